What follows belongs to an exercise in optimizing a design on an open flow for small area, a short achievable clock period and few clock cycles per item; a production flow would make more cautious choices.
RTL that was checked went through simulation tests only; none was proved equivalent to the original.
The runs stand in the order in which they began. Some may have run side by side, so a run need not build on the results above it, and the first need not be the original design.
The series may have gaps, and a smaller design here may also do less where the tests do not look.
Only the layout flow was run in run 6; the RTL was not checked for function there.

===== flow/config.mk =====
export PLATFORM = sky130hd
export DESIGN_NAME = otsu_threshold
export DESIGN_NICKNAME = otsu_threshold
export VERILOG_FILES = /design/flow/design.v
export SDC_FILE = /design/flow/constraint.sdc
export NUM_CORES = 8
export LEC_CHECK = 0
export CAP_MARGIN = 20
export CORE_MARGIN = 2
export CORE_UTILIZATION = 30
export PLACE_DENSITY = 0.45
export SLEW_MARGIN = 20

===== flow/constraint.sdc =====
create_clock -name core_clock -period 45.0 [get_ports {clk}]
set_input_delay 9.0000 -clock core_clock [delete_from_list [all_inputs] [get_ports {clk}]]
set_output_delay 9.0000 -clock core_clock [all_outputs]
set_load 0.01 [all_outputs]

===== flow/design.v =====
module otsu_threshold (
    input  wire        clk,
    input  wire        rst,         
    input  wire        in_valid,
    output wire        in_ready,
    input  wire [31:0] in_data,
    input  wire        in_last,     
    input  wire [1:0]  in_count,    
    output wire        out_valid,
    input  wire        out_ready,
    output wire [7:0]  out_level
);
    localparam [1:0] S_LOAD = 2'd0,
                     S_SCAN = 2'd1,
                     S_DONE = 2'd2;
    reg  [1:0]  state;
    reg  [256*12-1:0] hist;
    reg  [31:0] buf_data;
    reg  [2:0]  buf_n;           
    reg         buf_last;        
    reg  [11:0] np;              
    reg  [19:0] sum;             
    reg  [7:0]  t;
    reg  [11:0] wb;
    reg  [19:0] sumb;
    reg  [63:0] best_num;
    reg  [23:0] best_den;
    reg  [7:0]  level;
    wire        pix_valid = (state == S_LOAD) && (buf_n != 3'd0);
    wire [7:0]  pix       = buf_data[7:0];
    wire        last_pix  = pix_valid && (buf_n == 3'd1) && buf_last;
    assign in_ready  = (state == S_LOAD) &&
                       ((buf_n == 3'd0) || ((buf_n == 3'd1) && !buf_last));
    wire        accept   = in_valid && in_ready;
    assign out_valid = (state == S_DONE);
    assign out_level = level;
    wire        clear    = rst || (out_valid && out_ready);
    wire [7:0]  rd_idx   = (state == S_SCAN) ? t : pix;
    wire [11:0] rd_val   = hist[rd_idx*12 +: 12];
    wire [11:0] wb_n     = wb + rd_val;
    wire [19:0] sumb_n   = sumb + t * rd_val;
    wire [11:0] wf_n     = np - wb_n;
    wire [31:0] prod_b   = sumb_n * np;
    wire [31:0] prod_a   = sum * wb_n;
    wire [31:0] adiff    = (prod_b >= prod_a) ? prod_b - prod_a : prod_a - prod_b;
    wire [63:0] num      = adiff * adiff;
    wire [23:0] den      = wb_n * wf_n;
    wire [87:0] lhs      = num * best_den;
    wire [87:0] rhs      = best_num * den;
    wire        better   = lhs >= rhs;
    integer i;
    always @(posedge clk) begin
        if (clear) begin
            hist <= {256*12{1'b0}};
        end else if (pix_valid) begin
            for (i = 0; i < 256; i = i + 1)
                if (pix == i[7:0])
                    hist[i*12 +: 12] <= rd_val + 12'd1;
        end
    end
    always @(posedge clk) begin
        if (clear) begin
            state    <= S_LOAD;
            buf_n    <= 3'd0;
            buf_last <= 1'b0;
            np       <= 12'd0;
            sum      <= 20'd0;
        end else begin
            case (state)
                S_LOAD: begin
                    if (pix_valid) begin
                        np       <= np + 12'd1;
                        sum      <= sum + {12'd0, pix};
                        buf_data <= buf_data >> 8;
                        buf_n    <= buf_n - 3'd1;
                    end
                    if (accept) begin
                        buf_data <= in_data;
                        buf_n    <= in_last ? {1'b0, in_count} + 3'd1 : 3'd4;
                        buf_last <= in_last;
                    end
                    if (last_pix) begin
                        state    <= S_SCAN;
                        buf_last <= 1'b0;
                        t        <= 8'd0;
                        wb       <= 12'd0;
                        sumb     <= 20'd0;
                        best_num <= 64'd0;
                        best_den <= 24'd1;
                        level    <= 8'd0;
                    end
                end
                S_SCAN: begin
                    t    <= t + 8'd1;
                    wb   <= wb_n;
                    sumb <= sumb_n;
                    if (wb_n != 12'd0) begin
                        if (wf_n == 12'd0) begin
                            state <= S_DONE;
                        end else if (better) begin
                            best_num <= num;
                            best_den <= den;
                            level    <= t;
                        end
                    end
                    if (t == 8'd255)
                        state <= S_DONE;
                end
                default: ;    
            endcase
        end
    end
endmodule

===== flow/run.sh =====
#!/bin/bash
# synth_recipe.tcl (not shown) runs the flow's synth.tcl, then flattens the netlist and writes it again
# the make line also repeats each setting of config.mk as NAME=value (left out here)
make -C /OpenROAD-flow-scripts/flow DESIGN_CONFIG=/design/flow/config.mk WORK_HOME=/design/flow/orfs CLKGATE_MAP_FILE= SYNTH_SCRIPT=/design/flow/synth_recipe.tcl finish

==> flow_summary.toml, run 1 <==
[run_status]
status = "complete, no violations"

[critical_path]
crit_path_max_incr_delay_ns = 1.04
reg2reg_slack_ns = 4.00
crit_top_cell = "fa_1"
r2r_start = "state[1]"
path_max_fanout = 61
arrival_ns = 41.67
critPathLaunchType = "flip-flop"
rr_worst_depth = 118
endpoint_kind = "flip-flop"
cpMaxStageDelayCell = "a211oi_1"
crit_required_ns = 45.67
worst-setup-path-type = "reg2reg"
r2r_end = "best_num[17]"

[flow_run]
maxCapViolCount = 0

[synthesis]
synth_seq_cells = 3277
synth_ff_type = "dfxtp_1"
synth_cells = 35500
syn_area_um2 = 297000
ys_async_sr_fraction = 0
ys_types = 103
syn_avg_cell_area_um2 = 8.36
seq_area_frac_synth = 0.226
synth_warnings = 1
synth_edf_count = 167

[placement]
dpl.hpwl_um = 893000
dpl_worst_slack_ns = 4.27
port_buffers = 48
gp_congestion = 0.920

[grt]
grt_max_degree = 217
antenna_found_initial = 96
grt_pass1_wl_um = 1880000
first_global_vias = 261000
grt_usage = 0.254
grt-ovfl-total = 0

[finish]
drive_gt1_frac = 0.0624
multi_input_area_um2 = 205000
nets = 39500
fill_cells = 104000
synthToLayoutAreaGrowth_pct = 9.33
area.sequential_um2 = 67300

[worst_hold_path]
whs_path_depth = 2
min_path_type = "reg2reg"
hp-start = "hist[1380]"
hold_path_end = "hist[1380]"

[drt]
drtPass1Iterations = 8
dr_total_vias = 257000
viasPerCell = 5.38
remaining_drc_errors = 0
postRouteWirelength_um = 1300000
drtAntennaViolNets = 0
drt-initial-drc-count = 26200
wire_per_inst_um = 27.1

[clocking]
cts_resized = 0
tritoncts = "done"
clock_path_buffers = 4
clk-insertion-delay-late_ns = 1.08
cts-buffers-inserted = 376
cts-root-buf = "clkbuf_16"
post_cts_buffers = 0
cts-hold-fix-buffers = 0
clk_pin_slew_ns = 0.06
clkSinkCount = 3277
h-tree-depth = 5

[timing]
worst_slew_pin_slew_ns = 1.30
fmax_ghz = 0.0244
finalSetupViolCount = 0
drv_slew = 0
rsz0062_at_grt = "false"
whs_ns = 0.451
setup_tns_ns = 0
timing.final.ws_setup_ns = 4.00
fin_skew_ns = 0.0840
fin_crit_sh = 0.911
maxSlewHeadroom = 0.125
min_period_ns = 41.00
finalHoldViolCount = 0

[floorplan]
initial_utilization = 0.301
core_area_um2 = 987000
io_pins = 49
dieHeight_um = 999
die_w_um = 999
core.rowCount = 365
die-area_um2 = 999000
-- cells by family (layout without fill, tap and decap cells) --
| kind of cell | after synthesis | count (layout) | synth area share |
|---|---|---|---|
| compound gates | 6394 | 6394 | 0.126 |
| xor+xnor | 422 | 422 | 0.0125 |
| fa+ha+maj | 5187 | 5187 | 0.321 |
| buf+inv | 6919 | 5927 | 0.0928 |
| flops | 3277 | 3277 | 0.226 |
| mux | 878 | 878 | 0.0392 |
| other cells | 2 | 88 | 0.0000253 |
| simple gates | 12500 | 12500 | 0.182 |
-- sequential cells by signal, summed over array words and instances, names as in the netlist --
name and flops:
hist 3072, best_num 63, buf_data 32, best_den 24, sum 20, sumb 20, np 12, wb 12
level 8, t 8, buf_n 3, state 2, buf_last 1
-- critical path: cells and delay by family, from the launching register on --
kind,cells,cell delay [ns]
buffers and inverters,27,5.11
flip-flops,1,0.70
XOR/XNOR,4,1.39
AO/OA/AOI/OAI,39,13.38
adder cells (fa/ha/maj),30,13.76
AND/OR/NAND/NOR,17,5.37
multiplexers,1,0.35
-- Yosys cell counts, drive strengths merged, types with 167 or more instances --
cell       n  share of area
xnor2    278         0.0082
mux4     228          0.017
o311ai   268         0.0079
ha      1138          0.048
a21oi   2681          0.045
clkbuf  2111          0.027
edfxtp   167          0.017
and2    1227          0.026
nand3   1526          0.026
fa      4049           0.27
o31ai    281         0.0077
a211oi   198         0.0050
nand2   7512          0.095
mux2i    640          0.022
dfxtp   3110           0.21
nor2    1274          0.016
o21ai   1808          0.030
nand4    221         0.0047
buf      510          0.012
a31oi    191         0.0040
a21o     226         0.0057
inv     4285          0.054
-- layout make-up --
type                       count  area share
multi-input combinational  25400       0.630
sequential                  3277       0.207
tap                        13200      0.0509
inverter                    4298      0.0497
clock buffer                 568      0.0341
timing repair buffer         951      0.0241
clock inverter               110     0.00405
antenna                       68    0.000524
-- how the worst max path moves through the flow --
stage,start,endpoint,cells after the start
floorplan,t[0],best_den[0],129
finish,state[1],best_num[17],118
global placement,state[1],best_num[14],118
global route,state[1],best_num[2],129
detailed placement,state[1],best_num[15],124
CTS,state[1],best_num[2],124
-- per-stage QoR --
| step | cell area, um2 | instances | utilization |
|---|---|---|---|
| 2_1_floorplan | 297000 | 35600 | - |
| 3_3_place_gp | 312000 | 47100 | 0.316 |
| 3_5_place_dp | 312000 | 47100 | 0.316 |
| 4_1_cts | 325000 | 47800 | 0.329 |
| 5_1_grt | 325000 | 47800 | 0.329 |
| 6_report | 325000 | 47900 | 0.329 |
-- layout by cell type (no fill, tap or decap), types with 68 or more instances in the layout --
master and count:
nand3_1 1523, o22ai_1 119, ha_1 1129, a21o_1 219, xnor2_2 77, nor2_1 1170, o31ai_1 241, xnor2_1 196
dfxtp_1 3110, and3_1 98, nand2b_1 156, fa_1 4048, clkbuf_16 381, clkbuf_1 102, a32oi_1 84, nand4_1 221
a21oi_1 2671, mux2i_1 630, diode_2 68, o311ai_0 261, a211oi_1 197, nor3_1 122, o21ai_0 1796, o21bai_1 81
nor2b_1 133, xor2_1 109, a31oi_1 189, inv_1 4285, mux4_2 228, clkbuf_8 84, edfxtp_1 167, buf_4 852
nor2_2 78, nand2_1 7486, and2_1 1223
-- layer usage --
metal,track usage,share of wire,up-vias
met5,0.00113,0.00030,-
met4,0.136,0.063,34
met3,0.0435,0.078,2771
met2,0.408,0.45,11500
met1,0.327,0.41,131000
li1,-,-,112000
Testbench counts, summed over its fixed seeds: cycles 172,826, images 64.
Power of run 1 is left out: the tool's default activity adds up to more than one toggle a clock period on the data nets, which glitch-free logic cannot reach.
==> run 2: too many edits to list; what changed since run 1 <==
flow/design.v: 113 -> 2186 lines; modules unchanged: 0
  otsu_threshold: edited, 113 -> 387 lines
  otsu_mul_k: new, 175 lines
  otsu_mul_hkd: new, 467 lines, not shown
  otsu_mul_den: new, 225 lines, not shown
  otsu_mul_sq: new, 315 lines, not shown
  otsu_mul_x: new, 617 lines, shown in part
==> module otsu_threshold as of run 2 <==
module otsu_threshold (
    input  wire        clk,
    input  wire        rst,         
    input  wire        in_valid,
    output wire        in_ready,
    input  wire [31:0] in_data,
    input  wire        in_last,     
    input  wire [1:0]  in_count,    
    output wire        out_valid,
    input  wire        out_ready,
    output wire [7:0]  out_level
);
    reg         w_valid;        
    reg  [31:0] w_data;
    reg         w_last;
    reg  [1:0]  w_cnt;
    reg         rdy;
    reg         scan;           
    reg         busy;           
    reg         ov;             
    reg  [7:0]  olvl;
    reg         stall;          
    assign in_ready  = rdy;
    assign out_valid = ov;
    assign out_level = olvl;
    wire        start_ok = ~busy & ~ov;
    wire        consume  = w_valid & ~scan & (~w_last | start_ok);
    wire        accept   = in_valid & rdy;
    wire        fin_last = consume & w_last;       
    wire [3:0]  lv;
    assign lv[0] = consume;
    assign lv[1] = consume & (~w_last | (w_cnt >= 2'd1));
    assign lv[2] = consume & (~w_last | (w_cnt >= 2'd2));
    assign lv[3] = consume & (~w_last | (w_cnt == 2'd3));
    wire [7:0]  px0 = w_data[7:0];
    wire [7:0]  px1 = w_data[15:8];
    wire [7:0]  px2 = w_data[23:16];
    wire [7:0]  px3 = w_data[31:24];
    reg  [15:0] hi0, hi1, hi2, hi3, lo0, lo1, lo2, lo3;
    integer k;
    always @(*) begin
        for (k = 0; k < 16; k = k + 1) begin
            hi0[k] = lv[0] & (px0[7:4] == k[3:0]);
            hi1[k] = lv[1] & (px1[7:4] == k[3:0]);
            hi2[k] = lv[2] & (px2[7:4] == k[3:0]);
            hi3[k] = lv[3] & (px3[7:4] == k[3:0]);
            lo0[k] = (px0[3:0] == k[3:0]);
            lo1[k] = (px1[3:0] == k[3:0]);
            lo2[k] = (px2[3:0] == k[3:0]);
            lo3[k] = (px3[3:0] == k[3:0]);
        end
    end
    wire [2:0]  npix = {2'd0, lv[0]} + {2'd0, lv[1]} + {2'd0, lv[2]} + {2'd0, lv[3]};
    wire [9:0]  psum = (lv[0] ? {2'd0, px0} : 10'd0) + (lv[1] ? {2'd0, px1} : 10'd0) +
                       (lv[2] ? {2'd0, px2} : 10'd0) + (lv[3] ? {2'd0, px3} : 10'd0);
    reg  [11:0] np;             
    reg  [19:0] sum;
    reg  [11:0] nps;            
    reg  [19:0] sums;
    wire [255:0]    nz;
    wire [256*12-1:0] binv;
    wire [255:0]    sel;
    wire            rd_en = scan & ~stall;
    genvar gi;
    generate
        for (gi = 0; gi < 256; gi = gi + 1) begin : g_bin
            reg  [11:0] q;
            wire [3:0]  m = {hi3[gi >> 4] & lo3[gi & 15], hi2[gi >> 4] & lo2[gi & 15],
                             hi1[gi >> 4] & lo1[gi & 15], hi0[gi >> 4] & lo0[gi & 15]};
            wire        s0a = q[0] ^ m[0] ^ m[1];
            wire        c0a = (q[0] & m[0]) | (q[0] & m[1]) | (m[0] & m[1]);
            wire        s0b = s0a ^ m[2] ^ m[3];
            wire        c0b = (s0a & m[2]) | (s0a & m[3]) | (m[2] & m[3]);
            wire        s1  = q[1] ^ c0a ^ c0b;
            wire        c1  = (q[1] & c0a) | (q[1] & c0b) | (c0a & c0b);
            wire [12:2] cy;
            wire [11:2] sh;
            assign cy[2] = c1;
            genvar gb;
            for (gb = 2; gb < 12; gb = gb + 1) begin : g_ha
                assign sh[gb]   = q[gb] ^ cy[gb];
                assign cy[gb+1] = q[gb] & cy[gb];
            end
            always @(posedge clk) begin
                if (rst | (rd_en & sel[gi]))
                    q <= 12'd0;
                else
                    q <= {sh, s1, s0b};
            end
            assign nz[gi] = |q;
            assign binv[gi*12 +: 12] = q;
        end
    endgenerate
    wire [15:0] gnz;
    wire [15:0] gpre;
    wire [255:0] lpre;
    generate
        for (gi = 0; gi < 16; gi = gi + 1) begin : g_grp
            assign gnz[gi] = |nz[gi*16 +: 16];
            if (gi == 0) begin : g0
                assign gpre[gi] = 1'b0;
            end else begin : gn
                assign gpre[gi] = |gnz[gi-1:0];
            end
        end
        for (gi = 0; gi < 256; gi = gi + 1) begin : g_sel
            if ((gi & 15) == 0) begin : l0
                assign lpre[gi] = 1'b0;
            end else begin : ln
                assign lpre[gi] = |nz[gi-1 : gi & ~15];
            end
            assign sel[gi] = nz[gi] & ~lpre[gi] & ~gpre[gi >> 4];
        end
    endgenerate
    wire        any = |gnz;
    reg  [11:0] rd_h;
    reg  [7:0]  rd_t;
    integer j;
    always @(*) begin
        rd_h = 12'd0;
        rd_t = 8'd0;
        for (j = 0; j < 256; j = j + 1) begin
            rd_h = rd_h | ({12{sel[j]}} & binv[j*12 +: 12]);
            rd_t = rd_t | ({8{sel[j]}} & j[7:0]);
        end
    end
    reg         v1;
    reg  [11:0] h1;
    reg  [7:0]  t1;
    reg         v2, c2;
    reg  [11:0] h2;
    reg  [20:0] k2;             
    reg  [7:0]  t2;
    reg  [11:0] wb;             
    reg  [30:0] dacc;           
    reg         v3, c3, z3;
    reg  [7:0]  t3;
    reg  [29:0] a3;             
    reg  [4:0]  m3;             
    reg  [21:0] b3;             
    reg  [4:0]  n3;             
    reg         v4, c4, z4;
    reg  [29:0] a4;
    reg  [4:0]  m4;
    reg  [21:0] b4;
    reg  [4:0]  n4;
    reg  [21:0] q4;             
    reg         bz;             
    reg  [29:0] ba;
    reg  [4:0]  bm;
    reg  [21:0] bb;
    reg  [4:0]  bn;
    reg  [21:0] bq;
    reg  [7:0]  level;
    wire        adv = ~stall;
    wire [11:0] wbn   = wb + h1;
    wire        lastb = (wbn == nps);
    wire [20:0] kk;
    otsu_mul_k u_k (.a(nps), .b(t1), .s(sums), .p(kk));
    wire [30:0] dn;
    otsu_mul_hkd u_hkd (.h(h2), .k(k2), .d(dacc), .p(dn));
    wire [11:0] wf = nps - wb;
    wire [21:0] den;
    otsu_mul_den u_den (.a(wb), .b(wf), .p(den));
    wire [29:0] absd = dn[30] ? (~dn[29:0] + 30'd1) : dn[29:0];
    reg  [4:0]  msb_d;
    reg  [4:0]  msb_n;
    always @(*) begin
        msb_d = 5'd0;
        for (j = 0; j < 30; j = j + 1)
            if (absd[j]) msb_d = j[4:0];
        msb_n = 5'd0;
        for (j = 0; j < 22; j = j + 1)
            if (den[j]) msb_n = j[4:0];
    end
    wire [29:0] a_norm = absd << (5'd29 - msb_d);
    wire [21:0] b_norm = den << (5'd21 - msb_n);
    wire [29:0] sqp;
    otsu_mul_sq u_sq (.a(a3[29:8]), .p(sqp));
    wire [7:0]  ee = {2'b00, m4, 1'b0} - {2'b00, bm, 1'b0} + {3'b000, bn} - {3'b000, n4};
    wire [27:0] xp, yp;
    otsu_mul_x u_x (.a(q4), .b(bb), .p(xp));
    otsu_mul_x u_y (.a(bq), .b(b4), .p(yp));
    wire [25:0] xt = xp[27:2];
    wire [25:0] yt = yp[27:2];
    wire        e_hi = (ee >= 8'd4) & (ee < 8'd128);            
    wire        e_lo = (ee >= 8'd128) & (ee <= 8'd252);         
    wire [2:0]  esh  = ee[2:0] + 3'd3;                          
    wire [32:0] xe   = {7'd0, xt} << esh;
    wire [32:0] ye   = {4'd0, yt, 3'd0};
    wire [33:0] xgt  = {1'b0, xe} - {1'b0, ye} - {19'd0, ye[32:18]} - 34'd1;
    wire [33:0] ylt  = {1'b0, ye} - {1'b0, xe} - {19'd0, xe[32:18]} - 34'd1;
    wire        gt   = e_hi | (~e_lo & ~xgt[33]);
    wire        lt   = e_lo | (~e_hi & ~ylt[33]);
    wire        cand     = v4 & c4 & adv;
    wire        acc_fast = bz | (~z4 & gt);
    wire        unsure   = ~bz & ~z4 & ~gt & ~lt;
    wire        fin_img  = v4 & ~c4 & adv;
    reg  [2:0]  fph;            
    reg  [4:0]  fcnt;
    reg  [69:0] ft;
    reg  [69:0] facc;
    reg  [29:0] fa;
    reg  [4:0]  fm;
    reg  [21:0] fb;
    reg  [4:0]  fn;
    reg  [21:0] fq;
    reg  [2:0]  fe;             
    reg  [7:0]  fl;             
    wire        fe_neg = fe[2];
    wire [1:0]  fe_mag = fe_neg ? (~fe[1:0] + 2'd1) : fe[1:0];
    wire [69:0] ft2    = {ft[68:0], 1'b0};
    always @(posedge clk) begin
        if (rst) begin
            w_valid <= 1'b0;
            w_last  <= 1'b0;
            rdy     <= 1'b1;
            scan    <= 1'b0;
            busy    <= 1'b0;
            ov      <= 1'b0;
            stall   <= 1'b0;
            np      <= 12'd0;
            sum     <= 20'd0;
            v1 <= 1'b0; v2 <= 1'b0; v3 <= 1'b0; v4 <= 1'b0;
            wb      <= 12'd0;
            dacc    <= 31'd0;
            bz      <= 1'b1;
            level   <= 8'd0;
            fph     <= 3'd0;
        end else begin
            if (accept) begin
                w_data <= in_data;
                w_last <= in_last;
                w_cnt  <= in_count;
            end
            w_valid <= accept | (w_valid & ~consume);
            rdy     <= ~(accept | (w_valid & ~consume)) |
                       (~(fin_last | (scan & (stall | any))) & ~(accept ? in_last : w_last));
            if (fin_last) begin
                np   <= 12'd0;
                sum  <= 20'd0;
                nps  <= np + {9'd0, npix};
                sums <= sum + {10'd0, psum};
                scan <= 1'b1;
                busy <= 1'b1;
            end else if (consume) begin
                np   <= np + {9'd0, npix};
                sum  <= sum + {10'd0, psum};
            end
            if (scan & ~stall & ~any)
                scan <= 1'b0;
            if (ov & out_ready)
                ov <= 1'b0;
            if (adv) begin
                v1 <= rd_en & any;
                h1 <= rd_h;
                t1 <= rd_t;
                v2 <= v1;
                c2 <= v1 & ~lastb;
                h2 <= h1;
                k2 <= kk;
                t2 <= t1;
                if (v1)
                    wb <= lastb ? 12'd0 : wbn;
                v3 <= v2;
                c3 <= c2;
                t3 <= t2;
                z3 <= (absd == 30'd0);
                a3 <= a_norm;
                m3 <= msb_d;
                b3 <= b_norm;
                n3 <= msb_n;
                if (v2)
                    dacc <= c2 ? dn : 31'd0;
                v4 <= v3;
                c4 <= c3;
                z4 <= z3;
                a4 <= a3;
                m4 <= m3;
                b4 <= b3;
                n4 <= n3;
                q4 <= sqp[29:8];
            end
            if (cand) begin
                if (acc_fast) begin
                    bz    <= z4;
                    ba    <= a4;
                    bm    <= m4;
                    bb    <= b4;
                    bn    <= n4;
                    bq    <= q4;
                    level <= t3 - 8'd1;
                end else if (unsure) begin
                    stall <= 1'b1;
                    fa    <= a4;
                    fm    <= m4;
                    fb    <= b4;
                    fn    <= n4;
                    fq    <= q4;
                    fe    <= ee[2:0];
                    fl    <= t3 - 8'd1;
                    fph   <= 3'd1;
                    fcnt  <= 5'd21;
                    ft    <= 70'd0;
                    facc  <= 70'd0;
                end
            end
            if (fin_img) begin
                ov    <= 1'b1;
                olvl  <= level;
                busy  <= 1'b0;
                bz    <= 1'b1;
                level <= 8'd0;
            end
            case (fph)
                3'd1: begin                   
                    ft <= ft2 + (fb[fcnt] ? {40'd0, ba} : 70'd0);
                    if (fcnt == 5'd0) begin
                        fph  <= 3'd2;
                        fcnt <= 5'd0;
                    end else
                        fcnt <= fcnt - 5'd1;
                end
                3'd2: begin                   
                    if (fe_neg && (fcnt[1:0] != fe_mag)) begin
                        ft   <= ft2;
                        fcnt <= fcnt + 5'd1;
                    end else begin
                        fph  <= 3'd3;
                        fcnt <= 5'd0;
                    end
                end
                3'd3: begin                   
                    if (ba[fcnt])
                        facc <= facc - ft;
                    ft <= ft2;
                    if (fcnt == 5'd29) begin
                        fph  <= 3'd4;
                        fcnt <= 5'd21;
                        ft   <= 70'd0;
                    end else
                        fcnt <= fcnt + 5'd1;
                end
                3'd4: begin                   
                    ft <= ft2 + (bb[fcnt] ? {40'd0, fa} : 70'd0);
                    if (fcnt == 5'd0) begin
                        fph  <= 3'd5;
                        fcnt <= 5'd0;
                    end else
                        fcnt <= fcnt - 5'd1;
                end
                3'd5: begin                   
                    if (~fe_neg && (fcnt[1:0] != fe_mag)) begin
                        ft   <= ft2;
                        fcnt <= fcnt + 5'd1;
                    end else begin
                        fph  <= 3'd6;
                        fcnt <= 5'd0;
                    end
                end
                3'd6: begin                   
                    if (fa[fcnt])
                        facc <= facc + ft;
                    ft <= ft2;
                    if (fcnt == 5'd29)
                        fph <= 3'd7;
                    else
                        fcnt <= fcnt + 5'd1;
                end
                3'd7: begin                   
                    if (~facc[69]) begin
                        bz    <= 1'b0;
                        ba    <= fa;
                        bm    <= fm;
                        bb    <= fb;
                        bn    <= fn;
                        bq    <= fq;
                        level <= fl;
                    end
                    stall <= 1'b0;
                    fph   <= 3'd0;
                end
                default: ;
            endcase
        end
    end
endmodule
==> module otsu_mul_k as of run 2 <==
module otsu_mul_k (input wire [11:0] a, input wire [7:0] b, input wire [19:0] s, output wire [20:0] p);
    wire n1 = (a[0] & b[5]) ^ (a[1] & b[4]);
    wire n2 = (a[0] & b[5]) & (a[1] & b[4]);
    wire n3 = (a[0] & b[6]) ^ (a[1] & b[5]) ^ (a[2] & b[4]);
    wire n4 = ((a[0] & b[6]) & (a[1] & b[5])) | ((a[0] & b[6]) & (a[2] & b[4])) | ((a[1] & b[5]) & (a[2] & b[4]));
    wire n5 = (a[3] & b[3]) ^ (a[4] & b[2]);
    wire n6 = (a[3] & b[3]) & (a[4] & b[2]);
    wire n7 = (a[0] & b[7]) ^ (a[1] & b[6]) ^ (a[2] & b[5]);
    wire n8 = ((a[0] & b[7]) & (a[1] & b[6])) | ((a[0] & b[7]) & (a[2] & b[5])) | ((a[1] & b[6]) & (a[2] & b[5]));
    wire n9 = (a[3] & b[4]) ^ (a[4] & b[3]) ^ (a[5] & b[2]);
    wire n10 = ((a[3] & b[4]) & (a[4] & b[3])) | ((a[3] & b[4]) & (a[5] & b[2])) | ((a[4] & b[3]) & (a[5] & b[2]));
    wire n11 = (a[6] & b[1]) ^ (a[7] & b[0]);
    wire n12 = (a[6] & b[1]) & (a[7] & b[0]);
    wire n13 = (a[1] & b[7]) ^ (a[2] & b[6]) ^ (a[3] & b[5]);
    wire n14 = ((a[1] & b[7]) & (a[2] & b[6])) | ((a[1] & b[7]) & (a[3] & b[5])) | ((a[2] & b[6]) & (a[3] & b[5]));
    wire n15 = (a[4] & b[4]) ^ (a[5] & b[3]) ^ (a[6] & b[2]);
    wire n16 = ((a[4] & b[4]) & (a[5] & b[3])) | ((a[4] & b[4]) & (a[6] & b[2])) | ((a[5] & b[3]) & (a[6] & b[2]));
    wire n17 = (a[7] & b[1]) ^ (a[8] & b[0]) ^ ~s[8];
    wire n18 = ((a[7] & b[1]) & (a[8] & b[0])) | ((a[7] & b[1]) & ~s[8]) | ((a[8] & b[0]) & ~s[8]);
    wire n19 = (a[2] & b[7]) ^ (a[3] & b[6]) ^ (a[4] & b[5]);
    wire n20 = ((a[2] & b[7]) & (a[3] & b[6])) | ((a[2] & b[7]) & (a[4] & b[5])) | ((a[3] & b[6]) & (a[4] & b[5]));
    wire n21 = (a[5] & b[4]) ^ (a[6] & b[3]) ^ (a[7] & b[2]);
    wire n22 = ((a[5] & b[4]) & (a[6] & b[3])) | ((a[5] & b[4]) & (a[7] & b[2])) | ((a[6] & b[3]) & (a[7] & b[2]));
    wire n23 = (a[8] & b[1]) ^ (a[9] & b[0]) ^ ~s[9];
    wire n24 = ((a[8] & b[1]) & (a[9] & b[0])) | ((a[8] & b[1]) & ~s[9]) | ((a[9] & b[0]) & ~s[9]);
    wire n25 = (a[3] & b[7]) ^ (a[4] & b[6]) ^ (a[5] & b[5]);
    wire n26 = ((a[3] & b[7]) & (a[4] & b[6])) | ((a[3] & b[7]) & (a[5] & b[5])) | ((a[4] & b[6]) & (a[5] & b[5]));
    wire n27 = (a[6] & b[4]) ^ (a[7] & b[3]) ^ (a[8] & b[2]);
    wire n28 = ((a[6] & b[4]) & (a[7] & b[3])) | ((a[6] & b[4]) & (a[8] & b[2])) | ((a[7] & b[3]) & (a[8] & b[2]));
    wire n29 = (a[9] & b[1]) ^ (a[10] & b[0]) ^ ~s[10];
    wire n30 = ((a[9] & b[1]) & (a[10] & b[0])) | ((a[9] & b[1]) & ~s[10]) | ((a[10] & b[0]) & ~s[10]);
    wire n31 = (a[4] & b[7]) ^ (a[5] & b[6]) ^ (a[6] & b[5]);
    wire n32 = ((a[4] & b[7]) & (a[5] & b[6])) | ((a[4] & b[7]) & (a[6] & b[5])) | ((a[5] & b[6]) & (a[6] & b[5]));
    wire n33 = (a[7] & b[4]) ^ (a[8] & b[3]) ^ (a[9] & b[2]);
    wire n34 = ((a[7] & b[4]) & (a[8] & b[3])) | ((a[7] & b[4]) & (a[9] & b[2])) | ((a[8] & b[3]) & (a[9] & b[2]));
    wire n35 = (a[10] & b[1]) ^ (a[11] & b[0]) ^ ~s[11];
    wire n36 = ((a[10] & b[1]) & (a[11] & b[0])) | ((a[10] & b[1]) & ~s[11]) | ((a[11] & b[0]) & ~s[11]);
    wire n37 = (a[5] & b[7]) ^ (a[6] & b[6]) ^ (a[7] & b[5]);
    wire n38 = ((a[5] & b[7]) & (a[6] & b[6])) | ((a[5] & b[7]) & (a[7] & b[5])) | ((a[6] & b[6]) & (a[7] & b[5]));
    wire n39 = (a[8] & b[4]) ^ (a[9] & b[3]) ^ (a[10] & b[2]);
    wire n40 = ((a[8] & b[4]) & (a[9] & b[3])) | ((a[8] & b[4]) & (a[10] & b[2])) | ((a[9] & b[3]) & (a[10] & b[2]));
    wire n41 = (a[11] & b[1]) ^ ~s[12];
    wire n42 = (a[11] & b[1]) & ~s[12];
    wire n43 = (a[6] & b[7]) ^ (a[7] & b[6]) ^ (a[8] & b[5]);
    wire n44 = ((a[6] & b[7]) & (a[7] & b[6])) | ((a[6] & b[7]) & (a[8] & b[5])) | ((a[7] & b[6]) & (a[8] & b[5]));
    wire n45 = (a[9] & b[4]) ^ (a[10] & b[3]) ^ (a[11] & b[2]);
    wire n46 = ((a[9] & b[4]) & (a[10] & b[3])) | ((a[9] & b[4]) & (a[11] & b[2])) | ((a[10] & b[3]) & (a[11] & b[2]));
    wire n47 = (a[7] & b[7]) ^ (a[8] & b[6]) ^ (a[9] & b[5]);
    wire n48 = ((a[7] & b[7]) & (a[8] & b[6])) | ((a[7] & b[7]) & (a[9] & b[5])) | ((a[8] & b[6]) & (a[9] & b[5]));
    wire n49 = (a[0] & b[3]) ^ (a[1] & b[2]);
    wire n50 = (a[0] & b[3]) & (a[1] & b[2]);
    wire n51 = (a[0] & b[4]) ^ (a[1] & b[3]) ^ (a[2] & b[2]);
    wire n52 = ((a[0] & b[4]) & (a[1] & b[3])) | ((a[0] & b[4]) & (a[2] & b[2])) | ((a[1] & b[3]) & (a[2] & b[2]));
    wire n53 = (a[3] & b[1]) ^ (a[4] & b[0]);
    wire n54 = (a[3] & b[1]) & (a[4] & b[0]);
    wire n55 = n1 ^ (a[2] & b[3]) ^ (a[3] & b[2]);
    wire n56 = (n1 & (a[2] & b[3])) | (n1 & (a[3] & b[2])) | ((a[2] & b[3]) & (a[3] & b[2]));
    wire n57 = (a[4] & b[1]) ^ (a[5] & b[0]) ^ ~s[5];
    wire n58 = ((a[4] & b[1]) & (a[5] & b[0])) | ((a[4] & b[1]) & ~s[5]) | ((a[5] & b[0]) & ~s[5]);
    wire n59 = n3 ^ n5 ^ (a[5] & b[1]);
    wire n60 = (n3 & n5) | (n3 & (a[5] & b[1])) | (n5 & (a[5] & b[1]));
    wire n61 = (a[6] & b[0]) ^ ~s[6] ^ n2;
    wire n62 = ((a[6] & b[0]) & ~s[6]) | ((a[6] & b[0]) & n2) | (~s[6] & n2);
    wire n63 = n7 ^ n9 ^ n11;
    wire n64 = (n7 & n9) | (n7 & n11) | (n9 & n11);
    wire n65 = ~s[7] ^ n4 ^ n6;
    wire n66 = (~s[7] & n4) | (~s[7] & n6) | (n4 & n6);
    wire n67 = n13 ^ n15 ^ n17;
    wire n68 = (n13 & n15) | (n13 & n17) | (n15 & n17);
    wire n69 = n8 ^ n10 ^ n12;
    wire n70 = (n8 & n10) | (n8 & n12) | (n10 & n12);
    wire n71 = n19 ^ n21 ^ n23;
    wire n72 = (n19 & n21) | (n19 & n23) | (n21 & n23);
    wire n73 = n14 ^ n16 ^ n18;
    wire n74 = (n14 & n16) | (n14 & n18) | (n16 & n18);
    wire n75 = n25 ^ n27 ^ n29;
    wire n76 = (n25 & n27) | (n25 & n29) | (n27 & n29);
    wire n77 = n20 ^ n22 ^ n24;
    wire n78 = (n20 & n22) | (n20 & n24) | (n22 & n24);
    wire n79 = n31 ^ n33 ^ n35;
    wire n80 = (n31 & n33) | (n31 & n35) | (n33 & n35);
    wire n81 = n26 ^ n28 ^ n30;
    wire n82 = (n26 & n28) | (n26 & n30) | (n28 & n30);
    wire n83 = n37 ^ n39 ^ n41;
    wire n84 = (n37 & n39) | (n37 & n41) | (n39 & n41);
    wire n85 = n32 ^ n34 ^ n36;
    wire n86 = (n32 & n34) | (n32 & n36) | (n34 & n36);
    wire n87 = n43 ^ n45 ^ ~s[13];
    wire n88 = (n43 & n45) | (n43 & ~s[13]) | (n45 & ~s[13]);
    wire n89 = n38 ^ n40 ^ n42;
    wire n90 = (n38 & n40) | (n38 & n42) | (n40 & n42);
    wire n91 = n47 ^ (a[10] & b[4]) ^ (a[11] & b[3]);
    wire n92 = (n47 & (a[10] & b[4])) | (n47 & (a[11] & b[3])) | ((a[10] & b[4]) & (a[11] & b[3]));
    wire n93 = ~s[14] ^ n44 ^ n46;
    wire n94 = (~s[14] & n44) | (~s[14] & n46) | (n44 & n46);
    wire n95 = (a[8] & b[7]) ^ (a[9] & b[6]) ^ (a[10] & b[5]);
    wire n96 = ((a[8] & b[7]) & (a[9] & b[6])) | ((a[8] & b[7]) & (a[10] & b[5])) | ((a[9] & b[6]) & (a[10] & b[5]));
    wire n97 = (a[11] & b[4]) ^ ~s[15] ^ n48;
    wire n98 = ((a[11] & b[4]) & ~s[15]) | ((a[11] & b[4]) & n48) | (~s[15] & n48);
    wire n99 = (a[9] & b[7]) ^ (a[10] & b[6]) ^ (a[11] & b[5]);
    wire n100 = ((a[9] & b[7]) & (a[10] & b[6])) | ((a[9] & b[7]) & (a[11] & b[5])) | ((a[10] & b[6]) & (a[11] & b[5]));
    wire n101 = (a[0] & b[2]) ^ (a[1] & b[1]);
    wire n102 = (a[0] & b[2]) & (a[1] & b[1]);
    wire n103 = n49 ^ (a[2] & b[1]) ^ (a[3] & b[0]);
    wire n104 = (n49 & (a[2] & b[1])) | (n49 & (a[3] & b[0])) | ((a[2] & b[1]) & (a[3] & b[0]));
    wire n105 = n51 ^ n53 ^ ~s[4];
    wire n106 = (n51 & n53) | (n51 & ~s[4]) | (n53 & ~s[4]);
    wire n107 = n55 ^ n57 ^ n52;
    wire n108 = (n55 & n57) | (n55 & n52) | (n57 & n52);
    wire n109 = n59 ^ n61 ^ n56;
    wire n110 = (n59 & n61) | (n59 & n56) | (n61 & n56);
    wire n111 = n63 ^ n65 ^ n60;
    wire n112 = (n63 & n65) | (n63 & n60) | (n65 & n60);
    wire n113 = n67 ^ n69 ^ n64;
    wire n114 = (n67 & n69) | (n67 & n64) | (n69 & n64);
    wire n115 = n71 ^ n73 ^ n68;
    wire n116 = (n71 & n73) | (n71 & n68) | (n73 & n68);
    wire n117 = n75 ^ n77 ^ n72;
    wire n118 = (n75 & n77) | (n75 & n72) | (n77 & n72);
    wire n119 = n79 ^ n81 ^ n76;
    wire n120 = (n79 & n81) | (n79 & n76) | (n81 & n76);
    wire n121 = n83 ^ n85 ^ n80;
    wire n122 = (n83 & n85) | (n83 & n80) | (n85 & n80);
    wire n123 = n87 ^ n89 ^ n84;
    wire n124 = (n87 & n89) | (n87 & n84) | (n89 & n84);
    wire n125 = n91 ^ n93 ^ n88;
    wire n126 = (n91 & n93) | (n91 & n88) | (n93 & n88);
    wire n127 = n95 ^ n97 ^ n92;
    wire n128 = (n95 & n97) | (n95 & n92) | (n97 & n92);
    wire n129 = n99 ^ ~s[16] ^ n96;
    wire n130 = (n99 & ~s[16]) | (n99 & n96) | (~s[16] & n96);
    wire n131 = (a[10] & b[7]) ^ (a[11] & b[6]) ^ ~s[17];
    wire n132 = ((a[10] & b[7]) & (a[11] & b[6])) | ((a[10] & b[7]) & ~s[17]) | ((a[11] & b[6]) & ~s[17]);
    wire n133 = (a[0] & b[0]) ^ ~s[0];
    wire n134 = (a[0] & b[0]) & ~s[0];
    wire n135 = (a[0] & b[1]) ^ (a[1] & b[0]) ^ ~s[1];
    wire n136 = ((a[0] & b[1]) & (a[1] & b[0])) | ((a[0] & b[1]) & ~s[1]) | ((a[1] & b[0]) & ~s[1]);
    wire n137 = n101 ^ (a[2] & b[0]) ^ ~s[2];
    wire n138 = (n101 & (a[2] & b[0])) | (n101 & ~s[2]) | ((a[2] & b[0]) & ~s[2]);
    wire n139 = n103 ^ ~s[3] ^ n102;
    wire n140 = (n103 & ~s[3]) | (n103 & n102) | (~s[3] & n102);
    wire n141 = n105 ^ n50 ^ n104;
    wire n142 = (n105 & n50) | (n105 & n104) | (n50 & n104);
    wire n143 = n107 ^ n54 ^ n106;
    wire n144 = (n107 & n54) | (n107 & n106) | (n54 & n106);
    wire n145 = n109 ^ n58 ^ n108;
    wire n146 = (n109 & n58) | (n109 & n108) | (n58 & n108);
    wire n147 = n111 ^ n62 ^ n110;
    wire n148 = (n111 & n62) | (n111 & n110) | (n62 & n110);
    wire n149 = n113 ^ n66 ^ n112;
    wire n150 = (n113 & n66) | (n113 & n112) | (n66 & n112);
    wire n151 = n115 ^ n70 ^ n114;
    wire n152 = (n115 & n70) | (n115 & n114) | (n70 & n114);
    wire n153 = n117 ^ n74 ^ n116;
    wire n154 = (n117 & n74) | (n117 & n116) | (n74 & n116);
    wire n155 = n119 ^ n78 ^ n118;
    wire n156 = (n119 & n78) | (n119 & n118) | (n78 & n118);
    wire n157 = n121 ^ n82 ^ n120;
    wire n158 = (n121 & n82) | (n121 & n120) | (n82 & n120);
    wire n159 = n123 ^ n86 ^ n122;
    wire n160 = (n123 & n86) | (n123 & n122) | (n86 & n122);
    wire n161 = n125 ^ n90 ^ n124;
    wire n162 = (n125 & n90) | (n125 & n124) | (n90 & n124);
    wire n163 = n127 ^ n94 ^ n126;
    wire n164 = (n127 & n94) | (n127 & n126) | (n94 & n126);
    wire n165 = n129 ^ n98 ^ n128;
    wire n166 = (n129 & n98) | (n129 & n128) | (n98 & n128);
    wire n167 = n131 ^ n100 ^ n130;
    wire n168 = (n131 & n100) | (n131 & n130) | (n100 & n130);
    wire n169 = (a[11] & b[7]) ^ ~s[18] ^ n132;
    wire n170 = ((a[11] & b[7]) & ~s[18]) | ((a[11] & b[7]) & n132) | (~s[18] & n132);
    wire [20:0] r0 = {1'b1, ~s[19], n169, n167, n165, n163, n161, n159, n157, n155, n153, n151, n149, n147, n145, n143, n141, n139, n137, n135, n133};
    wire [20:0] r1 = {1'b0, n170, n168, n166, n164, n162, n160, n158, n156, n154, n152, n150, n148, n146, n144, n142, n140, n138, n136, n134, 1'b1};
    assign p = r0 + r1;
endmodule
==> module otsu_mul_x as of run 2, first 23 of 617 lines <==
module otsu_mul_x (input wire [21:0] a, input wire [21:0] b, output wire [27:0] p);
    wire n1 = (a[0] & b[19]) ^ (a[1] & b[18]);
    wire n2 = (a[0] & b[19]) & (a[1] & b[18]);
    wire n3 = (a[0] & b[20]) ^ (a[1] & b[19]) ^ (a[2] & b[18]);
    wire n4 = ((a[0] & b[20]) & (a[1] & b[19])) | ((a[0] & b[20]) & (a[2] & b[18])) | ((a[1] & b[19]) & (a[2] & b[18]));
    wire n5 = (a[3] & b[17]) ^ (a[4] & b[16]);
    wire n6 = (a[3] & b[17]) & (a[4] & b[16]);
    wire n7 = (a[0] & b[21]) ^ (a[1] & b[20]) ^ (a[2] & b[19]);
    wire n8 = ((a[0] & b[21]) & (a[1] & b[20])) | ((a[0] & b[21]) & (a[2] & b[19])) | ((a[1] & b[20]) & (a[2] & b[19]));
    wire n9 = (a[3] & b[18]) ^ (a[4] & b[17]) ^ (a[5] & b[16]);
    wire n10 = ((a[3] & b[18]) & (a[4] & b[17])) | ((a[3] & b[18]) & (a[5] & b[16])) | ((a[4] & b[17]) & (a[5] & b[16]));
    wire n11 = (a[6] & b[15]) ^ (a[7] & b[14]);
    wire n12 = (a[6] & b[15]) & (a[7] & b[14]);
    wire n13 = (a[1] & b[21]) ^ (a[2] & b[20]) ^ (a[3] & b[19]);
    wire n14 = ((a[1] & b[21]) & (a[2] & b[20])) | ((a[1] & b[21]) & (a[3] & b[19])) | ((a[2] & b[20]) & (a[3] & b[19]));
    wire n15 = (a[4] & b[18]) ^ (a[5] & b[17]) ^ (a[6] & b[16]);
    wire n16 = ((a[4] & b[18]) & (a[5] & b[17])) | ((a[4] & b[18]) & (a[6] & b[16])) | ((a[5] & b[17]) & (a[6] & b[16]));
    wire n17 = (a[7] & b[15]) ^ (a[8] & b[14]);
    wire n18 = (a[7] & b[15]) & (a[8] & b[14]);
    wire n19 = (a[2] & b[21]) ^ (a[3] & b[20]) ^ (a[4] & b[19]);
    wire n20 = ((a[2] & b[21]) & (a[3] & b[20])) | ((a[2] & b[21]) & (a[4] & b[19])) | ((a[3] & b[20]) & (a[4] & b[19]));
    wire n21 = (a[5] & b[18]) ^ (a[6] & b[17]) ^ (a[7] & b[16]);
    wire n22 = ((a[5] & b[18]) & (a[6] & b[17])) | ((a[5] & b[18]) & (a[7] & b[16])) | ((a[6] & b[17]) & (a[7] & b[16]));
==> run 2 against run 1 <==
Compared with the run above:
- the layout now fails its checks (antenna violations)
- fmax rose to 2.7 times the previous value
- final cell count down 20%
- design area down 11%
- clock skew up 0.091 ns
- worst setup slack better by 26 ns
- count of clock-buffer cells in the layout up 115
- die area down 14%
- register-to-register slack better by 26 ns
- synthesized area down 14%
- global-route usage up 5.3 points
- critical path depth down 70
- critical path type unchanged
- critical endpoint is now facc[54]
- largest cell class unchanged
- highest routed layer unchanged
==> flow_summary.toml, run 2 <==
[synthesis]
syn_avg_cell_area_um2 = 9.71
seq_area_frac_synth = 0.320
yosysTopAreaCellShare = 0.247
ys_types = 123
syn_area_um2 = 257000
synth_cells = 26400
post-synth-top-count-cell = "and2_1"
ys_async_sr_fraction = 0
synth_ff_type = "dfxtp_1"
synth_edf_count = 618
yosysTopAreaCell = "dfxtp_1"
synth_seq_cells = 3788
synth_warnings = 1
synthTopCellsByArea = "dfxtp_1 25%, fa_1 15%, ha_1 14%"
synth_commonest_cells = "3932 x and2_1, 3170 x dfxtp_1, 2840 x ha_1, 2466 x inv_1, 1951 x fa_1"

[grt]
grt_usage = 0.307
grt_max_degree = 82
antenna_found_initial = 260
grt_pass1_wl_um = 1830000
first_global_vias = 205000
grt-ovfl-total = 0

[floorplan]
core.rowCount = 339
core_area_um2 = 853000
initial_utilization = 0.301
die_w_um = 929
dieHeight_um = 929
io_pins = 49
die-area_um2 = 863000

[timing]
fmax_ghz = 0.0670
timing.final.ws_setup_ns = 30.08
min_period_ns = 14.92
finalSetupViolCount = 0
drv_slew = 0
whs_ns = 0.410
worst_slew_pin_slew_ns = 1.41
maxSlewHeadroom = 0.0628
rsz0062_at_grt = "false"
fin_skew_ns = 0.175
fin_crit_sh = 0.331
finalHoldViolCount = 0
setup_tns_ns = 0

[finish]
top_register = "g_bin.q"
instances_no_fill = 38300
layout_commonest_cell = "and2_1"
nets = 31300
final_cell_mix = "3932 x and2_1, 3170 x dfxtp_1, 2840 x ha_1"
largest_reg_flops = 3072
synthToLayoutAreaGrowth_pct = 13.0
drive_gt1_frac = 0.0692
top_regs = "g_bin.q (3072), facc (70), ft (70)"

[clocking]
cts-hold-fix-buffers = 0
clk-insertion-delay-late_ns = 1.22
post_cts_buffers = 0
cts-root-buf = "clkbuf_16"
tritoncts = "done"
cts-buffers-inserted = 469
clk_pin_slew_ns = 0.06
h-tree-depth = 5
clkSinkCount = 3788
clock_path_buffers = 4
cts_resized = 0

[critical_path]
r2r_start = "bb[21]"
crit_top_cell = "fa_1"
reg2reg_slack_ns = 30.08
endpoint = "facc[54]"
r2r_end = "facc[54]"
critPathLaunchType = "flip-flop"
path_max_fanout = 24
endpoint_kind = "flip-flop"
cpMaxStageDelayCell = "nor3_4"
crit_path_max_incr_delay_ns = 0.91
crit_start = "bb[21]"
crit_required_ns = 45.96
rr_worst_depth = 48
worst-setup-path-type = "reg2reg"
arrival_ns = 15.88

[drt]
postRouteWirelength_um = 1370000
wire_per_inst_um = 35.7
dr_total_vias = 216000
drtAntennaViolNets = 1
viasPerCell = 5.63
remaining_drc_errors = 0
drt-initial-drc-count = 27000
drtPass1Iterations = 10

[placement]
gp_congestion = 1.08
dpl.hpwl_um = 1080000
dpl_worst_slack_ns = 29.92
port_buffers = 48
dp_cells = 37200

[run_status]
status = "failed layout checks"
so_faults = "antenna violations"

[worst_hold_path]
min_path_type = "reg2reg"

[flow_run]
maxCapViolCount = 0
## run 2: changes by cell type in the layout (fill, tap and decap cells not counted), sizes merged, moves of 658 or more
cell and delta:
and2 +2712, inv -1822, fa -2098, a21oi -1726, nor2 +658, nand3 -1046
nand2 -6377, o21ai -1405, nor4 +830, ha +1702
## run 2: worst min-delay path by stage
stage                     endpoint   start  cells after the start  slack (ns)
after floorplan              a4[0]   a3[0]                      0        0.40
after global placement       t3[7]   t2[7]                      0        0.40
after detailed placement    b4[10]  b3[10]                      0        0.40
after CTS                   b4[12]  b3[12]                      0        0.41
after global routing        b4[10]  b3[10]                      0        0.42
final                       b4[12]  b3[12]                      0        0.41
## run 2: area by class of cell
| class | count | area [um2] |
|---|---|---|
| Antenna cell | 216 | 541 |
| Clock buffer | 683 | 13700 |
| Clock inverter | 174 | 2230 |
| Fill cell | 87800 | 563000 |
| Inverter | 2472 | 9290 |
| Multi-Input combinational cell | 19000 | 162000 |
| Sequential cell | 3788 | 82000 |
| Tap cell | 11300 | 14100 |
| Timing Repair Buffer | 749 | 5790 |
## run 2: kinds of logic after synthesis
kind of cell    share of synthesized area
simple gates                        0.209
fa+ha+maj                           0.291
flops                               0.320
buf+inv                            0.0539
compound gates                     0.0935
xor+xnor                           0.0211
mux                                0.0118
## run 2: per-layer routing
metal	vias to the layer above	GRT usage	share of wire
li1	90700	-	-
met1	110000	0.413	0.42
met2	11900	0.443	0.41
met3	2643	0.0820	0.10
met4	100	0.176	0.065
met5	-	0	0.00048
## run 2: critical path, delay by kind of cell, from the launching register on
family / cells / cell delay, ns
AOI/OAI and AO/OA: 19 / 4.57
xor gates and xnor gates: 2 / 0.37
adders and majority gates: 10 / 4.35
buffers and inverters: 6 / 1.02
DFF: 1 / 0.83
muxes: 1 / 0.47
and+or+nand+nor: 10 / 3.07
## run 2: per-stage QoR
step / utilization / cell area (um2)
after floorplan: - / 257000
after global placement: 0.321 / 273000
after detailed placement: 0.321 / 274000
after CTS: 0.340 / 289000
after global routing: 0.340 / 290000
final: 0.340 / 290000
Testbench counts for the RTL of run 2, summed over its fixed seeds: cycles 48,848, images 64.
Power of run 2 is left out for the same reason.
==> inputs of run 3 (changes only) <==
--- a/flow/design.v
+++ b/flow/design.v
@@ -16,9 +16,10 @@
     reg  [1:0]  w_cnt;
     reg         rdy;
+    reg         rst_r;
     reg         scan;           
     reg         busy;           
     reg         ov;             
     reg  [7:0]  olvl;
-    reg         stall;          
+    reg         fbusy;          
     assign in_ready  = rdy;
     assign out_valid = ov;
@@ -39,4 +40,5 @@
     reg  [15:0] hi0, hi1, hi2, hi3, lo0, lo1, lo2, lo3;
     integer k;
+    integer j;
     always @(*) begin
         for (k = 0; k < 16; k = k + 1) begin
@@ -59,11 +61,22 @@
     reg  [19:0] sums;
     wire [255:0]    nz;
-    wire [256*12-1:0] binv;
+    wire [256*11-1:0] binv;
     wire [255:0]    sel;
-    wire            rd_en = scan & ~stall;
+    wire [255:0]    cout;           
+    wire [255:0]    bigv;
+    reg             big_v;
+    reg  [7:0]      big_t;
+    wire [15:0]     big_hi, big_lo;
+    wire            rd_en;
+    generate
+        for (gi = 0; gi < 16; gi = gi + 1) begin : g_bigdec
+            assign big_hi[gi] = big_v & (big_t[7:4] == gi);
+            assign big_lo[gi] = (big_t[3:0] == gi);
+        end
+    endgenerate
     genvar gi;
     generate
         for (gi = 0; gi < 256; gi = gi + 1) begin : g_bin
-            reg  [11:0] q;
+            reg  [10:0] q;
             wire [3:0]  m = {hi3[gi >> 4] & lo3[gi & 15], hi2[gi >> 4] & lo2[gi & 15],
                              hi1[gi >> 4] & lo1[gi & 15], hi0[gi >> 4] & lo0[gi & 15]};
@@ -74,22 +87,31 @@
             wire        s1  = q[1] ^ c0a ^ c0b;
             wire        c1  = (q[1] & c0a) | (q[1] & c0b) | (c0a & c0b);
-            wire [12:2] cy;
-            wire [11:2] sh;
+            wire [11:2] cy;
+            wire [10:2] sh;
             assign cy[2] = c1;
             genvar gb;
-            for (gb = 2; gb < 12; gb = gb + 1) begin : g_ha
+            for (gb = 2; gb < 11; gb = gb + 1) begin : g_ha
                 assign sh[gb]   = q[gb] ^ cy[gb];
                 assign cy[gb+1] = q[gb] & cy[gb];
             end
+            assign cout[gi] = cy[11];
             always @(posedge clk) begin
-                if (rst | (rd_en & sel[gi]))
-                    q <= 12'd0;
+                if (rst_r | (rd_en & sel[gi]))
+                    q <= 11'd0;
                 else
                     q <= {sh, s1, s0b};
             end
-            assign nz[gi] = |q;
-            assign binv[gi*12 +: 12] = q;
+            assign bigv[gi] = big_hi[gi >> 4] & big_lo[gi & 15];
+            assign nz[gi] = (|q) | bigv[gi];
+            assign binv[gi*11 +: 11] = q;
         end
     endgenerate
+    reg  [7:0]  cout_t;
+    always @(*) begin
+        cout_t = 8'd0;
+        for (j = 0; j < 256; j = j + 1)
+            cout_t = cout_t | ({8{cout[j]}} & j[7:0]);
+    end
+    wire        cout_any = |cout;
     wire [15:0] gnz;
     wire [15:0] gpre;
@@ -114,15 +136,19 @@
     endgenerate
     wire        any = |gnz;
-    reg  [11:0] rd_h;
+    reg  [10:0] rd_l;
     reg  [7:0]  rd_t;
-    integer j;
     always @(*) begin
-        rd_h = 12'd0;
+        rd_l = 11'd0;
         rd_t = 8'd0;
         for (j = 0; j < 256; j = j + 1) begin
-            rd_h = rd_h | ({12{sel[j]}} & binv[j*12 +: 12]);
+            rd_l = rd_l | ({11{sel[j]}} & binv[j*11 +: 11]);
             rd_t = rd_t | ({8{sel[j]}} & j[7:0]);
         end
     end
+    wire        rd_big = |(sel & bigv);
+    wire [11:0] rd_h = {rd_big, rd_l};
+    reg         kv;
+    reg  [11:0] kh;
+    reg  [7:0]  kt;
     reg         v1;
     reg  [11:0] h1;
@@ -153,5 +179,7 @@
     reg  [21:0] bq;
     reg  [7:0]  level;
-    wire        adv = ~stall;
+    wire        adv;
+    assign      rd_en = scan & ~fbusy & ~kv;
+    wire        rd_v  = rd_en & any;
     wire [11:0] wbn   = wb + h1;
     wire        lastb = (wbn == nps);
@@ -179,45 +207,61 @@
     otsu_mul_sq u_sq (.a(a3[29:8]), .p(sqp));
     wire [7:0]  ee = {2'b00, m4, 1'b0} - {2'b00, bm, 1'b0} + {3'b000, bn} - {3'b000, n4};
-    wire [27:0] xp, yp;
-    otsu_mul_x u_x (.a(q4), .b(bb), .p(xp));
-    otsu_mul_x u_y (.a(bq), .b(b4), .p(yp));
-    wire [25:0] xt = xp[27:2];
-    wire [25:0] yt = yp[27:2];
+    wire [27:0] x0, x1, y0, y1;
+    otsu_mul_x u_x (.a(q4), .b(bb), .r0(x0), .r1(x1));
+    otsu_mul_x u_y (.a(bq), .b(b4), .r0(y0), .r1(y1));
     wire        e_hi = (ee >= 8'd4) & (ee < 8'd128);            
     wire        e_lo = (ee >= 8'd128) & (ee <= 8'd252);         
     wire [2:0]  esh  = ee[2:0] + 3'd3;                          
-    wire [32:0] xe   = {7'd0, xt} << esh;
-    wire [32:0] ye   = {4'd0, yt, 3'd0};
-    wire [33:0] xgt  = {1'b0, xe} - {1'b0, ye} - {19'd0, ye[32:18]} - 34'd1;
-    wire [33:0] ylt  = {1'b0, ye} - {1'b0, xe} - {19'd0, xe[32:18]} - 34'd1;
-    wire        gt   = e_hi | (~e_lo & ~xgt[33]);
-    wire        lt   = e_lo | (~e_hi & ~ylt[33]);
-    wire        cand     = v4 & c4 & adv;
+    wire [35:0] df;
+    otsu_diff u_df (.x0(x0), .x1(x1), .y0(y0), .y1(y1), .sh(esh), .df(df));
+    wire [9:0]  uu   = ({5'd0, bq[21:18]} + 10'd1) * ({5'd0, b4[21:18]} + 10'd1);
+    wire        gt_m = ~df[35] & (uu[8] ? (|df[34:14]) : uu[7] ? (|df[34:13]) : uu[6] ? (|df[34:12]) : (|df[34:11]));
+    wire        lt_m =  df[35] & (uu[8] ? ~(&df[34:14]) : uu[7] ? ~(&df[34:13]) : uu[6] ? ~(&df[34:12]) : ~(&df[34:11]));
+    wire        gt   = e_hi | (~e_lo & gt_m);
+    wire        lt   = e_lo | (~e_hi & lt_m);
+    wire        dec      = v4 & ~fbusy;
+    wire        cand     = dec & c4;
     wire        acc_fast = bz | (~z4 & gt);
     wire        unsure   = ~bz & ~z4 & ~gt & ~lt;
-    wire        fin_img  = v4 & ~c4 & adv;
+    wire        fin_img  = dec & ~c4;
+    wire        fdone    = (fph == 3'd7);
+    assign      adv      = ~(fbusy & ~fdone) & ~(cand & unsure);
     reg  [2:0]  fph;            
     reg  [4:0]  fcnt;
     reg  [69:0] ft;
     reg  [69:0] facc;
-    reg  [29:0] fa;
-    reg  [4:0]  fm;
-    reg  [21:0] fb;
-    reg  [4:0]  fn;
-    reg  [21:0] fq;
-    reg  [2:0]  fe;             
-    reg  [7:0]  fl;             
+    wire [29:0] fa = a4;
+    wire [21:0] fb = b4;
+    wire [2:0]  fe = ee[2:0];   
     wire        fe_neg = fe[2];
     wire [1:0]  fe_mag = fe_neg ? (~fe[1:0] + 2'd1) : fe[1:0];
     wire [69:0] ft2    = {ft[68:0], 1'b0};
     always @(posedge clk) begin
+        rst_r <= rst;
         if (rst) begin
+            rdy <= 1'b0;
+            ov  <= 1'b0;
+        end else if (rst_r) begin
+            rdy <= 1'b1;
+            ov  <= 1'b0;
+        end else begin
+            rdy <= ~(accept | (w_valid & ~consume)) |
+                   (~(fin_last | (scan & ~(rd_en & ~any))) & ~(accept ? in_last : w_last));
+            if (fin_img) begin
+                ov   <= 1'b1;
+                olvl <= level;
+            end else if (ov & out_ready)
+                ov <= 1'b0;
+        end
+    end
+    always @(posedge clk) begin
+        if (rst_r) begin
             w_valid <= 1'b0;
             w_last  <= 1'b0;
-            rdy     <= 1'b1;
             scan    <= 1'b0;
             busy    <= 1'b0;
-            ov      <= 1'b0;
-            stall   <= 1'b0;
+            fbusy   <= 1'b0;
+            kv      <= 1'b0;
+            big_v   <= 1'b0;
             np      <= 12'd0;
             sum     <= 20'd0;
@@ -235,6 +279,9 @@
             end
             w_valid <= accept | (w_valid & ~consume);
-            rdy     <= ~(accept | (w_valid & ~consume)) |
-                       (~(fin_last | (scan & (stall | any))) & ~(accept ? in_last : w_last));
+            if (cout_any) begin
+                big_v <= 1'b1;
+                big_t <= cout_t;
+            end else if (rd_en & rd_big)
+                big_v <= 1'b0;
             if (fin_last) begin
                 np   <= 12'd0;
@@ -248,12 +295,11 @@
                 sum  <= sum + {10'd0, psum};
             end
-            if (scan & ~stall & ~any)
+            if (rd_en & ~any)
                 scan <= 1'b0;
-            if (ov & out_ready)
-                ov <= 1'b0;
             if (adv) begin
-                v1 <= rd_en & any;
-                h1 <= rd_h;
-                t1 <= rd_t;
+                v1 <= kv | rd_v;
+                h1 <= kv ? kh : rd_h;
+                t1 <= kv ? kt : rd_t;
+                kv <= 1'b0;
                 v2 <= v1;
                 c2 <= v1 & ~lastb;
@@ -281,4 +327,8 @@
                 n4 <= n3;
                 q4 <= sqp[29:8];
+            end else if (rd_v) begin
+                kv <= 1'b1;
+                kh <= rd_h;
+                kt <= rd_t;
             end
             if (cand) begin
@@ -292,21 +342,9 @@
                     level <= t3 - 8'd1;
                 end else if (unsure) begin
-                    stall <= 1'b1;
-                    fa    <= a4;
-                    fm    <= m4;
-                    fb    <= b4;
-                    fn    <= n4;
-                    fq    <= q4;
-                    fe    <= ee[2:0];
-                    fl    <= t3 - 8'd1;
+                    fbusy <= 1'b1;
                     fph   <= 3'd1;
-                    fcnt  <= 5'd21;
-                    ft    <= 70'd0;
-                    facc  <= 70'd0;
                 end
             end
             if (fin_img) begin
-                ov    <= 1'b1;
-                olvl  <= level;
                 busy  <= 1'b0;
                 bz    <= 1'b1;
@@ -314,4 +352,9 @@
             end
             case (fph)
+                3'd0: begin
+                    fcnt <= 5'd21;
+                    ft   <= 70'd0;
+                    facc <= 70'd0;
+                end
                 3'd1: begin                   
                     ft <= ft2 + (fb[fcnt] ? {40'd0, ba} : 70'd0);
@@ -371,12 +414,12 @@
                     if (~facc[69]) begin
                         bz    <= 1'b0;
-                        ba    <= fa;
-                        bm    <= fm;
-                        bb    <= fb;
-                        bn    <= fn;
-                        bq    <= fq;
-                        level <= fl;
+                        ba    <= a4;
+                        bm    <= m4;
+                        bb    <= b4;
+                        bn    <= n4;
+                        bq    <= q4;
+                        level <= t3 - 8'd1;
                     end
-                    stall <= 1'b0;
+                    fbusy <= 1'b0;
                     fph   <= 3'd0;
                 end
@@ -1568,5 +1611,5 @@
     assign p = r0 + r1;
 endmodule
-module otsu_mul_x (input wire [21:0] a, input wire [21:0] b, output wire [27:0] p);
+module otsu_mul_x (input wire [21:0] a, input wire [21:0] b, output wire [27:0] r0, output wire [27:0] r1);
     wire n1 = (a[0] & b[19]) ^ (a[1] & b[18]);
     wire n2 = (a[0] & b[19]) & (a[1] & b[18]);
@@ -2181,6 +2224,224 @@
     wire n611 = (a[20] & b[21]) ^ (a[21] & b[20]) ^ n560;
     wire n612 = ((a[20] & b[21]) & (a[21] & b[20])) | ((a[20] & b[21]) & n560) | ((a[21] & b[20]) & n560);
-    wire [27:0] r0 = {1'b0, (a[21] & b[21]), n611, n609, n607, n605, n603, n601, n599, n597, n595, n593, n591, n589, n587, n585, n583, n581, n579, n577, n575, n573, n571, n569, n567, n565, n563, n561};
-    wire [27:0] r1 = {1'b0, n612, n610, n608, n606, n604, n602, n600, n598, n596, n594, n592, n590, n588, n586, n584, n582, n580, n578, n576, n574, n572, n570, n568, n566, n564, n562, (a[16] & b[0])};
-    assign p = r0 + r1;
+    assign r0 = {1'b0, (a[21] & b[21]), n611, n609, n607, n605, n603, n601, n599, n597, n595, n593, n591, n589, n587, n585, n583, n581, n579, n577, n575, n573, n571, n569, n567, n565, n563, n561};
+    assign r1 = {1'b0, n612, n610, n608, n606, n604, n602, n600, n598, n596, n594, n592, n590, n588, n586, n584, n582, n580, n578, n576, n574, n572, n570, n568, n566, n564, n562, (a[16] & b[0])};
+endmodule
+module otsu_diff_core (input wire [33:0] xs0, input wire [33:0] xs1, input wire [35:0] ys0, input wire [35:0] ys1, output wire [35:0] df);
+    wire n1 = xs0[1] ^ xs1[1];
+    wire n2 = xs0[1] & xs1[1];
+    wire n3 = xs0[2] ^ xs1[2];
+    wire n4 = xs0[2] & xs1[2];
+    wire n5 = xs0[3] ^ xs1[3];
+    wire n6 = xs0[3] & xs1[3];
+    wire n7 = xs0[4] ^ xs1[4];
+    wire n8 = xs0[4] & xs1[4];
+    wire n9 = xs0[5] ^ xs1[5];
+    wire n10 = xs0[5] & xs1[5];
+    wire n11 = xs0[6] ^ xs1[6];
+    wire n12 = xs0[6] & xs1[6];
+    wire n13 = xs0[7] ^ xs1[7];
+    wire n14 = xs0[7] & xs1[7];
+    wire n15 = xs0[8] ^ xs1[8];
+    wire n16 = xs0[8] & xs1[8];
+    wire n17 = xs0[9] ^ xs1[9];
+    wire n18 = xs0[9] & xs1[9];
+    wire n19 = xs0[10] ^ xs1[10];
+    wire n20 = xs0[10] & xs1[10];
+    wire n21 = xs0[11] ^ xs1[11];
+    wire n22 = xs0[11] & xs1[11];
+    wire n23 = xs0[12] ^ xs1[12];
+    wire n24 = xs0[12] & xs1[12];
+    wire n25 = xs0[13] ^ xs1[13];
+    wire n26 = xs0[13] & xs1[13];
+    wire n27 = xs0[14] ^ xs1[14];
+    wire n28 = xs0[14] & xs1[14];
+    wire n29 = xs0[15] ^ xs1[15];
+    wire n30 = xs0[15] & xs1[15];
+    wire n31 = xs0[16] ^ xs1[16];
+    wire n32 = xs0[16] & xs1[16];
+    wire n33 = xs0[17] ^ xs1[17];
+    wire n34 = xs0[17] & xs1[17];
+    wire n35 = xs0[18] ^ xs1[18];
+    wire n36 = xs0[18] & xs1[18];
+    wire n37 = xs0[19] ^ xs1[19];
+    wire n38 = xs0[19] & xs1[19];
+    wire n39 = xs0[20] ^ xs1[20];
+    wire n40 = xs0[20] & xs1[20];
+    wire n41 = xs0[21] ^ xs1[21];
+    wire n42 = xs0[21] & xs1[21];
+    wire n43 = xs0[22] ^ xs1[22];
+    wire n44 = xs0[22] & xs1[22];
+    wire n45 = xs0[23] ^ xs1[23];
+    wire n46 = xs0[23] & xs1[23];
+    wire n47 = xs0[24] ^ xs1[24];
+    wire n48 = xs0[24] & xs1[24];
+    wire n49 = xs0[25] ^ xs1[25];
+    wire n50 = xs0[25] & xs1[25];
+    wire n51 = xs0[26] ^ xs1[26];
+    wire n52 = xs0[26] & xs1[26];
+    wire n53 = xs0[27] ^ xs1[27];
+    wire n54 = xs0[27] & xs1[27];
+    wire n55 = xs0[28] ^ xs1[28];
+    wire n56 = xs0[28] & xs1[28];
+    wire n57 = xs0[29] ^ xs1[29];
+    wire n58 = xs0[29] & xs1[29];
+    wire n59 = xs0[30] ^ xs1[30];
+    wire n60 = xs0[30] & xs1[30];
+    wire n61 = xs0[31] ^ xs1[31];
+    wire n62 = xs0[31] & xs1[31];
+    wire n63 = xs0[32] ^ xs1[32];
+    wire n64 = xs0[32] & xs1[32];
+    wire n65 = xs0[33] ^ xs1[33];
+    wire n66 = xs0[33] & xs1[33];
+    wire n67 = xs0[0] ^ xs1[0];
+    wire n68 = xs0[0] & xs1[0];
+    wire n69 = n1 ^ ~ys0[1] ^ ~ys1[1];
+    wire n70 = (n1 & ~ys0[1]) | (n1 & ~ys1[1]) | (~ys0[1] & ~ys1[1]);
+    wire n71 = n3 ^ ~ys0[2] ^ ~ys1[2];
+    wire n72 = (n3 & ~ys0[2]) | (n3 & ~ys1[2]) | (~ys0[2] & ~ys1[2]);
+    wire n73 = n5 ^ ~ys0[3] ^ ~ys1[3];
+    wire n74 = (n5 & ~ys0[3]) | (n5 & ~ys1[3]) | (~ys0[3] & ~ys1[3]);
+    wire n75 = n7 ^ ~ys0[4] ^ ~ys1[4];
+    wire n76 = (n7 & ~ys0[4]) | (n7 & ~ys1[4]) | (~ys0[4] & ~ys1[4]);
+    wire n77 = n9 ^ ~ys0[5] ^ ~ys1[5];
+    wire n78 = (n9 & ~ys0[5]) | (n9 & ~ys1[5]) | (~ys0[5] & ~ys1[5]);
+    wire n79 = n11 ^ ~ys0[6] ^ ~ys1[6];
+    wire n80 = (n11 & ~ys0[6]) | (n11 & ~ys1[6]) | (~ys0[6] & ~ys1[6]);
+    wire n81 = n13 ^ ~ys0[7] ^ ~ys1[7];
+    wire n82 = (n13 & ~ys0[7]) | (n13 & ~ys1[7]) | (~ys0[7] & ~ys1[7]);
+    wire n83 = n15 ^ ~ys0[8] ^ ~ys1[8];
+    wire n84 = (n15 & ~ys0[8]) | (n15 & ~ys1[8]) | (~ys0[8] & ~ys1[8]);
+    wire n85 = n17 ^ ~ys0[9] ^ ~ys1[9];
+    wire n86 = (n17 & ~ys0[9]) | (n17 & ~ys1[9]) | (~ys0[9] & ~ys1[9]);
+    wire n87 = n19 ^ ~ys0[10] ^ ~ys1[10];
+    wire n88 = (n19 & ~ys0[10]) | (n19 & ~ys1[10]) | (~ys0[10] & ~ys1[10]);
+    wire n89 = n21 ^ ~ys0[11] ^ ~ys1[11];
+    wire n90 = (n21 & ~ys0[11]) | (n21 & ~ys1[11]) | (~ys0[11] & ~ys1[11]);
+    wire n91 = n23 ^ ~ys0[12] ^ ~ys1[12];
+    wire n92 = (n23 & ~ys0[12]) | (n23 & ~ys1[12]) | (~ys0[12] & ~ys1[12]);
+    wire n93 = n25 ^ ~ys0[13] ^ ~ys1[13];
+    wire n94 = (n25 & ~ys0[13]) | (n25 & ~ys1[13]) | (~ys0[13] & ~ys1[13]);
+    wire n95 = n27 ^ ~ys0[14] ^ ~ys1[14];
+    wire n96 = (n27 & ~ys0[14]) | (n27 & ~ys1[14]) | (~ys0[14] & ~ys1[14]);
+    wire n97 = n29 ^ ~ys0[15] ^ ~ys1[15];
+    wire n98 = (n29 & ~ys0[15]) | (n29 & ~ys1[15]) | (~ys0[15] & ~ys1[15]);
+    wire n99 = n31 ^ ~ys0[16] ^ ~ys1[16];
+    wire n100 = (n31 & ~ys0[16]) | (n31 & ~ys1[16]) | (~ys0[16] & ~ys1[16]);
+    wire n101 = n33 ^ ~ys0[17] ^ ~ys1[17];
+    wire n102 = (n33 & ~ys0[17]) | (n33 & ~ys1[17]) | (~ys0[17] & ~ys1[17]);
+    wire n103 = n35 ^ ~ys0[18] ^ ~ys1[18];
+    wire n104 = (n35 & ~ys0[18]) | (n35 & ~ys1[18]) | (~ys0[18] & ~ys1[18]);
+    wire n105 = n37 ^ ~ys0[19] ^ ~ys1[19];
+    wire n106 = (n37 & ~ys0[19]) | (n37 & ~ys1[19]) | (~ys0[19] & ~ys1[19]);
+    wire n107 = n39 ^ ~ys0[20] ^ ~ys1[20];
+    wire n108 = (n39 & ~ys0[20]) | (n39 & ~ys1[20]) | (~ys0[20] & ~ys1[20]);
+    wire n109 = n41 ^ ~ys0[21] ^ ~ys1[21];
+    wire n110 = (n41 & ~ys0[21]) | (n41 & ~ys1[21]) | (~ys0[21] & ~ys1[21]);
+    wire n111 = n43 ^ ~ys0[22] ^ ~ys1[22];
+    wire n112 = (n43 & ~ys0[22]) | (n43 & ~ys1[22]) | (~ys0[22] & ~ys1[22]);
+    wire n113 = n45 ^ ~ys0[23] ^ ~ys1[23];
+    wire n114 = (n45 & ~ys0[23]) | (n45 & ~ys1[23]) | (~ys0[23] & ~ys1[23]);
+    wire n115 = n47 ^ ~ys0[24] ^ ~ys1[24];
+    wire n116 = (n47 & ~ys0[24]) | (n47 & ~ys1[24]) | (~ys0[24] & ~ys1[24]);
+    wire n117 = n49 ^ ~ys0[25] ^ ~ys1[25];
+    wire n118 = (n49 & ~ys0[25]) | (n49 & ~ys1[25]) | (~ys0[25] & ~ys1[25]);
+    wire n119 = n51 ^ ~ys0[26] ^ ~ys1[26];
+    wire n120 = (n51 & ~ys0[26]) | (n51 & ~ys1[26]) | (~ys0[26] & ~ys1[26]);
+    wire n121 = n53 ^ ~ys0[27] ^ ~ys1[27];
+    wire n122 = (n53 & ~ys0[27]) | (n53 & ~ys1[27]) | (~ys0[27] & ~ys1[27]);
+    wire n123 = n55 ^ ~ys0[28] ^ ~ys1[28];
+    wire n124 = (n55 & ~ys0[28]) | (n55 & ~ys1[28]) | (~ys0[28] & ~ys1[28]);
+    wire n125 = n57 ^ ~ys0[29] ^ ~ys1[29];
+    wire n126 = (n57 & ~ys0[29]) | (n57 & ~ys1[29]) | (~ys0[29] & ~ys1[29]);
+    wire n127 = n59 ^ ~ys0[30] ^ ~ys1[30];
+    wire n128 = (n59 & ~ys0[30]) | (n59 & ~ys1[30]) | (~ys0[30] & ~ys1[30]);
+    wire n129 = n61 ^ ~ys0[31] ^ ~ys1[31];
+    wire n130 = (n61 & ~ys0[31]) | (n61 & ~ys1[31]) | (~ys0[31] & ~ys1[31]);
+    wire n131 = n63 ^ ~ys0[32] ^ ~ys1[32];
+    wire n132 = (n63 & ~ys0[32]) | (n63 & ~ys1[32]) | (~ys0[32] & ~ys1[32]);
+    wire n133 = n65 ^ ~ys0[33] ^ ~ys1[33];
+    wire n134 = (n65 & ~ys0[33]) | (n65 & ~ys1[33]) | (~ys0[33] & ~ys1[33]);
+    wire n135 = ~ys0[34] ^ ~ys1[34];
+    wire n136 = ~ys0[34] & ~ys1[34];
+    wire n137 = n67 ^ ~ys0[0];
+    wire n138 = n67 & ~ys0[0];
+    wire n139 = n69 ^ 1'b1 ^ n68;
+    wire n140 = (n69 & 1'b1) | (n69 & n68) | (1'b1 & n68);
+    wire n141 = n71 ^ n2 ^ n70;
+    wire n142 = (n71 & n2) | (n71 & n70) | (n2 & n70);
+    wire n143 = n73 ^ n4 ^ n72;
+    wire n144 = (n73 & n4) | (n73 & n72) | (n4 & n72);
+    wire n145 = n75 ^ n6 ^ n74;
+    wire n146 = (n75 & n6) | (n75 & n74) | (n6 & n74);
+    wire n147 = n77 ^ n8 ^ n76;
+    wire n148 = (n77 & n8) | (n77 & n76) | (n8 & n76);
+    wire n149 = n79 ^ n10 ^ n78;
+    wire n150 = (n79 & n10) | (n79 & n78) | (n10 & n78);
+    wire n151 = n81 ^ n12 ^ n80;
+    wire n152 = (n81 & n12) | (n81 & n80) | (n12 & n80);
+    wire n153 = n83 ^ n14 ^ n82;
+    wire n154 = (n83 & n14) | (n83 & n82) | (n14 & n82);
+    wire n155 = n85 ^ n16 ^ n84;
+    wire n156 = (n85 & n16) | (n85 & n84) | (n16 & n84);
+    wire n157 = n87 ^ n18 ^ n86;
+    wire n158 = (n87 & n18) | (n87 & n86) | (n18 & n86);
+    wire n159 = n89 ^ n20 ^ n88;
+    wire n160 = (n89 & n20) | (n89 & n88) | (n20 & n88);
+    wire n161 = n91 ^ n22 ^ n90;
+    wire n162 = (n91 & n22) | (n91 & n90) | (n22 & n90);
+    wire n163 = n93 ^ n24 ^ n92;
+    wire n164 = (n93 & n24) | (n93 & n92) | (n24 & n92);
+    wire n165 = n95 ^ n26 ^ n94;
+    wire n166 = (n95 & n26) | (n95 & n94) | (n26 & n94);
+    wire n167 = n97 ^ n28 ^ n96;
+    wire n168 = (n97 & n28) | (n97 & n96) | (n28 & n96);
+    wire n169 = n99 ^ n30 ^ n98;
+    wire n170 = (n99 & n30) | (n99 & n98) | (n30 & n98);
+    wire n171 = n101 ^ n32 ^ n100;
+    wire n172 = (n101 & n32) | (n101 & n100) | (n32 & n100);
+    wire n173 = n103 ^ n34 ^ n102;
+    wire n174 = (n103 & n34) | (n103 & n102) | (n34 & n102);
+    wire n175 = n105 ^ n36 ^ n104;
+    wire n176 = (n105 & n36) | (n105 & n104) | (n36 & n104);
+    wire n177 = n107 ^ n38 ^ n106;
+    wire n178 = (n107 & n38) | (n107 & n106) | (n38 & n106);
+    wire n179 = n109 ^ n40 ^ n108;
+    wire n180 = (n109 & n40) | (n109 & n108) | (n40 & n108);
+    wire n181 = n111 ^ n42 ^ n110;
+    wire n182 = (n111 & n42) | (n111 & n110) | (n42 & n110);
+    wire n183 = n113 ^ n44 ^ n112;
+    wire n184 = (n113 & n44) | (n113 & n112) | (n44 & n112);
+    wire n185 = n115 ^ n46 ^ n114;
+    wire n186 = (n115 & n46) | (n115 & n114) | (n46 & n114);
+    wire n187 = n117 ^ n48 ^ n116;
+    wire n188 = (n117 & n48) | (n117 & n116) | (n48 & n116);
+    wire n189 = n119 ^ n50 ^ n118;
+    wire n190 = (n119 & n50) | (n119 & n118) | (n50 & n118);
+    wire n191 = n121 ^ n52 ^ n120;
+    wire n192 = (n121 & n52) | (n121 & n120) | (n52 & n120);
+    wire n193 = n123 ^ n54 ^ n122;
+    wire n194 = (n123 & n54) | (n123 & n122) | (n54 & n122);
+    wire n195 = n125 ^ n56 ^ n124;
+    wire n196 = (n125 & n56) | (n125 & n124) | (n56 & n124);
+    wire n197 = n127 ^ n58 ^ n126;
+    wire n198 = (n127 & n58) | (n127 & n126) | (n58 & n126);
+    wire n199 = n129 ^ n60 ^ n128;
+    wire n200 = (n129 & n60) | (n129 & n128) | (n60 & n128);
+    wire n201 = n131 ^ n62 ^ n130;
+    wire n202 = (n131 & n62) | (n131 & n130) | (n62 & n130);
+    wire n203 = n133 ^ n64 ^ n132;
+    wire n204 = (n133 & n64) | (n133 & n132) | (n64 & n132);
+    wire n205 = n135 ^ n66 ^ n134;
+    wire n206 = (n135 & n66) | (n135 & n134) | (n66 & n134);
+    wire n207 = ~ys0[35] ^ ~ys1[35] ^ n136;
+    wire n208 = (~ys0[35] & ~ys1[35]) | (~ys0[35] & n136) | (~ys1[35] & n136);
+    wire [35:0] r0 = {n207, n205, n203, n201, n199, n197, n195, n193, n191, n189, n187, n185, n183, n181, n179, n177, n175, n173, n171, n169, n167, n165, n163, n161, n159, n157, n155, n153, n151, n149, n147, n145, n143, n141, n139, n137};
+    wire [35:0] r1 = {n206, n204, n202, n200, n198, n196, n194, n192, n190, n188, n186, n184, n182, n180, n178, n176, n174, n172, n170, n168, n166, n164, n162, n160, n158, n156, n154, n152, n150, n148, n146, n144, n142, n140, n138, ~ys1[0]};
+    assign df = r0 + r1;
+endmodule
+module otsu_diff (input wire [27:0] x0, input wire [27:0] x1, input wire [27:0] y0,
+                  input wire [27:0] y1, input wire [2:0] sh, output wire [35:0] df);
+    wire [33:0] xs0 = {6'd0, x0} << sh;
+    wire [33:0] xs1 = {6'd0, x1} << sh;
+    otsu_diff_core u_c (.xs0(xs0), .xs1(xs1), .ys0({5'd0, y0, 3'd0}), .ys1({5'd0, y1, 3'd0}), .df(df));
 endmodule
==> run 3 against run 2 <==
Compared with the run above:
- the run now finishes clean
- via count rose by 2.8%
- first-iteration DRC count is 20% higher
- register-to-register slack improved by 1.0 ns
- sequential share of layout area shrank 1.8 points
- fmax rose by 7.4%
- final cell count shrank 1.9%
- flip-flop and latch count down 320
- clock skew decreased by 0.024 ns
- synthesized cell count down 2.5%
==> flow_summary.toml, run 3 <==
[placement]
dpl_worst_slack_ns = 31.25
dpl.hpwl_um = 1230000
port_buffers = 48
gp_congestion = 1.12

[floorplan]
core_area_um2 = 822000
core.rowCount = 333
die_w_um = 912
initial_utilization = 0.301
dieHeight_um = 912
die-area_um2 = 833000
io_pins = 49

[grt]
first_global_vias = 207000
grt_pass1_wl_um = 1990000
grt-ovfl-total = 0
antenna_found_initial = 340
grt_max_degree = 152
grt_usage = 0.354

[drt]
wire_per_inst_um = 40.6
postRouteWirelength_um = 1530000
remaining_drc_errors = 0
viasPerCell = 5.90
drtPass1Iterations = 12
drt-initial-drc-count = 32400
drtAntennaViolNets = 0
dr_total_vias = 222000

[worst_hold_path]
whs_path_depth = 0
min_path_type = "reg2reg"
hold_path_end = "n4[2]"
hp-start = "n3[2]"

[clocking]
cts-hold-fix-buffers = 0
clk_pin_slew_ns = 0.06
h-tree-depth = 5
clkSinkCount = 3468
clk-insertion-delay-late_ns = 1.18
clock_path_buffers = 4
tritoncts = "done"
cts-buffers-inserted = 441
post_cts_buffers = 0
cts_resized = 0
cts-root-buf = "clkbuf_16"

[synthesis]
post-synth-top-count-cell = "and2_1"
seq_area_frac_synth = 0.303
ys_async_sr_fraction = 0
synth_warnings = 1
synth_seq_cells = 3468
synth_commonest_cells = "3428 x and2_1, 2917 x dfxtp_1, 2715 x ha_1, 2351 x inv_1, 1991 x fa_1"
synthTopCellsByArea = "dfxtp_1 24%, fa_1 16%, ha_1 14%"
ys_types = 120
yosysTopAreaCell = "dfxtp_1"
synth_ff_type = "dfxtp_1"
synth_edf_count = 551
syn_area_um2 = 248000
yosysTopAreaCellShare = 0.236
syn_avg_cell_area_um2 = 9.61
synth_cells = 25800

[critical_path]
path_max_fanout = 151
crit_path_max_incr_delay_ns = 0.97
r2r_end = "b3[7]"
endpoint_kind = "flip-flop"
path_depth = 38
crit_top_cell = "fa_1"
reg2reg_slack_ns = 31.12
r2r_start = "q4[6]"
rr_worst_depth = 38
crit_required_ns = 45.55
critPathLaunchType = "flip-flop"
critical_path_buf_inv_count = 7
arrival_ns = 14.43
cpMaxStageDelayCell = "nor4b_2"
critPathTopFamily = "adder cells"
worst-setup-path-type = "reg2reg"

[timing]
rsz0062_at_grt = "false"
worst_slew_pin_slew_ns = 1.38
min_period_ns = 13.88
fmax_ghz = 0.0720
fin_skew_ns = 0.151
setup_tns_ns = 0
finalHoldViolCount = 0
finalSetupViolCount = 0
fin_crit_sh = 0.309
timing.final.ws_setup_ns = 31.12
maxSlewHeadroom = 0.0770
drv_slew = 0

[finish]
nets = 30700
drive_gt1_frac = 0.0921
final_cell_mix = "3422 x and2_1, 2916 x dfxtp_1, 2712 x ha_1"
synthToLayoutAreaGrowth_pct = 14.2
top_regs = "g_bin.q (2816), facc (70), ft (70)"
layout_commonest_cell = "and2_1"
fin_util = 0.344
top_register = "g_bin.q"
largest_reg_flops = 2816

[flow_run]
maxCapViolCount = 0

[run_status]
status = "complete, no violations"
run 3: changes by cell type after synthesis, sizes merged, moves of 125 or more:
| cell | previous run | this run |
|---|---|---|
| a21oi | 955 | 826 |
| ha | 2840 | 2715 |
| and2 | 3939 | 3434 |
| nor2 | 1932 | 1196 |
| xor2 | 368 | 150 |
| nor3 | 297 | 627 |
| nor2b | 378 | 593 |
| dfxtp | 3170 | 2917 |
| nand2 | 1135 | 1768 |
run 3: cell families after synthesis:
group	share of synthesized area
buffers and inverters	0.0555
AO/OA/AOI/OAI	0.0947
multiplexers	0.0154
adder cells (fa/ha/maj)	0.298
AND/OR/NAND/NOR	0.221
XOR/XNOR	0.0127
flip-flops	0.303
run 3: final cells by class:
type	count	area, um2
clock inverters	163	1960
diodes	351	878
repair buffers	1047	8130
multi-input cells	18700	161000
clock buffers	651	13000
well taps	10900	13600
fillers	84800	540000
inverters	2357	8850
flip-flops and latches	3468	74900
run 3: worst max-delay path by stage:
stage                     startpoint  slack, ns  endpoint
after floorplan               bb[16]      30.03     a3[0]
after global placement         q4[6]      31.11     q4[0]
after detailed placement       q4[6]      31.25     b4[0]
after CTS                      q4[6]      31.17    b4[10]
after global routing           q4[6]      30.55     b3[7]
final                          q4[6]      31.12     b3[7]
run 3: metrics by stage:
stage,instance area [um2],cells,hold slack [ns]
after floorplan,248000,25800,0.400
after global placement,266000,36400,0.401
after detailed placement,267000,36400,0.405
after CTS,282000,37200,0.346
after global routing,282000,37300,0.360
final,283000,37600,0.363
run 3: metal layers:
metal,share of wire,track usage
met5,0.00064,0
met4,0.072,0.215
met3,0.12,0.117
met2,0.40,0.493
met1,0.41,0.471
Testbench counts for the RTL of run 3, summed over its fixed seeds: cycles 48,963, images 64.
Power of run 3 is left out for the same reason.
==> inputs of run 4 (changes only) <==
--- a/flow/design.v
+++ b/flow/design.v
@@ -159,11 +159,11 @@
     reg  [7:0]  t2;
     reg  [11:0] wb;             
+    reg  [11:0] wf;             
     reg  [30:0] dacc;           
     reg         v3, c3, z3;
     reg  [7:0]  t3;
-    reg  [29:0] a3;             
+    reg  [29:0] d3;             
     reg  [4:0]  m3;             
-    reg  [21:0] b3;             
-    reg  [4:0]  n3;             
+    reg  [21:0] den3;           
     reg         v4, c4, z4;
     reg  [29:0] a4;
@@ -172,11 +172,24 @@
     reg  [4:0]  n4;
     reg  [21:0] q4;             
-    reg         bz;             
-    reg  [29:0] ba;
-    reg  [4:0]  bm;
-    reg  [21:0] bb;
-    reg  [4:0]  bn;
-    reg  [21:0] bq;
-    reg  [7:0]  level;
+    reg         st4;            
+    reg         tog;
+    reg         v5, c5, z5, mg5, st5;
+    reg  [29:0] a5;
+    reg  [4:0]  m5;
+    reg  [21:0] b5;
+    reg  [4:0]  n5;
+    reg  [21:0] q5;
+    reg  [7:0]  lv5;            
+    reg  [35:0] d0, d1;         
+    reg         ehi5, elo5;
+    reg  [2:0]  esh5;
+    reg  [1:0]  ks5;            
+    reg  [1:0]  bz;             
+    reg  [29:0] ba0, ba1;
+    reg  [4:0]  bm0, bm1;
+    reg  [21:0] bb0, bb1;
+    reg  [4:0]  bn0, bn1;
+    reg  [21:0] bq0, bq1;
+    reg  [7:0]  lvl0, lvl1;
     wire        adv;
     assign      rd_en = scan & ~fbusy & ~kv;
@@ -188,5 +201,4 @@
     wire [30:0] dn;
     otsu_mul_hkd u_hkd (.h(h2), .k(k2), .d(dacc), .p(dn));
-    wire [11:0] wf = nps - wb;
     wire [21:0] den;
     otsu_mul_den u_den (.a(wb), .b(wf), .p(den));
@@ -200,30 +212,55 @@
         msb_n = 5'd0;
         for (j = 0; j < 22; j = j + 1)
-            if (den[j]) msb_n = j[4:0];
+            if (den3[j]) msb_n = j[4:0];
     end
-    wire [29:0] a_norm = absd << (5'd29 - msb_d);
-    wire [21:0] b_norm = den << (5'd21 - msb_n);
+    wire [29:0] a_norm = d3 << (5'd29 - m3);
+    wire [21:0] b_norm = den3 << (5'd21 - msb_n);
     wire [29:0] sqp;
-    otsu_mul_sq u_sq (.a(a3[29:8]), .p(sqp));
-    wire [7:0]  ee = {2'b00, m4, 1'b0} - {2'b00, bm, 1'b0} + {3'b000, bn} - {3'b000, n4};
+    otsu_mul_sq u_sq (.a(a_norm[29:8]), .p(sqp));
+    wire        mg_now = v5 & ~c5 & ~mg5 & ~fbusy;
+    wire        hsel    = (lvl1 > lvl0);
+    wire        s4     = mg_now ? ~hsel : st4;          
+    wire        cz     = mg_now ? bz[hsel] : z4;
+    wire [29:0] ca     = mg_now ? (hsel ? ba1 : ba0) : a4;
+    wire [4:0]  cm     = mg_now ? (hsel ? bm1 : bm0) : m4;
+    wire [21:0] cb     = mg_now ? (hsel ? bb1 : bb0) : b4;
+    wire [4:0]  cn     = mg_now ? (hsel ? bn1 : bn0) : n4;
+    wire [21:0] cq     = mg_now ? (hsel ? bq1 : bq0) : q4;
+    wire [7:0]  cl     = mg_now ? (hsel ? lvl1 : lvl0) : (t3 - 8'd1);
+    wire [4:0]  sbm    = s4 ? bm1 : bm0;
+    wire [21:0] sbb    = s4 ? bb1 : bb0;
+    wire [4:0]  sbn    = s4 ? bn1 : bn0;
+    wire [21:0] sbq    = s4 ? bq1 : bq0;
+    wire [7:0]  ee = {2'b00, cm, 1'b0} - {2'b00, sbm, 1'b0} + {3'b000, sbn} - {3'b000, cn};
     wire [27:0] x0, x1, y0, y1;
-    otsu_mul_x u_x (.a(q4), .b(bb), .r0(x0), .r1(x1));
-    otsu_mul_x u_y (.a(bq), .b(b4), .r0(y0), .r1(y1));
+    otsu_mul_x u_x (.a(cq), .b(sbb), .r0(x0), .r1(x1));
+    otsu_mul_x u_y (.a(sbq), .b(cb), .r0(y0), .r1(y1));
     wire        e_hi = (ee >= 8'd4) & (ee < 8'd128);            
     wire        e_lo = (ee >= 8'd128) & (ee <= 8'd252);         
     wire [2:0]  esh  = ee[2:0] + 3'd3;                          
-    wire [35:0] df;
-    otsu_diff u_df (.x0(x0), .x1(x1), .y0(y0), .y1(y1), .sh(esh), .df(df));
-    wire [9:0]  uu   = ({5'd0, bq[21:18]} + 10'd1) * ({5'd0, b4[21:18]} + 10'd1);
-    wire        gt_m = ~df[35] & (uu[8] ? (|df[34:14]) : uu[7] ? (|df[34:13]) : uu[6] ? (|df[34:12]) : (|df[34:11]));
-    wire        lt_m =  df[35] & (uu[8] ? ~(&df[34:14]) : uu[7] ? ~(&df[34:13]) : uu[6] ? ~(&df[34:12]) : ~(&df[34:11]));
-    wire        gt   = e_hi | (~e_lo & gt_m);
-    wire        lt   = e_lo | (~e_hi & lt_m);
-    wire        dec      = v4 & ~fbusy;
-    wire        cand     = dec & c4;
-    wire        acc_fast = bz | (~z4 & gt);
-    wire        unsure   = ~bz & ~z4 & ~gt & ~lt;
-    wire        fin_img  = dec & ~c4;
+    wire [35:0] dd0, dd1;
+    otsu_diff u_df (.x0(x0), .x1(x1), .y0(y0), .y1(y1), .sh(esh), .d0(dd0), .d1(dd1));
+    wire [9:0]  uu   = ({5'd0, sbq[21:18]} + 10'd1) * ({5'd0, cb[21:18]} + 10'd1);
+    wire [1:0]  ks   = uu[8] ? 2'd3 : uu[7] ? 2'd2 : uu[6] ? 2'd1 : 2'd0;
+    wire [35:0] df   = d0 + d1;
+    wire        gt_m = ~df[35] & (ks5 == 2'd3 ? (|df[34:14]) : ks5 == 2'd2 ? (|df[34:13]) :
+                                  ks5 == 2'd1 ? (|df[34:12]) : (|df[34:11]));
+    wire        lt_m =  df[35] & (ks5 == 2'd3 ? ~(&df[34:14]) : ks5 == 2'd2 ? ~(&df[34:13]) :
+                                  ks5 == 2'd1 ? ~(&df[34:12]) : ~(&df[34:11]));
+    wire        gt   = ehi5 | (~elo5 & gt_m);
+    wire        lt   = elo5 | (~ehi5 & lt_m);
+    wire        bzs  = bz[st5];
+    wire [29:0] ba   = st5 ? ba1 : ba0;
+    wire [21:0] bb   = st5 ? bb1 : bb0;
+    wire [7:0]  lvs  = st5 ? lvl1 : lvl0;
+    wire        dec      = v5 & ~fbusy;
+    wire        cand     = dec & c5;
+    wire        acc_fast = bzs | (~z5 & gt);
+    wire        unsure   = ~bzs & ~z5 & ~gt & ~lt;
     wire        fdone    = (fph == 3'd7);
+    wire        facc_ok  = ~facc[69];
+    wire        fin_img  = mg5 & ((cand & ~unsure) | fdone);
+    wire        fin_acc  = fdone ? facc_ok : acc_fast;
+    wire [7:0]  fin_lvl  = fin_acc ? lv5 : lvs;
     assign      adv      = ~(fbusy & ~fdone) & ~(cand & unsure);
     reg  [2:0]  fph;            
@@ -231,7 +268,7 @@
     reg  [69:0] ft;
     reg  [69:0] facc;
-    wire [29:0] fa = a4;
-    wire [21:0] fb = b4;
-    wire [2:0]  fe = ee[2:0];   
+    wire [29:0] fa = a5;
+    wire [21:0] fb = b5;
+    wire [2:0]  fe = esh5 - 3'd3;   
     wire        fe_neg = fe[2];
     wire [1:0]  fe_mag = fe_neg ? (~fe[1:0] + 2'd1) : fe[1:0];
@@ -250,5 +287,5 @@
             if (fin_img) begin
                 ov   <= 1'b1;
-                olvl <= level;
+                olvl <= fin_lvl;
             end else if (ov & out_ready)
                 ov <= 1'b0;
@@ -266,9 +303,11 @@
             np      <= 12'd0;
             sum     <= 20'd0;
-            v1 <= 1'b0; v2 <= 1'b0; v3 <= 1'b0; v4 <= 1'b0;
+            v1 <= 1'b0; v2 <= 1'b0; v3 <= 1'b0; v4 <= 1'b0; v5 <= 1'b0;
             wb      <= 12'd0;
             dacc    <= 31'd0;
-            bz      <= 1'b1;
-            level   <= 8'd0;
+            bz      <= 2'b11;
+            lvl0    <= 8'd0;
+            lvl1    <= 8'd0;
+            tog     <= 1'b0;
             fph     <= 3'd0;
         end else begin
@@ -307,24 +346,46 @@
                 k2 <= kk;
                 t2 <= t1;
-                if (v1)
+                if (v1) begin
                     wb <= lastb ? 12'd0 : wbn;
+                    wf <= nps - wbn;
+                end
                 v3 <= v2;
                 c3 <= c2;
                 t3 <= t2;
                 z3 <= (absd == 30'd0);
-                a3 <= a_norm;
+                d3 <= absd;
                 m3 <= msb_d;
-                b3 <= b_norm;
-                n3 <= msb_n;
+                den3 <= den;
                 if (v2)
                     dacc <= c2 ? dn : 31'd0;
                 v4 <= v3;
                 c4 <= c3;
+                if (v3 & c3) begin
+                    st4 <= tog;
+                    tog <= ~tog;
+                end
                 z4 <= z3;
-                a4 <= a3;
+                a4 <= a_norm;
                 m4 <= m3;
-                b4 <= b3;
-                n4 <= n3;
+                b4 <= b_norm;
+                n4 <= msb_n;
                 q4 <= sqp[29:8];
+                v5   <= v4 | mg_now;
+                c5   <= c4 | mg_now;
+                mg5  <= mg_now;
+                st5  <= s4;
+                z5   <= cz;
+                a5   <= ca;
+                m5   <= cm;
+                b5   <= cb;
+                n5   <= cn;
+                q5   <= cq;
+                lv5  <= cl;
+                d0   <= dd0;
+                d1   <= dd1;
+                ehi5 <= e_hi;
+                elo5 <= e_lo;
+                esh5 <= esh;
+                ks5  <= ks;
             end else if (rd_v) begin
                 kv <= 1'b1;
@@ -332,22 +393,22 @@
                 kt <= rd_t;
             end
-            if (cand) begin
-                if (acc_fast) begin
-                    bz    <= z4;
-                    ba    <= a4;
-                    bm    <= m4;
-                    bb    <= b4;
-                    bn    <= n4;
-                    bq    <= q4;
-                    level <= t3 - 8'd1;
-                end else if (unsure) begin
-                    fbusy <= 1'b1;
-                    fph   <= 3'd1;
+            if (cand & ~unsure & acc_fast) begin
+                bz[st5] <= z5;
+                if (st5) begin
+                    ba1 <= a5; bm1 <= m5; bb1 <= b5; bn1 <= n5; bq1 <= q5; lvl1 <= lv5;
+                end else begin
+                    ba0 <= a5; bm0 <= m5; bb0 <= b5; bn0 <= n5; bq0 <= q5; lvl0 <= lv5;
                 end
             end
+            if (cand & unsure) begin
+                fbusy <= 1'b1;
+                fph   <= 3'd1;
+            end
             if (fin_img) begin
-                busy  <= 1'b0;
-                bz    <= 1'b1;
-                level <= 8'd0;
+                busy <= 1'b0;
+                bz   <= 2'b11;
+                lvl0 <= 8'd0;
+                lvl1 <= 8'd0;
+                tog  <= 1'b0;
             end
             case (fph)
@@ -412,12 +473,11 @@
                 end
                 3'd7: begin                   
-                    if (~facc[69]) begin
-                        bz    <= 1'b0;
-                        ba    <= a4;
-                        bm    <= m4;
-                        bb    <= b4;
-                        bn    <= n4;
-                        bq    <= q4;
-                        level <= t3 - 8'd1;
+                    if (facc_ok & ~mg5) begin
+                        bz[st5] <= 1'b0;
+                        if (st5) begin
+                            ba1 <= a5; bm1 <= m5; bb1 <= b5; bn1 <= n5; bq1 <= q5; lvl1 <= lv5;
+                        end else begin
+                            ba0 <= a5; bm0 <= m5; bb0 <= b5; bn0 <= n5; bq0 <= q5; lvl0 <= lv5;
+                        end
                     end
                     fbusy <= 1'b0;
@@ -2227,5 +2287,5 @@
     assign r1 = {1'b0, n612, n610, n608, n606, n604, n602, n600, n598, n596, n594, n592, n590, n588, n586, n584, n582, n580, n578, n576, n574, n572, n570, n568, n566, n564, n562, (a[16] & b[0])};
 endmodule
-module otsu_diff_core (input wire [33:0] xs0, input wire [33:0] xs1, input wire [35:0] ys0, input wire [35:0] ys1, output wire [35:0] df);
+module otsu_diff_core (input wire [33:0] xs0, input wire [33:0] xs1, input wire [35:0] ys0, input wire [35:0] ys1, output wire [35:0] r0, output wire [35:0] r1);
     wire n1 = xs0[1] ^ xs1[1];
     wire n2 = xs0[1] & xs1[1];
@@ -2436,12 +2496,11 @@
     wire n207 = ~ys0[35] ^ ~ys1[35] ^ n136;
     wire n208 = (~ys0[35] & ~ys1[35]) | (~ys0[35] & n136) | (~ys1[35] & n136);
-    wire [35:0] r0 = {n207, n205, n203, n201, n199, n197, n195, n193, n191, n189, n187, n185, n183, n181, n179, n177, n175, n173, n171, n169, n167, n165, n163, n161, n159, n157, n155, n153, n151, n149, n147, n145, n143, n141, n139, n137};
-    wire [35:0] r1 = {n206, n204, n202, n200, n198, n196, n194, n192, n190, n188, n186, n184, n182, n180, n178, n176, n174, n172, n170, n168, n166, n164, n162, n160, n158, n156, n154, n152, n150, n148, n146, n144, n142, n140, n138, ~ys1[0]};
-    assign df = r0 + r1;
+    assign r0 = {n207, n205, n203, n201, n199, n197, n195, n193, n191, n189, n187, n185, n183, n181, n179, n177, n175, n173, n171, n169, n167, n165, n163, n161, n159, n157, n155, n153, n151, n149, n147, n145, n143, n141, n139, n137};
+    assign r1 = {n206, n204, n202, n200, n198, n196, n194, n192, n190, n188, n186, n184, n182, n180, n178, n176, n174, n172, n170, n168, n166, n164, n162, n160, n158, n156, n154, n152, n150, n148, n146, n144, n142, n140, n138, ~ys1[0]};
 endmodule
 module otsu_diff (input wire [27:0] x0, input wire [27:0] x1, input wire [27:0] y0,
-                  input wire [27:0] y1, input wire [2:0] sh, output wire [35:0] df);
+                  input wire [27:0] y1, input wire [2:0] sh, output wire [35:0] d0, output wire [35:0] d1);
     wire [33:0] xs0 = {6'd0, x0} << sh;
     wire [33:0] xs1 = {6'd0, x1} << sh;
-    otsu_diff_core u_c (.xs0(xs0), .xs1(xs1), .ys0({5'd0, y0, 3'd0}), .ys1({5'd0, y1, 3'd0}), .df(df));
+    otsu_diff_core u_c (.xs0(xs0), .xs1(xs1), .ys0({5'd0, y0, 3'd0}), .ys1({5'd0, y1, 3'd0}), .r0(d0), .r1(d1));
 endmodule
==> flow/flow/run.sh (new file) <==
#!/bin/bash
set -e
export BUFFER_PORTS_ARGS="-buffer_cell sky130_fd_sc_hd__buf_4"
bash standard.sh > standard.log 2>&1
==> flow/standard.sh (new file) <==
#!/bin/bash
# synth_recipe.tcl (not shown) runs the flow's synth.tcl, then flattens the netlist and writes it again
# the make line also repeats each setting of config.mk as NAME=value (left out here)
make -C /OpenROAD-flow-scripts/flow DESIGN_CONFIG=/design/flow/config.mk WORK_HOME=/design/flow/orfs CLKGATE_MAP_FILE= SYNTH_SCRIPT=/design/flow/synth_recipe.tcl "${@:-finish}"
removed: flow/run.sh
==> run 4 against run 3 <==
Compared with the run above:
- now fails the layout checks on max-capacitance violations, max-slew violations
- die area is 4.5% higher
- sequential share of layout area grew 1.2 points
- fmax up 20%
- via count is 8.0% higher
- worst setup slack improved by 2.3 ns
- synthesized cell count rose by 3.7%
- critical path depth decreased by 17
- highest routed layer unchanged
- routed wire length up 22%
- largest cell class unchanged
- utilization up 0.41 points
- synthesized area rose by 4.6%
- final cell count grew 5.3%
==> flow_summary.toml, run 4 <==
[floorplan]
io_pins = 49
core.rowCount = 341
die-area_um2 = 870000
core_area_um2 = 861000
initial_utilization = 0.301
die_w_um = 933
dieHeight_um = 933

[timing]
min_period_ns = 11.60
drv_slew = 2
maxSlewHeadroom = -0.0176
finalSetupViolCount = 0
rsz0062_at_grt = "false"
fmax_ghz = 0.0862
finalHoldViolCount = 0
worst_slew_pin_slew_ns = 1.51
fin_skew_ns = 0.197
fin_crit_sh = 0.258
setup_tns_ns = 0

[critical_path]
critPathLaunchType = "flip-flop"
path_max_fanout = 31
crit_required_ns = 45.92
arrival_ns = 12.52
endpoint_kind = "flip-flop"
worst-setup-path-type = "reg2reg"

[drt]
wire_per_inst_um = 46.9
postRouteWirelength_um = 1860000
remaining_drc_errors = 0
viasPerCell = 6.05
dr.max_layer_used = "met5"
dr_total_vias = 240000
drt-initial-drc-count = 35800
route.met2.wl_um = 726000
met3_length_um = 224000
wl_met1_um = 733000
drtAntennaViolNets = 0
drtPass1Iterations = 13

[clocking]
post_cts_buffers = 0
tritoncts = "done"
clk-insertion-delay-late_ns = 1.25
clkSinkCount = 3744
h-tree-depth = 5
cts-hold-fix-buffers = 0
clock_path_buffers = 4
cts-root-buf = "clkbuf_16"
cts_resized = 0
clk_pin_slew_ns = 0.06
cts-buffers-inserted = 478

[grt]
first_global_vias = 221000
grt_pass1_wl_um = 2350000
antenna_found_initial = 487
grt_usage = 0.412
grt_max_degree = 79
grt-ovfl-total = 0

[synthesis]
syn_avg_cell_area_um2 = 9.69
synth_warnings = 1
synthTopCellsByArea = "dfxtp_1 23%, fa_1 15%, ha_1 13%"
synth_seq_cells = 3744
seq_area_frac_synth = 0.321
syn_area_um2 = 259000
post-synth-top-count-cell = "dfxtp_1"
ys_async_sr_fraction = 0
synth_edf_count = 816
yosysTopAreaCell = "dfxtp_1"
synth_commonest_cells = "2928 x dfxtp_1, 2775 x and2_1, 2725 x ha_1, 2461 x inv_1, 1991 x fa_1"
ys_types = 120
synth_ff_type = "dfxtp_1"
synth_cells = 26700
yosysTopAreaCellShare = 0.226

[placement]
dpl.hpwl_um = 1520000
dp_cells = 38200
gp_congestion = 1.17
port_buffers = 48

[finish]
instances_no_fill = 39600
drive_gt1_frac = 0.112
nets = 32000
top_regs = "g_bin.q (2816), facc (70), ft (70)"
top_register = "g_bin.q"
final_cell_mix = "2927 x dfxtp_1, 2774 x and2_1, 2713 x ha_1"
fin_util = 0.348
synthToLayoutAreaGrowth_pct = 15.7
layout_commonest_cell = "dfxtp_1"
fill_cells = 88500
largest_reg_flops = 2816

[run_status]
status = "failed layout checks"
so_faults = "max-capacitance violations, max-slew violations"

[flow_run]
maxCapViolCount = 1

[worst_hold_path]
min_path_type = "reg2reg"
==> run 4: cell count changes in the layout (fill, tap and decap cells not counted), moves of 57 or more <==
cell,change
a21oi_1,+91
a221oi_1,-81
and2_1,-648
buf_4,+306
diode_2,+104
edfxtp_1,+265
inv_1,+110
mux2i_1,+130
mux4_2,+63
nand2_1,+181
nor2_1,+703
nor3_1,-57
==> run 4: area by class of cell <==
class / count / area [um2] / area share
antenna: 455 / 1140 / 0.00380
multi-input combinational: 19200 / 165000 / 0.550
clock inverter: 215 / 2670 / 0.00892
timing repair buffer: 1319 / 10200 / 0.0341
clock buffer: 691 / 13900 / 0.0463
sequential: 3744 / 83100 / 0.278
inverter: 2463 / 9250 / 0.0309
tap: 11500 / 14400 / 0.0480
==> run 4: cell families (layout without fill, tap and decap cells) <==
family,Yosys count,count (layout),share of synthesized area
AOI/OAI and AO/OA,3247,3247,0.0879
buffers and inverters,3755,4688,0.0555
and+or+nand+nor,10400,10400,0.212
xor gates and xnor gates,378,378,0.0128
muxes,524,524,0.0256
DFF,3744,3744,0.321
other,0,455,0
adders and majority gates,4716,4716,0.286
==> run 4: path summary, 6_finish.rpt <==
kind / from / endpoint / slack, ns / cells past startpoint
min reg2reg: t2[7] / t3[7] / 0.42 / 0
min: t2[7] / t3[7] / 0.42 / 0
max: big_t[3] / h1[10] / 33.40 / 21
max reg2reg: big_t[3] / h1[10] / 33.40 / 21
==> run 4: per-stage QoR <==
stage                     hold slack [ns]  instance area [um2]  setup slack, ns
after floorplan                     0.400               259000            23.65
after CTS                           0.422               298000            34.14
after global routing                0.437               299000            34.17
after detailed placement            0.408               282000            34.61
final                               0.423               300000            33.40
after global placement              0.408               281000            32.62
==> run 4: per-layer routing <==
metal	vias to the layer above	track usage
met5	-	0.0000545
met4	116	0.327
met3	4874	0.165
met2	17600	0.556
met1	123000	0.516
li1	93700	-
==> run 4: critical path, stage by stage (launching register included) <==
cell and delay (ns):
edfxtp_1 0.37, buf_4 0.27, nor2b_1 0.86, buf_4 0.39, and3_2 0.66, buf_4 0.48, a21oi_1 0.22, nand4_1 0.14
buf_4 0.41, or4_1 0.48, nor4_2 0.10, buf_4 0.32, and2_1 0.39, a2111oi_0 1.04, nand4_1 0.65, nor3_1 0.87
nand4_1 1.09, a2111oi_1 1.29, buf_4 0.32, and3_1 0.20, nand3_1 0.26, mux2_2 0.39
Power of run 4 is not shown: the default activity estimate is doubtful for this run.
==> inputs of run 5 (changes only) <==
--- a/flow/design.v
+++ b/flow/design.v
@@ -136,4 +136,5 @@
     endgenerate
     wire        any = |gnz;
+    wire        any_rest = |(nz & ~sel);       
     reg  [10:0] rd_l;
     reg  [7:0]  rd_t;
@@ -218,6 +219,7 @@
     wire [29:0] sqp;
     otsu_mul_sq u_sq (.a(a_norm[29:8]), .p(sqp));
-    wire        mg_now = v5 & ~c5 & ~mg5 & ~fbusy;
-    wire        hsel    = (lvl1 > lvl0);
+    reg         mgp;            
+    reg         hsel;           
+    wire        mg_now = mgp;
     wire        s4     = mg_now ? ~hsel : st4;          
     wire        cz     = mg_now ? bz[hsel] : z4;
@@ -284,5 +286,5 @@
         end else begin
             rdy <= ~(accept | (w_valid & ~consume)) |
-                   (~(fin_last | (scan & ~(rd_en & ~any))) & ~(accept ? in_last : w_last));
+                   (~(fin_last | (scan & ~(rd_en & ~any_rest))) & ~(accept ? in_last : w_last));
             if (fin_img) begin
                 ov   <= 1'b1;
@@ -310,4 +312,5 @@
             lvl1    <= 8'd0;
             tog     <= 1'b0;
+            mgp     <= 1'b0;
             fph     <= 3'd0;
         end else begin
@@ -334,5 +337,5 @@
                 sum  <= sum + {10'd0, psum};
             end
-            if (rd_en & ~any)
+            if (rd_en & ~any_rest)
                 scan <= 1'b0;
             if (adv) begin
@@ -401,4 +404,6 @@
                 end
             end
+            hsel <= (lvl1 > lvl0);
+            mgp  <= v5 & ~c5 & ~mg5 & ~fbusy;
             if (cand & unsure) begin
                 fbusy <= 1'b1;
==> flow/run.sh (new file) <==
#!/bin/bash
# synth_recipe.tcl (not shown) runs the flow's synth.tcl, then flattens the netlist and writes it again
# the make line also repeats each setting of config.mk as NAME=value (left out here)
make -C /OpenROAD-flow-scripts/flow DESIGN_CONFIG=/design/flow/config.mk WORK_HOME=/design/flow/orfs CLKGATE_MAP_FILE= SYNTH_SCRIPT=/design/flow/synth_recipe.tcl finish
--- a/flow/config.mk
+++ b/flow/config.mk
@@ -6,7 +6,7 @@
 export NUM_CORES = 8
 export LEC_CHECK = 0
-export CAP_MARGIN = 20
+export CAP_MARGIN = 35
 export CORE_MARGIN = 2
 export CORE_UTILIZATION = 30
 export PLACE_DENSITY = 0.45
-export SLEW_MARGIN = 20
+export SLEW_MARGIN = 35
removed: flow/flow/run.sh
removed: flow/standard.sh
==> run 5 against run 4 <==
Compared with the run above:
- now clean on timing, DRC and antenna
- via count grew 3.8%
- critical path depth is the same
- utilization grew 0.26 points
- design area grew 1.4%
- synthesized area grew 0.54%
- critical endpoint is now h1[5]
- largest cell class unchanged
==> flow_summary.toml, run 5 <==
[run_status]
status = "complete, no violations"

[floorplan]
io_pins = 49
core_area_um2 = 866000
initial_utilization = 0.301
core.rowCount = 342
die-area_um2 = 875000
die_w_um = 935
dieHeight_um = 935

[finish]
largest_reg_flops = 2816
nets = 32200
synthToLayoutAreaGrowth_pct = 16.6
area.sequential_um2 = 83200
multi_input_area_um2 = 168000
layout_commonest_cell = "dfxtp_1"
drive_gt1_frac = 0.121
fill_cells = 88500
final_cell_mix = "2918 x dfxtp_1, 2768 x and2_1, 2689 x ha_1"
top_regs = "g_bin.q (2816), facc (70), ft (70)"
top_register = "g_bin.q"

[synthesis]
synth_cells = 26800
syn_avg_cell_area_um2 = 9.72
yosysTopAreaCellShare = 0.225
synth_seq_cells = 3746
synth_edf_count = 817
synth_ff_type = "dfxtp_1"
synthTopCellsByArea = "dfxtp_1 23%, fa_1 15%, ha_1 13%"
yosysTopAreaCell = "dfxtp_1"
synth_commonest_cells = "2929 x dfxtp_1, 2775 x and2_1, 2725 x ha_1, 2421 x inv_1, 1991 x fa_1"
ys_async_sr_fraction = 0
syn_area_um2 = 260000
synth_warnings = 1
post-synth-top-count-cell = "dfxtp_1"
ys_types = 106
seq_area_frac_synth = 0.320

[clocking]
clk_pin_slew_ns = 0.07
clkSinkCount = 3746
cts_resized = 0
post_cts_buffers = 0
cts-buffers-inserted = 468
clk-insertion-delay-late_ns = 1.22
h-tree-depth = 5
cts-hold-fix-buffers = 0
clock_path_buffers = 4
cts-root-buf = "clkbuf_16"
tritoncts = "done"

[grt]
grt_pass1_wl_um = 2430000
grt_max_degree = 107
antenna_found_initial = 537
grt_usage = 0.427
grt-ovfl-total = 0
first_global_vias = 224000

[timing]
worst_slew_pin_slew_ns = 1.28
min_period_ns = 11.29
maxSlewHeadroom = 0.143
rsz0062_at_grt = "false"
finalHoldViolCount = 0
fmax_ghz = 0.0886
fin_skew_ns = 0.167
fin_crit_sh = 0.251
drv_slew = 0
finalSetupViolCount = 0
setup_tns_ns = 0

[drt]
viasPerCell = 6.22
drt-initial-drc-count = 39900
drtPass1Iterations = 13
wire_per_inst_um = 48.4
remaining_drc_errors = 0
drtAntennaViolNets = 0
postRouteWirelength_um = 1930000
dr_total_vias = 249000

[critical_path]
rr_worst_depth = 21
worst-setup-path-type = "reg2reg"
crit_chain = "nand2_1 > nor3_2 > buf_4 > buf_4 > a21oi_1 > and4_1 > and3_1 > nand4_1 > buf_4 > or3_4 > buf_4 > buf_4 > buf_4 > nor4_2 > buf_4 > a222oi_1 > nand4_1 > nor4_1 > nand4_1 > or4_1 > mux2_2"
path_max_fanout = 27
cpMaxStageDelayCell = "edfxtp_1"
crit_path_max_incr_delay_ns = 0.87
endpoint_kind = "flip-flop"
crit_required_ns = 45.96
arrival_ns = 12.24
crit_top_cell = "buf_4"
critPathLaunchType = "flip-flop"

[flow_run]
maxCapViolCount = 0

[placement]
gp_congestion = 1.21
dpl.hpwl_um = 1570000
port_buffers = 48

[worst_hold_path]
whs_path_depth = 0
min_path_type = "reg2reg"
run 5: cell count changes after synthesis, moves of 29 or more:
cell      previous run  this run
nand2_1           1959      1690
mux2_2             130       214
nand3_1            553       642
a21o_1             162       203
inv_1             2461      2421
nor3_1             578       614
clkbuf_1          1089      1163
buf_2               90        39
a22o_1             241       208
nand2b_1            84       113
mux2i_1            296       334
run 5: kinds of logic after synthesis:
logic type	count (synthesis)	share of synthesized area
simple gates	10200	0.209
fa+ha+maj	4725	0.284
xor+xnor	361	0.0121
flops	3746	0.320
buf+inv	3724	0.0542
mux	638	0.0299
compound gates	3359	0.0907
run 5: worst paths after layout:
| kind | slack (ns) | startpoint | to |
|---|---|---|---|
| min reg2reg | 0.44 | z3 | z4 |
| max reg2reg | 33.71 | big_t[1] | h1[5] |
| min | 0.44 | z3 | z4 |
| max | 33.71 | big_t[1] | h1[5] |
run 5: layout make-up:
class	instances	share of cell area
Clock buffer	686	0.0446
Sequential cell	3746	0.274
Multi-Input combinational cell	19300	0.552
Timing Repair Buffer	1451	0.0383
Antenna cell	648	0.00534
Tap cell	11500	0.0475
Inverter	2424	0.0300
Clock inverter	189	0.00817
run 5: per-layer routing:
layer,global-route usage,part of all wire,vias up
li1,-,-,94800
met1,0.513,0.38,127000
met2,0.560,0.38,20700
met3,0.202,0.13,5860
met4,0.378,0.10,123
met5,0.00970,0.0011,-
run 5: worst max-delay path: cells and delay by family, from the launching register on:
| family | cells | cell delay, ns |
|---|---|---|
| DFF | 1 | 0.87 |
| buffers and inverters | 7 | 3.41 |
| AOI/OAI and AO/OA | 2 | 1.04 |
| and+or+nand+nor | 11 | 5.19 |
| muxes | 1 | 0.29 |
run 5: metrics by stage:
stage          cells  cell area, um2  utilization  setup slack [ns]  hold slack [ns]
2_1_floorplan  26800          260000            -             24.12            0.400
3_3_place_gp   38300          283000        0.326             33.32            0.429
3_5_place_dp   38400          285000        0.329             34.17            0.434
4_1_cts        39300          301000        0.348             33.79            0.453
5_1_grt        39500          302000        0.349             33.84            0.460
6_report       40000          304000        0.350             33.71            0.444
Testbench counts for the RTL of run 5, summed over its fixed seeds: cycles 49,038, images 64.
Power of run 5 is not shown: the default activity estimate is doubtful for this run.
==> inputs of run 6 (changes only) <==
--- a/flow/design.v
+++ b/flow/design.v
@@ -65,14 +65,6 @@
     wire [255:0]    cout;           
     wire [255:0]    bigv;
-    reg             big_v;
-    reg  [7:0]      big_t;
-    wire [15:0]     big_hi, big_lo;
+    reg  [15:0]     big_hi, big_lo;    
     wire            rd_en;
-    generate
-        for (gi = 0; gi < 16; gi = gi + 1) begin : g_bigdec
-            assign big_hi[gi] = big_v & (big_t[7:4] == gi);
-            assign big_lo[gi] = (big_t[3:0] == gi);
-        end
-    endgenerate
     genvar gi;
     generate
@@ -107,14 +99,24 @@
         end
     endgenerate
-    reg  [7:0]  cout_t;
-    always @(*) begin
-        cout_t = 8'd0;
-        for (j = 0; j < 256; j = j + 1)
-            cout_t = cout_t | ({8{cout[j]}} & j[7:0]);
-    end
+    wire [15:0] cout_hi, cout_lo;
+    generate
+        for (gi = 0; gi < 16; gi = gi + 1) begin : g_cout
+            assign cout_hi[gi] = |cout[gi*16 +: 16];
+            assign cout_lo[gi] = |{cout[240+gi], cout[224+gi], cout[208+gi], cout[192+gi],
+                                   cout[176+gi], cout[160+gi], cout[144+gi], cout[128+gi],
+                                   cout[112+gi], cout[96+gi],  cout[80+gi],  cout[64+gi],
+                                   cout[48+gi],  cout[32+gi],  cout[16+gi],  cout[gi]};
+        end
+    endgenerate
     wire        cout_any = |cout;
     wire [15:0] gnz;
     wire [15:0] gpre;
+    wire [15:0] gsel;
+    wire [15:0] gmore;             
     wire [255:0] lpre;
+    wire [255:0] lsel;
+    reg  [16*11-1:0] gval;
+    reg  [16*4-1:0]  gidx;
+    reg  [15:0] gbig;
     generate
         for (gi = 0; gi < 16; gi = gi + 1) begin : g_grp
@@ -125,4 +127,6 @@
                 assign gpre[gi] = |gnz[gi-1:0];
             end
+            assign gsel[gi] = gnz[gi] & ~gpre[gi];
+            assign gmore[gi] = |(nz[gi*16 +: 16] & lpre[gi*16 +: 16]);
         end
         for (gi = 0; gi < 256; gi = gi + 1) begin : g_sel
@@ -132,20 +136,42 @@
                 assign lpre[gi] = |nz[gi-1 : gi & ~15];
             end
-            assign sel[gi] = nz[gi] & ~lpre[gi] & ~gpre[gi >> 4];
+            assign lsel[gi] = nz[gi] & ~lpre[gi];
+            assign sel[gi]  = lsel[gi] & gsel[gi >> 4];
         end
     endgenerate
+    reg  [10:0] gv;
+    reg  [3:0]  gx;
+    reg         gb;
+    integer jj;
+    always @(*) begin
+        for (j = 0; j < 16; j = j + 1) begin
+            gv = 11'd0;
+            gx = 4'd0;
+            gb = 1'b0;
+            for (jj = 0; jj < 16; jj = jj + 1) begin
+                gv = gv | ({11{lsel[j*16+jj]}} & binv[(j*16+jj)*11 +: 11]);
+                gx = gx | ({4{lsel[j*16+jj]}} & jj[3:0]);
+                gb = gb | (lsel[j*16+jj] & big_lo[jj]);
+            end
+            gval[j*11 +: 11] = gv;
+            gidx[j*4 +: 4]   = gx;
+            gbig[j]          = gb & big_hi[j];
+        end
+    end
     wire        any = |gnz;
-    wire        any_rest = |(nz & ~sel);       
+    wire        any_rest = (|(gnz & gpre)) | (|(gsel & gmore));    
     reg  [10:0] rd_l;
     reg  [7:0]  rd_t;
+    reg         rd_big;
     always @(*) begin
-        rd_l = 11'd0;
-        rd_t = 8'd0;
-        for (j = 0; j < 256; j = j + 1) begin
-            rd_l = rd_l | ({11{sel[j]}} & binv[j*11 +: 11]);
-            rd_t = rd_t | ({8{sel[j]}} & j[7:0]);
+        rd_l   = 11'd0;
+        rd_t   = 8'd0;
+        rd_big = 1'b0;
+        for (j = 0; j < 16; j = j + 1) begin
+            rd_l   = rd_l | ({11{gsel[j]}} & gval[j*11 +: 11]);
+            rd_t   = rd_t | ({8{gsel[j]}} & {j[3:0], gidx[j*4 +: 4]});
+            rd_big = rd_big | (gsel[j] & gbig[j]);
         end
     end
-    wire        rd_big = |(sel & bigv);
     wire [11:0] rd_h = {rd_big, rd_l};
     reg         kv;
@@ -302,5 +328,5 @@
             fbusy   <= 1'b0;
             kv      <= 1'b0;
-            big_v   <= 1'b0;
+            big_hi  <= 16'd0;
             np      <= 12'd0;
             sum     <= 20'd0;
@@ -322,8 +348,8 @@
             w_valid <= accept | (w_valid & ~consume);
             if (cout_any) begin
-                big_v <= 1'b1;
-                big_t <= cout_t;
+                big_hi <= cout_hi;
+                big_lo <= cout_lo;
             end else if (rd_en & rd_big)
-                big_v <= 1'b0;
+                big_hi <= 16'd0;
             if (fin_last) begin
                 np   <= 12'd0;
--- a/flow/config.mk
+++ b/flow/config.mk
@@ -9,4 +9,6 @@
 export CORE_MARGIN = 2
 export CORE_UTILIZATION = 30
+export CTS_CLUSTER_DIAMETER = 100
+export CTS_CLUSTER_SIZE = 20
 export PLACE_DENSITY = 0.45
 export SLEW_MARGIN = 35
==> run 6 against run 5 <==
Compared with the run above:
- worst setup slack got worse by 0.24 ns
- first-iteration DRC count decreased by 44%
- clock skew increased by 0.00064 ns
- count of clock-buffer cells in the layout shrank 363
- utilization down 1.9 points
- critical endpoint is now out_valid
- routed wire length shrank 42%
- global-route usage shrank 18 points
- design area fell by 5.2%
- final cell count decreased by 3.0%
- synthesized area rose by 0.18%
- fmax decreased by 2.1%
- non-clock buffer count decreased by 730
- now fails the layout checks on antenna violations
==> flow_summary.toml, run 6 <==
[timing]
finalSetupViolCount = 0
fmax_ghz = 0.0867
rsz0062_at_grt = "false"
drv_slew = 0
min_period_ns = 11.53
fin_crit_sh = 0.256
worst_slew_pin_slew_ns = 1.18
setup_tns_ns = 0
maxSlewHeadroom = 0.211
fin_skew_ns = 0.168
finalHoldViolCount = 0

[critical_path]
cpMaxStageDelayCell = "clkdlybuf4s50_1"
path_max_fanout = 3
endpoint_kind = "primary output"
crit_chain = "clkdlybuf4s50_1"
reg2reg_slack_ns = 34.60
critPathLaunchType = "flip-flop"
crit_required_ns = 36.00
crit_path_max_incr_delay_ns = 0.87
critPathTopFamily = "buffers and inverters"
critical_path_buf_inv_count = 1
arrival_ns = 2.53
worst-setup-path-type = "reg2out"

[synthesis]
syn_avg_cell_area_um2 = 9.58
synth_seq_cells = 3769
yosysTopAreaCellShare = 0.226
synth_cells = 27200
post-synth-top-count-cell = "dfxtp_1"
seq_area_frac_synth = 0.321
ys_types = 113
synth_ff_type = "dfxtp_1"
ys_async_sr_fraction = 0
synth_warnings = 1
syn_area_um2 = 261000
synth_edf_count = 825
synth_commonest_cells = "2944 x dfxtp_1, 2761 x and2_1, 2725 x ha_1, 2485 x inv_1, 2202 x nor2_1"
yosysTopAreaCell = "dfxtp_1"
synthTopCellsByArea = "dfxtp_1 23%, fa_1 15%, ha_1 13%"

[drt]
postRouteWirelength_um = 1130000
drt-initial-drc-count = 22300
drtAntennaViolNets = 1
remaining_drc_errors = 0
dr_total_vias = 210000
drtPass1Iterations = 9
viasPerCell = 5.41
wire_per_inst_um = 29.2

[run_status]
so_faults = "antenna violations"
status = "failed layout checks"

[grt]
grt-ovfl-total = 0
grt_pass1_wl_um = 1580000
first_global_vias = 205000
grt_usage = 0.250
antenna_found_initial = 165
grt_max_degree = 156

[clocking]
post_cts_buffers = 0
h-tree-depth = 5
clock_path_buffers = 4
tritoncts = "done"
cts-root-buf = "clkbuf_16"
clk-insertion-delay-late_ns = 1.12
clkSinkCount = 3769
cts-buffers-inserted = 269
cts_resized = 0
cts-hold-fix-buffers = 0
clk_pin_slew_ns = 0.09

[placement]
port_buffers = 48
gp_congestion = 1.04
dpl.hpwl_um = 874000

[finish]
layout_commonest_cell = "dfxtp_1"
synthToLayoutAreaGrowth_pct = 10.3
nets = 31700
drive_gt1_frac = 0.0695
top_regs = "g_bin.q (2816), facc (70), ft (70)"
top_register = "g_bin.q"
final_cell_mix = "2942 x dfxtp_1, 2760 x and2_1, 2718 x ha_1"
largest_reg_flops = 2816

[floorplan]
die-area_um2 = 877000
core_area_um2 = 867000
io_pins = 49
initial_utilization = 0.301
core.rowCount = 342
dieHeight_um = 936
die_w_um = 936

[flow_run]
maxCapViolCount = 0

[worst_hold_path]
min_path_type = "reg2reg"
==> run 6: changes by cell type after synthesis, moves of 104 or more <==
cell | before | now
nor4_1 | 874 | 754
and4_1 | 71 | 199
a31oi_1 | 69 | 178
o21ai_0 | 379 | 583
nand2_1 | 1690 | 1956
nand3_1 | 642 | 280
nor2_1 | 1911 | 2202
a22oi_1 | 411 | 174
a222oi_1 | 258 | 139
nor3_1 | 614 | 510
a21oi_1 | 921 | 1349
a22o_1 | 208 | 82
==> run 6: path summary, 6_finish.rpt <==
| check | start | cells after the start | endpoint |
|---|---|---|---|
| setup reg to reg | ov | 30 | big_hi[8] |
| hold / removal | t2[4] | 0 | t3[4] |
| hold reg to reg | t2[4] | 0 | t3[4] |
| setup / recovery | ov | 1 | out_valid |
==> run 6: cell type report <==
cell class	instances	area, um2
clock buffer	323	7220
tap	11500	14400
antenna	118	295
fill	89400	579000
timing repair buffer	721	5920
clock inverter	125	1690
inverter	2487	9340
sequential	3769	83700
multi-input combinational	19700	165000
==> run 6: logic make-up (layout without fill, tap and decap cells) <==
group / after synthesis / count (layout) / synth area share
other: 0 / 118 / 0
adders and majority gates: 4747 / 4747 / 0.285
xor gates and xnor gates: 357 / 357 / 0.0120
muxes: 619 / 619 / 0.0288
DFF: 3769 / 3769 / 0.321
and+or+nand+nor: 10200 / 10200 / 0.205
buffers and inverters: 3751 / 3656 / 0.0541
AOI/OAI and AO/OA: 3760 / 3760 / 0.0937
==> run 6: per-stage QoR <==
stage | setup slack [ns] | utilization | hold WS, ns | area, um2 | instances
final | 33.47 | 0.332 | 0.416 | 288000 | 38800
after floorplan | 23.67 | - | 0.400 | 261000 | 27200
after CTS | 33.40 | 0.331 | 0.402 | 287000 | 38600
after global routing | 33.43 | 0.332 | 0.422 | 287000 | 38700
after detailed placement | 33.69 | 0.321 | 0.409 | 278000 | 38200
after global placement | 33.54 | 0.320 | 0.405 | 277000 | 38200
==> run 6: layer usage <==
metal | global-route usage | vias to the layer above | part of all wire
met5 | 0.000436 | - | 0.00043
met3 | 0.0590 | 1984 | 0.088
met4 | 0.123 | 66 | 0.058
li1 | - | 92900 | -
met2 | 0.380 | 9022 | 0.43
met1 | 0.334 | 106000 | 0.43
Power of run 6 is not shown: the default activity estimate is doubtful for this run.
==> inputs of run 7 (changes only) <==
--- a/flow/design.v
+++ b/flow/design.v
@@ -87,5 +87,5 @@
                 assign cy[gb+1] = q[gb] & cy[gb];
             end
-            assign cout[gi] = cy[11];
+            assign cout[gi] = c1 & (&q[10:2]);    
             always @(posedge clk) begin
                 if (rst_r | (rd_en & sel[gi]))
==> flow/flow/run.sh (new file) <==
#!/bin/bash
# The standard layout (standard.sh), with one change: the buffers that
# the flow puts on every input and output port are buf_4 cells rather than
# the flow's default pick (a slow delay buffer). Every port is still buffered.
# The flow's output goes to standard.log in this folder; ORFS's own logs stay
# under orfs/logs.
set -e
export BUFFER_PORTS_ARGS="-buffer_cell sky130_fd_sc_hd__buf_4"
bash standard.sh > standard.log 2>&1
==> flow/standard.sh (new file) <==
#!/bin/bash
# synth_recipe.tcl (not shown) runs the flow's synth.tcl, then flattens the netlist and writes it again
# the make line also repeats each setting of config.mk as NAME=value (left out here)
make -C /OpenROAD-flow-scripts/flow DESIGN_CONFIG=/design/flow/config.mk WORK_HOME=/design/flow/orfs CLKGATE_MAP_FILE= SYNTH_SCRIPT=/design/flow/synth_recipe.tcl "${@:-finish}"
removed: flow/run.sh
==> run 7 against run 6 <==
Compared with the run above:
- now clean on timing, DRC and antenna
- design area increased by 2.8%
- fmax is 5.6% higher
- die area grew 1.6%
- clock skew decreased by 0.025 ns
- count of clock-buffer cells in the layout rose by 12
- critical path depth stayed put
- synthesized area grew 1.6%
- final cell count grew 4.1%
- flip-flop and latch count stayed put
- synthesized cell count grew 3.6%
- first-iteration DRC count up 7.9%
- largest cell class unchanged
==> flow_summary.toml, run 7 <==
[run_status]
status = "complete, no violations"

[critical_path]
endpoint_kind = "primary output"
reg2reg_slack_ns = 35.88
crit_path_max_incr_delay_ns = 0.67
path_max_fanout = 3
crit_chain = "buf_4"
crit_required_ns = 36.00
cpMaxStageDelayCell = "dfxtp_1"
critPathTopFamily = "flip-flops"
critPathLaunchType = "flip-flop"
critical_path_buf_inv_count = 1
worst-setup-path-type = "reg2out"
arrival_ns = 1.92

[synthesis]
syn_area_um2 = 265000
ys_async_sr_fraction = 0
yosysTopAreaCellShare = 0.223
seq_area_frac_synth = 0.316
synth_warnings = 1
synth_cells = 28200
synthTopCellsByArea = "dfxtp_1 22%, fa_1 15%, ha_1 12%"
synth_seq_cells = 3769
synth_commonest_cells = "2944 x dfxtp_1, 2861 x nor2_1, 2552 x and2_1, 2487 x inv_1, 2469 x ha_1"
yosysTopAreaCell = "dfxtp_1"
post-synth-top-count-cell = "dfxtp_1"
syn_avg_cell_area_um2 = 9.40
synth_edf_count = 825
synth_ff_type = "dfxtp_1"
ys_types = 107

[grt]
grt_max_degree = 125
grt_pass1_wl_um = 1690000
grt_usage = 0.262
first_global_vias = 219000
antenna_found_initial = 148
grt-ovfl-total = 0

[worst_hold_path]
min_path_type = "reg2reg"

[timing]
fin_crit_sh = 0.243
fin_skew_ns = 0.143
drv_slew = 0
setup_tns_ns = 0
fmax_ghz = 0.0916
finalSetupViolCount = 0
min_period_ns = 10.92
maxSlewHeadroom = 0.221
finalHoldViolCount = 0
worst_slew_pin_slew_ns = 1.16
rsz0062_at_grt = "false"

[clocking]
cts-hold-fix-buffers = 0
cts-root-buf = "clkbuf_16"
h-tree-depth = 5
tritoncts = "done"
post_cts_buffers = 0
cts-buffers-inserted = 274
clkSinkCount = 3769
clk-insertion-delay-late_ns = 1.10
cts_resized = 0
clock_path_buffers = 4
clk_pin_slew_ns = 0.09

[drt]
remaining_drc_errors = 0
drtPass1Iterations = 13
postRouteWirelength_um = 1200000
viasPerCell = 5.52
drtAntennaViolNets = 0
drt-initial-drc-count = 24000
dr_total_vias = 223000
wire_per_inst_um = 29.7

[finish]
multi_input_area_um2 = 171000
drive_gt1_frac = 0.0782
fill_cells = 91100
largest_reg_flops = 2816
top_regs = "g_bin.q (2816), facc (70), ft (70)"
nets = 32700
synthToLayoutAreaGrowth_pct = 11.7
layout_commonest_cell = "dfxtp_1"
area.sequential_um2 = 83700
final_cell_mix = "2941 x dfxtp_1, 2812 x nor2_1, 2552 x and2_1"
top_register = "g_bin.q"

[floorplan]
die_w_um = 944
io_pins = 49
dieHeight_um = 944
core_area_um2 = 881000
core.rowCount = 345
initial_utilization = 0.301
die-area_um2 = 890000

[placement]
dpl.hpwl_um = 922000
gp_congestion = 1.03
port_buffers = 48

[flow_run]
maxCapViolCount = 0
[run 7: cell count changes in the layout (fill, tap and decap cells not counted), sizes merged, moves of 199 or more]
cell,before,now
and2,2766,2567
nor2,2208,2863
nand2,1958,2320
nor2b,598,150
xnor2,213,422
ha,2725,2469
nand4,365,849
nor4b,26,261
[run 7: area by class of cell]
cell class,instances,area share
Clock buffer,335,0.0252
Multi-Input combinational cell,20800,0.580
Antenna cell,151,0.00128
Timing Repair Buffer,862,0.0237
Tap cell,11800,0.0499
Clock inverter,126,0.00583
Sequential cell,3769,0.283
Inverter,2492,0.0316
[run 7: layer usage]
layer	GRT usage	share of wire
met1	0.337	0.41
met2	0.404	0.44
met3	0.0561	0.082
met4	0.156	0.070
met5	0	0.00039
[run 7: metrics by stage]
| step | hold WS, ns | std cells | instance area (um2) | setup WS (ns) | util |
|---|---|---|---|---|---|
| after CTS | 0.418 | 40200 | 295000 | 33.91 | 0.335 |
| after global placement | 0.405 | 39700 | 284000 | 34.66 | 0.322 |
| after global routing | 0.441 | 40300 | 296000 | 33.93 | 0.335 |
| after floorplan | 0.400 | 28200 | 265000 | 31.05 | - |
| final | 0.427 | 40400 | 296000 | 34.08 | 0.336 |
| after detailed placement | 0.410 | 39700 | 286000 | 34.59 | 0.324 |
[run 7: cell families (layout without fill, tap and decap cells)]
kind of cell	after synthesis	in the layout	share of synthesized area
other	0	151	0
buffers and inverters	3597	3815	0.0512
AND/OR/NAND/NOR	11400	11400	0.221
adder cells (fa/ha/maj)	4493	4493	0.268
AO/OA/AOI/OAI	3738	3738	0.0944
multiplexers	609	609	0.0282
flip-flops	3769	3769	0.316
XOR/XNOR	627	627	0.0207
[run 7: worst paths after layout]
kind               from        end  cells after the start
setup reg to reg  m3[1]     q4[20]                     29
setup / recovery     ov  out_valid                      1
hold / removal    t2[1]      t3[1]                      0
hold reg to reg   t2[1]      t3[1]                      0
Testbench counts for the RTL of run 7, summed over its fixed seeds: cycles 49,038, images 64.
Power of run 7 is not shown: the default activity estimate is doubtful for this run.
==> inputs of run 8 (changes only) <==
--- a/flow/config.mk
+++ b/flow/config.mk
@@ -8,7 +8,7 @@
 export CAP_MARGIN = 35
 export CORE_MARGIN = 2
-export CORE_UTILIZATION = 30
+export CORE_UTILIZATION = 40
 export CTS_CLUSTER_DIAMETER = 100
 export CTS_CLUSTER_SIZE = 20
-export PLACE_DENSITY = 0.45
+export PLACE_DENSITY = 0.55
 export SLEW_MARGIN = 35
==> run 8 against run 7 <==
Compared with the run above:
- flip-flop and latch count unchanged
- critical path depth is the same
- fmax is 1.7% lower
- non-clock buffer count down 70
- design area is 2.5% lower
- clock skew fell by 0.015 ns
- highest routed layer unchanged
- utilization increased by 10 points
==> flow_summary.toml, run 8 <==
[clocking]
clock_path_buffers = 4
h-tree-depth = 4
cts_resized = 0
clk-insertion-delay-late_ns = 1.10
clk_pin_slew_ns = 0.09
cts-buffers-inserted = 228
post_cts_buffers = 0
cts-root-buf = "clkbuf_16"
cts-hold-fix-buffers = 0
clkSinkCount = 3769
tritoncts = "done"

[finish]
top_regs = "g_bin.q (2816), facc (70), ft (70)"
nets = 32600
fin_area_um2 = 288000
final_cell_mix = "2940 x dfxtp_1, 2816 x nor2_1, 2551 x and2_1"
top_register = "g_bin.q"
largest_reg_flops = 2816
fill_cells = 64600
drive_gt1_frac = 0.0707
fin_util = 0.438
layout_commonest_cell = "dfxtp_1"
synthToLayoutAreaGrowth_pct = 8.91

[grt]
first_global_vias = 218000
grt_usage = 0.329
grt_pass1_wl_um = 1610000
antenna_found_initial = 121
grt_max_degree = 132
grt-ovfl-total = 0

[critical_path]
crit_required_ns = 36.00
critPathLaunchType = "flip-flop"
worst-setup-path-type = "reg2out"
endpoint_kind = "primary output"
critPathTopFamily = "flip-flops"
arrival_ns = 2.10
critical_path_buf_inv_count = 1
crit_chain = "buf_4"
crit_path_max_incr_delay_ns = 0.85
path_max_fanout = 3
cpMaxStageDelayCell = "dfxtp_1"

[timing]
whs_ns = 0.426
setup_tns_ns = 0
fin_crit_sh = 0.247
fmax_ghz = 0.0901
maxSlewHeadroom = 0.178
min_period_ns = 11.10
worst_slew_pin_slew_ns = 1.22
drv_slew = 0
fin_skew_ns = 0.128
rsz0062_at_grt = "false"
finalSetupViolCount = 0
finalHoldViolCount = 0

[synthesis]
synthTopCellsByArea = "dfxtp_1 22%, fa_1 15%, ha_1 12%"
ys_async_sr_fraction = 0
ys_types = 107
seq_area_frac_synth = 0.316
post-synth-top-count-cell = "dfxtp_1"
yosysTopAreaCellShare = 0.223
synth_seq_cells = 3769
yosysTopAreaCell = "dfxtp_1"
synth_ff_type = "dfxtp_1"
synth_cells = 28200
synth_edf_count = 825
synth_warnings = 1
syn_area_um2 = 265000
syn_avg_cell_area_um2 = 9.40
synth_commonest_cells = "2944 x dfxtp_1, 2861 x nor2_1, 2552 x and2_1, 2487 x inv_1, 2469 x ha_1"

[floorplan]
die-area_um2 = 669000
dieHeight_um = 818
die_w_um = 818
initial_utilization = 0.402
core.rowCount = 298
io_pins = 49
core_area_um2 = 659000

[placement]
dpl.hpwl_um = 864000
gp_congestion = 1.07
port_buffers = 48
placed_area_um2 = 281000

[drt]
remaining_drc_errors = 0
drtAntennaViolNets = 0
viasPerCell = 6.04
dr_total_vias = 224000
wire_per_inst_um = 30.5
postRouteWirelength_um = 1130000
drtPass1Iterations = 11
drt-initial-drc-count = 25800

[run_status]
status = "complete, no violations"

[flow_run]
maxCapViolCount = 0

[worst_hold_path]
min_path_type = "reg2reg"
## run 8: cell families (layout without fill, tap and decap cells)
family,after synthesis,after routing,synth area share
compound gates,3738,3738,0.0944
xor+xnor,627,627,0.0207
fa+ha+maj,4493,4493,0.268
buf+inv,3597,3621,0.0512
flops,3769,3769,0.316
mux,609,609,0.0282
other cells,0,127,0
simple gates,11400,11400,0.221
## run 8: per-layer routing
metal	global-route usage	wire length [um]
met1	0.417	442000
met2	0.497	487000
met3	0.0780	107000
met4	0.228	92700
met5	0	360
## run 8: worst paths after layout
kind / start / endpoint / slack (ns) / cells past startpoint
setup / recovery: ov / out_valid / 33.90 / 1
hold reg to reg: t2[0] / t3[0] / 0.43 / 0
setup reg to reg: m3[1] / q4[20] / 35.97 / 29
hold / removal: t2[0] / t3[0] / 0.43 / 0
## run 8: worst reg2reg max path, delay by kind of cell (launching register included)
kind	cells	cell delay, ns
compound gates	13	3.61
fa+ha+maj	6	2.60
buf+inv	6	1.52
simple gates	3	0.55
flops	1	0.37
xor+xnor	1	0.14
## run 8: through the flow
| stage | setup slack (ns) | cells |
|---|---|---|
| final | 33.90 | 37000 |
| after global routing | 33.75 | 37000 |
| after CTS | 33.75 | 36900 |
| after detailed placement | 34.54 | 36600 |
| after global placement | 34.51 | 36500 |
| after floorplan | 31.05 | 28200 |
## run 8: layout make-up
type,instances,area [um2],area share
Clock inverter,56,704,0.00244
Sequential cell,3769,83700,0.290
Tap cell,8700,10900,0.0377
Multi-Input combinational cell,20800,171000,0.593
Clock buffer,281,6020,0.0209
Timing Repair Buffer,792,6330,0.0219
Antenna cell,127,318,0.00110
Inverter,2492,9360,0.0325
Power of run 8 is not shown: the default activity estimate is doubtful for this run.
==> inputs of run 9 (changes only) <==
--- a/flow/design.v
+++ b/flow/design.v
@@ -22,6 +22,6 @@
     reg  [7:0]  olvl;
     reg         fbusy;          
-    assign in_ready  = rdy;
-    assign out_valid = ov;
+    assign in_ready  = rdy_o;
+    assign out_valid = ov_o;
     assign out_level = olvl;
     wire        start_ok = ~busy & ~ov;
@@ -302,21 +302,16 @@
     wire [1:0]  fe_mag = fe_neg ? (~fe[1:0] + 2'd1) : fe[1:0];
     wire [69:0] ft2    = {ft[68:0], 1'b0};
+    reg         rdy_o, ov_o;
+    wire        rdy_n = ~(accept | (w_valid & ~consume)) |
+                        (~(fin_last | (scan & ~(rd_en & ~any_rest))) & ~(accept ? in_last : w_last));
+    wire        ov_n  = fin_img | (ov & ~out_ready);
     always @(posedge clk) begin
         rst_r <= rst;
-        if (rst) begin
-            rdy <= 1'b0;
-            ov  <= 1'b0;
-        end else if (rst_r) begin
-            rdy <= 1'b1;
-            ov  <= 1'b0;
-        end else begin
-            rdy <= ~(accept | (w_valid & ~consume)) |
-                   (~(fin_last | (scan & ~(rd_en & ~any_rest))) & ~(accept ? in_last : w_last));
-            if (fin_img) begin
-                ov   <= 1'b1;
-                olvl <= fin_lvl;
-            end else if (ov & out_ready)
-                ov <= 1'b0;
-        end
+        rdy   <= rst | rst_r | rdy_n;
+        rdy_o <= ~rst & (rst_r | rdy_n);
+        ov    <= rst | (~rst_r & ov_n);
+        ov_o  <= ~rst & ~rst_r & ov_n;
+        if (~rst & ~rst_r & fin_img)
+            olvl <= fin_lvl;
     end
     always @(posedge clk) begin
--- a/flow/config.mk
+++ b/flow/config.mk
@@ -8,7 +8,7 @@
 export CAP_MARGIN = 35
 export CORE_MARGIN = 2
-export CORE_UTILIZATION = 40
+export CORE_UTILIZATION = 30
 export CTS_CLUSTER_DIAMETER = 100
 export CTS_CLUSTER_SIZE = 20
-export PLACE_DENSITY = 0.55
+export PLACE_DENSITY = 0.45
 export SLEW_MARGIN = 35
==> run 9 against run 8 <==
Compared with the run above:
- now fails the layout checks on antenna violations
- highest routed layer unchanged
- critical path depth unchanged
- sequential share of layout area down 0.53 points
- clock skew shrank 0.012 ns
- flip-flop and latch count rose by 2
==> flow_summary.toml, run 9 <==
[timing]
finalSetupViolCount = 0
setup_tns_ns = 0
fmax_ghz = 0.0948
worst_slew_pin_slew_ns = 1.21
maxSlewHeadroom = 0.189
drv_slew = 0
min_period_ns = 10.55
finalHoldViolCount = 0
fin_crit_sh = 0.234
fin_skew_ns = 0.116
rsz0062_at_grt = "false"

[synthesis]
yosysTopAreaCell = "dfxtp_1"
ys_types = 116
synth_commonest_cells = "2946 x dfxtp_1, 2903 x nand2_1, 2884 x nor2_1, 2534 x and2_1, 2469 x ha_1"
synth_comb_area_leader = "adder cells"
synthMuxAreaShare = 0.0215
seq_area_frac_synth = 0.317
synth_edf_count = 825
synthTopCellsByArea = "dfxtp_1 22%, fa_1 15%, ha_1 12%"
synth_fa_ha_area_frac = 0.268
synth-simple-area-share = 0.229
synth_warnings = 1
synth_seq_cells = 3771
synth_ff_type = "dfxtp_1"
syn_area_um2 = 264000
ys_async_sr_fraction = 0
syn_avg_cell_area_um2 = 9.25
synth_cells = 28600
post-synth-top-count-cell = "dfxtp_1"
synth_compound_area_frac = 0.0926
yosys.area_share.xor_xnor = 0.0211
yosysTopAreaCellShare = 0.223

[grt]
grt-ovfl-total = 0
grt_pass1_wl_um = 1670000
grt_usage = 0.259
first_global_vias = 216000
antenna_found_initial = 148
grt_max_degree = 160

[clocking]
tritoncts = "done"
cts-root-buf = "clkbuf_16"
clkSinkCount = 3771
clk-insertion-delay-late_ns = 1.10
post_cts_buffers = 0
clock_path_buffers = 4
cts_resized = 0
cts-hold-fix-buffers = 0
clk_pin_slew_ns = 0.09
h-tree-depth = 5
cts-buffers-inserted = 269

[placement]
gp_congestion = 0.999
dpl.hpwl_um = 908000
port_buffers = 48

[floorplan]
io_pins = 49
initial_utilization = 0.301
core_area_um2 = 878000
core.rowCount = 344
die-area_um2 = 889000
die_w_um = 943
dieHeight_um = 943

[finish]
nets = 33100
final_cell_mix = "2943 x dfxtp_1, 2880 x nand2_1, 2844 x nor2_1"
area.sequential_um2 = 83800
synthToLayoutAreaGrowth_pct = 11.2
drive_gt1_frac = 0.0698
multi_input_area_um2 = 170000
top_regs = "g_bin.q (2816), facc (70), ft (70)"
largest_reg_flops = 2816
fill_cells = 90900
layout_commonest_cell = "dfxtp_1"
top_register = "g_bin.q"

[critical_path]
crit_chain = "buf_4"
crit_required_ns = 36.00
critical_path_buf_inv_count = 1
reg2reg_slack_ns = 35.48
worst-setup-path-type = "reg2out"
arrival_ns = 1.55
crit_path_max_incr_delay_ns = 0.38
rr_worst_depth = 25
critPathTopFamily = "flip-flops"
cpMaxStageDelayCell = "edfxtp_1"
r2r_end = "d0[11]"
path_max_fanout = 1
critPathLaunchType = "flip-flop"
endpoint_kind = "primary output"
r2r_start = "mgp"

[drt]
drt-initial-drc-count = 24200
postRouteWirelength_um = 1190000
drtPass1Iterations = 10
dr_total_vias = 225000
wire_per_inst_um = 29.4
remaining_drc_errors = 0
drtAntennaViolNets = 1
viasPerCell = 5.55

[flow_run]
maxCapViolCount = 0

[worst_hold_path]
hold_path_end = "t3[1]"
min_path_type = "reg2reg"
whs_path_depth = 0
hp-start = "t2[1]"

[run_status]
status = "failed layout checks"
so_faults = "antenna violations"
==> run 9: cell families (layout without fill, tap and decap cells) <==
kind of cell / Yosys count / after routing
other cells: 0 / 186
buf+inv: 3590 / 3738
mux: 462 / 462
fa+ha+maj: 4479 / 4479
flops: 3771 / 3771
xor+xnor: 636 / 636
compound gates: 3744 / 3744
simple gates: 11900 / 11900
==> run 9: through the flow <==
step / utilization / hold WS (ns) / setup slack (ns) / instances / instance area, um2
after CTS: 0.334 / 0.413 / 34.34 / 40300 / 293000
after global routing: 0.334 / 0.419 / 34.37 / 40400 / 294000
after detailed placement: 0.324 / 0.407 / 34.06 / 39900 / 284000
after floorplan: - / 0.400 / 24.96 / 28600 / 264000
final: 0.335 / 0.411 / 34.45 / 40500 / 294000
after global placement: 0.322 / 0.403 / 34.07 / 39900 / 283000
==> run 9: worst register-to-register path, stage by stage, from the launching register on <==
cell	delay [ns]
dfxtp_4	0.76
mux2i_4	0.32
buf_4	0.62
buf_4	0.62
mux2i_2	0.33
buf_4	0.35
nor2_1	0.13
fa_1	0.49
fa_1	0.54
inv_1	0.06
fa_1	0.53
inv_1	0.06
fa_1	0.54
inv_1	0.06
fa_1	0.51
fa_1	0.54
fa_1	0.67
nor2b_1	0.17
a211oi_1	0.07
a21oi_1	0.29
mux2i_1	0.15
ha_1	0.32
inv_1	0.07
fa_1	0.55
inv_1	0.06
fa_1	0.46
==> run 9: how the worst max path moves through the flow <==
| stage | start | end | cells after the start |
|---|---|---|---|
| 2_1_floorplan | d0[12] | dacc[13] | 15 |
| 3_3_place_gp | in_valid | w_data[14] | 5 |
| 3_5_place_dp | in_valid | w_data[14] | 5 |
| 4_1_cts | olvl[1] | out_level[1] | 1 |
| 5_1_grt | olvl[1] | out_level[1] | 1 |
| 6_report | olvl[1] | out_level[1] | 1 |
==> run 9: cell type report <==
cell class,count,share of cell area
multi-input cells,21200,0.580
well taps,11600,0.0493
inverters,2448,0.0313
diodes,186,0.00158
flip-flops and latches,3771,0.285
repair buffers,850,0.0232
clock buffers,312,0.0242
clock inverters,128,0.00560
==> run 9: metal layers <==
| layer | vias to the layer above | wire, um | track usage |
|---|---|---|---|
| met1 | 113000 | 497000 | 0.343 |
| met2 | 10800 | 513000 | 0.391 |
| li1 | 98800 | - | - |
| met4 | 57 | 75800 | 0.145 |
| met5 | - | 418 | 0 |
| met3 | 2430 | 105000 | 0.0593 |
Testbench counts for the RTL of run 9, summed over its fixed seeds: cycles 49,038, images 64.
Power of run 9 is not shown: the default activity estimate is doubtful for this run.
==> inputs of run 10 (changes only) <==
--- a/flow/design.v
+++ b/flow/design.v
@@ -66,4 +66,7 @@
     wire [255:0]    bigv;
     reg  [15:0]     big_hi, big_lo;    
+    reg  [15:0]     cout_hi_r, cout_lo_r;  
+    wire [15:0]     eff_hi = big_hi | cout_hi_r;
+    wire [15:0]     eff_lo = big_lo | cout_lo_r;
     wire            rd_en;
     genvar gi;
@@ -87,5 +90,5 @@
                 assign cy[gb+1] = q[gb] & cy[gb];
             end
-            assign cout[gi] = c1 & (&q[10:2]);    
+            assign cout[gi] = cy[11];
             always @(posedge clk) begin
                 if (rst_r | (rd_en & sel[gi]))
@@ -94,5 +97,5 @@
                     q <= {sh, s1, s0b};
             end
-            assign bigv[gi] = big_hi[gi >> 4] & big_lo[gi & 15];
+            assign bigv[gi] = eff_hi[gi >> 4] & eff_lo[gi & 15];
             assign nz[gi] = (|q) | bigv[gi];
             assign binv[gi*11 +: 11] = q;
@@ -152,9 +155,9 @@
                 gv = gv | ({11{lsel[j*16+jj]}} & binv[(j*16+jj)*11 +: 11]);
                 gx = gx | ({4{lsel[j*16+jj]}} & jj[3:0]);
-                gb = gb | (lsel[j*16+jj] & big_lo[jj]);
+                gb = gb | (lsel[j*16+jj] & eff_lo[jj]);
             end
             gval[j*11 +: 11] = gv;
             gidx[j*4 +: 4]   = gx;
-            gbig[j]          = gb & big_hi[j];
+            gbig[j]          = gb & eff_hi[j];
         end
     end
@@ -324,4 +327,7 @@
             kv      <= 1'b0;
             big_hi  <= 16'd0;
+            big_lo  <= 16'd0;
+            cout_hi_r <= 16'd0;
+            cout_lo_r <= 16'd0;
             np      <= 12'd0;
             sum     <= 20'd0;
@@ -342,9 +348,13 @@
             end
             w_valid <= accept | (w_valid & ~consume);
-            if (cout_any) begin
-                big_hi <= cout_hi;
-                big_lo <= cout_lo;
-            end else if (rd_en & rd_big)
+            cout_hi_r <= cout_hi;
+            cout_lo_r <= cout_lo;
+            if (rd_en & rd_big) begin
                 big_hi <= 16'd0;
+                big_lo <= 16'd0;
+            end else if (|cout_hi_r) begin
+                big_hi <= cout_hi_r;
+                big_lo <= cout_lo_r;
+            end
             if (fin_last) begin
                 np   <= 12'd0;
==> run 10 against run 9 <==
Compared with the run above:
- first-iteration DRC count down 10%
- largest cell class unchanged
- non-clock buffer count shrank 126
- now clean on timing, DRC and antenna
- die area is 1.2% lower
- worst hold slack better by 0.029 ns
- register-to-register slack better by 0.02 ns
- critical endpoint unchanged
- highest routed layer unchanged
==> flow_summary.toml, run 10 <==
[finish]
multi_input_area_um2 = 165000
layout_commonest_cell = "dfxtp_1"
nets = 31400
drive_gt1_frac = 0.0737
synthToLayoutAreaGrowth_pct = 10.3
fin_util = 0.332
top_register = "g_bin.q"
final_cell_mix = "2991 x dfxtp_1, 2779 x and2_1, 2720 x ha_1"
area.sequential_um2 = 84200
largest_reg_flops = 2816
fill_cells = 89100
instances_no_fill = 38400
top_regs = "g_bin.q (2816), facc (70), ft (70)"

[placement]
port_buffers = 48
dp_cells = 37900
gp_congestion = 1.01
dpl.hpwl_um = 890000

[synthesis]
synth_edf_count = 809
synthTopCellsByArea = "dfxtp_1 23%, fa_1 15%, ha_1 13%"
synth_ff_type = "dfxtp_1"
syn_avg_cell_area_um2 = 9.72
ys_async_sr_fraction = 0
seq_area_frac_synth = 0.323
yosysTopAreaCellShare = 0.230
synth_warnings = 1
post-synth-top-count-cell = "dfxtp_1"
ys_types = 102
synth_commonest_cells = "2994 x dfxtp_1, 2779 x and2_1, 2725 x ha_1, 2468 x inv_1, 2190 x nor2_1"
synth_seq_cells = 3803
yosysTopAreaCell = "dfxtp_1"
syn_area_um2 = 261000
synth_cells = 26900

[clocking]
tritoncts = "done"
clk-insertion-delay-late_ns = 1.14
cts-buffers-inserted = 267
h-tree-depth = 5
clkSinkCount = 3803
clk_pin_slew_ns = 0.09
post_cts_buffers = 0
cts-root-buf = "clkbuf_16"
cts_resized = 0
clock_path_buffers = 4
cts-hold-fix-buffers = 0

[critical_path]
crit_start = "olvl[1]"
path_max_fanout = 1
critical_path_buf_inv_count = 1
critPathLaunchType = "flip-flop"
crit_required_ns = 36.00
rr_worst_depth = 28
cpMaxStageDelayCell = "edfxtp_1"
endpoint_kind = "primary output"
arrival_ns = 1.57
crit_chain = "buf_4"
r2r_start = "m3[1]"
reg2reg_slack_ns = 35.50
r2r_end = "q4[20]"
critPathTopFamily = "flip-flops"
crit_path_max_incr_delay_ns = 0.38
worst-setup-path-type = "reg2out"

[grt]
grt_pass1_wl_um = 1610000
grt_usage = 0.256
grt-ovfl-total = 0
antenna_found_initial = 145
grt_max_degree = 143
first_global_vias = 205000

[drt]
viasPerCell = 5.44
wire_per_inst_um = 30.0
postRouteWirelength_um = 1150000
drtPass1Iterations = 10
drtAntennaViolNets = 0
drt-initial-drc-count = 21800
dr_total_vias = 209000
remaining_drc_errors = 0

[worst_hold_path]
hp-start = "t2[0]"
hold_path_end = "t3[0]"
whs_path_depth = 0
min_path_type = "reg2reg"

[timing]
whs_ns = 0.440
worst_slew_pin_slew_ns = 1.23
maxSlewHeadroom = 0.173
fin_skew_ns = 0.139
fmax_ghz = 0.0946
min_period_ns = 10.57
setup_tns_ns = 0
finalHoldViolCount = 0
drv_slew = 0
finalSetupViolCount = 0
rsz0062_at_grt = "false"
fin_crit_sh = 0.235

[floorplan]
die_w_um = 937
io_pins = 49
core_area_um2 = 867000
initial_utilization = 0.301
core.rowCount = 342
die-area_um2 = 878000
dieHeight_um = 937

[run_status]
status = "complete, no violations"

[flow_run]
maxCapViolCount = 0
-- run 10: final cells by class --
| type | count | share of cell area |
|---|---|---|
| sequential | 3803 | 0.293 |
| clock buffer | 310 | 0.0247 |
| inverter | 2473 | 0.0323 |
| multi-input combinational | 19400 | 0.574 |
| clock inverter | 117 | 0.00482 |
| timing repair buffer | 724 | 0.0204 |
| tap | 11500 | 0.0501 |
| antenna | 101 | 0.000878 |
-- run 10: kinds of logic (layout without fill, tap and decap cells) --
logic type               count (synthesis)  after routing  synth area share
flip-flops                            3803           3803             0.323
adder cells (fa/ha/maj)               4737           4737             0.284
XOR/XNOR                               372            372            0.0125
buffers and inverters                 3723           3624            0.0538
other                                    0            101                 0
AND/OR/NAND/NOR                       9548           9548             0.189
multiplexers                           622            622            0.0298
AO/OA/AOI/OAI                         4071           4071             0.108
-- run 10: per-stage QoR --
stage / instance area (um2) / setup slack [ns]
2_1_floorplan: 261000 / 31.64
3_3_place_gp: 278000 / 34.03
3_5_place_dp: 279000 / 34.01
4_1_cts: 287000 / 34.34
5_1_grt: 288000 / 34.35
6_report: 288000 / 34.43
-- run 10: routing by layer --
| metal | track usage | share of wire | routed length [um] | vias to the layer above |
|---|---|---|---|---|
| li1 | - | - | - | 92300 |
| met1 | 0.338 | 0.42 | 487000 | 106000 |
| met2 | 0.396 | 0.44 | 502000 | 8474 |
| met3 | 0.0467 | 0.075 | 86700 | 2130 |
| met4 | 0.137 | 0.066 | 75800 | 48 |
| met5 | 0 | 0.00029 | 337 | - |
-- run 10: worst max path at each step --
| stage | endpoint | slack [ns] | cells after the start |
|---|---|---|---|
| 6_report | out_level[1] | 34.43 | 1 |
| 4_1_cts | out_level[7] | 34.34 | 1 |
| 5_1_grt | out_level[3] | 34.35 | 1 |
| 3_3_place_gp | w_data[16] | 34.03 | 4 |
| 2_1_floorplan | wf[0] | 31.64 | 15 |
| 3_5_place_dp | w_data[17] | 34.01 | 4 |
Testbench counts for the RTL of run 10, summed over its fixed seeds: cycles 49,038, images 64.
Power of run 10 is not shown: the default activity estimate is doubtful for this run.
==> inputs of run 11 (changes only) <==
--- a/flow/design.v
+++ b/flow/design.v
@@ -290,5 +290,5 @@
     wire        unsure   = ~bzs & ~z5 & ~gt & ~lt;
     wire        fdone    = (fph == 3'd7);
-    wire        facc_ok  = ~facc[69];
+    wire        facc_ok  = ~facc[71];
     wire        fin_img  = mg5 & ((cand & ~unsure) | fdone);
     wire        fin_acc  = fdone ? facc_ok : acc_fast;
@@ -297,6 +297,6 @@
     reg  [2:0]  fph;            
     reg  [4:0]  fcnt;
-    reg  [69:0] ft;
-    reg  [69:0] facc;
+    reg  [71:0] ft;
+    wire [71:0] facc = {d1, d0};
     wire [29:0] fa = a5;
     wire [21:0] fb = b5;
@@ -304,5 +304,5 @@
     wire        fe_neg = fe[2];
     wire [1:0]  fe_mag = fe_neg ? (~fe[1:0] + 2'd1) : fe[1:0];
-    wire [69:0] ft2    = {ft[68:0], 1'b0};
+    wire [71:0] ft2    = {ft[70:0], 1'b0};
     reg         rdy_o, ov_o;
     wire        rdy_n = ~(accept | (w_valid & ~consume)) |
@@ -451,9 +451,9 @@
                 3'd0: begin
                     fcnt <= 5'd21;
-                    ft   <= 70'd0;
-                    facc <= 70'd0;
+                    ft   <= 72'd0;
                 end
                 3'd1: begin                   
-                    ft <= ft2 + (fb[fcnt] ? {40'd0, ba} : 70'd0);
+                    {d1, d0} <= 72'd0;
+                    ft <= ft2 + (fb[fcnt] ? {42'd0, ba} : 72'd0);
                     if (fcnt == 5'd0) begin
                         fph  <= 3'd2;
@@ -473,15 +473,15 @@
                 3'd3: begin                   
                     if (ba[fcnt])
-                        facc <= facc - ft;
+                        {d1, d0} <= facc - ft;
                     ft <= ft2;
                     if (fcnt == 5'd29) begin
                         fph  <= 3'd4;
                         fcnt <= 5'd21;
-                        ft   <= 70'd0;
+                        ft   <= 72'd0;
                     end else
                         fcnt <= fcnt + 5'd1;
                 end
                 3'd4: begin                   
-                    ft <= ft2 + (bb[fcnt] ? {40'd0, fa} : 70'd0);
+                    ft <= ft2 + (bb[fcnt] ? {42'd0, fa} : 72'd0);
                     if (fcnt == 5'd0) begin
                         fph  <= 3'd5;
@@ -501,5 +501,5 @@
                 3'd6: begin                   
                     if (fa[fcnt])
-                        facc <= facc + ft;
+                        {d1, d0} <= facc + ft;
                     ft <= ft2;
                     if (fcnt == 5'd29)
--- a/flow/config.mk
+++ b/flow/config.mk
@@ -11,4 +11,5 @@
 export CTS_CLUSTER_DIAMETER = 100
 export CTS_CLUSTER_SIZE = 20
+export GPL_TIMING_DRIVEN = 0
 export PLACE_DENSITY = 0.45
 export SLEW_MARGIN = 35
==> run 11 against run 10 <==
Compared with the run above:
- still clean on timing, DRC and antenna
- non-clock buffer count increased by 1097
- die area is 1.3% higher
- register-to-register slack lost 2.2 ns
- synthesized area up 1.3%
- routed wire length is 18% higher
- count of clock-buffer cells in the layout rose by 3
- fmax down 9.7%
- worst hold slack got worse by 0.014 ns
- flip-flop and latch count fell by 66
- critical path type is now reg2reg
- largest cell class unchanged
- highest routed layer unchanged
==> flow_summary.toml, run 11 <==
[run_status]
status = "complete, no violations"

[floorplan]
io_pins = 49
initial_utilization = 0.300
core.rowCount = 345
die-area_um2 = 889000
dieHeight_um = 943
die_w_um = 943
core_area_um2 = 881000

[clocking]
cts-buffers-inserted = 264
cts-hold-fix-buffers = 0
post_cts_buffers = 0
clk-insertion-delay-late_ns = 1.12
clkSinkCount = 3737
tritoncts = "done"
cts-root-buf = "clkbuf_16"
h-tree-depth = 5
clock_path_buffers = 4
clk_pin_slew_ns = 0.09
cts_resized = 0

[synthesis]
ys_async_sr_fraction = 0
syn_area_um2 = 265000
seq_area_frac_synth = 0.311
synth_warnings = 1
synth_cells = 27900
ys_types = 100
synth_ff_type = "dfxtp_1"
synth_edf_count = 743
yosysTopAreaCellShare = 0.227
syn_avg_cell_area_um2 = 9.49
synth_commonest_cells = "2994 x dfxtp_1, 2798 x ha_1, 2783 x and2_1, 2621 x inv_1, 2280 x nor2_1"
post-synth-top-count-cell = "dfxtp_1"
synthTopCellsByArea = "dfxtp_1 23%, fa_1 15%, ha_1 13%"
yosysTopAreaCell = "dfxtp_1"
synth_seq_cells = 3737

[timing]
finalSetupViolCount = 0
setup_tns_ns = 0
drv_slew = 0
fmax_ghz = 0.0855
fin_crit_sh = 0.260
rsz0062_at_grt = "false"
worst_slew_pin_slew_ns = 1.23
min_period_ns = 11.70
fin_skew_ns = 0.199
maxSlewHeadroom = 0.175
finalHoldViolCount = 0

[finish]
drive_gt1_frac = 0.0693
final_cell_mix = "2994 x dfxtp_1, 2798 x ha_1, 2783 x and2_1"
fill_cells = 91200
top_regs = "g_bin.q (2816), ft (72)"
layout_commonest_cell = "dfxtp_1"
synthToLayoutAreaGrowth_pct = 12.9
largest_reg_flops = 2816
top_register = "g_bin.q"
nets = 33500

[grt]
first_global_vias = 222000
grt_usage = 0.295
antenna_found_initial = 198
grt_pass1_wl_um = 1840000
grt_max_degree = 27
grt-ovfl-total = 0

[critical_path]
cpMaxStageDelayCell = "fa_1"
endpoint_kind = "flip-flop"
path_max_fanout = 10
crit_required_ns = 45.77
crit_top_cell = "fa_1"
worst-setup-path-type = "reg2reg"
crit_path_max_incr_delay_ns = 0.90
arrival_ns = 12.47
critPathLaunchType = "flip-flop"

[drt]
dr_total_vias = 228000
postRouteWirelength_um = 1360000
drtAntennaViolNets = 0
wire_per_inst_um = 33.4
remaining_drc_errors = 0
drt-initial-drc-count = 25000
drtPass1Iterations = 11
viasPerCell = 5.61

[placement]
gp_congestion = 1.00
dpl.hpwl_um = 1120000
port_buffers = 48

[worst_hold_path]
min_path_type = "reg2reg"

[flow_run]
maxCapViolCount = 0
-- run 11: final cells by class --
cell class | instances | area, um2 | share of cell area
Antenna cell | 181 | 453 | 0.00152
Buffer | 1305 | 5500 | 0.0184
Clock buffer | 313 | 7000 | 0.0234
Clock inverter | 111 | 1450 | 0.00484
Inverter | 2630 | 9870 | 0.0331
Multi-Input combinational cell | 20200 | 170000 | 0.568
Sequential cell | 3737 | 82200 | 0.275
Tap cell | 11600 | 14500 | 0.0487
Timing Repair Buffer | 516 | 7860 | 0.0263
-- run 11: final timing paths --
check | from | endpoint | slack [ns] | depth (start not counted)
worst max-delay path | mgp | d0[13] | 33.30 | 29
worst min-delay path | t2[0] | t3[0] | 0.43 | 0
worst max register to register | mgp | d0[13] | 33.30 | 29
worst min register to register | t2[0] | t3[0] | 0.43 | 0
-- run 11: per-layer routing --
layer	routed length [um]	vias up	share of wire	global-route usage
met1	552000	116000	0.41	0.376
met5	919	-	0.00068	0.00234
met4	99100	98	0.073	0.186
met2	589000	10900	0.43	0.450
li1	-	98200	-	-
met3	115000	2729	0.085	0.0684
-- run 11: worst max-delay path, delay by kind of cell, from the launching register on --
family                   cells  cell delay, ns
AO/OA/AOI/OAI                4            0.62
adder cells (fa/ha/maj)     10            5.31
buffers and inverters        9            2.61
multiplexers                 4            2.21
flip-flops                   1            0.36
AND/OR/NAND/NOR              2            0.25
-- run 11: kinds of logic (layout without fill, tap and decap cells) --
family / count (synthesis) / after routing / synth area share
AND/OR/NAND/NOR: 9842 / 9842 / 0.191
adder cells (fa/ha/maj): 4812 / 4812 / 0.284
AO/OA/AOI/OAI: 4654 / 4654 / 0.121
buffers and inverters: 3935 / 4875 / 0.0559
flip-flops: 3737 / 3737 / 0.311
multiplexers: 630 / 630 / 0.0283
XOR/XNOR: 256 / 256 / 0.00847
other: 0 / 181 / 0
-- run 11: stage by stage --
stage | cells | utilization | setup slack [ns] | area [um2] | hold slack, ns
after global placement | 39500 | 0.317 | 15.32 | 279000 | 0.405
after detailed placement | 40000 | 0.329 | 33.29 | 290000 | 0.405
final | 40600 | 0.339 | 33.30 | 299000 | 0.427
after global routing | 40500 | 0.339 | 32.94 | 298000 | 0.436
after floorplan | 27900 | - | 27.10 | 265000 | 0.400
after CTS | 40400 | 0.338 | 33.24 | 298000 | 0.426
Testbench counts for the RTL of run 11, summed over its fixed seeds: cycles 49,038, images 64.
Power of run 11 is not shown: default switching activity piles up to over one toggle a cycle in this logic, so the estimate is an artifact.
==> inputs of run 12 (changes only) <==
--- a/flow/config.mk
+++ b/flow/config.mk
@@ -11,5 +11,4 @@
 export CTS_CLUSTER_DIAMETER = 100
 export CTS_CLUSTER_SIZE = 20
-export GPL_TIMING_DRIVEN = 0
 export PLACE_DENSITY = 0.45
 export SLEW_MARGIN = 35
==> run 12 against run 11 <==
Compared with the run above:
- still clean on timing, DRC and antenna
- routed wire length decreased by 8.8%
- worst hold slack got worse by 0.0090 ns
- die area unchanged
- flip-flop and latch count unchanged
- count of clock-buffer cells in the layout increased by 10
- synthesized cell count unchanged
- worst setup slack improved by 1.1 ns
==> flow_summary.toml, run 12 <==
[run_status]
status = "complete, no violations"

[critical_path]
worst-setup-path-type = "reg2out"
endpoint_kind = "primary output"
crit_path_max_incr_delay_ns = 0.39
critical_path_buf_inv_count = 1
critPathLaunchType = "flip-flop"
cpMaxStageDelayCell = "edfxtp_1"
rr_worst_depth = 28
path_max_fanout = 1
crit_required_ns = 36.00
path_depth = 1
critPathTopFamily = "flip-flops"
arrival_ns = 1.57
crit_chain = "buf_4"

[timing]
rsz0062_at_grt = "false"
finalSetupViolCount = 0
maxSlewHeadroom = 0.249
fmax_ghz = 0.0946
fin_skew_ns = 0.139
worst_slew_pin_slew_ns = 1.12
fin_crit_sh = 0.235
setup_tns_ns = 0
min_period_ns = 10.57
drv_slew = 0
whs_ns = 0.418
finalHoldViolCount = 0

[grt]
grt_use_met3 = 0.0457
use_met1 = 0.337
first_global_vias = 215000
antenna_found_initial = 150
grt_max_degree = 141
met2_usage = 0.426
grt_pass1_wl_um = 1710000
grt-ovfl-total = 0
grt_usage = 0.270
busiest_layer = "met2"

[clocking]
cts_resized = 0
post_cts_buffers = 0
clk_pin_slew_ns = 0.08
h-tree-depth = 5
clock_path_buffers = 4
cts-buffers-inserted = 274
clkSinkCount = 3737
cts-hold-fix-buffers = 0
tritoncts = "done"
cts-root-buf = "clkbuf_16"
clk-insertion-delay-late_ns = 1.11

[worst_hold_path]
min_path_type = "reg2reg"
whs_path_depth = 0

[drt]
drt-initial-drc-count = 22000
drtPass1Iterations = 11
wire_per_inst_um = 31.2
dr_total_vias = 219000
drtAntennaViolNets = 0
remaining_drc_errors = 0
postRouteWirelength_um = 1240000
viasPerCell = 5.52

[placement]
dpl.hpwl_um = 956000
port_buffers = 48
placed_area_um2 = 283000
gp_congestion = 1.01

[finish]
top_register = "g_bin.q"
drive_gt1_frac = 0.0748
final_cell_mix = "2992 x dfxtp_1, 2795 x ha_1, 2783 x and2_1"
fin_util = 0.332
synthToLayoutAreaGrowth_pct = 10.6
top_regs = "g_bin.q (2816), ft (72)"
layout_commonest_cell = "dfxtp_1"
nets = 32500
fin_area_um2 = 293000
largest_reg_flops = 2816

[floorplan]
dieHeight_um = 943
core.rowCount = 345
die_w_um = 943
io_pins = 49
die-area_um2 = 889000
core_area_um2 = 881000
initial_utilization = 0.300

[synthesis]
synth_edf_count = 743
synthTopCellsByArea = "dfxtp_1 23%, fa_1 15%, ha_1 13%"
yosysTopAreaCell = "dfxtp_1"
ys_async_sr_fraction = 0
seq_area_frac_synth = 0.311
syn_area_um2 = 265000
synth_commonest_cells = "2994 x dfxtp_1, 2798 x ha_1, 2783 x and2_1, 2621 x inv_1, 2280 x nor2_1"
post-synth-top-count-cell = "dfxtp_1"
synth_ff_type = "dfxtp_1"
synth_warnings = 1
synth_cells = 27900
yosysTopAreaCellShare = 0.227
syn_avg_cell_area_um2 = 9.49
synth_seq_cells = 3737
ys_types = 100

[flow_run]
maxCapViolCount = 0
run 12: layout make-up:
class	instances	area, um2
Tap cell	11600	14500
Clock inverter	127	1580
Fill cell	91000	588000
Timing Repair Buffer	798	6430
Antenna cell	194	485
Clock buffer	323	7380
Multi-Input combinational cell	20200	170000
Inverter	2630	9880
Sequential cell	3737	82300
run 12: metrics by stage:
step	cells	setup WS (ns)
2_1_floorplan	27900	27.10
5_1_grt	39500	34.38
4_1_cts	39400	34.35
6_report	39600	34.43
3_5_place_dp	39000	33.92
3_3_place_gp	38900	33.94
run 12: path summary, 6_finish.rpt:
path	start	endpoint	slack, ns
setup / recovery	olvl[7]	out_level[7]	34.43
hold / removal	t2[3]	t3[3]	0.42
setup reg to reg	mgp	d0[16]	35.52
hold reg to reg	t2[3]	t3[3]	0.42
run 12: cell families (layout without fill, tap and decap cells):
kind of cell / count (synthesis) / in the layout / synth area share
other: 0 / 194 / 0
AND/OR/NAND/NOR: 9842 / 9842 / 0.191
XOR/XNOR: 256 / 256 / 0.00847
flip-flops: 3737 / 3737 / 0.311
multiplexers: 630 / 630 / 0.0283
AO/OA/AOI/OAI: 4654 / 4654 / 0.121
buffers and inverters: 3935 / 3878 / 0.0559
adder cells (fa/ha/maj): 4812 / 4812 / 0.284
run 12: routing by layer:
metal | share of wire | up-vias
li1 | - | 96200
met1 | 0.40 | 111000
met2 | 0.45 | 9174
met3 | 0.069 | 2431
met4 | 0.080 | 36
met5 | 0.00018 | -
Power of run 12 is left out for the same reason.
==> inputs of run 13 (changes only) <==
--- a/flow/design.v
+++ b/flow/design.v
@@ -298,5 +298,5 @@
     reg  [4:0]  fcnt;
     reg  [71:0] ft;
-    wire [71:0] facc = {d1, d0};
+    reg  [71:0] facc;
     wire [29:0] fa = a5;
     wire [21:0] fb = b5;
@@ -452,7 +452,7 @@
                     fcnt <= 5'd21;
                     ft   <= 72'd0;
+                    facc <= 72'd0;
                 end
                 3'd1: begin                   
-                    {d1, d0} <= 72'd0;
                     ft <= ft2 + (fb[fcnt] ? {42'd0, ba} : 72'd0);
                     if (fcnt == 5'd0) begin
@@ -473,5 +473,5 @@
                 3'd3: begin                   
                     if (ba[fcnt])
-                        {d1, d0} <= facc - ft;
+                        facc <= facc - ft;
                     ft <= ft2;
                     if (fcnt == 5'd29) begin
@@ -501,5 +501,5 @@
                 3'd6: begin                   
                     if (fa[fcnt])
-                        {d1, d0} <= facc + ft;
+                        facc <= facc + ft;
                     ft <= ft2;
                     if (fcnt == 5'd29)
==> run 13 against run 12 <==
Compared with the run above:
- count of clock-buffer cells in the layout fell by 23
- register-to-register slack got worse by 0.21 ns
- synthesized cell count shrank 3.1%
- highest routed layer unchanged
- via count down 2.2%
- fmax fell by 3.3%
- the layout now fails its checks (antenna violations)
- critical endpoint is now in_ready
==> flow_summary.toml, run 13 <==
[synthesis]
synth_edf_count = 813
synth_fa_ha_area_frac = 0.283
yosysTopAreaCellShare = 0.229
yosys.area_share.xor_xnor = 0.0120
seq_area_frac_synth = 0.322
synth_compound_area_frac = 0.109
synth_cells = 27000
synth_comb_area_leader = "adder cells"
syn_area_um2 = 262000
synth_commonest_cells = "2994 x dfxtp_1, 2764 x and2_1, 2727 x ha_1, 2474 x inv_1, 2222 x nor2_1"
post-synth-top-count-cell = "dfxtp_1"
synthMuxAreaShare = 0.0298
synth_ff_type = "dfxtp_1"
synth-simple-area-share = 0.189
synthTopCellsByArea = "dfxtp_1 23%, fa_1 15%, ha_1 13%"
synth_warnings = 1
ys_async_sr_fraction = 0
ys_types = 106
yosysTopAreaCell = "dfxtp_1"
syn_avg_cell_area_um2 = 9.70
synth_seq_cells = 3807

[timing]
fin_skew_ns = 0.181
setup_tns_ns = 0
rsz0062_at_grt = "false"
fmax_ghz = 0.0915
finalSetupViolCount = 0
timing.final.ws_setup_ns = 34.07
finalHoldViolCount = 0
maxSlewHeadroom = 0.221
drv_slew = 0
worst_slew_pin_slew_ns = 1.15
min_period_ns = 10.93
fin_crit_sh = 0.243

[drt]
drtAntennaViolNets = 2
wire_per_inst_um = 30.2
drtPass1Iterations = 13
remaining_drc_errors = 0
postRouteWirelength_um = 1170000
drt-initial-drc-count = 23800
viasPerCell = 5.54
dr_total_vias = 214000

[critical_path]
critPathLaunchType = "flip-flop"
crit_required_ns = 36.00
endpoint_kind = "primary output"
arrival_ns = 1.93
worst-setup-path-type = "reg2out"
cpMaxStageDelayCell = "dfxtp_1"
crit_path_max_incr_delay_ns = 0.63
path_max_fanout = 2
critPathTopFamily = "flip-flops"
critical_path_buf_inv_count = 1
crit_chain = "buf_4"

[floorplan]
die_w_um = 938
dieHeight_um = 938
io_pins = 49
initial_utilization = 0.301
core.rowCount = 343
core_area_um2 = 871000
die-area_um2 = 881000

[clocking]
clock_path_buffers = 4
clk_pin_slew_ns = 0.08
cts-hold-fix-buffers = 0
post_cts_buffers = 0
clk-insertion-delay-late_ns = 1.17
cts-buffers-inserted = 244
cts_resized = 0
tritoncts = "done"
clkSinkCount = 3807
h-tree-depth = 4
cts-root-buf = "clkbuf_16"

[placement]
port_buffers = 48
gp_congestion = 1.04
dpl_worst_slack_ns = 34.46
dpl.hpwl_um = 891000

[finish]
nets = 31500
layout_commonest_cell = "dfxtp_1"
drive_gt1_frac = 0.0712
final_cell_mix = "2992 x dfxtp_1, 2764 x and2_1, 2724 x ha_1"
top_register = "g_bin.q"
top_regs = "g_bin.q (2816), facc (72), ft (72)"
largest_reg_flops = 2816
synthToLayoutAreaGrowth_pct = 10.0

[grt]
antenna_found_initial = 168
grt_max_degree = 100
grt-ovfl-total = 0
first_global_vias = 207000
grt_usage = 0.256
grt_pass1_wl_um = 1620000

[flow_run]
maxCapViolCount = 0

[run_status]
status = "failed layout checks"
so_faults = "antenna violations"

[worst_hold_path]
min_path_type = "reg2reg"
## run 13: changes by cell type after synthesis, moves of 64 or more
cell | before | now
nand2_1 | 1795 | 1666
clkbuf_1 | 1203 | 1120
o22ai_1 | 146 | 43
a21oi_1 | 1404 | 1254
o21bai_1 | 164 | 100
inv_1 | 2621 | 2474
ha_1 | 2798 | 2727
edfxtp_1 | 743 | 813
o211ai_1 | 137 | 71
## run 13: final timing paths
kind	from	to	slack (ns)	depth (start not counted)
max	rdy_o	in_ready	34.07	1
min	t2[6]	t3[6]	0.43	0
max reg2reg	big_lo[11]	h1[7]	35.31	17
min reg2reg	t2[6]	t3[6]	0.43	0
## run 13: layout make-up
class | instances | area (um2)
Sequential cell | 3807 | 84400
Antenna cell | 226 | 566
Fill cell | 89800 | 583000
Tap cell | 11600 | 14500
Clock inverter | 88 | 1190
Timing Repair Buffer | 719 | 5710
Multi-Input combinational cell | 19500 | 166000
Inverter | 2479 | 9310
Clock buffer | 300 | 6520
## run 13: layer usage
metal  track usage  share of wire  wire length (um)
met1         0.331           0.41            478000
met5             0        0.00020               235
met3        0.0599          0.090            105000
met4         0.143          0.061             71000
met2         0.394           0.44            514000
## run 13: per-stage QoR
stage | std cells | cell area, um2 | utilization | hold WS (ns)
final | 38600 | 288000 | 0.331 | 0.427
after global routing | 38400 | 288000 | 0.330 | 0.430
after CTS | 38400 | 287000 | 0.330 | 0.429
after detailed placement | 38000 | 280000 | 0.321 | 0.408
after global placement | 38000 | 279000 | 0.320 | 0.405
after floorplan | 27000 | 262000 | - | 0.400
## run 13: logic make-up (layout without fill, tap and decap cells)
kind of cell / Yosys count / in the layout
simple gates: 9569 / 9569
fa+ha+maj: 4744 / 4744
compound gates: 4146 / 4146
flops: 3807 / 3807
buf+inv: 3743 / 3586
mux: 640 / 640
xor+xnor: 357 / 357
other cells: 0 / 226
Testbench counts for the RTL of run 13, summed over its fixed seeds: cycles 49,038, images 64.
Power of run 13 is left out for the same reason.
==> inputs of run 14 (changes only) <==
==> flow/flow/run.sh (replaced) <==
#!/bin/bash
# The standard layout (standard.sh) with two changes to how the layout is
# made: the buffers that the flow puts on every input and output port are
# buf_4 cells rather than the flow's default pick (a slow delay buffer), and
# the repair of antenna violations after detailed routing may run up to 20
# rounds instead of 5. Every port is still buffered; constraints are the standard flow's.
# The flow's output goes to standard.log in this folder; ORFS's own logs stay
# under orfs/logs.
set -e
export BUFFER_PORTS_ARGS="-buffer_cell sky130_fd_sc_hd__buf_4"
export MAX_REPAIR_ANTENNAS_ITER_DRT=20
bash standard.sh > standard.log 2>&1
==> run 14 against run 13 <==
Compared with the run above:
- the run now finishes clean
- final cell count barely moved
- worst hold slack barely moved
- first-iteration DRC count did not move
- clock skew barely moved
- fmax barely moved
- die area did not move
- count of clock-buffer cells in the layout did not move
- largest cell class unchanged
- critical endpoint unchanged
- synthesized cell count did not move
- non-clock buffer count did not move
==> flow_summary.toml, run 14 <==
[worst_hold_path]
min_path_type = "reg2reg"

[clocking]
post_cts_buffers = 0
cts-hold-fix-buffers = 0
clk-insertion-delay-late_ns = 1.17
clock_path_buffers = 4
clk_pin_slew_ns = 0.08
tritoncts = "done"
cts_resized = 0
h-tree-depth = 4
cts-root-buf = "clkbuf_16"
clkSinkCount = 3807
cts-buffers-inserted = 244

[synthesis]
synth_fa_ha_area_frac = 0.283
synth_seq_cells = 3807
synthTopCellsByArea = "dfxtp_1 23%, fa_1 15%, ha_1 13%"
yosysTopAreaCellShare = 0.229
synth_compound_area_frac = 0.109
ys_types = 106
synthMuxAreaShare = 0.0298
syn_avg_cell_area_um2 = 9.70
synth_warnings = 1
synth_comb_area_leader = "adder cells"
yosysTopAreaCell = "dfxtp_1"
seq_area_frac_synth = 0.322
synth_edf_count = 813
synth_cells = 27000
syn_area_um2 = 262000
post-synth-top-count-cell = "dfxtp_1"
yosys.area_share.xor_xnor = 0.0120
ys_async_sr_fraction = 0
synth-simple-area-share = 0.189
synth_commonest_cells = "2994 x dfxtp_1, 2764 x and2_1, 2727 x ha_1, 2474 x inv_1, 2222 x nor2_1"
synth_ff_type = "dfxtp_1"

[drt]
drt-initial-drc-count = 23800
drtAntennaViolNets = 0
remaining_drc_errors = 0
postRouteWirelength_um = 1170000
drtPass1Iterations = 13
viasPerCell = 5.55
wire_per_inst_um = 30.2
dr_total_vias = 214000

[finish]
top_regs = "g_bin.q (2816), facc (72), ft (72)"
synthToLayoutAreaGrowth_pct = 10.0
final_cell_mix = "2992 x dfxtp_1, 2764 x and2_1, 2724 x ha_1"
fin_util = 0.331
drive_gt1_frac = 0.0712
largest_reg_flops = 2816
nets = 31500
top_register = "g_bin.q"
layout_commonest_cell = "dfxtp_1"
fill_cells = 89800

[floorplan]
core_area_um2 = 871000
die-area_um2 = 881000
dieHeight_um = 938
die_w_um = 938
initial_utilization = 0.301
core.rowCount = 343
io_pins = 49

[placement]
dpl.hpwl_um = 891000
gp_congestion = 1.04
port_buffers = 48
dpl_worst_slack_ns = 34.46

[run_status]
status = "complete, no violations"

[timing]
fmax_ghz = 0.0915
rsz0062_at_grt = "false"
setup_tns_ns = 0
maxSlewHeadroom = 0.221
worst_slew_pin_slew_ns = 1.15
finalHoldViolCount = 0
finalSetupViolCount = 0
min_period_ns = 10.93
fin_skew_ns = 0.181
fin_crit_sh = 0.243
whs_ns = 0.427
timing.final.ws_setup_ns = 34.07
drv_slew = 0

[critical_path]
critPathLaunchType = "flip-flop"
critical_path_buf_inv_count = 1
crit_required_ns = 36.00
crit_chain = "buf_4"
cpMaxStageDelayCell = "dfxtp_1"
endpoint_kind = "primary output"
critPathTopFamily = "flip-flops"
crit_path_max_incr_delay_ns = 0.63
path_max_fanout = 2
arrival_ns = 1.93
worst-setup-path-type = "reg2out"

[grt]
antenna_found_initial = 168
grt_usage = 0.256
first_global_vias = 207000
grt_max_degree = 100
grt_pass1_wl_um = 1620000
grt-ovfl-total = 0

[flow_run]
maxCapViolCount = 0
-- run 14: layout make-up --
cell class	instances	area (um2)	share of cell area
Multi-Input combinational cell	19500	166000	0.576
Sequential cell	3807	84400	0.293
Tap cell	11600	14500	0.0502
Clock buffer	300	6520	0.0226
Clock inverter	88	1190	0.00415
Antenna cell	228	571	0.00198
Inverter	2479	9310	0.0323
Timing Repair Buffer	719	5710	0.0198
-- run 14: worst paths after layout --
check,startpoint,slack [ns],depth (start not counted),to
hold / removal,t2[6],0.43,0,t3[6]
hold reg to reg,t2[6],0.43,0,t3[6]
setup / recovery,rdy_o,34.07,1,in_ready
setup reg to reg,big_lo[11],35.31,17,h1[7]
-- run 14: layer usage --
metal / track usage / part of all wire / vias to the layer above
met3: 0.0599 / 0.090 / 2483
li1: - / - / 92800
met2: 0.394 / 0.44 / 10500
met1: 0.331 / 0.41 / 108000
met4: 0.143 / 0.060 / 36
met5: 0 / 0.00033 / -
-- run 14: cells by family after synthesis --
group | after synthesis
AOI/OAI and AO/OA | 4146
xor gates and xnor gates | 357
and+or+nand+nor | 9569
buffers and inverters | 3743
muxes | 640
DFF | 3807
adders and majority gates | 4744
-- run 14: metrics by stage --
step | cell area (um2) | instances
after floorplan | 262000 | 27000
after global placement | 279000 | 38000
after detailed placement | 280000 | 38000
after CTS | 287000 | 38400
after global routing | 288000 | 38400
final | 288000 | 38600
Power of run 14 is left out for the same reason.

[what the ideal ports hide]
How much do the figures lean on ideal ports? The routed layouts below were timed once more, with nothing changed but the port constraints.
Step 1, drivers: a clkbuf_16 drives clk and a buf_2 each remaining input, both assumed.
Step 2 adds t to the input delays and takes it off the output delays; t is the mean of the earliest and latest rising clock arrival at the registers after step 1. Input paths then give back, and output paths get back, about the clock's delay inside the block.
Slacks: ideal / step 1 / step 2; pairs: ideal / step 1.
run | t, ns | setup slack, ns | latest minus earliest clock arrival (ns)
run 1 | 1.154 | 3.997 / 3.997 / 3.997 | 0.084 / 0.084
run 2 | 1.280 | 30.083 / 30.083 / 30.083 | 0.175 / 0.175
run 3 | 1.266 | 31.116 / 31.116 / 31.116 | 0.154 / 0.153
run 4 | 1.294 | 33.398 / 33.398 / 33.398 | 0.197 / 0.197
run 5 | 1.294 | 33.710 / 33.710 / 33.710 | 0.176 / 0.175
run 6 | 1.181 | 33.470 / 33.322 / 33.722 | 0.173 / 0.173
run 7 | 1.163 | 34.085 / 33.950 / 34.887 | 0.150 / 0.150
run 8 | 1.171 | 33.898 / 33.758 / 34.780 | 0.146 / 0.145
run 9 | 1.187 | 34.454 / 34.308 / 33.992 | 0.127 / 0.127
run 10 | 1.199 | 34.433 / 34.292 / 33.923 | 0.161 / 0.161
run 11 | 1.168 | 33.300 / 33.300 / 33.300 | 0.199 / 0.199
run 12 | 1.180 | 34.425 / 34.280 / 33.954 | 0.141 / 0.141
run 13 | 1.224 | 34.066 / 33.926 / 34.203 | 0.180 / 0.181
run 14 | 1.224 | 34.066 / 33.926 / 34.200 | 0.180 / 0.181
The setup slack of run 10, which loses most, moves by -0.141 ns with the drivers and by -0.510 ns with both steps.
